This design comes from an exercise in tuning for small area, a short achievable clock period and few clock cycles on the open sky130 flow, not from production work.
RTL that was checked went through simulation tests only; none was proved equivalent to the original.
Runs are listed by start time; runs that overlapped did not see each other's results, and the first one shown may already differ from the original design.
Some runs may be left out. An edit can pass the tests and still lose a function that they never use.
Function not checked in runs 1, 11, 12, 14 and 15: the RTL went through the layout flow alone.
No activity file was given, so power comes from the tool's default toggle rates.

==> design.v <==
module pvc_sram_exerciser (
    input  wire        clk,
    input  wire        rst,
    input  wire        start,
    input  wire [2:0]  cfg_sel,
    input  wire        cfg_rw,
    input  wire        cfg_ret,
    input  wire        cfg_siz,
    output wire        busy,
    output wire        done,
    output wire        fault,
    output reg  [3:0]  fault_code,
    output reg         verdict_fail,
    output reg  [31:0] fail_count,
    output wire        ev_valid,
    output reg  [2:0]  ev_kind,
    output reg  [31:0] ev_data,
    input  wire        ev_ready,
    input  wire        rsp_valid,
    input  wire [2:0]  rsp_nsym,
    input  wire        rsp_z,
    input  wire [7:0]  rsp_byte,
    input  wire [2:0]  rec_idx,
    output wire        rec_addr_valid,
    output wire [19:0] rec_addr,
    output wire [7:0]  rec_label,
    output wire [1:0]  rec_kind,
    output wire [7:0]  rec_expect,
    output wire [7:0]  rec_act_val,
    output wire [7:0]  rec_act_zmask
);
    localparam [2:0] EV_XACT = 3'd1;
    localparam [2:0] EV_TRS  = 3'd2;
    localparam [2:0] EV_IND  = 3'd3;
    localparam [2:0] EV_PASS = 3'd4;
    localparam [2:0] EV_FAIL = 3'd5;
    localparam [1:0] K_EQ = 2'd0;
    localparam [1:0] K_Z  = 2'd1;
    localparam [1:0] K_NE = 2'd2;
    localparam [3:0] F_BAD_PROFILE   = 4'd6;
    localparam [3:0] F_FRAME_INVALID = 4'd15;
    localparam [7:0] NEEDLE = 8'hA5;
    localparam [2:0] ST_IDLE  = 3'd0;
    localparam [2:0] ST_ISSUE = 3'd1;
    localparam [2:0] ST_WAIT  = 3'd2;
    localparam [2:0] ST_CHECK = 3'd3;
    localparam [2:0] ST_ADV   = 3'd4;
    localparam [2:0] ST_DONE  = 3'd5;
    localparam [2:0] ST_FAULT = 3'd6;
    localparam [2:0] PH_TRS       = 3'd0;
    localparam [2:0] PH_FLT       = 3'd1;
    localparam [2:0] PH_SZ_ZERO   = 3'd2;
    localparam [2:0] PH_SZ_NEEDLE = 3'd3;
    localparam [2:0] PH_SZ_READ   = 3'd4;
    localparam [2:0] PH_SWEEP     = 3'd5;
    localparam [2:0] PH_RETAIN    = 3'd6;
    localparam [2:0] PH_VRD       = 3'd7;
    reg [2:0]  state;
    reg [2:0]  phase;
    reg [1:0]  step;
    reg [1:0]  flt;
    reg [2:0]  pat;
    reg [19:0] addr;
    reg        ind;
    reg [2:0]  sel_r;
    reg        rw_r, ret_r, siz_r;
    reg        cap_z;
    reg [7:0]  cap_byte;
    reg [3:0]  rec_n;
    reg        rec_av_q  [0:7];
    reg [19:0] rec_a_q   [0:7];
    reg [7:0]  rec_l_q   [0:7];
    reg [1:0]  rec_k_q   [0:7];
    reg [7:0]  rec_e_q   [0:7];
    reg        rec_z_q   [0:7];
    reg [7:0]  rec_v_q   [0:7];
    wire has_cs2 = (sel_r == 3'd0) || (sel_r == 3'd2);
    reg [19:0] last_addr;
    always @(*) begin
        case (sel_r)
            3'd0:    last_addr = 20'h01FFF;    
            3'd1:    last_addr = 20'h07FFF;    
            3'd2:    last_addr = 20'h1FFFF;    
            3'd3:    last_addr = 20'h3FFFF;    
            default: last_addr = 20'h7FFFF;    
        endcase
    end
    wire at_last = (addr == last_addr);
    reg [7:0] pat_val;
    always @(*) begin
        case (pat)
            3'd0: pat_val = 8'hAA;
            3'd1: pat_val = 8'h55;
            3'd2: pat_val = 8'hF0;
            3'd3: pat_val = 8'h0F;
            3'd4: pat_val = 8'hCC;
            3'd5: pat_val = 8'h33;
            3'd6: pat_val = 8'hFF;
            default: pat_val = 8'h00;
        endcase
    end
    function [31:0] build;
        input        we, oe, cs1, cs2, cs2_decl;
        input [19:0] a;
        input [7:0]  d;
        begin
            build = {we, oe, cs1, cs2 & cs2_decl, a, d};
        end
    endfunction
    reg [2:0]  op_kind;
    reg [31:0] op_data;
    reg        op_chk;
    reg [1:0]  op_ckind;
    reg [7:0]  op_cval;
    reg [7:0]  op_label;
    reg        op_has_addr;
    always @(*) begin
        op_kind     = EV_XACT;
        op_data     = 32'd0;
        op_chk      = 1'b0;
        op_ckind    = K_EQ;
        op_cval     = 8'd0;
        op_label    = 8'd0;
        op_has_addr = 1'b1;
        case (phase)
            PH_TRS: begin
                op_kind = EV_TRS;
            end
            PH_FLT: begin
                op_data     = build(1'b1, 1'b0, (flt != 2'd2), (flt != 2'd0), has_cs2, 20'd0, 8'd0);
                op_chk      = 1'b1;
                op_ckind    = K_Z;
                op_label    = {6'd0, flt} + 8'd1;
                op_has_addr = 1'b0;
            end
            PH_SZ_ZERO: begin
                if (step == 2'd0)
                    op_data = build(1'b0, 1'b1, 1'b0, 1'b0, has_cs2, addr, 8'd0);
                else
                    op_data = build(1'b1, 1'b1, 1'b1, 1'b1, has_cs2, addr, 8'd0);
            end
            PH_SZ_NEEDLE: begin
                if (step == 2'd0)
                    op_data = build(1'b0, 1'b1, 1'b0, 1'b0, has_cs2, 20'd0, NEEDLE);
                else
                    op_data = build(1'b1, 1'b1, 1'b1, 1'b1, has_cs2, 20'd0, 8'd0);
            end
            PH_SZ_READ: begin
                op_data  = build(1'b1, 1'b0, 1'b0, 1'b0, has_cs2, addr, 8'd0);
                op_chk   = 1'b1;
                op_ckind = K_NE;
                op_cval  = NEEDLE;
                op_label = 8'h04;
            end
            PH_SWEEP: begin
                case (step)
                    2'd0: begin
                        op_kind = EV_IND;
                        op_data = {31'd0, ~ind};
                    end
                    2'd1: begin
                        op_data = build(1'b0, 1'b1, 1'b0, 1'b0, has_cs2, addr, pat_val);
                    end
                    2'd2: begin
                        op_data  = build(1'b1, 1'b1, 1'b1, 1'b1, has_cs2, addr, 8'd0);
                        op_chk   = 1'b1;
                        op_ckind = K_Z;
                        op_label = 8'h05;
                    end
                    default: begin
                        op_data  = build(1'b1, 1'b0, 1'b0, 1'b0, has_cs2, addr, 8'd0);
                        op_chk   = 1'b1;
                        op_ckind = K_EQ;
                        op_cval  = pat_val;
                        op_label = 8'h06;
                    end
                endcase
            end
            PH_RETAIN: begin
                op_data  = build(1'b1, 1'b0, 1'b0, 1'b0, has_cs2, addr, 8'd0);
                op_chk   = 1'b1;
                op_ckind = K_EQ;
                op_cval  = pat_val;
                op_label = 8'h07;
            end
            default: begin  
                op_kind = (fail_count != 32'd0) ? EV_FAIL : EV_PASS;
            end
        endcase
    end
    reg mismatch;
    always @(*) begin
        case (op_ckind)
            K_EQ:    mismatch = !(!cap_z && cap_byte == op_cval);
            K_Z:     mismatch = !cap_z;
            default: mismatch = (!cap_z && cap_byte == op_cval);
        endcase
    end
    assign busy     = (state == ST_ISSUE) || (state == ST_WAIT) ||
                      (state == ST_CHECK) || (state == ST_ADV);
    assign done     = (state == ST_DONE);
    assign fault    = (state == ST_FAULT);
    assign ev_valid = (state == ST_ISSUE);
    always @(*) begin
        ev_kind = op_kind;
        ev_data = op_data;
    end
    always @(posedge clk) begin
        if (rst) begin
            state      <= ST_IDLE;
            fault_code <= 4'd0;
            fail_count <= 32'd0;
            rec_n      <= 4'd0;
            verdict_fail <= 1'b0;
            ind        <= 1'b0;
            phase      <= PH_TRS;
            step       <= 2'd0;
            flt        <= 2'd0;
            pat        <= 3'd0;
            addr       <= 20'd0;
            sel_r      <= 3'd0;
            rw_r       <= 1'b0;
            ret_r      <= 1'b0;
            siz_r      <= 1'b0;
            cap_z      <= 1'b0;
            cap_byte   <= 8'd0;
        end else begin
            case (state)
                ST_IDLE, ST_DONE: begin
                    if (start) begin
                        if (cfg_sel > 3'd4) begin
                            state      <= ST_FAULT;
                            fault_code <= F_BAD_PROFILE;
                        end else begin
                            state        <= ST_ISSUE;
                            sel_r        <= cfg_sel;
                            rw_r         <= cfg_rw;
                            ret_r        <= cfg_ret;
                            siz_r        <= cfg_siz;
                            phase        <= PH_TRS;
                            step         <= 2'd0;
                            flt          <= 2'd0;
                            pat          <= 3'd0;
                            addr         <= 20'd0;
                            ind          <= 1'b0;
                            fail_count   <= 32'd0;
                            rec_n        <= 4'd0;
                            verdict_fail <= 1'b0;
                        end
                    end
                end
                ST_ISSUE: begin
                    if (ev_ready) begin
                        case (op_kind)
                            EV_XACT: state <= ST_WAIT;
                            EV_IND: begin
                                ind   <= ~ind;
                                state <= ST_ADV;
                            end
                            EV_PASS, EV_FAIL: begin
                                verdict_fail <= (op_kind == EV_FAIL);
                                state        <= ST_DONE;
                            end
                            default: state <= ST_ADV;
                        endcase
                    end
                end
                ST_WAIT: begin
                    if (rsp_valid) begin
                        if (rsp_nsym != 3'd1) begin
                            state      <= ST_FAULT;
                            fault_code <= F_FRAME_INVALID;
                        end else begin
                            cap_z    <= rsp_z;
                            cap_byte <= rsp_z ? 8'd0 : rsp_byte;
                            state    <= op_chk ? ST_CHECK : ST_ADV;
                        end
                    end
                end
                ST_CHECK: begin
                    if (mismatch) begin
                        if (fail_count != 32'hFFFF_FFFF)
                            fail_count <= fail_count + 32'd1;
                        if (rec_n != 4'd8)
                            rec_n <= rec_n + 4'd1;
                    end
                    state <= ST_ADV;
                end
                ST_ADV: begin
                    state <= ST_ISSUE;
                    case (phase)
                        PH_TRS: begin
                            if (has_cs2)    phase <= PH_FLT;
                            else if (siz_r) phase <= PH_SZ_ZERO;
                            else if (rw_r)  phase <= PH_SWEEP;
                            else            phase <= PH_VRD;
                            flt  <= 2'd0;
                            addr <= 20'd0;
                            step <= 2'd0;
                        end
                        PH_FLT: begin
                            if (flt != 2'd2) begin
                                flt <= flt + 2'd1;
                            end else begin
                                if (siz_r)     phase <= PH_SZ_ZERO;
                                else if (rw_r) phase <= PH_SWEEP;
                                else           phase <= PH_VRD;
                                addr <= 20'd0;
                                step <= 2'd0;
                            end
                        end
                        PH_SZ_ZERO: begin
                            if (step == 2'd0) begin
                                step <= 2'd1;
                            end else begin
                                step <= 2'd0;
                                if (at_last) begin
                                    phase <= PH_SZ_NEEDLE;
                                    addr  <= 20'd0;
                                end else begin
                                    addr <= addr + 20'd1;
                                end
                            end
                        end
                        PH_SZ_NEEDLE: begin
                            if (step == 2'd0) begin
                                step <= 2'd1;
                            end else begin
                                step  <= 2'd0;
                                phase <= PH_SZ_READ;
                                addr  <= 20'd1;
                            end
                        end
                        PH_SZ_READ: begin
                            if (at_last) begin
                                phase <= rw_r ? PH_SWEEP : PH_VRD;
                                addr  <= 20'd0;
                                step  <= 2'd0;
                                pat   <= 3'd0;
                            end else begin
                                addr <= addr + 20'd1;
                            end
                        end
                        PH_SWEEP: begin
                            if (step != 2'd3) begin
                                step <= step + 2'd1;
                            end else if (at_last) begin
                                addr <= 20'd0;
                                step <= 2'd0;
                                if (ret_r) begin
                                    phase <= PH_RETAIN;
                                end else if (pat == 3'd7) begin
                                    phase <= PH_VRD;
                                end else begin
                                    pat <= pat + 3'd1;
                                end
                            end else begin
                                addr <= addr + 20'd1;
                                step <= ((addr[6:0] + 7'd1) == 7'd0) ? 2'd0 : 2'd1;
                            end
                        end
                        PH_RETAIN: begin
                            if (at_last) begin
                                addr <= 20'd0;
                                step <= 2'd0;
                                if (pat == 3'd7) begin
                                    phase <= PH_VRD;
                                end else begin
                                    phase <= PH_SWEEP;
                                    pat   <= pat + 3'd1;
                                end
                            end else begin
                                addr <= addr + 20'd1;
                            end
                        end
                        default: ;
                    endcase
                end
                default: ;  
            endcase
        end
    end
    always @(posedge clk) begin
        if (!rst && state == ST_CHECK && mismatch && rec_n != 4'd8) begin
            rec_av_q[rec_n[2:0]] <= op_has_addr;
            rec_a_q[rec_n[2:0]]  <= op_has_addr ? addr : 20'd0;
            rec_l_q[rec_n[2:0]]  <= op_label;
            rec_k_q[rec_n[2:0]]  <= op_ckind;
            rec_e_q[rec_n[2:0]]  <= op_cval;
            rec_z_q[rec_n[2:0]]  <= cap_z;
            rec_v_q[rec_n[2:0]]  <= cap_byte;
        end
    end
    assign rec_addr_valid = rec_av_q[rec_idx];
    assign rec_addr       = rec_a_q[rec_idx];
    assign rec_label      = rec_l_q[rec_idx];
    assign rec_kind       = rec_k_q[rec_idx];
    assign rec_expect     = rec_e_q[rec_idx];
    assign rec_act_val    = rec_v_q[rec_idx];
    assign rec_act_zmask  = {8{rec_z_q[rec_idx]}};
endmodule
==> run.sh <==
#!/bin/bash
# synth_recipe.tcl (not shown) runs the flow's synth.tcl, then flattens the netlist and writes it again
# the make line also repeats each setting of config.mk as NAME=value (left out here)
make -C /OpenROAD-flow-scripts/flow DESIGN_CONFIG=/design/flow/config.mk WORK_HOME=/design/flow/orfs CLKGATE_MAP_FILE= SYNTH_SCRIPT=/design/flow/synth_recipe.tcl finish
==> config.mk <==
export PLATFORM = sky130hd
export DESIGN_NAME = pvc_sram_exerciser
export DESIGN_NICKNAME = pvc_sram_exerciser
export VERILOG_FILES = /design/flow/design.v
export SDC_FILE = /design/flow/constraint.sdc
export NUM_CORES = 4
export LEC_CHECK = 0
export CAP_MARGIN = 20
export CORE_MARGIN = 2
export CORE_UTILIZATION = 30
export SLEW_MARGIN = 20
==> constraint.sdc <==
create_clock -name core_clock -period 5.0 [get_ports {clk}]
set_input_delay 1.0000 -clock core_clock [delete_from_list [all_inputs] [get_ports {clk}]]
set_output_delay 1.0000 -clock core_clock [all_outputs]
set_load 0.01 [all_outputs]
==> results of run 1 <==
-- power by group through the flow --
| stage | Sequential, mW | Clock, mW | Combinational, mW |
|---|---|---|---|
| after CTS | 4.06 | 3.40 | 1.29 |
| after floorplan | 4.08 | 0 | 0.865 |
| final | 4.07 | 3.32 | 1.28 |
| after global routing | 4.07 | 3.53 | 1.40 |
| after global placement | 4.14 | 0 | 1.25 |
| after detailed placement | 4.14 | 0 | 1.28 |
-- state kept, by name, indices dropped and copies added, names as in the netlist, 3 cells and up --
signal and count:
rec_z_q 8, rec_e_q 64, pat 3, rec_n 4, rec_v_q 64, rec_l_q 24
cap_byte 8, rec_a_q 160, rec_av_q 8, rec_k_q 16, fail_count 32, addr 20
state 3, sel_r 3, phase 3
-- critical path: cells and delay by family (launching register included) --
family	cells	cell delay (ns)
buffers and inverters	3	1.18
flip-flops	1	0.67
AND/OR/NAND/NOR	5	1.19
-- layout make-up --
| type | instances | area share, % |
|---|---|---|
| inverters | 37 | 0.605 |
| flip-flops and latches | 432 | 52.7 |
| clock buffers | 63 | 5.43 |
| multi-input cells | 772 | 27.9 |
| clock inverters | 20 | 1.04 |
| well taps | 846 | 4.61 |
| repair buffers | 177 | 7.72 |
-- cells in the mapped netlist (all sizes together) (9+ instances only) --
cell | number | share of area (%)
mux2i | 20 | 1.1
o211ai | 9 | 0.36
nor3b | 13 | 0.52
mux4 | 86 | 10
nand3 | 31 | 0.82
ha | 21 | 1.4
nand2b | 11 | 0.36
mux2 | 44 | 2.6
and2 | 25 | 0.83
o31ai | 10 | 0.40
or3 | 24 | 0.79
and3 | 14 | 0.46
nor2b | 23 | 0.76
dfxtp | 88 | 9.3
clkbuf | 52 | 1.0
buf | 29 | 0.93
nand2 | 63 | 1.3
nand4 | 16 | 0.53
o21ai | 52 | 1.5
a21oi | 68 | 1.8
inv | 33 | 0.66
nor4 | 12 | 0.40
nor2 | 92 | 1.8
nor3 | 26 | 0.69
edfxtp | 344 | 55
xor2 | 17 | 0.79
-- stage by stage --
| step | utilization [%] | setup TNS [ns] | setup WS, ns |
|---|---|---|---|
| CTS | 36.6 | 0 | 0.327 |
| floorplan | - | -270.74 | -0.940 |
| global route | 36.6 | 0 | 0.154 |
| finish | 36.6 | 0 | 0.374 |
| detailed placement | 34.2 | 0 | 0.659 |
| global placement | 34.2 | 0 | 0.879 |
-- routing by layer --
layer | global-route usage, % | part of all wire (%) | vias to the layer above | wire [um]
li1 | - | - | 5367 | -
met3 | 2.06 | 5.1 | 65 | 2360
met1 | 19.0 | 43 | 5911 | 20200
met4 | 4.53 | 2.3 | 0 | 1070
met2 | 23.8 | 49 | 329 | 22900
met5 | 0 | 0 | - | 0
-- cells by family after synthesis --
logic type | count (synthesis) | synth area share (%)
muxes | 150 | 13.9
buffers and inverters | 118 | 2.70
xor gates and xnor gates | 23 | 1.07
AOI/OAI and AO/OA | 199 | 6.67
DFF | 432 | 63.9
other | 1 | 0.0198
and+or+nand+nor | 373 | 10.2
adders and majority gates | 22 | 1.44
-- worst min path at each step --
stage,endpoint,slack (ns),cells past startpoint
floorplan,ind$_SDFFE_PP0P_,0.44,2
global placement,ind$_SDFFE_PP0P_,0.46,2
detailed placement,ind$_SDFFE_PP0P_,0.47,2
CTS,ind$_SDFFE_PP0P_,0.47,2
global route,ind$_SDFFE_PP0P_,0.51,2
finish,ind$_SDFFE_PP0P_,0.47,2
==> results.json, run 1 <==
{
  "outcome": "no timing/DRC/antenna violations",
  "dp.cells": 2264,
  "grt_pass1_vias": 11600,
  "routed_via_density": 4.97,
  "antenna_found_initial": 0,
  "nNetsFinal": 1513,
  "synth-seq-cells": 432,
  "slowest_stage": "dfxtp_1",
  "grt_max_degree": 55,
  "track_usage_pct": 14.2,
  "cap_viol_max_count": 0,
  "num_vias": 11700,
  "multi_input_area_um2": 6400,
  "drc": 0,
  "layout-drive-gt1-share_pct": 16.3,
  "area.sequential_um2": 12100,
  "die_area_um2": 65100,
  "synth_ff_type": "edfxtp_1",
  "reg2reg_from": "phase[0]$_SDFFE_PP0P_",
  "layout_min_cycle_time_ns": 4.63,
  "power_mw": 8.67,
  "max_stage_delay_ns": 0.67,
  "crit_required_ns": 4.00,
  "slew_headroom_pct": 34.0,
  "drt-wirelength-per-cell_um": 19.8,
  "async_flop_share_pct": 0,
  "cts_resized": 0,
  "worst_pin_slew_ns": 0.983,
  "cts-root-buf": "clkbuf_16",
  "final_area_um2": 22900,
  "cts_tree": "built",
  "hold_ws_ns": 0.475,
  "die_h_um": 255,
  "p_leak_nw": 7.77,
  "start_kind": "flip-flop",
  "final_common_cell": "edfxtp_1",
  "p_per_area_nw_per_um2": 378,
  "ioPinCount": 157,
  "clk_latency_ns": 0.58,
  "synth.avg_cell_area_um2": 14.3,
  "fill_cells": 5911,
  "p_int_mw": 6.36,
  "crit_chain": "clkinv_1, nor2_1, nand2_1, inv_1, nand3_1, nor3_1, nor2_1, clkdlybuf4s50_1",
  "cts_buffer_depth": 3,
  "setup_viol": 0,
  "n_antenna_cell": 0,
  "synth_edf_count": 344,
  "crit_fanout": 17,
  "fmax_ghz": 0.216,
  "drv_slew": 0,
  "yosysSeqAreaShare_pct": 63.9,
  "netlist_area_um2": 18900,
  "globalplace.congestion": 0.857,
  "num_rows": 92,
  "routed_wl_um": 46500,
  "r2r-end": "rec_a_q[0][11]$_DFFE_PP_",
  "place_area_um2": 21400,
  "layout.cells.non_filler": 2347,
  "clk_pin_slew_ns": 0.06,
  "r2r_cells": 11,
  "initial_utilization_pct": 30.1,
  "hpwlAfterDp_um": 30200,
  "synthCells": 1318,
  "fp.dieW_um": 255,
  "p_comb_share_pct": 14.8,
  "switching_share_pct": 26.6,
  "fin_crit_sh_pct": 92.5,
  "port_buffers": 151,
  "power.switching_mw": 2.30,
  "ys_warn_count": 1,
  "rsz0062_at_grt": "no",
  "crit_type": "flip-flop to primary output",
  "h-tree-depth": 2,
  "worstHoldStart": "ind$_SDFFE_PP0P_",
  "arrival_ns": 3.63,
  "rrSetupSlack_ns": 0.56,
  "core_area_um2": 62700,
  "layout_common_cells": "edfxtp_1, clkdlybuf4s50_1, nor2_1",
  "holdBufCountCts": 0,
  "clkSinkCount": 432,
  "seqPwrFrac_pct": 46.9,
  "pwr-share-clk_pct": 38.3,
  "cts_setup_buffers": 0,
  "grt-ovfl-total": 0,
  "synthToLayoutAreaGrowth_pct": 21.3,
  "ys_types": 72,
  "dr.pass1.iters": 5,
  "end_kind": "primary output",
  "cts_made_buffers": 46,
  "peakVddDrop_mv": 0.231,
  "skew_ns": 0.0136,
  "grt_pass1_wl_um": 70200,
  "worstSetupEndpoint": "ev_kind[0]",
  "cp_common_cell": "nor2_1",
  "hold_path_class": "flip-flop to flip-flop",
  "drt-initial-drc-count": 765,
  "startpoint": "phase[0]$_SDFFE_PP0P_",
  "detail-route-antenna-nets": 0,
  "final_hold_viol_count": 0
}
==> run 2: changes to the inputs <==
==> design.v (replaced) <==
module pvc_sram_exerciser (
    input  wire        clk,
    input  wire        rst,
    input  wire        start,
    input  wire [2:0]  cfg_sel,
    input  wire        cfg_rw,
    input  wire        cfg_ret,
    input  wire        cfg_siz,
    output wire        busy,
    output wire        done,
    output wire        fault,
    output wire [3:0]  fault_code,
    output wire        verdict_fail,
    output reg  [31:0] fail_count,
    output wire        ev_valid,
    output reg  [2:0]  ev_kind,
    output wire [31:0] ev_data,
    input  wire        ev_ready,
    input  wire        rsp_valid,
    input  wire [2:0]  rsp_nsym,
    input  wire        rsp_z,
    input  wire [7:0]  rsp_byte,
    input  wire [2:0]  rec_idx,
    output wire        rec_addr_valid,
    output wire [19:0] rec_addr,
    output wire [7:0]  rec_label,
    output reg  [1:0]  rec_kind,
    output reg  [7:0]  rec_expect,
    output wire [7:0]  rec_act_val,
    output wire [7:0]  rec_act_zmask
);
    localparam [2:0] EV_XACT = 3'd1;
    localparam [2:0] EV_TRS  = 3'd2;
    localparam [2:0] EV_IND  = 3'd3;
    localparam [7:0] NEEDLE = 8'hA5;
    localparam [2:0] PH_TRS = 3'd0;
    localparam [2:0] PH_FLT = 3'd1;
    localparam [2:0] PH_SZ0 = 3'd2;    
    localparam [2:0] PH_SZN = 3'd3;    
    localparam [2:0] PH_SZR = 3'd4;    
    localparam [2:0] PH_SW  = 3'd5;    
    localparam [2:0] PH_RET = 3'd6;    
    localparam [2:0] PH_VRD = 3'd7;
    reg        run_q, done_q, fault_q;
    reg        fcode_q;                
    reg        wt;                     
    reg [2:0]  phase;
    reg [1:0]  step;
    reg [2:0]  pat;
    reg        ind;
    reg [18:0] addr;
    reg [2:0]  sel_r;
    reg        rw_r, ret_r, siz_r;
    reg [2:0]  plab;
    reg        full;
    reg [2:0]  rec_l_q [0:7];
    reg [2:0]  rec_p_q [0:7];
    reg        rec_z_q [0:7];
    reg [7:0]  rec_v_q [0:7];
    reg [18:0] rec_a_q [0:7];
    function [7:0] pat_val;
        input [2:0] p;
        begin
            case (p)
                3'd0: pat_val = 8'hAA;
                3'd1: pat_val = 8'h55;
                3'd2: pat_val = 8'hF0;
                3'd3: pat_val = 8'h0F;
                3'd4: pat_val = 8'hCC;
                3'd5: pat_val = 8'h33;
                3'd6: pat_val = 8'hFF;
                default: pat_val = 8'h00;
            endcase
        end
    endfunction
    wire has_cs2 = ~sel_r[2] & ~sel_r[0];           
    wire m13 = |sel_r;                              
    wire m15 = sel_r[2] | sel_r[1];                 
    wire m17 = sel_r[2] | (sel_r[1] & sel_r[0]);    
    wire m18 = sel_r[2];                            
    wire [18:0] amask = {m18, m17, m15, m15, m13, m13, 13'h1FFF};
    wire at_last = &(addr | ~amask);
    wire a_hi0   = ~|addr[18:7];
    wire a_lo127 = &addr[6:0];
    wire [18:0] addr_inc = addr + 19'd1;
    wire is_ind  = (phase == PH_SW) && (step == 2'd0);
    wire is_xact = (phase != PH_TRS) && (phase != PH_VRD) && !is_ind;
    wire nz      = full | (|fail_count[2:0]);
    reg        c_we, c_oe, c_cs1, c_cs2;
    reg [7:0]  d_out;
    reg [2:0]  lab;
    always @(*) begin
        c_we = 1'b0; c_oe = 1'b0; c_cs1 = 1'b0; c_cs2 = 1'b0;
        d_out = 8'd0;
        lab = 3'd0;
        ev_kind = EV_XACT;
        case (phase)
            PH_TRS: ev_kind = EV_TRS;
            PH_FLT: begin
                c_we = 1'b1; c_cs1 = (step != 2'd2); c_cs2 = (step != 2'd0);
                lab = {1'b0, step} + 3'd1;
            end
            PH_SZ0, PH_SZN: begin
                if (step[0]) begin
                    c_we = 1'b1; c_oe = 1'b1; c_cs1 = 1'b1; c_cs2 = 1'b1;
                end else begin
                    c_oe = 1'b1;
                    d_out = (phase == PH_SZN) ? NEEDLE : 8'd0;
                end
            end
            PH_SZR: begin
                c_we = 1'b1;
                lab = 3'd4;
            end
            PH_SW: begin
                case (step)
                    2'd0: begin
                        ev_kind = EV_IND;
                        d_out = {7'd0, ~ind};
                    end
                    2'd1: begin
                        c_oe = 1'b1;
                        d_out = pat_val(pat);
                    end
                    2'd2: begin
                        c_we = 1'b1; c_oe = 1'b1; c_cs1 = 1'b1; c_cs2 = 1'b1;
                        lab = 3'd5;
                    end
                    default: begin
                        c_we = 1'b1;
                        lab = 3'd6;
                    end
                endcase
            end
            PH_RET: begin
                c_we = 1'b1;
                lab = 3'd7;
            end
            default: ev_kind = {2'b10, nz};      
        endcase
    end
    assign ev_data = {c_we, c_oe, c_cs1, c_cs2 & has_cs2, 1'b0,
                      addr[18:7] & {12{~is_ind}}, addr[6:0], d_out};
    wire rsp_one = rsp_valid && (rsp_nsym == 3'd1);
    wire rsp_bad = wt && rsp_valid && (rsp_nsym != 3'd1);
    assign ev_valid = run_q && (!wt || (rsp_one && phase != PH_VRD));
    wire   adv      = ev_valid && ev_ready;
    assign busy  = run_q;
    assign done  = done_q;
    assign fault = fault_q;
    assign fault_code   = {fcode_q, 2'b11, fcode_q};
    assign verdict_fail = nz;
    wire [7:0] pv = pat_val(pat);
    reg mm;
    always @(*) begin
        case (plab)
            3'd4:        mm = !rsp_z && (rsp_byte == NEEDLE);
            3'd6, 3'd7:  mm = rsp_z || (rsp_byte != pv);
            default:     mm = !rsp_z;
        endcase
    end
    wire fire   = wt && rsp_one && (plab != 3'd0) && mm;
    wire sat    = &fail_count;
    wire rec_we = fire && !full;
    wire        dec   = plab[2] & (plab[1] | ~plab[0]);
    wire [18:0] raddr = (addr - {18'd0, dec}) & amask;
    always @(posedge clk) begin
        if (rst) begin
            run_q   <= 1'b0;
            done_q  <= 1'b0;
            fault_q <= 1'b0;
            wt      <= 1'b0;
        end else if (!run_q) begin
            if (start && !fault_q) begin
                done_q <= 1'b0;
                if (cfg_sel > 3'd4) begin
                    fault_q <= 1'b1;
                    fcode_q <= 1'b0;
                end else begin
                    run_q <= 1'b1;
                end
            end
        end else begin
            if (rsp_bad) begin
                run_q   <= 1'b0;
                wt      <= 1'b0;
                fault_q <= 1'b1;
                fcode_q <= 1'b1;
            end else if (adv) begin
                wt <= is_xact;
                if (phase == PH_VRD) begin
                    run_q  <= 1'b0;
                    done_q <= 1'b1;
                end
            end else if (rsp_valid) begin
                wt <= 1'b0;
            end
        end
    end
    always @(posedge clk) begin
        if (!run_q) begin
            if (start) begin
                sel_r <= cfg_sel;
                rw_r  <= cfg_rw;
                ret_r <= cfg_ret;
                siz_r <= cfg_siz;
                phase <= PH_TRS;
                step  <= 2'd0;
                pat   <= 3'd7;
                ind   <= 1'b0;
                addr  <= 19'd0;
            end
        end else if (adv) begin
            plab <= lab;
            case (phase)
                PH_TRS, PH_FLT: begin
                    if (phase == PH_TRS && has_cs2) begin
                        phase <= PH_FLT;
                        step  <= 2'd0;
                    end else if (phase == PH_FLT && step != 2'd2) begin
                        step <= step + 2'd1;
                    end else begin
                        step <= 2'd0;
                        if (siz_r)     phase <= PH_SZ0;
                        else if (rw_r) phase <= PH_SW;
                        else           phase <= PH_VRD;
                    end
                end
                PH_SZ0: begin
                    step <= ~step;
                    if (step[0]) begin
                        if (at_last) begin
                            phase <= PH_SZN;
                            addr  <= 19'd0;
                        end else begin
                            addr <= addr_inc;
                        end
                    end
                end
                PH_SZN: begin
                    step <= ~step;
                    if (step[0]) begin
                        phase <= PH_SZR;
                        addr  <= 19'd1;
                    end
                end
                PH_SZR: begin
                    if (at_last) begin
                        addr  <= 19'd0;
                        step  <= 2'd0;
                        phase <= rw_r ? PH_SW : PH_VRD;
                    end else begin
                        addr <= addr_inc;
                    end
                end
                PH_SW: begin
                    case (step)
                        2'd0: begin
                            step <= 2'd1;
                            ind  <= ~ind;
                            if (a_hi0) pat <= pat + 3'd1;
                        end
                        2'd1, 2'd2: step <= step + 2'd1;
                        default: begin
                            if (at_last) begin
                                addr <= 19'd0;
                                step <= 2'd0;
                                if (ret_r)             phase <= PH_RET;
                                else if (pat == 3'd7)  phase <= PH_VRD;
                            end else begin
                                addr <= addr_inc;
                                step <= a_lo127 ? 2'd0 : 2'd1;
                            end
                        end
                    endcase
                end
                PH_RET: begin
                    if (at_last) begin
                        addr  <= 19'd0;
                        step  <= 2'd0;
                        phase <= (pat == 3'd7) ? PH_VRD : PH_SW;
                    end else begin
                        addr <= addr_inc;
                    end
                end
                default: ;
            endcase
        end
    end
    always @(posedge clk) begin
        if (!run_q) begin
            if (start) begin
                fail_count <= 32'd0;
                full       <= 1'b0;
            end
        end else if (fire && !sat) begin
            fail_count <= fail_count + 32'd1;
            if (&fail_count[2:0]) full <= 1'b1;
        end
    end
    always @(posedge clk) begin
        if (run_q && rec_we) begin
            rec_l_q[fail_count[2:0]] <= plab;
            rec_p_q[fail_count[2:0]] <= pat;
            rec_z_q[fail_count[2:0]] <= rsp_z;
            rec_v_q[fail_count[2:0]] <= rsp_byte & {8{~rsp_z}};
            rec_a_q[fail_count[2:0]] <= raddr;
        end
    end
    wire [2:0] r_l = rec_l_q[rec_idx];
    wire [2:0] r_p = rec_p_q[rec_idx];
    assign rec_label      = {5'd0, r_l};
    assign rec_addr_valid = r_l[2];
    assign rec_addr       = {1'b0, rec_a_q[rec_idx]};
    assign rec_act_val    = rec_v_q[rec_idx];
    assign rec_act_zmask  = {8{rec_z_q[rec_idx]}};
    always @(*) begin
        case (r_l)
            3'd4: begin
                rec_kind   = 2'd2;
                rec_expect = NEEDLE;
            end
            3'd6, 3'd7: begin
                rec_kind   = 2'd0;
                rec_expect = pat_val(r_p);
            end
            default: begin
                rec_kind   = 2'd1;
                rec_expect = 8'd0;
            end
        endcase
    end
endmodule
==> run 2 against run 1 <==
Still clean. Worst hold slack better by 0.018 ns. Global-route usage is 0.70 points lower. Die area shrank 15%. Non-clock buffer count decreased by 11. Synthesized cell count shrank 21%.
==> results.json, run 2 <==
{
  "routed_wl_um": 37600,
  "die_h_um": 235,
  "clk_pin_slew_ns": 0.06,
  "worstHoldStart": "done_q$_SDFFE_PP0P_",
  "crit_required_ns": 4.00,
  "outcome": "no timing/DRC/antenna violations",
  "end_kind": "primary output",
  "hpwlAfterDp_um": 23500,
  "drt-wirelength-per-cell_um": 19.9,
  "cts_setup_buffers": 0,
  "ioPinCount": 157,
  "synth.avg_cell_area_um2": 15.4,
  "pre_cts_slack_ns": 0.389,
  "track_usage_pct": 13.5,
  "hold_path_class": "flip-flop to flip-flop",
  "setup_viol": 0,
  "multi_input_area_um2": 5170,
  "synth-seq-cells": 347,
  "core_area_um2": 52800,
  "worst_slack_ns": 0.400,
  "die_area_um2": 55400,
  "area.sequential_um2": 10400,
  "p_leak_nw": 6.28,
  "drv_slew": 0,
  "cts_resized": 0,
  "num_rows": 84,
  "worst_pin_slew_ns": 0.896,
  "slew_headroom_pct": 40.3,
  "crit_fanout": 10,
  "holdBufCountCts": 0,
  "holdPathEnd": "done_q$_SDFFE_PP0P_",
  "num_vias": 9187,
  "ys_warn_count": 1,
  "ys_types": 74,
  "antenna_found_initial": 1,
  "nNetsFinal": 1222,
  "rrSetupSlack_ns": 1.49,
  "drc": 0,
  "synth_edf_count": 343,
  "crit_type": "input pin to primary output",
  "final_common_cell": "edfxtp_1",
  "initial_utilization_pct": 30.5,
  "grt_max_degree": 55,
  "layout-drive-gt1-share_pct": 16.7,
  "start_kind": "input pin",
  "rsz0062_at_grt": "no",
  "fin_crit_sh_pct": 92.0,
  "yosys-top-cells-count": "edfxtp_1, mux4_2, nor2_1, nand2_1, and2_1",
  "synth_top_area_share_pct": 64.1,
  "clkSinkCount": 347,
  "detail-route-antenna-nets": 0,
  "synthToLayoutAreaGrowth_pct": 20.8,
  "skew_ns": 0.0192,
  "fmax_ghz": 0.217,
  "synthCells": 1044,
  "arrival_ns": 3.60,
  "p_per_area_nw_per_um2": 352,
  "yosys-top-cells-area": "edfxtp_1, mux4_2, mux2_2",
  "cts_made_buffers": 38,
  "cts_tree": "built",
  "peakVddDrop_mv": 0.218,
  "cap_viol_max_count": 0,
  "r2r_cells": 9,
  "yosysMostFrequentCell": "edfxtp_1",
  "routed_via_density": 4.86,
  "h-tree-depth": 2,
  "cts-root-buf": "clkbuf_16",
  "grt_pass1_wl_um": 57500,
  "layout_common_cells": "edfxtp_1, clkdlybuf4s50_1, mux4_2",
  "yosysSeqAreaShare_pct": 64.6,
  "layout_min_cycle_time_ns": 4.60,
  "synth_top_cell_by_area": "edfxtp_1",
  "async_flop_share_pct": 0,
  "fp.dieW_um": 235,
  "netlist_area_um2": 16100,
  "layout.cells.non_filler": 1889,
  "dr.pass1.iters": 5,
  "grt_pass1_vias": 9291,
  "synth_ff_type": "edfxtp_1",
  "drt-initial-drc-count": 764,
  "final_hold_viol_count": 0,
  "hold_ws_ns": 0.493,
  "port_buffers": 147,
  "power_mw": 6.83,
  "clk_latency_ns": 0.55,
  "grt-ovfl-total": 0,
  "r2r-end": "rec_a_q[5][3]$_DFFE_PP_",
  "largest_reg_flops": 152,
  "globalplace.congestion": 0.822,
  "reg2reg_from": "pat[0]$_SDFFCE_PN1P_",
  "fill_cells": 4997,
  "setup_tns_ns": 0,
  "dp.cells": 1821,
  "holdPathStages": 2,
  "cts_buffer_depth": 3
}
run 2: stage by stage:
stage | util (%) | area, um^2
floorplan | - | 16100
global placement | 34.5 | 18200
detailed placement | 34.5 | 18200
CTS | 36.8 | 19400
global route | 36.8 | 19400
finish | 36.8 | 19400
run 2: layout make-up:
type                            count  share of cell area (%)
Antenna cell                        1                  0.0129
Clock inverter                     16                   0.916
Timing Repair Buffer              166                    8.77
Tap cell                          688                    4.44
Inverter                           29                   0.561
Multi-Input combinational cell    591                    26.7
Clock buffer                       51                    5.15
Sequential cell                   347                    53.5
run 2: per-layer routing:
| metal | global-route usage, % | share of wire [%] |
|---|---|---|
| met1 | 17.7 | 43 |
| met2 | 22.4 | 49 |
| met3 | 3.04 | 6.2 |
| met4 | 3.96 | 2.1 |
| met5 | 0 | 0 |
run 2: kinds of logic (layout without fill, tap and decap cells):
family	Yosys count	count (layout)	share of synthesized area, %
adders and majority gates	24	24	1.85
xor gates and xnor gates	62	62	3.38
other	2	10	0.0467
muxes	106	106	12.2
buffers and inverters	113	262	3.72
and+or+nand+nor	284	284	9.79
AOI/OAI and AO/OA	106	106	4.38
DFF	347	347	64.6
run 2: worst max path at each step:
stage,startpoint,slack [ns],end,cells after the start
floorplan,pat[0]$_SDFFCE_PN1P_,-0.80,rec_a_q[0][0]$_DFFE_PP_,9
global route,rec_idx[0],0.22,rec_expect[5],10
detailed placement,rec_idx[0],0.39,rec_expect[5],10
finish,rec_idx[0],0.40,rec_expect[5],10
CTS,rec_idx[0],0.39,rec_expect[5],10
global placement,rec_idx[0],0.41,rec_expect[5],10
run 2: worst max-delay path, stage by stage:
cell and delay [ns]:
buf_4 0.20, mux4_2 0.52, mux2i_1 0.26, inv_1 0.11, ha_1 0.26, or3_1 0.38, nand3_1 0.11, a21oi_1 0.05
or2_1 0.23, clkdlybuf4s50_1 0.48
run 2: power breakdown:
group | leakage [nW] | total, mW | switching [mW] | internal, mW
sequential | 3.20 | 3.40 | 0.101 | 3.30
clock | 0.568 | 2.67 | 1.14 | 1.53
combinational | 2.52 | 0.756 | 0.406 | 0.350
Testbench counts for the RTL of run 2, summed over its fixed seeds: cycles 1,723,440.
==> run 3: changes to the inputs <==
--- a/config.mk
+++ b/config.mk
@@ -8,4 +8,5 @@
 export CAP_MARGIN = 20
 export CORE_MARGIN = 2
 export CORE_UTILIZATION = 30
+export SETUP_SLACK_MARGIN = 2.5
 export SLEW_MARGIN = 20
==> run 3 against run 2 <==
Power rose by 6.1%. Synthesized cell count did not move. Still clean on timing, DRC and antenna. Critical path type unchanged. Sequential share of layout area fell by 10 points. Global-route usage rose by 3.3 points. Largest cell class unchanged.
==> results.json, run 3 <==
{
  "outcome": "no timing/DRC/antenna violations",
  "grt_pass1_wl_um": 69700,
  "final_util_pct": 45.7,
  "ys_types": 74,
  "routed_via_density": 5.02,
  "grt-ovfl-total": 0,
  "cap_viol_max_count": 0,
  "initial_utilization_pct": 30.5,
  "num_vias": 10900,
  "worst_slack_ns": 1.08,
  "drc": 0,
  "detail-route-antenna-nets": 0,
  "die_h_um": 235,
  "fill_cells": 4519,
  "cts_made_buffers": 36,
  "peakVddDrop_mv": 0.208,
  "p_per_area_nw_per_um2": 300,
  "slowest_stage": "mux4_2",
  "power_mw": 7.24,
  "core_area_um2": 52800,
  "worst_pin_slew_ns": 0.820,
  "cts-root-buf": "clkbuf_16",
  "globalplace.congestion": 0.838,
  "skew_ns": 0.0222,
  "critical-path-top-delay-family": "simple AND/OR/NAND/NOR gates",
  "hold_ws_ns": 0.501,
  "rsz0062_at_grt": "yes",
  "layout_common_cells": "edfxtp_1, buf_6, buf_4",
  "yosys-top-cells-area": "edfxtp_1, mux4_2, mux2_2",
  "crit_chain": "buf_16, mux4_2, mux2i_4, inv_2, ha_4, or3_4, nand3_2, a21oi_1, or2_1, buf_2",
  "yosysSeqAreaShare_pct": 64.6,
  "holdBufCountCts": 0,
  "fmax_ghz": 0.255,
  "dp.cells": 1818,
  "grt_max_degree": 35,
  "clkSinkCount": 347,
  "fin_crit_sh_pct": 78.5,
  "final_common_cell": "edfxtp_1",
  "final_area_um2": 24100,
  "grt_pass1_vias": 10700,
  "setup_tns_ns": 0,
  "end_kind": "primary output",
  "synth.avg_cell_area_um2": 15.4,
  "routed_wl_um": 50300,
  "place_area_um2": 18300,
  "synth_edf_count": 343,
  "slew_headroom_pct": 45.2,
  "fp.dieW_um": 235,
  "num_rows": 84,
  "ioPinCount": 157,
  "layout.cells.non_filler": 2163,
  "start_kind": "input pin",
  "max_stage_delay_ns": 0.51,
  "hpwlAfterDp_um": 23400,
  "crit_required_ns": 4.00,
  "h-tree-depth": 2,
  "cts_buffer_depth": 3,
  "clk_latency_ns": 0.56,
  "async_flop_share_pct": 0,
  "final_hold_viol_count": 0,
  "netlist_area_um2": 16100,
  "cts_tree": "built",
  "n_antenna_cell": 0,
  "track_usage_pct": 16.8,
  "arrival_ns": 2.92,
  "yosysMostFrequentCell": "edfxtp_1",
  "port_buffers": 147,
  "die_area_um2": 55400,
  "synth_top_area_share_pct": 64.1,
  "pre_cts_slack_ns": 0.426,
  "largest_reg_flops": 152,
  "antenna_found_initial": 3,
  "layout_min_cycle_time_ns": 3.92,
  "synth_top_cell_by_area": "edfxtp_1",
  "crit_type": "input pin to primary output",
  "ys_warn_count": 1,
  "clk_pin_slew_ns": 0.06,
  "critPathBufInv": 3,
  "setup_viol": 0,
  "drt-wirelength-per-cell_um": 23.3,
  "crit_fanout": 5,
  "layout-drive-gt1-share_pct": 44.8,
  "synth_ff_type": "edfxtp_1",
  "synth-seq-cells": 347,
  "synthToLayoutAreaGrowth_pct": 50.2,
  "drt-initial-drc-count": 941,
  "p_leak_nw": 8.81,
  "nNetsFinal": 1497,
  "dr.pass1.iters": 6,
  "drv_slew": 0,
  "hold_path_class": "flip-flop to flip-flop",
  "synthCells": 1044,
  "yosys-top-cells-count": "edfxtp_1, mux4_2, nor2_1, nand2_1, and2_1"
}
-- run 3: cell counts after synthesis --
No cell type changed its count.
-- run 3: layout make-up --
class	count	area [um^2]	area share, %
timing repair buffer	442	5570	23.1
sequential	347	10400	43.0
multi-input combinational	592	6040	25.0
inverter	29	129	0.534
clock inverter	22	229	0.949
tap	688	861	3.57
clock buffer	43	927	3.84
-- run 3: cells by family (layout without fill, tap and decap cells) --
kind of cell / Yosys count / in the layout / synth area share, %
adders and majority gates: 24 / 24 / 1.85
buffers and inverters: 113 / 536 / 3.72
AOI/OAI and AO/OA: 106 / 107 / 4.38
xor gates and xnor gates: 62 / 62 / 3.38
other: 2 / 9 / 0.0467
and+or+nand+nor: 284 / 284 / 9.79
DFF: 347 / 347 / 64.6
muxes: 106 / 106 / 12.2
-- run 3: where the power goes --
group / leakage [nW] / internal [mW] / switching, mW
Combinational: 5.05 / 0.643 / 0.604
Clock: 0.564 / 1.46 / 1.18
Sequential: 3.20 / 3.30 / 0.0642
Total: 8.81 / 5.40 / 1.84
-- run 3: metal layers --
layer / share of wire, % / track usage (%) / wire [um] / vias to the layer above
li1: - / - / - / 4815
met5: 0.040 / 0 / 20 / -
met2: 52 / 29.7 / 26100 / 416
met4: 3.0 / 5.66 / 1530 / 4
met3: 6.4 / 3.25 / 3230 / 85
met1: 39 / 20.4 / 19400 / 5545
-- run 3: repair_timing --
action / CTS / global route
resized for setup: 640 / 177
cloned: 34 / 17
setup buffers: 172 / 57
pin swaps: 41 / 33
setup endpoints to repair: 546 / 467
-- run 3: worst paths after layout --
path	startpoint	endpoint	slack [ns]	depth (start not counted)
setup / recovery	rec_idx[0]	rec_expect[5]	1.08	10
setup reg to reg	pat[1]$_SDFFCE_PN1P_	rec_v_q[2][5]$_DFFE_PP_	1.59	17
hold / removal	done_q$_SDFFE_PP0P_	done_q$_SDFFE_PP0P_	0.50	2
hold reg to reg	done_q$_SDFFE_PP0P_	done_q$_SDFFE_PP0P_	0.50	2
-- run 3: worst register-to-register path, cell delays in order, from the launching register on --
cell	delay [ns]
edfxtp_1	0.45
buf_6	0.16
buf_6	0.11
buf_6	0.11
ha_4	0.15
or2_4	0.25
o221ai_1	0.17
a21bo_1	0.22
o2111ai_1	0.16
o31ai_4	0.12
buf_12	0.14
buf_6	0.10
buf_8	0.12
buf_6	0.13
nor4_4	0.23
buf_6	0.21
buf_4	0.14
clkbuf_16	0.14
==> run 4: changes to the inputs <==
--- a/config.mk
+++ b/config.mk
@@ -8,5 +8,5 @@
 export CAP_MARGIN = 20
 export CORE_MARGIN = 2
 export CORE_UTILIZATION = 30
-export SETUP_SLACK_MARGIN = 2.5
+export SETUP_SLACK_MARGIN = 1.6
 export SLEW_MARGIN = 20
==> run 4 against run 3 <==
Sequential cell count is the same. Critical path type unchanged. Utilization fell by 5.7 points. Clock skew hardly changed. Register-to-register slack gained 0.20 ns. Power decreased by 2.5%. Non-clock buffer count down 165. Synthesized cell count unchanged. Sequential share of layout area grew 6.1 points. Setup slack got worse by 0.0092 ns. Sequential power is essentially flat.
==> results.json, run 4 <==
{
  "globalplace.congestion": 0.794,
  "cts-root-buf": "clkbuf_16",
  "grt_pass1_wl_um": 60900,
  "drt-wirelength-per-cell_um": 20.4,
  "yosysMostFrequentCell": "edfxtp_1",
  "grt_max_degree": 42,
  "cts_tree": "built",
  "synth.avg_cell_area_um2": 15.4,
  "hold_path_class": "flip-flop to flip-flop",
  "end_kind": "primary output",
  "cts_buffer_depth": 3,
  "die_area_um2": 55400,
  "netlist_area_um2": 16100,
  "antenna_found_initial": 0,
  "grt_pass1_vias": 9701,
  "skew_ns": 0.0219,
  "ioPinCount": 157,
  "num_vias": 9814,
  "holdPathEnd": "done_q$_SDFFE_PP0P_",
  "yosysSeqAreaShare_pct": 64.6,
  "final_hold_viol_count": 0,
  "crit_chain": "buf_16, mux4_2, mux2_4, ha_4, or3_4, nand3_4, a21oi_1, or2_1, buf_2",
  "yosys-top-cells-area": "edfxtp_1, mux4_2, mux2_2",
  "arrival_ns": 2.93,
  "clk_latency_ns": 0.55,
  "ys_warn_count": 1,
  "routed_wl_um": 40800,
  "layout_min_cycle_time_ns": 3.93,
  "crit_type": "input pin to primary output",
  "layout-drive-gt1-share_pct": 30.9,
  "cap_viol_max_count": 0,
  "critical-path-top-delay-family": "multiplexers",
  "worstHoldStart": "done_q$_SDFFE_PP0P_",
  "die_h_um": 235,
  "drt-initial-drc-count": 880,
  "setup_viol": 0,
  "slew_headroom_pct": 37.0,
  "final_area_um2": 21100,
  "crit_required_ns": 4.00,
  "synthToLayoutAreaGrowth_pct": 31.4,
  "p_leak_nw": 7.30,
  "final_common_cell": "edfxtp_1",
  "synth_top_cell_by_area": "edfxtp_1",
  "cts_made_buffers": 36,
  "final_util_pct": 40.0,
  "synth-seq-cells": 347,
  "reg2reg_from": "pat[0]$_SDFFCE_PN1P_",
  "drv_slew": 0,
  "critPathBufInv": 2,
  "synthCells": 1044,
  "drc": 0,
  "fin_crit_sh_pct": 78.7,
  "dr.pass1.iters": 5,
  "routed_via_density": 4.91,
  "ys_types": 74,
  "layout_common_cells": "edfxtp_1, clkdlybuf4s50_1, buf_6",
  "max_stage_delay_ns": 0.49,
  "fmax_ghz": 0.254,
  "core_area_um2": 52800,
  "clk_pin_slew_ns": 0.05,
  "async_flop_share_pct": 0,
  "hpwlAfterDp_um": 23600,
  "p_per_area_nw_per_um2": 334,
  "path_depth": 9,
  "grt-ovfl-total": 0,
  "rrSetupSlack_ns": 1.79,
  "n_antenna_cell": 0,
  "largest_reg_flops": 152,
  "holdBufCountCts": 0,
  "slowest_stage": "mux4_2",
  "holdPathStages": 2,
  "r2r_cells": 13,
  "synth_top_area_share_pct": 64.1,
  "port_buffers": 147,
  "fp.dieW_um": 235,
  "initial_utilization_pct": 30.5,
  "start_kind": "input pin",
  "detail-route-antenna-nets": 0,
  "track_usage_pct": 14.3,
  "yosys-top-cells-count": "edfxtp_1, mux4_2, nor2_1, nand2_1, and2_1",
  "outcome": "no timing/DRC/antenna violations",
  "setup_tns_ns": 0,
  "worst_pin_slew_ns": 0.937,
  "synth_edf_count": 343,
  "num_rows": 84,
  "h-tree-depth": 2,
  "peakVddDrop_mv": 0.241,
  "synth_ff_type": "edfxtp_1",
  "clkSinkCount": 347,
  "place_area_um2": 18200,
  "nNetsFinal": 1332,
  "rsz0062_at_grt": "yes",
  "r2r-end": "rec_a_q[3][11]$_DFFE_PP_",
  "crit_fanout": 7
}
## run 4: cell counts after synthesis
No cell type changed its count.
## run 4: worst reg2reg max path, stage by stage (launching register included)
cell and delay [ns]:
edfxtp_1 0.42, buf_4 0.18, buf_4 0.14, ha_4 0.18, nor2b_4 0.14, buf_4 0.14, a211oi_4 0.30, xor2_1 0.24
o2111ai_2 0.20, buf_4 0.20, o31ai_4 0.27, buf_12 0.16, nor4_4 0.04, buf_6 0.25
## run 4: report_power, final
part           internal (mW)  switching (mW)  total, mW
combinational          0.476           0.491      0.966
sequential              3.30          0.0898       3.39
clock                   1.56            1.15       2.71
total                   5.33            1.73       7.06
## run 4: how the worst max path moves through the flow
stage,startpoint,endpoint,slack [ns]
6_report,rec_idx[0],rec_expect[5],1.07
5_1_grt,rec_idx[0],rec_expect[1],1.02
4_1_cts,rec_idx[0],rec_expect[5],1.08
3_5_place_dp,rec_idx[0],rec_expect[5],0.40
3_3_place_gp,rec_idx[0],rec_expect[7],0.44
2_1_floorplan,rec_idx[0],rec_expect[5],0.74
## run 4: stage by stage
stage | power, mW | std cells | hold slack [ns] | setup slack, ns
floorplan | 3.91 | 1051 | 0.492 | 0.741
global placement | 4.22 | 1820 | 0.470 | 0.443
detailed placement | 4.23 | 1820 | 0.491 | 0.396
CTS | 7.06 | 1946 | 0.512 | 1.08
global route | 7.33 | 1997 | 0.550 | 1.02
finish | 7.06 | 1997 | 0.513 | 1.07
## run 4: kinds of logic after synthesis
| family | count (synthesis) | synth area share [%] |
|---|---|---|
| AND/OR/NAND/NOR | 284 | 9.79 |
| buffers and inverters | 113 | 3.72 |
| adder cells (fa/ha/maj) | 24 | 1.85 |
| other | 2 | 0.0467 |
| flip-flops | 347 | 64.6 |
| multiplexers | 106 | 12.2 |
| AO/OA/AOI/OAI | 106 | 4.38 |
| XOR/XNOR | 62 | 3.38 |
## run 4: final cells by class
class	instances	area, um^2
clock buffer	45	935
fill	4830	31700
inverter	29	114
tap	688	861
clock inverter	19	259
multi-input combinational	592	5650
timing repair buffer	277	2910
sequential	347	10400
## run 4: what timing repair did
item / 4_1_cts / 5_1_grt
pin swaps: 16 / 12
resized for setup: 226 / 153
gates cloned: 9 / 0
endpoints found under the setup margin: 380 / 391
setup buffers: 53 / 51
## run 4: layer usage
metal / up-vias / routed length (um) / GRT usage [%]
met3: 49 / 1920 / 2.16
met2: 273 / 20000 / 24.2
li1: 4466 / - / -
met5: - / 0 / 0
met4: 0 / 767 / 3.59
met1: 5026 / 18100 / 19.2
==> run 5: changes to the inputs <==
--- a/config.mk
+++ b/config.mk
@@ -8,5 +8,5 @@
 export CAP_MARGIN = 20
 export CORE_MARGIN = 2
 export CORE_UTILIZATION = 30
-export SETUP_SLACK_MARGIN = 1.6
+export SETUP_SLACK_MARGIN = 1.0
 export SLEW_MARGIN = 20
==> run 5 against run 4 <==
Worst hold slack worse by 0.029 ns. Power is 3.6% lower. Critical path type unchanged. Via count decreased by 4.9%. Sequential power is essentially flat. Clock power is 4% lower.
==> results.json, run 5 <==
{
  "layout_common_cells": "edfxtp_1, clkdlybuf4s50_1, mux4_2",
  "synth_ff_type": "edfxtp_1",
  "cts_buffer_depth": 3,
  "max_stage_delay_ns": 0.49,
  "h-tree-depth": 2,
  "critPathBufInv": 3,
  "rsz0062_at_grt": "yes",
  "num_vias": 9331,
  "final_hold_viol_count": 0,
  "fp.dieW_um": 235,
  "peakVddDrop_mv": 0.216,
  "skew_ns": 0.0148,
  "p_per_area_nw_per_um2": 344,
  "grt-ovfl-total": 0,
  "num_rows": 84,
  "ioPinCount": 157,
  "detail-route-antenna-nets": 0,
  "core_area_um2": 52800,
  "cts_tree": "built",
  "clk_latency_ns": 0.54,
  "crit_chain": "buf_12, mux4_2, mux2_4, inv_1, ha_2, and3_1, clkdlybuf4s50_1",
  "dr.pass1.iters": 5,
  "port_buffers": 147,
  "setup_viol": 0,
  "synthCells": 1044,
  "grt_pass1_vias": 9280,
  "nNetsFinal": 1237,
  "n_antenna_cell": 0,
  "cts_made_buffers": 37,
  "hold_ws_ns": 0.484,
  "drt-wirelength-per-cell_um": 20.0,
  "final_common_cell": "edfxtp_1",
  "layout_min_cycle_time_ns": 3.97,
  "fmax_ghz": 0.252,
  "async_flop_share_pct": 0,
  "end_kind": "primary output",
  "synthToLayoutAreaGrowth_pct": 23.1,
  "p_leak_nw": 6.49,
  "hpwlAfterDp_um": 23600,
  "synth.avg_cell_area_um2": 15.4,
  "worst_pin_slew_ns": 0.880,
  "clkSinkCount": 347,
  "antenna_found_initial": 0,
  "cap_viol_max_count": 0,
  "synth_edf_count": 343,
  "initial_utilization_pct": 30.5,
  "die_area_um2": 55400,
  "netlist_area_um2": 16100,
  "largest_reg_flops": 152,
  "layout-drive-gt1-share_pct": 18.7,
  "crit_fanout": 7,
  "globalplace.congestion": 0.828,
  "ys_warn_count": 1,
  "crit_type": "input pin to primary output",
  "track_usage_pct": 13.4,
  "slowest_stage": "mux4_2",
  "drt-initial-drc-count": 671,
  "synth_top_cell_by_area": "edfxtp_1",
  "cts-root-buf": "clkbuf_16",
  "synth-seq-cells": 347,
  "yosysSeqAreaShare_pct": 64.6,
  "yosys-top-cells-area": "edfxtp_1, mux4_2, mux2_2",
  "die_h_um": 235,
  "yosys-top-cells-count": "edfxtp_1, mux4_2, nor2_1, nand2_1, and2_1",
  "grt_max_degree": 57,
  "slew_headroom_pct": 40.9,
  "grt_pass1_wl_um": 57200,
  "start_kind": "input pin",
  "fill_cells": 4965,
  "routed_wl_um": 38000,
  "hold_path_class": "flip-flop to flip-flop",
  "crit_required_ns": 4.00,
  "drc": 0,
  "fin_crit_sh_pct": 79.3,
  "outcome": "no timing/DRC/antenna violations",
  "clk_pin_slew_ns": 0.06,
  "setup_tns_ns": 0,
  "critical-path-top-delay-family": "multiplexers",
  "yosysMostFrequentCell": "edfxtp_1",
  "synth_top_area_share_pct": 64.1,
  "power_mw": 6.81,
  "arrival_ns": 2.97,
  "drv_slew": 0,
  "routed_via_density": 4.90,
  "ys_types": 74
}
run 5: changes by cell type in the layout (fill, tap and decap cells not counted), sizes merged, moves of 2 or more:
cell,previous run,this run
clkinv,14,18
clkdlybuf4s50,84,136
bufinv,4,2
clkbuf,59,45
buf,169,37
dlygate4sd2,6,4
run 5: repair_timing:
item,in CTS,in global routing
setup buffers,8,5
setup endpoints to repair,54,27
pin swaps,1,3
hold buffers,0,0
gates resized for setup,23,13
cloned,2,0
run 5: worst register-to-register path, delay by kind of cell, from the launching register on:
kind / cells / cell delay (ns)
fa+ha+maj: 1 / 0.27
simple gates: 2 / 0.56
compound gates: 3 / 0.80
xor+xnor: 1 / 0.13
flops: 1 / 0.40
buf+inv: 3 / 0.69
run 5: cells by family (layout without fill, tap and decap cells):
kind of cell / Yosys count / after routing / synth area share, %
buffers and inverters: 113 / 277 / 3.72
other: 2 / 9 / 0.0467
AO/OA/AOI/OAI: 106 / 106 / 4.38
flip-flops: 347 / 347 / 64.6
XOR/XNOR: 62 / 62 / 3.38
AND/OR/NAND/NOR: 284 / 284 / 9.79
adder cells (fa/ha/maj): 24 / 24 / 1.85
multiplexers: 106 / 106 / 12.2
run 5: where the power goes:
part | internal [mW] | switching [mW] | leakage (nW)
sequential | 3.30 | 0.0944 | 3.20
clock | 1.48 | 1.12 | 0.554
combinational | 0.375 | 0.430 | 2.74
run 5: path summary, 6_finish.rpt:
| kind | start | end | slack (ns) | depth (start not counted) |
|---|---|---|---|---|
| worst min-delay path | done_q$_SDFFE_PP0P_ | done_q$_SDFFE_PP0P_ | 0.48 | 2 |
| worst max register to register | pat[0]$_SDFFCE_PN1P_ | rec_a_q[0][9]$_DFFE_PP_ | 1.78 | 10 |
| worst max-delay path | rec_idx[0] | rec_expect[4] | 1.03 | 7 |
| worst min register to register | done_q$_SDFFE_PP0P_ | done_q$_SDFFE_PP0P_ | 0.48 | 2 |
run 5: area by class of cell:
type / count / area (um^2) / area share, %
flip-flops and latches: 347 / 10400 / 52.5
multi-input cells: 591 / 5330 / 27.0
repair buffers: 182 / 1940 / 9.80
clock buffers: 45 / 956 / 4.83
well taps: 688 / 861 / 4.35
clock inverters: 21 / 203 / 1.02
inverters: 29 / 109 / 0.550
run 5: per-stage QoR:
step | util [%] | cell area [um^2] | worst slack, ns | std cells
floorplan | - | 16200 | 0.596 | 1051
global placement | 34.8 | 18300 | 0.445 | 1822
detailed placement | 34.8 | 18300 | 0.445 | 1822
CTS | 37.3 | 19700 | 0.923 | 1898
global route | 37.5 | 19800 | 0.989 | 1903
finish | 37.5 | 19800 | 1.03 | 1903
run 5: per-layer routing:
metal	global-route usage, %	up-vias	share of wire, %	routed length (um)
met2	21.8	260	48	18200
li1	-	4260	-	-
met1	18.4	4764	45	17000
met5	0	-	0	0
met3	2.31	47	5.8	2190
met4	3.49	0	1.8	700
==> run 6: changes to the inputs <==
--- a/design.v
+++ b/design.v
@@ -307,27 +307,35 @@
             rec_a_q[fail_count[2:0]] <= raddr;
         end
     end
+    reg [1:0] rk_d [0:7];
+    reg [7:0] re_d [0:7];
+    integer i;
+    always @(*) begin
+        for (i = 0; i < 8; i = i + 1) begin
+            case (rec_l_q[i])
+                3'd4: begin
+                    rk_d[i] = 2'd2;
+                    re_d[i] = NEEDLE;
+                end
+                3'd6, 3'd7: begin
+                    rk_d[i] = 2'd0;
+                    re_d[i] = pat_val(rec_p_q[i]);
+                end
+                default: begin
+                    rk_d[i] = 2'd1;
+                    re_d[i] = 8'd0;
+                end
+            endcase
+        end
+    end
     wire [2:0] r_l = rec_l_q[rec_idx];
-    wire [2:0] r_p = rec_p_q[rec_idx];
     assign rec_label      = {5'd0, r_l};
     assign rec_addr_valid = r_l[2];
     assign rec_addr       = {1'b0, rec_a_q[rec_idx]};
     assign rec_act_val    = rec_v_q[rec_idx];
     assign rec_act_zmask  = {8{rec_z_q[rec_idx]}};
     always @(*) begin
-        case (r_l)
-            3'd4: begin
-                rec_kind   = 2'd2;
-                rec_expect = NEEDLE;
-            end
-            3'd6, 3'd7: begin
-                rec_kind   = 2'd0;
-                rec_expect = pat_val(r_p);
-            end
-            default: begin
-                rec_kind   = 2'd1;
-                rec_expect = 8'd0;
-            end
-        endcase
+        rec_kind   = rk_d[rec_idx];
+        rec_expect = re_d[rec_idx];
     end
 endmodule
--- a/config.mk
+++ b/config.mk
@@ -8,5 +8,5 @@
 export CAP_MARGIN = 20
 export CORE_MARGIN = 2
 export CORE_UTILIZATION = 30
-export SETUP_SLACK_MARGIN = 1.0
+export SETUP_SLACK_MARGIN = 2.0
 export SLEW_MARGIN = 20
==> run 6 against run 5 <==
Synthesized cell count up 27%. Wire length is 57% higher. Critical path depth is 4 higher. Sequential share of layout area is 12 points lower. Critical endpoint is now rec_act_val[5]. Via count rose by 44%. Still clean on timing, DRC and antenna. Critical path type unchanged.
==> results.json, run 6 <==
{
  "outcome": "no timing/DRC/antenna violations",
  "synth_edf_count": 343,
  "start_kind": "input pin",
  "yosys-top-cells-area": "edfxtp_1, a22oi_1, xnor2_1",
  "cts-root-buf": "clkbuf_16",
  "crit_fanout": 5,
  "ys_types": 78,
  "die_area_um2": 57500,
  "layout.cells.non_filler": 2525,
  "hpwlAfterDp_um": 29400,
  "ys_warn_count": 3,
  "peakVddDrop_mv": 0.266,
  "drt-wirelength-per-cell_um": 23.7,
  "dp.cells": 2170,
  "skew_ns": 0.0141,
  "layout-drive-gt1-share_pct": 37.3,
  "drv_slew": 0,
  "drc": 0,
  "setup_viol": 0,
  "crit_type": "input pin to primary output",
  "arrival_ns": 2.53,
  "final_common_cell": "edfxtp_1",
  "netlist_area_um2": 16700,
  "globalplace.congestion": 0.914,
  "drt-initial-drc-count": 1549,
  "clk_pin_slew_ns": 0.06,
  "grt_pass1_wl_um": 81400,
  "synth-seq-cells": 347,
  "rsz0062_at_grt": "yes",
  "p_per_area_nw_per_um2": 286,
  "die_h_um": 240,
  "synthToLayoutAreaGrowth_pct": 52.1,
  "synthCells": 1329,
  "detail-route-antenna-nets": 0,
  "routed_wl_um": 59900,
  "layout_min_cycle_time_ns": 3.53,
  "setup_tns_ns": 0,
  "worst_pin_slew_ns": 0.932,
  "initial_utilization_pct": 30.3,
  "synth_top_area_share_pct": 61.7,
  "fin_crit_sh_pct": 70.5,
  "yosysMostFrequentCell": "edfxtp_1",
  "cts_made_buffers": 39,
  "h-tree-depth": 2,
  "fmax_ghz": 0.284,
  "final_hold_viol_count": 0,
  "synth.avg_cell_area_um2": 12.6,
  "cts_buffer_depth": 3,
  "end_kind": "primary output",
  "ioPinCount": 157,
  "synth_ff_type": "edfxtp_1",
  "yosysSeqAreaShare_pct": 62.2,
  "synth_top_cell_by_area": "edfxtp_1",
  "async_flop_share_pct": 0,
  "largest_reg_flops": 152,
  "cts_tree": "built",
  "slew_headroom_pct": 37.4,
  "num_rows": 86,
  "layout_common_cells": "edfxtp_1, buf_6, buf_4",
  "grt_max_degree": 54,
  "nNetsFinal": 1807,
  "clkSinkCount": 347,
  "routed_via_density": 5.33,
  "holdBufCountCts": 0,
  "antenna_found_initial": 3,
  "grt-ovfl-total": 0,
  "grt_pass1_vias": 12800,
  "track_usage_pct": 19.0,
  "dr.pass1.iters": 7,
  "cap_viol_max_count": 0,
  "clk_latency_ns": 0.55,
  "p_leak_nw": 9.08,
  "crit_required_ns": 4.00,
  "num_vias": 13500,
  "hold_path_class": "flip-flop to flip-flop",
  "yosys-top-cells-count": "edfxtp_1, a22oi_1, nor2_1, xnor2_1, nand2_1",
  "port_buffers": 147,
  "fp.dieW_um": 240,
  "core_area_um2": 55100
}
run 6: cell count changes in the layout (fill, tap and decap cells not counted), sizes merged, moves of 34 or more:
cell	delta
nor2	+38
xnor2	+34
buf	+328
clkdlybuf4s50	-81
mux4	-67
a22oi	+115
run 6: critical path, cell delays in order:
cell	delay (ns)
buf_8	0.09
buf_8	0.13
nor3b_4	0.05
buf_6	0.12
buf_12	0.12
buf_12	0.13
buf_4	0.13
buf_6	0.12
a22oi_2	0.17
nand4_1	0.23
buf_2	0.22
run 6: per-layer routing:
layer,track usage [%],up-vias,part of all wire (%)
met5,0,-,0
met4,4.57,0,3.1
met3,3.43,118,8.5
met2,31.6,734,48
met1,25.7,6685,40
li1,-,5929,-
run 6: cell type report:
type	instances	area, um^2
antenna	1	2.50
clock buffer	46	1000
clock inverter	25	278
fill	4799	29700
inverter	46	179
multi-input combinational	852	7000
sequential	347	10400
tap	748	936
timing repair buffer	460	5620
run 6: logic make-up (layout without fill, tap and decap cells):
kind of cell	count (synthesis)	count (layout)	synth area share, %
buffers and inverters	137	577	4.06
XOR/XNOR	93	93	4.88
adder cells (fa/ha/maj)	35	35	2.62
AO/OA/AOI/OAI	292	292	12.2
flip-flops	347	347	62.2
other	2	10	0.0450
multiplexers	3	3	0.255
AND/OR/NAND/NOR	420	420	13.8
run 6: worst paths after layout:
path | startpoint | to | slack (ns) | depth (start not counted)
setup / recovery | rec_idx[1] | rec_act_val[5] | 1.47 | 11
hold / removal | fault_q$_SDFFE_PP0P_ | fault_q$_SDFFE_PP0P_ | 0.50 | 2
setup reg to reg | pat[0]$_SDFFCE_PN1P_ | rec_p_q[4][1]$_DFFE_PP_ | 1.69 | 18
hold reg to reg | fault_q$_SDFFE_PP0P_ | fault_q$_SDFFE_PP0P_ | 0.50 | 2
run 6: repair_timing:
action,CTS,global route
gates resized for setup,596,187
setup endpoints to repair,455,406
setup buffers,166,58
gates cloned,36,23
pin swaps,84,63
run 6: stage by stage:
stage / area [um^2] / hold slack, ns / total power, mW / worst slack, ns / utilization, %
after floorplan: 17200 / 0.492 / 3.81 / 1.55 / -
after global placement: 19200 / 0.487 / 4.12 / 0.342 / 34.9
after detailed placement: 19200 / 0.492 / 4.13 / 0.390 / 34.9
after CTS: 23800 / 0.504 / 7.19 / 1.51 / 43.2
after global routing: 25400 / 0.534 / 7.48 / 1.41 / 46.1
final: 25400 / 0.501 / 7.25 / 1.47 / 46.1
run 6: where the power goes:
| group | switching (mW) | internal, mW | total, mW |
|---|---|---|---|
| clock | 1.19 | 1.71 | 2.89 |
| combinational | 0.516 | 0.485 | 1.00 |
| sequential | 0.0758 | 3.28 | 3.36 |
Testbench counts for the RTL of run 6, summed over its fixed seeds: cycles 1,723,440.
==> run 7: changes to the inputs <==
--- a/config.mk
+++ b/config.mk
@@ -8,5 +8,5 @@
 export CAP_MARGIN = 20
 export CORE_MARGIN = 2
 export CORE_UTILIZATION = 30
-export SETUP_SLACK_MARGIN = 2.0
+export SETUP_SLACK_MARGIN = 1.5
 export SLEW_MARGIN = 20
==> run 7 against run 6 <==
Register-to-register slack improved by 0.09 ns. Utilization fell by 7.3 points. Critical path type unchanged. Clock power is 6% lower. Via count is 12% lower. First-iteration DRC count decreased by 29%. Final cell count shrank 8.3%. Synthesized cell count is the same. Die area did not move. Critical path depth is 1 lower. Critical endpoint is now rec_expect[7]. Largest cell class unchanged.
==> results.json, run 7 <==
{
  "dp.cells": 2171,
  "cts_tree": "built",
  "ys_types": 78,
  "arrival_ns": 2.68,
  "final_common_cell": "edfxtp_1",
  "die_h_um": 240,
  "setup_viol": 0,
  "layout_common_cells": "edfxtp_1, a22oi_1, clkdlybuf4s50_1",
  "h-tree-depth": 2,
  "layout_min_cycle_time_ns": 3.68,
  "hpwlAfterDp_um": 29500,
  "globalplace.congestion": 0.939,
  "synth_top_cell_by_area": "edfxtp_1",
  "grt-ovfl-total": 0,
  "final_hold_viol_count": 0,
  "cap_viol_max_count": 0,
  "nNetsFinal": 1599,
  "yosysMostFrequentCell": "edfxtp_1",
  "async_flop_share_pct": 0,
  "initial_utilization_pct": 30.3,
  "cts_made_buffers": 38,
  "hold_path_class": "flip-flop to flip-flop",
  "fp.dieW_um": 240,
  "routed_wl_um": 47200,
  "cts-root-buf": "clkbuf_16",
  "num_rows": 86,
  "synth_top_area_share_pct": 61.7,
  "ys_warn_count": 3,
  "antenna_found_initial": 0,
  "setup_tns_ns": 0,
  "peakVddDrop_mv": 0.240,
  "layout.cells.non_filler": 2316,
  "slew_headroom_pct": 44.2,
  "dr.pass1.iters": 5,
  "synthCells": 1329,
  "fin_crit_sh_pct": 73.5,
  "synth-seq-cells": 347,
  "synthToLayoutAreaGrowth_pct": 28.0,
  "die_area_um2": 57500,
  "critPathBufInv": 4,
  "num_vias": 11800,
  "crit_required_ns": 4.00,
  "synth_ff_type": "edfxtp_1",
  "drc": 0,
  "netlist_area_um2": 16700,
  "yosys-top-cells-area": "edfxtp_1, a22oi_1, xnor2_1",
  "yosysSeqAreaShare_pct": 62.2,
  "core_area_um2": 55100,
  "fmax_ghz": 0.272,
  "synth.avg_cell_area_um2": 12.6,
  "p_per_area_nw_per_um2": 320,
  "ioPinCount": 157,
  "worst_pin_slew_ns": 0.831,
  "crit_chain": "buf_12, buf_8, and3b_2, buf_4, nand3_2, o211ai_2, nor2_2, a21oi_2, or4_4, buf_6",
  "grt_pass1_vias": 11700,
  "detail-route-antenna-nets": 0,
  "crit_fanout": 5,
  "outcome": "no timing/DRC/antenna violations",
  "routed_via_density": 5.11,
  "drv_slew": 0,
  "hold_ws_ns": 0.509,
  "cts_buffer_depth": 3,
  "synth_edf_count": 343,
  "layout-drive-gt1-share_pct": 19.9,
  "crit_type": "input pin to primary output",
  "yosys-top-cells-count": "edfxtp_1, a22oi_1, nor2_1, xnor2_1, nand2_1",
  "port_buffers": 147,
  "clkSinkCount": 347,
  "p_leak_nw": 7.33,
  "holdBufCountCts": 0,
  "skew_ns": 0.0251,
  "critical-path-top-delay-family": "simple AND/OR/NAND/NOR gates",
  "clk_latency_ns": 0.56,
  "end_kind": "primary output",
  "slowest_stage": "or4_4",
  "track_usage_pct": 16.0,
  "grt_max_degree": 41,
  "rsz0062_at_grt": "yes",
  "clk_pin_slew_ns": 0.06,
  "start_kind": "input pin",
  "drt-initial-drc-count": 1102,
  "drt-wirelength-per-cell_um": 20.4,
  "largest_reg_flops": 152,
  "max_stage_delay_ns": 0.43,
  "grt_pass1_wl_um": 70200
}
run 7: cell counts after synthesis:
No cell type changed its count.
run 7: cell families after synthesis:
group	share of synthesized area [%]
other	0.0450
muxes	0.255
and+or+nand+nor	13.8
DFF	62.2
adders and majority gates	2.62
AOI/OAI and AO/OA	12.2
buffers and inverters	4.06
xor gates and xnor gates	4.88
run 7: worst paths after layout:
path / depth (start not counted) / from / slack (ns) / to
worst min-delay path: 2 / fault_q$_SDFFE_PP0P_ / 0.51 / fault_q$_SDFFE_PP0P_
worst max register to register: 7 / plab[1]$_DFFE_PP_ / 1.78 / rec_a_q[7][12]$_DFFE_PP_
worst max-delay path: 10 / rec_idx[2] / 1.32 / rec_expect[7]
worst min register to register: 2 / fault_q$_SDFFE_PP0P_ / 0.51 / fault_q$_SDFFE_PP0P_
run 7: worst reg2reg max path, cell delays in order (launching register included):
cell	delay, ns
edfxtp_1	0.60
inv_1	0.07
a21boi_0	0.37
ha_1	0.32
ha_1	0.25
nor3b_1	0.28
nand4_1	0.29
xnor2_1	0.74
run 7: layout make-up:
cell class | count | area, um^2
sequential | 347 | 10400
timing repair buffer | 253 | 2430
tap | 748 | 936
clock buffer | 45 | 977
fill | 5285 | 33700
clock inverter | 24 | 250
multi-input combinational | 852 | 6220
inverter | 46 | 176
antenna | 1 | 2.50
run 7: what timing repair did:
| item | in CTS | in global routing |
|---|---|---|
| gates resized for setup | 223 | 87 |
| setup buffers | 41 | 30 |
| endpoints found under the setup margin | 355 | 376 |
| pin swaps | 21 | 25 |
| cloned | 3 | 1 |
run 7: power breakdown:
| part | leakage, nW | internal, mW | switching [mW] |
|---|---|---|---|
| logic | 3.54 | 0.332 | 0.420 |
| registers | 3.20 | 3.28 | 0.0777 |
| clock network | 0.585 | 1.58 | 1.15 |
run 7: through the flow:
step           total power [mW]  worst slack (ns)  util (%)  instance area (um^2)
2_1_floorplan              3.80              1.52         -                 16900
3_3_place_gp               4.11             0.315      34.6                 19100
3_5_place_dp               4.12             0.294      34.6                 19100
4_1_cts                    6.90              1.34      38.0                 20900
5_1_grt                    7.11              1.30      38.8                 21400
6_report                   6.84              1.32      38.8                 21400
run 7: per-layer routing:
layer / track usage (%) / up-vias / wire [um]
met1: 22.4 / 5856 / 21000
met4: 4.78 / 0 / 1040
li1: - / 5460 / -
met2: 25.1 / 461 / 21600
met3: 3.24 / 68 / 3490
met5: 0 / - / 0
==> run 8: changes to the inputs <==
--- a/config.mk
+++ b/config.mk
@@ -8,5 +8,6 @@
 export CAP_MARGIN = 20
 export CORE_MARGIN = 2
 export CORE_UTILIZATION = 30
+export CTS_BUF_LIST = sky130_fd_sc_hd__clkbuf_4 sky130_fd_sc_hd__clkbuf_8
 export SETUP_SLACK_MARGIN = 1.5
 export SLEW_MARGIN = 20
==> run 8 against run 7 <==
Still clean on timing, DRC and antenna. Sequential cell count did not move. Setup slack improved by 0.045 ns. Synthesized cell count unchanged. Highest routed layer is now met5.
==> results.json, run 8 <==
{
  "globalplace.congestion": 0.939,
  "rrSetupSlack_ns": 1.80,
  "hold_path_class": "flip-flop to flip-flop",
  "slew_headroom_pct": 43.2,
  "worstSetupEndpoint": "rec_expect[7]",
  "ys_types": 78,
  "startpoint": "rec_idx[2]",
  "grt_max_degree": 41,
  "layout_common_cells": "edfxtp_1, a22oi_1, nor2_1, clkdlybuf4s50_1, xnor2_1",
  "num_rows": 86,
  "outcome": "no timing/DRC/antenna violations",
  "peakVddDrop_mv": 0.180,
  "skew_ns": 0.0425,
  "fmax_ghz": 0.275,
  "setup_tns_ns": 0,
  "setup_viol": 0,
  "synth_top_area_share_pct": 61.7,
  "drt-wirelength-per-cell_um": 20.7,
  "end_kind": "primary output",
  "synthCells": 1329,
  "crit_fanout": 6,
  "r2r_cells": 7,
  "r2r-end": "rec_a_q[2][12]$_DFFE_PP_",
  "hpwlAfterDp_um": 29500,
  "start_kind": "input pin",
  "routed_via_density": 5.15,
  "layout_min_cycle_time_ns": 3.63,
  "track_usage_pct": 16.4,
  "yosys-top-cells-count": "edfxtp_1, a22oi_1, nor2_1, xnor2_1, nand2_1",
  "synth_top_cell_by_area": "edfxtp_1",
  "p_leak_nw": 7.36,
  "p_per_area_nw_per_um2": 306,
  "yosys-top-cells-area": "edfxtp_1, a22oi_1, xnor2_1",
  "detail-route-antenna-nets": 0,
  "fp.dieW_um": 240,
  "nNetsFinal": 1621,
  "core_area_um2": 55100,
  "synth.avg_cell_area_um2": 12.6,
  "final_hold_viol_count": 0,
  "die_h_um": 240,
  "synth-seq-cells": 347,
  "die_area_um2": 57500,
  "synth_ff_type": "edfxtp_1",
  "netlist_area_um2": 16700,
  "ioPinCount": 157,
  "rsz0062_at_grt": "yes",
  "drv_slew": 0,
  "num_vias": 12100,
  "fill_cells": 5331,
  "port_buffers": 147,
  "layout.cells.non_filler": 2348,
  "clkSinkCount": 347,
  "cts_tree": "built",
  "grt-ovfl-total": 0,
  "cts_made_buffers": 55,
  "clk_latency_ns": 0.65,
  "worstHoldStart": "fault_q$_SDFFE_PP0P_",
  "grt_pass1_vias": 11900,
  "synth_edf_count": 343,
  "crit_required_ns": 4.00,
  "drc": 0,
  "largest_reg_flops": 152,
  "cap_viol_max_count": 0,
  "reg2reg_from": "plab[1]$_DFFE_PP_",
  "clk_pin_slew_ns": 0.06,
  "synthToLayoutAreaGrowth_pct": 27.8,
  "worst_pin_slew_ns": 0.846,
  "cts-root-buf": "clkbuf_8",
  "initial_utilization_pct": 30.3,
  "routed_wl_um": 48600,
  "drt-initial-drc-count": 942,
  "async_flop_share_pct": 0,
  "yosysMostFrequentCell": "edfxtp_1",
  "dr.pass1.iters": 7,
  "arrival_ns": 2.63,
  "h-tree-depth": 2,
  "ys_warn_count": 3,
  "grt_pass1_wl_um": 71700,
  "yosysSeqAreaShare_pct": 62.2,
  "antenna_found_initial": 1,
  "cts_buffer_depth": 3,
  "dp.cells": 2171,
  "holdBufCountCts": 0,
  "crit_type": "input pin to primary output",
  "fin_crit_sh_pct": 72.6,
  "layout-drive-gt1-share_pct": 22.3,
  "final_common_cell": "edfxtp_1"
}
run 8: report_power, final:
| group | total [mW] | internal [mW] | switching [mW] | leakage [nW] |
|---|---|---|---|---|
| logic | 0.765 | 0.338 | 0.428 | 3.59 |
| registers | 3.36 | 3.28 | 0.0778 | 3.20 |
| clock network | 2.41 | 1.29 | 1.13 | 0.577 |
| total | 6.54 | 4.91 | 1.63 | 7.36 |
run 8: layout make-up:
cell class / count / area (um^2) / area share [%]
antenna: 1 / 2.50 / 0.0117
clock buffer: 72 / 903 / 4.23
clock inverter: 24 / 184 / 0.862
inverter: 46 / 176 / 0.827
multi-input combinational: 852 / 6210 / 29.1
sequential: 347 / 10400 / 48.6
tap: 748 / 936 / 4.39
timing repair buffer: 258 / 2550 / 11.9
run 8: logic make-up (layout without fill, tap and decap cells):
family,count (synthesis),in the layout,synth area share (%)
xor gates and xnor gates,93,93,4.88
muxes,3,3,0.255
and+or+nand+nor,420,420,13.8
buffers and inverters,137,400,4.06
adders and majority gates,35,35,2.62
DFF,347,347,62.2
AOI/OAI and AO/OA,292,292,12.2
other,2,10,0.0450
run 8: what timing repair did:
item | CTS | global route
endpoints found under the setup margin | 348 | 290
gates cloned | 4 | 5
setup buffers | 51 | 20
pin swaps | 24 | 26
resized for setup | 241 | 100
run 8: worst max-delay path: stages:
cell      delay [ns]
buf_12          0.11
buf_8           0.11
and3b_2         0.25
nand3_2         0.10
o211ai_2        0.11
nor2_2          0.16
a21oi_2         0.09
or4_4           0.53
buf_2           0.15
run 8: how the worst min path moves through the flow:
stage,to,slack [ns],cells after the start
after floorplan,fault_q$_SDFFE_PP0P_,0.49,2
final,fault_q$_SDFFE_PP0P_,0.51,2
after CTS,done_q$_SDFFE_PP0P_,0.51,2
after global routing,fault_q$_SDFFE_PP0P_,0.53,2
after global placement,fault_q$_SDFFE_PP0P_,0.49,2
after detailed placement,done_q$_SDFFE_PP0P_,0.49,2
run 8: layer usage:
metal | share of wire [%] | track usage, %
met5 | 0.014 | 0
met3 | 7.5 | 3.19
met1 | 44 | 22.8
met4 | 2.4 | 4.76
met2 | 46 | 26.1
run 8: per-stage QoR:
stage / power (mW) / hold slack [ns] / setup WS, ns / instance area [um^2] / util (%)
floorplan: 3.80 / 0.492 / 1.52 / 16900 / -
global placement: 4.11 / 0.487 / 0.315 / 19100 / 34.6
detailed placement: 4.12 / 0.495 / 0.294 / 19100 / 34.6
CTS: 6.59 / 0.510 / 1.35 / 20900 / 38.0
global route: 6.81 / 0.535 / 1.32 / 21300 / 38.7
finish: 6.54 / 0.507 / 1.37 / 21300 / 38.7
==> run 9: changes to the inputs <==
==> flow/run.sh (new file) <==
#!/bin/bash
# The standard layout, with plain buffers (buf_2) on the ports instead of
# the delay buffers buffer_ports picks by default. make's full output goes
# to standard.log in the work folder.
set -euo pipefail
export BUFFER_PORTS_ARGS="-buffer_cell sky130_fd_sc_hd__buf_2"
bash standard.sh finish > standard.log 2>&1
==> standard.sh (new file) <==
#!/bin/bash
# synth_recipe.tcl (not shown) runs the flow's synth.tcl, then flattens the netlist and writes it again
# the make line also repeats each setting of config.mk as NAME=value (left out here)
make -C /OpenROAD-flow-scripts/flow DESIGN_CONFIG=/design/flow/config.mk WORK_HOME=/design/flow/orfs CLKGATE_MAP_FILE= SYNTH_SCRIPT=/design/flow/synth_recipe.tcl "${@:-finish}"
--- a/config.mk
+++ b/config.mk
@@ -8,6 +8,5 @@
 export CAP_MARGIN = 20
 export CORE_MARGIN = 2
 export CORE_UTILIZATION = 30
-export CTS_BUF_LIST = sky130_fd_sc_hd__clkbuf_4 sky130_fd_sc_hd__clkbuf_8
 export SETUP_SLACK_MARGIN = 1.5
 export SLEW_MARGIN = 20
removed: run.sh
==> run 9 against run 8 <==
Cell area decreased by 6.2%. Register-to-register slack about the same. Worst hold slack lost 0.012 ns. Sequential power barely moved. Still clean. Largest cell class unchanged. Synthesized area is the same. Sequential cell count did not move. Utilization is 2.4 points lower. Synthesized cell count unchanged. Non-clock buffer count fell by 53. Die area unchanged. First-iteration DRC count grew 5.3%. Clock skew is 0.022 ns lower.
==> results.json, run 9 <==
{
  "layout_min_cycle_time_ns": 3.52,
  "peakVddDrop_mv": 0.246,
  "hold_ws_ns": 0.496,
  "r2r-end": "fail_count[14]$_SDFFCE_PN0P_",
  "num_vias": 11600,
  "async_flop_share_pct": 0,
  "reg2reg_from": "pat[0]$_SDFFCE_PN1P_",
  "rrSetupSlack_ns": 1.79,
  "grt_pass1_wl_um": 67700,
  "ys_types": 78,
  "rsz0062_at_grt": "yes",
  "setup_viol": 0,
  "core_area_um2": 55100,
  "p_per_area_nw_per_um2": 341,
  "num_rows": 86,
  "fp.dieW_um": 240,
  "crit_required_ns": 4.00,
  "holdPathEnd": "fault_q$_SDFFE_PP0P_",
  "cts-root-buf": "clkbuf_16",
  "dr.pass1.iters": 5,
  "setup_tns_ns": 0,
  "ioPinCount": 157,
  "layout.cells.non_filler": 2264,
  "r2r_cells": 10,
  "drt-wirelength-per-cell_um": 20.0,
  "worstHoldStart": "fault_q$_SDFFE_PP0P_",
  "yosys-top-cells-area": "edfxtp_1, a22oi_1, xnor2_1",
  "start_kind": "input pin",
  "yosysMostFrequentCell": "edfxtp_1",
  "synth.avg_cell_area_um2": 12.6,
  "grt_pass1_vias": 11200,
  "clk_latency_ns": 0.56,
  "synthToLayoutAreaGrowth_pct": 19.9,
  "worst_slack_ns": 1.48,
  "synth_ff_type": "edfxtp_1",
  "routed_wl_um": 45300,
  "outcome": "no timing/DRC/antenna violations",
  "detail-route-antenna-nets": 0,
  "antenna_found_initial": 2,
  "die_h_um": 240,
  "grt-ovfl-total": 0,
  "layout_common_cells": "edfxtp_1, buf_2, a22oi_1",
  "synthCells": 1329,
  "cap_viol_max_count": 0,
  "die_area_um2": 57500,
  "final_util_pct": 36.3,
  "cts_tree": "built",
  "fmax_ghz": 0.284,
  "globalplace.congestion": 0.855,
  "skew_ns": 0.0200,
  "power_mw": 6.83,
  "drt-initial-drc-count": 992,
  "final_hold_viol_count": 0,
  "nNetsFinal": 1551,
  "n_antenna_cell": 0,
  "hold_path_class": "flip-flop to flip-flop",
  "place_area_um2": 18200,
  "yosysSeqAreaShare_pct": 62.2,
  "fin_crit_sh_pct": 70.3,
  "port_buffers": 147,
  "ys_warn_count": 3,
  "end_kind": "primary output",
  "grt_max_degree": 54,
  "crit_type": "input pin to primary output",
  "dp.cells": 2160,
  "pre_cts_slack_ns": 1.01,
  "drv_slew": 0,
  "crit_fanout": 12,
  "track_usage_pct": 15.5,
  "arrival_ns": 2.52,
  "largest_reg_flops": 152,
  "routed_via_density": 5.10,
  "synth_top_area_share_pct": 61.7,
  "synth_edf_count": 343,
  "clk_pin_slew_ns": 0.06,
  "layout-drive-gt1-share_pct": 22.0,
  "h-tree-depth": 2,
  "netlist_area_um2": 16700,
  "synth-seq-cells": 347,
  "synth_top_cell_by_area": "edfxtp_1",
  "holdBufCountCts": 0,
  "clkSinkCount": 347,
  "cts_buffer_depth": 3,
  "slew_headroom_pct": 39.4,
  "final_area_um2": 20000,
  "initial_utilization_pct": 30.3,
  "final_common_cell": "edfxtp_1",
  "hpwlAfterDp_um": 28700,
  "cts_made_buffers": 38,
  "holdPathStages": 2,
  "worst_pin_slew_ns": 0.902,
  "yosys-top-cells-count": "edfxtp_1, a22oi_1, nor2_1, xnor2_1, nand2_1",
  "p_leak_nw": 6.95,
  "drc": 0
}
[run 9: cell counts after synthesis]
No cell type changed its count.
[run 9: timing repair]
action,4_1_cts,5_1_grt
endpoints found under the setup margin,360,338
pin swaps,5,8
setup buffers,14,23
gates resized for setup,35,36
gates cloned,1,0
[run 9: layout make-up]
class,count,area (um^2)
clock buffers,42,966
clock inverters,24,299
fillers,5405,35100
inverters,46,173
multi-input cells,852,5980
flip-flops and latches,347,10400
well taps,748,936
repair buffers,205,1280
[run 9: worst max-delay path: stages]
cell	delay (ns)
buf_6	0.14
nor3b_4	0.34
nand3_4	0.15
o32a_1	0.38
o21ai_1	0.10
nor4_1	0.08
a22oi_1	0.14
buf_2	0.16
[run 9: per-layer routing]
metal / routed length [um] / share of wire (%) / GRT usage [%]
met5: 31 / 0.068 / 0
met4: 1030 / 2.3 / 4.22
met3: 3470 / 7.6 / 3.15
met2: 20600 / 45 / 24.1
met1: 20200 / 45 / 22.0
[run 9: cell families after synthesis]
family	share of synthesized area, %
mux	0.255
compound gates	12.2
other cells	0.0450
fa+ha+maj	2.62
simple gates	13.8
buf+inv	4.06
flops	62.2
xor+xnor	4.88
[run 9: how the worst max path moves through the flow]
stage | end | slack, ns | startpoint
final | rec_expect[5] | 1.48 | rec_idx[2]
after global routing | rec_expect[5] | 1.40 | rec_idx[2]
after CTS | rec_expect[1] | 1.44 | rec_idx[0]
after detailed placement | rec_expect[7] | 1.01 | rec_idx[2]
after global placement | rec_expect[7] | 1.08 | rec_idx[2]
after floorplan | rec_a_q[0][0]$_DFFE_PP_ | 1.52 | pat[0]$_SDFFCE_PN1P_
[run 9: power breakdown]
| part | switching, mW | leakage (nW) | internal, mW |
|---|---|---|---|
| clock network | 1.17 | 0.615 | 1.67 |
| logic | 0.395 | 3.14 | 0.231 |
| registers | 0.0779 | 3.20 | 3.28 |
| total | 1.64 | 6.95 | 5.19 |
==> run 10: changes to the inputs <==
--- a/config.mk
+++ b/config.mk
@@ -7,6 +7,9 @@
 export LEC_CHECK = 0
 export CAP_MARGIN = 20
 export CORE_MARGIN = 2
-export CORE_UTILIZATION = 30
+export CORE_UTILIZATION = 55
+export CTS_BUF_LIST = sky130_fd_sc_hd__clkbuf_8
+export CTS_CLUSTER_DIAMETER = 60
+export CTS_CLUSTER_SIZE = 18
 export SETUP_SLACK_MARGIN = 1.5
 export SLEW_MARGIN = 20
==> run 10 against run 9 <==
Critical path depth increased by 1. Synthesized cell count unchanged. Highest routed layer is now met4. Critical endpoint is now rec_expect[7]. Largest power group unchanged. Still clean on timing, DRC and antenna. Fmax decreased by 0.65%. Clock skew decreased by 0.0017 ns. Critical path type unchanged. Cell area decreased by 5.0%. Final cell count decreased by 16%.
==> results.json, run 10 <==
{
  "outcome": "no timing/DRC/antenna violations",
  "track_usage_pct": 25.2,
  "yosysMostFrequentCell": "edfxtp_1",
  "crit_chain": "buf_6, and3b_2, buf_4, nand3_2, o211ai_2, nor2_2, a21oi_2, or4_1, buf_2",
  "num_vias": 11500,
  "rsz0062_at_grt": "yes",
  "num_rows": 63,
  "h-tree-depth": 1,
  "cts_tree": "built",
  "arrival_ns": 2.54,
  "async_flop_share_pct": 0,
  "slew_headroom_pct": 35.1,
  "end_kind": "primary output",
  "use_met1_pct": 38.3,
  "drt-initial-drc-count": 996,
  "synthCells": 1329,
  "reg2reg_from": "plab[1]$_DFFE_PP_",
  "slowest_stage": "or4_1",
  "final_util_pct": 63.8,
  "clk_pin_slew_ns": 0.10,
  "critPathBufInv": 3,
  "final_common_cell": "edfxtp_1",
  "r2r_cells": 8,
  "core_area_um2": 29800,
  "r2r-end": "rec_a_q[1][10]$_DFFE_PP_",
  "setup_tns_ns": 0,
  "synth_top_cell_by_area": "edfxtp_1",
  "grt_max_degree": 54,
  "synth.avg_cell_area_um2": 12.6,
  "drv_slew": 0,
  "worst_pin_slew_ns": 0.967,
  "netlist_area_um2": 16700,
  "globalplace.congestion": 0.926,
  "hold_path_class": "flip-flop to flip-flop",
  "synth_ff_type": "edfxtp_1",
  "yosysSeqAreaShare_pct": 62.2,
  "largest_reg_flops": 152,
  "nNetsFinal": 1551,
  "antenna_found_initial": 2,
  "synthToLayoutAreaGrowth_pct": 13.9,
  "yosys-top-cells-area": "edfxtp_1, a22oi_1, xnor2_1",
  "cts_made_buffers": 29,
  "power_mw": 5.67,
  "crit_type": "input pin to primary output",
  "layout.cells.non_filler": 1902,
  "p_per_area_nw_per_um2": 298,
  "grt-ovfl-total": 0,
  "layout_common_cells": "edfxtp_1, buf_2, a22oi_1",
  "die_h_um": 178,
  "grt_busiest_layer": "met2",
  "detail-route-antenna-nets": 0,
  "routed_via_density": 6.02,
  "clk_latency_ns": 0.60,
  "holdPathStages": 2,
  "hpwlAfterDp_um": 25400,
  "ys_warn_count": 3,
  "crit_fanout": 12,
  "drt-wirelength-per-cell_um": 21.6,
  "ioPinCount": 157,
  "final_hold_viol_count": 0,
  "max_stage_delay_ns": 0.41,
  "skew_ns": 0.0183,
  "met3_usage_pct": 4.13,
  "fmax_ghz": 0.283,
  "cts_buffer_depth": 3,
  "synth_top_area_share_pct": 61.7,
  "ys_types": 78,
  "rrSetupSlack_ns": 1.68,
  "grt_pass1_vias": 10600,
  "port_buffers": 147,
  "initial_utilization_pct": 56.0,
  "peakVddDrop_mv": 0.212,
  "grt_pass1_wl_um": 61000,
  "dp.cells": 1804,
  "die_area_um2": 31800,
  "dr.pass1.iters": 5,
  "synth-seq-cells": 347,
  "layout-drive-gt1-share_pct": 23.0,
  "synth_edf_count": 343,
  "cts-root-buf": "clkbuf_8",
  "cap_viol_max_count": 0,
  "setup_viol": 0,
  "drc": 0,
  "crit_required_ns": 4.00,
  "start_kind": "input pin",
  "clkSinkCount": 347,
  "layout_min_cycle_time_ns": 3.54,
  "fp.dieW_um": 178,
  "routed_wl_um": 41000,
  "yosys-top-cells-count": "edfxtp_1, a22oi_1, nor2_1, xnor2_1, nand2_1",
  "p_leak_nw": 6.70,
  "fin_crit_sh_pct": 70.8,
  "holdPathEnd": "done_q$_SDFFE_PP0P_",
  "critical-path-top-delay-family": "simple AND/OR/NAND/NOR gates",
  "worstHoldStart": "done_q$_SDFFE_PP0P_",
  "grtUsageMet2_pct": 38.6
}
run 10: worst max-delay path by stage:
stage                         startpoint                 endpoint  slack (ns)  depth (start not counted)
finish                        rec_idx[0]            rec_expect[7]        1.46                          9
global placement              rec_idx[1]            rec_expect[7]        1.20                          8
global route                  rec_idx[0]            rec_expect[5]        1.40                          8
CTS                 pat[0]$_SDFFCE_PN1P_               ev_data[0]        1.48                          7
detailed placement            rec_idx[1]            rec_expect[7]        1.12                          8
floorplan           pat[0]$_SDFFCE_PN1P_  rec_a_q[0][0]$_DFFE_PP_        1.52                          8
run 10: through the flow:
| stage | setup WS (ns) | hold slack, ns | area [um^2] |
|---|---|---|---|
| 2_1_floorplan | 1.52 | 0.492 | 16900 |
| 6_report | 1.46 | 0.499 | 19000 |
| 3_3_place_gp | 1.20 | 0.481 | 17800 |
| 4_1_cts | 1.48 | 0.495 | 18600 |
| 5_1_grt | 1.40 | 0.518 | 19000 |
| 3_5_place_dp | 1.12 | 0.474 | 17800 |
run 10: where the power goes:
part | switching [mW] | internal [mW] | total [mW]
logic | 0.377 | 0.231 | 0.608
clock network | 1.02 | 0.691 | 1.71
registers | 0.0765 | 3.28 | 3.35
run 10: worst reg2reg max path: stages, from the launching register on:
cell and delay [ns]:
edfxtp_1 0.59, inv_1 0.07, a21boi_0 0.36, ha_1 0.27, ha_1 0.23, nor3b_1 0.29
nand2_1 0.11, or4_1 0.43, xnor2_1 0.66
run 10: area by class of cell:
class | instances | area (um^2)
fill | 2337 | 10800
sequential | 347 | 10400
tap | 390 | 488
antenna | 2 | 5.00
inverter | 46 | 173
multi-input combinational | 852 | 6030
clock buffer | 29 | 399
timing repair buffer | 214 | 1320
clock inverter | 22 | 218
run 10: logic make-up after synthesis:
| kind of cell | synth area share (%) |
|---|---|
| fa+ha+maj | 2.62 |
| buf+inv | 4.06 |
| other cells | 0.0450 |
| simple gates | 13.8 |
| flops | 62.2 |
| compound gates | 12.2 |
| mux | 0.255 |
| xor+xnor | 4.88 |
run 10: what timing repair did:
action,in CTS,in global routing
hold buffers,0,0
endpoints found under the setup margin,339,61
pin swaps,6,8
gates resized for setup,27,51
setup buffers,22,23
run 10: per-layer routing:
layer  share of wire (%)  wire (um)
met1                  47      19100
met4                 1.5        606
met5                   0          0
met2                  45      18500
met3                 6.7       2760
==> run 11: changes to the inputs <==
--- a/design.v
+++ b/design.v
@@ -82,7 +82,7 @@
     wire at_last = &(addr | ~amask);
     wire a_hi0   = ~|addr[18:7];
     wire a_lo127 = &addr[6:0];
-    wire [18:0] addr_inc = addr + 19'd1;
+    wire [18:0] addr_inc = (addr + 19'd1) & amask;
     wire is_ind  = (phase == PH_SW) && (step == 2'd0);
     wire is_xact = (phase != PH_TRS) && (phase != PH_VRD) && !is_ind;
     wire nz      = full | (|fail_count[2:0]);
@@ -229,28 +229,22 @@
                 PH_SZ0: begin
                     step <= ~step;
                     if (step[0]) begin
-                        if (at_last) begin
-                            phase <= PH_SZN;
-                            addr  <= 19'd0;
-                        end else begin
-                            addr <= addr_inc;
-                        end
+                        addr <= addr_inc;
+                        if (at_last) phase <= PH_SZN;
                     end
                 end
                 PH_SZN: begin
                     step <= ~step;
                     if (step[0]) begin
                         phase <= PH_SZR;
-                        addr  <= 19'd1;
+                        addr  <= addr_inc;
                     end
                 end
                 PH_SZR: begin
+                    addr <= addr_inc;
                     if (at_last) begin
-                        addr  <= 19'd0;
                         step  <= 2'd0;
                         phase <= rw_r ? PH_SW : PH_VRD;
-                    end else begin
-                        addr <= addr_inc;
                     end
                 end
                 PH_SW: begin
@@ -262,41 +256,41 @@
                         end
                         2'd1, 2'd2: step <= step + 2'd1;
                         default: begin
+                            addr <= addr_inc;
                             if (at_last) begin
-                                addr <= 19'd0;
                                 step <= 2'd0;
                                 if (ret_r)             phase <= PH_RET;
                                 else if (pat == 3'd7)  phase <= PH_VRD;
                             end else begin
-                                addr <= addr_inc;
                                 step <= a_lo127 ? 2'd0 : 2'd1;
                             end
                         end
                     endcase
                 end
                 PH_RET: begin
+                    addr <= addr_inc;
                     if (at_last) begin
-                        addr  <= 19'd0;
                         step  <= 2'd0;
                         phase <= (pat == 3'd7) ? PH_VRD : PH_SW;
-                    end else begin
-                        addr <= addr_inc;
                     end
                 end
                 default: ;
             endcase
         end
     end
-    always @(posedge clk) begin
-        if (!run_q) begin
-            if (start) begin
-                fail_count <= 32'd0;
-                full       <= 1'b0;
-            end
-        end else if (fire && !sat) begin
-            fail_count <= fail_count + 32'd1;
-            if (&fail_count[2:0]) full <= 1'b1;
+    wire [31:0] fc_ones;    
+    assign fc_ones[0] = 1'b1;
+    genvar g;
+    generate
+        for (g = 1; g < 32; g = g + 1) begin : g_ones
+            assign fc_ones[g] = fc_ones[g-1] & fail_count[g-1];
         end
+    endgenerate
+    wire inc = fire && !sat;
+    wire clr = !run_q && start;
+    always @(posedge clk) begin
+        fail_count <= clr ? 32'd0 : fail_count ^ (fc_ones & {32{inc}});
+        full       <= !clr && (full || (inc && fc_ones[3]));
     end
     always @(posedge clk) begin
         if (run_q && rec_we) begin
--- a/config.mk
+++ b/config.mk
@@ -8,8 +8,8 @@
 export CAP_MARGIN = 20
 export CORE_MARGIN = 2
 export CORE_UTILIZATION = 55
-export CTS_BUF_LIST = sky130_fd_sc_hd__clkbuf_8
+export CTS_BUF_LIST = sky130_fd_sc_hd__clkbuf_16
 export CTS_CLUSTER_DIAMETER = 60
-export CTS_CLUSTER_SIZE = 18
-export SETUP_SLACK_MARGIN = 1.5
+export CTS_CLUSTER_SIZE = 30
+export SETUP_SLACK_MARGIN = 1.8
 export SLEW_MARGIN = 20
==> run 11 against run 10 <==
Power rose by 11%. Clock skew up 0.0013 ns. Sequential share of layout area decreased by 8.8 points. Wire length grew 28%. Largest cell class unchanged. Setup slack worse by 0.060 ns. Count of clock-buffer cells in the layout decreased by 2. Critical path type unchanged. Utilization rose by 11 points. Via count grew 15%.
==> results.json, run 11 <==
{
  "core_area_um2": 29500,
  "p_leak_nw": 7.88,
  "ys_warn_count": 3,
  "place_area_um2": 17500,
  "grt-ovfl-total": 0,
  "setup_tns_ns": 0,
  "fin_crit_sh_pct": 71.9,
  "yosys-top-cells-count": "edfxtp_1, a22oi_1, nor2_1, nand2_1, a21oi_1",
  "cts-root-buf": "clkbuf_16",
  "drt-wirelength-per-cell_um": 25.1,
  "synth-seq-cells": 347,
  "reg2reg_from": "pat[0]$_SDFFCE_PN1P_",
  "setup_viol": 0,
  "synth_top_cell_by_area": "edfxtp_1",
  "final_hold_viol_count": 0,
  "final_util_pct": 74.4,
  "layout_min_cycle_time_ns": 3.60,
  "detail-route-antenna-nets": 0,
  "hold_path_class": "flip-flop to flip-flop",
  "startpoint": "rec_idx[2]",
  "yosysMostFrequentCell": "edfxtp_1",
  "n_antenna_cell": 0,
  "end_kind": "primary output",
  "rsz0062_at_grt": "yes",
  "cts_made_buffers": 27,
  "synth.avg_cell_area_um2": 11.8,
  "outcome": "no timing/DRC/antenna violations",
  "rrSetupSlack_ns": 1.73,
  "yosys-top-cells-area": "edfxtp_1, a22oi_1, dfxtp_1",
  "num_rows": 63,
  "die_h_um": 177,
  "fmax_ghz": 0.278,
  "track_usage_pct": 29.5,
  "grt_pass1_vias": 11900,
  "layout-drive-gt1-share_pct": 35.0,
  "die_area_um2": 31200,
  "hpwlAfterDp_um": 27700,
  "h-tree-depth": 1,
  "cts_tree": "built",
  "cts_buffer_depth": 3,
  "arrival_ns": 2.60,
  "multi_input_area_um2": 6690,
  "netlist_area_um2": 16400,
  "initial_utilization_pct": 55.5,
  "crit_type": "input pin to primary output",
  "layout_common_cells": "edfxtp_1, buf_2, buf_4",
  "cap_viol_max_count": 0,
  "num_vias": 13200,
  "synthToLayoutAreaGrowth_pct": 33.9,
  "clk_latency_ns": 0.57,
  "worstHoldStart": "fail_count[3]$_SDFF_PP0_",
  "dr.pass1.iters": 6,
  "antenna_found_initial": 2,
  "skew_ns": 0.0196,
  "drt-initial-drc-count": 1312,
  "synthCells": 1390,
  "nNetsFinal": 1739,
  "clk_pin_slew_ns": 0.07,
  "async_flop_share_pct": 0,
  "ioPinCount": 157,
  "routed_wl_um": 52400,
  "fill_cells": 1918,
  "fp.dieW_um": 177,
  "grt_max_degree": 39,
  "start_kind": "input pin",
  "slew_headroom_pct": 46.2,
  "synth_ff_type": "edfxtp_1",
  "grt_pass1_wl_um": 69600,
  "area.sequential_um2": 10000,
  "peakVddDrop_mv": 0.286,
  "crit_required_ns": 4.00,
  "holdBufCountCts": 0,
  "synth_top_area_share_pct": 56.9,
  "final_common_cell": "edfxtp_1",
  "synth_edf_count": 310,
  "final_area_um2": 21900,
  "largest_reg_flops": 152,
  "crit_fanout": 5,
  "clkSinkCount": 347,
  "routed_via_density": 6.33,
  "globalplace.congestion": 0.961,
  "port_buffers": 147,
  "yosysSeqAreaShare_pct": 61.4,
  "ys_types": 76,
  "worst_pin_slew_ns": 0.805,
  "drv_slew": 0,
  "drc": 0,
  "p_per_area_nw_per_um2": 287
}
run 11: path summary, 6_finish.rpt:
path | to | cells past startpoint
min reg2reg | fail_count[3]$_SDFF_PP0_ | 2
max reg2reg | rec_a_q[6][15]$_DFFE_PP_ | 15
max | rec_expect[5] | 8
min | fail_count[3]$_SDFF_PP0_ | 2
run 11: cell families after synthesis:
group	count (synthesis)	synth area share (%)
simple gates	435	13.5
compound gates	350	14.3
flops	347	61.4
buf+inv	154	4.35
xor+xnor	61	3.26
fa+ha+maj	34	2.60
mux	7	0.596
other cells	2	0.0459
run 11: per-layer routing:
| metal | wire [um] | GRT usage [%] | vias up |
|---|---|---|---|
| met2 | 24800 | 48.7 | 741 |
| met4 | 1870 | 8.78 | 2 |
| li1 | - | - | 5845 |
| met3 | 4930 | 4.91 | 136 |
| met5 | 13 | 0 | - |
| met1 | 20800 | 40.5 | 6501 |
run 11: cell type report:
class	instances	area share, %
clock buffers	27	3.08
clock inverters	22	1.10
inverters	54	0.970
multi-input cells	898	30.5
flip-flops and latches	347	45.8
well taps	390	2.23
repair buffers	351	16.3
run 11: timing repair:
item | CTS | global route
gates resized for setup | 208 | 127
setup buffers | 82 | 60
gates cloned | 14 | 29
setup endpoints to repair | 423 | 414
pin swaps | 58 | 74
run 11: critical path: stages:
cell	delay, ns
clkbuf_16	0.11
and3b_2	0.24
and3_1	0.25
a311oi_1	0.27
o2111ai_1	0.20
a311oi_2	0.25
o32ai_1	0.12
buf_2	0.15
run 11: power breakdown:
part | switching [mW] | internal [mW]
Combinational | 0.461 | 0.320
Sequential | 0.0593 | 3.23
Clock | 1.13 | 1.10
Total | 1.65 | 4.65
run 11: stage by stage:
stage / setup slack, ns / std cells / hold slack, ns / power, mW
after floorplan: 1.40 / 1397 / 0.478 / 3.73
after global placement: 1.09 / 1855 / 0.471 / 3.91
after detailed placement: 1.08 / 1855 / 0.479 / 3.92
after CTS: 1.41 / 2000 / 0.490 / 6.21
after global routing: 1.37 / 2089 / 0.512 / 6.47
final: 1.40 / 2089 / 0.484 / 6.30
==> run 12: changes to the inputs <==
--- a/config.mk
+++ b/config.mk
@@ -8,8 +8,8 @@
 export CAP_MARGIN = 20
 export CORE_MARGIN = 2
 export CORE_UTILIZATION = 55
-export CTS_BUF_LIST = sky130_fd_sc_hd__clkbuf_16
+export CTS_BUF_LIST = sky130_fd_sc_hd__clkbuf_8
 export CTS_CLUSTER_DIAMETER = 60
-export CTS_CLUSTER_SIZE = 30
-export SETUP_SLACK_MARGIN = 1.8
+export CTS_CLUSTER_SIZE = 18
+export SETUP_SLACK_MARGIN = 1.5
 export SLEW_MARGIN = 20
==> run 12 against run 11 <==
Fmax is 0.76% lower. Clock power is 27% lower. Highest routed layer is now met4. Critical path type unchanged. Final cell count is 7.1% lower. Non-clock buffer count is 143 lower. Global-route usage is 3.0 points lower. Largest power group unchanged.
==> results.json, run 12 <==
{
  "fmax_ghz": 0.276,
  "r2r-end": "rec_l_q[7][0]$_DFFE_PP_",
  "outcome": "no timing/DRC/antenna violations",
  "synthCells": 1390,
  "reg2reg_from": "pat[0]$_SDFFCE_PN1P_",
  "ys_warn_count": 3,
  "clk_pin_slew_ns": 0.10,
  "fp.dieW_um": 177,
  "num_rows": 63,
  "synth-seq-cells": 347,
  "dr.pass1.iters": 5,
  "setup_viol": 0,
  "h-tree-depth": 1,
  "holdPathStages": 2,
  "nNetsFinal": 1594,
  "final_hold_viol_count": 0,
  "synth_top_cell_by_area": "edfxtp_1",
  "detail-route-antenna-nets": 0,
  "slew_headroom_pct": 47.3,
  "p_per_area_nw_per_um2": 296,
  "async_flop_share_pct": 0,
  "synth_top_area_share_pct": 56.9,
  "p_int_mw": 4.12,
  "initial_utilization_pct": 55.5,
  "fin_crit_sh_pct": 72.5,
  "ioPinCount": 157,
  "cts_buffer_depth": 3,
  "drt-wirelength-per-cell_um": 21.6,
  "rrSetupSlack_ns": 1.72,
  "fill_cells": 2364,
  "routed_wl_um": 41900,
  "grt-ovfl-total": 0,
  "switching_share_pct": 25.5,
  "die_area_um2": 31200,
  "drv_slew": 0,
  "r2r_cells": 13,
  "layout-drive-gt1-share_pct": 20.8,
  "die_h_um": 177,
  "p_comb_share_pct": 11.0,
  "routed_via_density": 6.10,
  "crit_required_ns": 4.00,
  "end_kind": "primary output",
  "core_area_um2": 29500,
  "grt_pass1_wl_um": 63300,
  "p_leak_nw": 6.56,
  "max_stage_delay_ns": 0.29,
  "startpoint": "rec_idx[1]",
  "hpwlAfterDp_um": 26600,
  "cts_made_buffers": 27,
  "num_vias": 11800,
  "drc": 0,
  "grt_max_degree": 39,
  "layout_common_cells": "edfxtp_1, buf_2, a22oi_1",
  "port_buffers": 147,
  "clk_latency_ns": 0.62,
  "hold_ws_ns": 0.492,
  "synthToLayoutAreaGrowth_pct": 14.0,
  "pwr-share-clk_pct": 29.5,
  "pre_cts_slack_ns": 0.988,
  "setup_tns_ns": 0,
  "globalplace.congestion": 0.948,
  "holdBufCountCts": 0,
  "synth_edf_count": 310,
  "place_area_um2": 17500,
  "yosys-top-cells-count": "edfxtp_1, a22oi_1, nor2_1, nand2_1, a21oi_1",
  "worst_slack_ns": 1.38,
  "drt-initial-drc-count": 1122,
  "seqPwrFrac_pct": 59.5,
  "synth.avg_cell_area_um2": 11.8,
  "antenna_found_initial": 0,
  "layout_min_cycle_time_ns": 3.62,
  "skew_ns": 0.0330,
  "crit_fanout": 31,
  "hold_path_class": "flip-flop to flip-flop",
  "power.switching_mw": 1.41,
  "power_mw": 5.52,
  "cts_tree": "built",
  "ys_types": 76,
  "final_area_um2": 18700,
  "yosysSeqAreaShare_pct": 61.4,
  "largest_reg_flops": 152,
  "grt_pass1_vias": 11100,
  "synth_ff_type": "edfxtp_1",
  "holdPathEnd": "fault_q$_SDFFE_PP0P_",
  "crit_chain": "buf_6, nand2_1, nor2_2, buf_8, and3_1, o211ai_1, o211ai_1, nor4_4, o32ai_1, buf_2",
  "yosys-top-cells-area": "edfxtp_1, a22oi_1, dfxtp_1",
  "rsz0062_at_grt": "yes",
  "worstHoldStart": "fault_q$_SDFFE_PP0P_",
  "track_usage_pct": 26.5,
  "peakVddDrop_mv": 0.215,
  "cts-root-buf": "clkbuf_8",
  "yosysMostFrequentCell": "edfxtp_1",
  "crit_type": "input pin to primary output",
  "slowest_stage": "buf_8",
  "arrival_ns": 2.62,
  "start_kind": "input pin",
  "cp_common_cell": "o211ai_1",
  "worst_pin_slew_ns": 0.785,
  "cap_viol_max_count": 0,
  "netlist_area_um2": 16400,
  "clkSinkCount": 347,
  "final_common_cell": "edfxtp_1"
}
## run 12: cell types whose count changed in the layout (fill, tap and decap cells not counted), moves of 15 or more
cell,change
a22oi_1,+60
a22oi_2,-60
buf_4,-55
clkbuf_16,-46
clkbuf_8,+27
buf_6,-25
buf_12,-24
buf_16,-15
## run 12: critical path: cells and delay by family
family,cells,cell delay (ns)
compound gates,3,0.41
simple gates,4,0.59
buf+inv,3,0.61
## run 12: final cells by class
class / count / area (um^2) / share of cell area [%]
Clock inverter: 17 / 204 / 1.09
Tap cell: 390 / 488 / 2.61
Clock buffer: 27 / 372 / 1.99
Timing Repair Buffer: 208 / 1350 / 7.25
Inverter: 54 / 206 / 1.11
Multi-Input combinational cell: 896 / 5990 / 32.1
Sequential cell: 347 / 10000 / 53.8
Antenna cell: 1 / 2.50 / 0.0134
## run 12: per-layer routing
layer	vias to the layer above	track usage, %	wire length, um
met5	-	0	0
met4	0	6.75	971
met3	67	4.33	3180
met2	477	42.3	19300
met1	5764	38.2	18400
li1	5530	-	-
## run 12: worst max path at each step
| stage | to |
|---|---|
| final | rec_expect[7] |
| after global routing | rec_expect[5] |
| after CTS | rec_expect[7] |
| after detailed placement | rec_expect[7] |
| after global placement | rec_expect[7] |
| after floorplan | rec_a_q[2][0]$_DFFE_PP_ |
## run 12: cells by family (layout without fill, tap and decap cells)
| logic type | after synthesis | after routing | synth area share [%] |
|---|---|---|---|
| AO/OA/AOI/OAI | 350 | 350 | 14.3 |
| XOR/XNOR | 61 | 61 | 3.26 |
| buffers and inverters | 154 | 306 | 4.35 |
| flip-flops | 347 | 347 | 61.4 |
| multiplexers | 7 | 7 | 0.596 |
| other | 2 | 10 | 0.0459 |
| adder cells (fa/ha/maj) | 34 | 34 | 2.60 |
| AND/OR/NAND/NOR | 435 | 435 | 13.5 |
## run 12: timing repair
action | CTS | global route
gates cloned | 0 | 1
resized for setup | 43 | 43
pin swaps | 11 | 5
setup buffers | 17 | 18
endpoints found under the setup margin | 284 | 294
## run 12: power groups by stage
stage               Clock [mW]  Combinational, mW  Sequential [mW]
global placement             0              0.546             3.36
finish                    1.63              0.606             3.29
global route              1.77              0.663             3.30
floorplan                    0              0.400             3.32
CTS                       1.66              0.571             3.29
detailed placement           0              0.548             3.36
## run 12: through the flow
step | util (%) | cells
final | 63.3 | 1940
after global placement | 59.3 | 1859
after CTS | 62.2 | 1920
after global routing | 63.3 | 1939
after detailed placement | 59.3 | 1859
after floorplan | - | 1397
==> run 13: changes to the inputs <==
--- a/design.v
+++ b/design.v
@@ -322,14 +322,38 @@
             endcase
         end
     end
-    wire [2:0] r_l = rec_l_q[rec_idx];
+    wire [8*41-1:0] rec_flat;
+    genvar r;
+    generate
+        for (r = 0; r < 8; r = r + 1) begin : g_rec
+            assign rec_flat[41*r +: 41] = {rec_l_q[r], rk_d[r], re_d[r], rec_z_q[r], rec_v_q[r], rec_a_q[r]};
+        end
+    endgenerate
+    wire [40:0] rec_q;
+    wire [7:0] rec_sel = 8'd1 << rec_idx;
+    pvc_rec_mux u_rec_mux (.sel(rec_sel), .d(rec_flat), .q(rec_q));
+    wire [2:0] r_l = rec_q[40:38];
     assign rec_label      = {5'd0, r_l};
     assign rec_addr_valid = r_l[2];
-    assign rec_addr       = {1'b0, rec_a_q[rec_idx]};
-    assign rec_act_val    = rec_v_q[rec_idx];
-    assign rec_act_zmask  = {8{rec_z_q[rec_idx]}};
+    assign rec_addr       = {1'b0, rec_q[18:0]};
+    assign rec_act_val    = rec_q[26:19];
+    assign rec_act_zmask  = {8{rec_q[27]}};
+    always @(*) begin
+        rec_kind   = rec_q[37:36];
+        rec_expect = rec_q[35:28];
+    end
+endmodule
+module pvc_rec_mux (
+    input  wire [7:0]       sel,
+    input  wire [8*41-1:0]  d,
+    output wire [40:0]      q
+);
+    reg [40:0] acc;
+    integer k;
     always @(*) begin
-        rec_kind   = rk_d[rec_idx];
-        rec_expect = re_d[rec_idx];
+        acc = 41'd0;
+        for (k = 0; k < 8; k = k + 1)
+            acc = acc | (d[41*k +: 41] & {41{sel[k]}});
     end
+    assign q = acc;
 endmodule
--- a/config.mk
+++ b/config.mk
@@ -11,5 +11,6 @@
 export CTS_BUF_LIST = sky130_fd_sc_hd__clkbuf_8
 export CTS_CLUSTER_DIAMETER = 60
 export CTS_CLUSTER_SIZE = 18
-export SETUP_SLACK_MARGIN = 1.5
+export SETUP_SLACK_MARGIN = 1.8
 export SLEW_MARGIN = 20
+export SYNTH_HIERARCHICAL = 1
==> run 13 against run 12 <==
Still clean on timing, DRC and antenna. Via count is 12% higher. Register-to-register slack worse by 0.07 ns. Wire length is 26% higher. Cell area is 15% higher. Synthesized cell count is 3.8% higher. Die area is 5.2% higher. Clock power is 14% higher. Count of clock-buffer cells in the layout is 4 higher. Combinational power is 34% higher. First-iteration DRC count is 11% higher. Power is 8.1% higher. Largest power group unchanged.
==> results.json, run 13 <==
{
  "outcome": "no timing/DRC/antenna violations",
  "crit_fanout": 19,
  "pre_cts_slack_ns": 1.11,
  "slowest_stage": "edfxtp_1",
  "synth_ff_type": "edfxtp_1",
  "antenna_found_initial": 1,
  "r2r_cells": 14,
  "routed_wl_um": 52700,
  "synth_fa_ha_area_share_pct": 2.53,
  "crit_chain": "buf_6, inv_1, ha_4, o21a_1, nor2_2, a21o_1, o211ai_1, buf_2",
  "critical-path-top-delay-family": "compound AO/OA/AOI/OAI gates",
  "async_flop_share_pct": 0,
  "drt-initial-drc-count": 1244,
  "final_hold_viol_count": 0,
  "p_leak_nw": 7.67,
  "synth_top_area_share_pct": 54.0,
  "synth_comb_area_leader": "compound AO/OA/AOI/OAI gates",
  "power.switching_mw": 1.60,
  "synth_top_cell_by_area": "edfxtp_1",
  "grt_max_degree": 38,
  "cts-root-buf": "clkbuf_8",
  "hold_ws_ns": 0.464,
  "ys_types": 74,
  "clk_latency_ns": 0.61,
  "rsz0062_at_grt": "yes",
  "clkSinkCount": 347,
  "arrival_ns": 2.38,
  "peakVddDrop_mv": 0.189,
  "detail-route-antenna-nets": 0,
  "die_h_um": 181,
  "routed_via_density": 6.27,
  "grt_pass1_vias": 12000,
  "end_kind": "primary output",
  "p_comb_share_pct": 13.6,
  "clk_pin_slew_ns": 0.10,
  "layout-drive-gt1-share_pct": 33.1,
  "cts_made_buffers": 31,
  "globalplace.congestion": 0.908,
  "crit_type": "flip-flop to primary output",
  "synth-seq-cells": 347,
  "cts_tree": "built",
  "die_area_um2": 32800,
  "slew_headroom_pct": 30.0,
  "dr.pass1.iters": 5,
  "ys_warn_count": 10,
  "fill_cells": 2198,
  "holdPathStages": 2,
  "initial_utilization_pct": 56.1,
  "multi_input_area_um2": 6970,
  "h-tree-depth": 1,
  "fin_crit_sh_pct": 67.6,
  "yosysSeqAreaShare_pct": 58.3,
  "switching_share_pct": 26.8,
  "p_per_area_nw_per_um2": 279,
  "pwr-share-clk_pct": 31.1,
  "layout_min_cycle_time_ns": 3.38,
  "grt_busiest_layer": "met2",
  "synth_edf_count": 310,
  "met3_usage_pct": 6.05,
  "largest_reg_flops": 152,
  "netlist_area_um2": 17200,
  "hpwlAfterDp_um": 29000,
  "drt-wirelength-per-cell_um": 25.0,
  "final_common_cell": "edfxtp_1",
  "port_buffers": 147,
  "num_vias": 13200,
  "setup_viol": 0,
  "path_depth": 8,
  "n_antenna_cell": 0,
  "hold_path_class": "flip-flop to flip-flop",
  "synth_compound_area_share_pct": 15.6,
  "area.sequential_um2": 10000,
  "layout_common_cells": "edfxtp_1, buf_2, nor2_1",
  "worst_slack_ns": 1.62,
  "setup_tns_ns": 0,
  "cap_viol_max_count": 0,
  "holdBufCountCts": 0,
  "synthSimpleGateAreaFrac_pct": 14.1,
  "grt-ovfl-total": 0,
  "grt_pass1_wl_um": 73400,
  "fmax_ghz": 0.296,
  "yosys-top-cells-count": "edfxtp_1, a22oi_1, nor2_1, nand2_1, a21oi_1",
  "synth.avg_cell_area_um2": 12.0,
  "crit_required_ns": 4.00,
  "worst_pin_slew_ns": 1.05,
  "ioPinCount": 157,
  "track_usage_pct": 29.4,
  "use_met1_pct": 40.7,
  "synthToLayoutAreaGrowth_pct": 24.2,
  "drv_slew": 0,
  "nNetsFinal": 1748,
  "cts_buffer_depth": 3,
  "max_stage_delay_ns": 0.38,
  "skew_ns": 0.0211,
  "start_kind": "flip-flop",
  "synthCells": 1443,
  "synthXorXnorAreaFrac_pct": 3.05,
  "yosysMostFrequentCell": "edfxtp_1",
  "num_rows": 64,
  "muxShareOfSynthArea_pct": 0.290,
  "p_int_mw": 4.37,
  "drc": 0,
  "grtUsageMet2_pct": 47.3,
  "seqPwrFrac_pct": 55.2,
  "fp.dieW_um": 181,
  "critPathBufInv": 3,
  "core_area_um2": 30700,
  "yosys-top-cells-area": "edfxtp_1, a22oi_1, dfxtp_1"
}
## run 13: repair_timing
item | 4_1_cts | 5_1_grt
gates resized for setup | 109 | 138
cloned | 16 | 17
pin swaps | 37 | 58
setup endpoints to repair | 436 | 416
setup buffers | 58 | 50
## run 13: logic make-up (layout without fill, tap and decap cells)
kind of cell    after synthesis  after routing
flops                       347            347
mux                           5              5
compound gates              358            358
xor+xnor                     60             60
simple gates                462            470
other cells                   2              9
fa+ha+maj                    35             35
buf+inv                     174            425
## run 13: stage by stage
step	util, %	power (mW)	instances	area [um^2]
6_report	69.6	5.97	2105	21400
5_1_grt	69.6	6.16	2105	21400
4_1_cts	65.3	5.88	2037	20100
3_5_place_dp	58.9	3.94	1909	18100
3_3_place_gp	58.9	3.94	1909	18100
2_1_floorplan	-	3.74	1450	17400
## run 13: cell type report
cell class,instances,area share (%)
flip-flops and latches,347,46.9
multi-input cells,937,32.5
repair buffers,310,13.8
well taps,396,2.31
clock buffers,31,1.99
clock inverters,23,1.31
inverters,61,1.09
## run 13: per-module statistics from Yosys (local to each module, per instance)
| module | times used | flip-flops and latches |
|---|---|---|
| pvc_rec_mux | 1 | 0 |
| pvc_sram_exerciser | 1 | 347 |
## run 13: metal layers
layer	share of wire, %	vias to the layer above
li1	-	5955
met2	48	677
met4	2.5	0
met1	41	6482
met5	0	-
met3	9.0	88
## run 13: power by group through the flow
stage,clock network [mW],registers [mW],logic [mW]
floorplan,0,3.31,0.424
global placement,0,3.37,0.566
detailed placement,0,3.37,0.568
CTS,1.88,3.29,0.700
global route,2.00,3.30,0.863
finish,1.86,3.30,0.812
## run 13: worst paths after layout
| check | start | end | slack, ns |
|---|---|---|---|
| min | done_q$_SDFFE_PP0P_ | done_q$_SDFFE_PP0P_ | 0.46 |
| max | pat[2]$_SDFFCE_PN1P_ | ev_data[0] | 1.62 |
| max reg2reg | pat[1]$_SDFFCE_PN1P_ | rec_a_q[7][10]$_DFFE_PP_ | 1.65 |
| min reg2reg | done_q$_SDFFE_PP0P_ | done_q$_SDFFE_PP0P_ | 0.46 |
## run 13: worst register-to-register path, delay by kind of cell, from the launching register on
kind	cells	cell delay [ns]
fa+ha+maj	1	0.20
compound gates	4	0.55
xor+xnor	1	0.13
flops	1	0.51
simple gates	1	0.46
buf+inv	7	1.20
Testbench counts for the RTL of run 13, summed over its fixed seeds: cycles 1,723,440.
==> run 14: changes to the inputs <==
--- a/design.v
+++ b/design.v
@@ -13,7 +13,7 @@
     output wire        verdict_fail,
     output reg  [31:0] fail_count,
     output wire        ev_valid,
-    output reg  [2:0]  ev_kind,
+    output wire [2:0]  ev_kind,
     output wire [31:0] ev_data,
     input  wire        ev_ready,
     input  wire        rsp_valid,
@@ -86,61 +86,20 @@
     wire is_ind  = (phase == PH_SW) && (step == 2'd0);
     wire is_xact = (phase != PH_TRS) && (phase != PH_VRD) && !is_ind;
     wire nz      = full | (|fail_count[2:0]);
-    reg        c_we, c_oe, c_cs1, c_cs2;
-    reg [7:0]  d_out;
     reg [2:0]  lab;
     always @(*) begin
-        c_we = 1'b0; c_oe = 1'b0; c_cs1 = 1'b0; c_cs2 = 1'b0;
-        d_out = 8'd0;
-        lab = 3'd0;
-        ev_kind = EV_XACT;
         case (phase)
-            PH_TRS: ev_kind = EV_TRS;
-            PH_FLT: begin
-                c_we = 1'b1; c_cs1 = (step != 2'd2); c_cs2 = (step != 2'd0);
-                lab = {1'b0, step} + 3'd1;
-            end
-            PH_SZ0, PH_SZN: begin
-                if (step[0]) begin
-                    c_we = 1'b1; c_oe = 1'b1; c_cs1 = 1'b1; c_cs2 = 1'b1;
-                end else begin
-                    c_oe = 1'b1;
-                    d_out = (phase == PH_SZN) ? NEEDLE : 8'd0;
-                end
-            end
-            PH_SZR: begin
-                c_we = 1'b1;
-                lab = 3'd4;
-            end
-            PH_SW: begin
-                case (step)
-                    2'd0: begin
-                        ev_kind = EV_IND;
-                        d_out = {7'd0, ~ind};
-                    end
-                    2'd1: begin
-                        c_oe = 1'b1;
-                        d_out = pat_val(pat);
-                    end
-                    2'd2: begin
-                        c_we = 1'b1; c_oe = 1'b1; c_cs1 = 1'b1; c_cs2 = 1'b1;
-                        lab = 3'd5;
-                    end
-                    default: begin
-                        c_we = 1'b1;
-                        lab = 3'd6;
-                    end
-                endcase
-            end
-            PH_RET: begin
-                c_we = 1'b1;
-                lab = 3'd7;
-            end
-            default: ev_kind = {2'b10, nz};      
+            PH_FLT:  lab = {1'b0, step} + 3'd1;
+            PH_SZR:  lab = 3'd4;
+            PH_SW:   lab = (step == 2'd2) ? 3'd5 : (step == 2'd3) ? 3'd6 : 3'd0;
+            PH_RET:  lab = 3'd7;
+            default: lab = 3'd0;
         endcase
     end
-    assign ev_data = {c_we, c_oe, c_cs1, c_cs2 & has_cs2, 1'b0,
-                      addr[18:7] & {12{~is_ind}}, addr[6:0], d_out};
+    pvc_ev_dec u_ev_dec (
+        .phase(phase), .step(step), .pat(pat), .ind(ind), .addr(addr),
+        .has_cs2(has_cs2), .nz(nz), .ev_kind(ev_kind), .ev_data(ev_data)
+    );
     wire rsp_one = rsp_valid && (rsp_nsym == 3'd1);
     wire rsp_bad = wt && rsp_valid && (rsp_nsym != 3'd1);
     assign ev_valid = run_q && (!wt || (rsp_one && phase != PH_VRD));
@@ -357,3 +316,70 @@
     end
     assign q = acc;
 endmodule
+module pvc_ev_dec (
+    input  wire [2:0]  phase,
+    input  wire [1:0]  step,
+    input  wire [2:0]  pat,
+    input  wire        ind,
+    input  wire [18:0] addr,
+    input  wire        has_cs2,
+    input  wire        nz,
+    output reg  [2:0]  ev_kind,
+    output wire [31:0] ev_data
+);
+    reg        c_we, c_oe, c_cs1, c_cs2;
+    reg [7:0]  d_out;
+    reg [7:0]  pv;
+    wire is_ind = (phase == 3'd5) && (step == 2'd0);
+    always @(*) begin
+        case (pat)
+            3'd0: pv = 8'hAA;
+            3'd1: pv = 8'h55;
+            3'd2: pv = 8'hF0;
+            3'd3: pv = 8'h0F;
+            3'd4: pv = 8'hCC;
+            3'd5: pv = 8'h33;
+            3'd6: pv = 8'hFF;
+            default: pv = 8'h00;
+        endcase
+    end
+    always @(*) begin
+        c_we = 1'b0; c_oe = 1'b0; c_cs1 = 1'b0; c_cs2 = 1'b0;
+        d_out = 8'd0;
+        ev_kind = 3'd1;
+        case (phase)
+            3'd0: ev_kind = 3'd2;                        
+            3'd1: begin                                  
+                c_we = 1'b1; c_cs1 = (step != 2'd2); c_cs2 = (step != 2'd0);
+            end
+            3'd2, 3'd3: begin                            
+                if (step[0]) begin
+                    c_we = 1'b1; c_oe = 1'b1; c_cs1 = 1'b1; c_cs2 = 1'b1;
+                end else begin
+                    c_oe = 1'b1;
+                    d_out = (phase == 3'd3) ? 8'hA5 : 8'd0;
+                end
+            end
+            3'd5: begin                                  
+                case (step)
+                    2'd0: begin
+                        ev_kind = 3'd3;
+                        d_out = {7'd0, ~ind};
+                    end
+                    2'd1: begin
+                        c_oe = 1'b1;
+                        d_out = pv;
+                    end
+                    2'd2: begin
+                        c_we = 1'b1; c_oe = 1'b1; c_cs1 = 1'b1; c_cs2 = 1'b1;
+                    end
+                    default: c_we = 1'b1;
+                endcase
+            end
+            3'd4, 3'd6: c_we = 1'b1;                     
+            default: ev_kind = {2'b10, nz};              
+        endcase
+    end
+    assign ev_data = {c_we, c_oe, c_cs1, c_cs2 & has_cs2, 1'b0,
+                      addr[18:7] & {12{~is_ind}}, addr[6:0], d_out};
+endmodule
--- a/config.mk
+++ b/config.mk
@@ -11,6 +11,6 @@
 export CTS_BUF_LIST = sky130_fd_sc_hd__clkbuf_8
 export CTS_CLUSTER_DIAMETER = 60
 export CTS_CLUSTER_SIZE = 18
-export SETUP_SLACK_MARGIN = 1.8
+export SETUP_SLACK_MARGIN = 1.5
 export SLEW_MARGIN = 20
 export SYNTH_HIERARCHICAL = 1
==> run 14 against run 13 <==
Sequential cell count unchanged. Synthesized area is 0.87% higher. Still clean on timing, DRC and antenna. Power down 5.9%. Sequential power is essentially flat. Critical path type is now input pin to primary output. Clock power down 8%. Die area is 0.85% higher. Final cell count down 4.7%. Via count is 7.6% lower. Wire length shrank 17%. Register-to-register slack got worse by 0.03 ns. Setup slack worse by 0.061 ns.
==> results.json, run 14 <==
{
  "outcome": "no timing/DRC/antenna violations",
  "worst_pin_slew_ns": 0.839,
  "yosysMostFrequentCell": "edfxtp_1",
  "crit_chain": "buf_2, nand2_1, nor2_4, buf_12, buf_4, a22oi_1, nand4_1, buf_2",
  "clk_latency_ns": 0.61,
  "use_met1_pct": 36.9,
  "die_area_um2": 33100,
  "slew_headroom_pct": 43.9,
  "grt_pass1_wl_um": 66900,
  "synthXorXnorAreaFrac_pct": 3.37,
  "arrival_ns": 2.44,
  "drt-initial-drc-count": 923,
  "yosys-top-cells-area": "edfxtp_1, a22oi_1, dfxtp_1",
  "layout_common_cells": "edfxtp_1, buf_2, a22oi_1",
  "p_leak_nw": 6.75,
  "detail-route-antenna-nets": 0,
  "netlist_area_um2": 17400,
  "peakVddDrop_mv": 0.240,
  "async_flop_share_pct": 0,
  "r2r-end": "phase[0]$_SDFFCE_PN0P_",
  "dp.cells": 1930,
  "port_buffers": 147,
  "synth_top_area_share_pct": 53.5,
  "crit_required_ns": 4.00,
  "power_mw": 5.62,
  "hpwlAfterDp_um": 28500,
  "synth.avg_cell_area_um2": 12.0,
  "grt-ovfl-total": 0,
  "slowest_stage": "nand2_1",
  "die_h_um": 182,
  "grt_max_degree": 42,
  "met3_usage_pct": 2.73,
  "dr.pass1.iters": 5,
  "fp.dieW_um": 182,
  "track_usage_pct": 26.2,
  "nNetsFinal": 1645,
  "layout.cells.non_filler": 2007,
  "worst_slack_ns": 1.56,
  "rsz0062_at_grt": "yes",
  "holdPathEnd": "fail_count[15]$_SDFF_PP0_",
  "clk_pin_slew_ns": 0.09,
  "grtUsageMet2_pct": 44.6,
  "setup_viol": 0,
  "routed_via_density": 6.08,
  "pre_cts_slack_ns": 1.09,
  "num_rows": 65,
  "globalplace.congestion": 0.852,
  "layout-drive-gt1-share_pct": 22.1,
  "synth_compound_area_share_pct": 16.2,
  "ys_types": 82,
  "core_area_um2": 31300,
  "synthToLayoutAreaGrowth_pct": 10.7,
  "start_kind": "input pin",
  "synth_fa_ha_area_share_pct": 2.59,
  "synth_edf_count": 310,
  "crit_fanout": 12,
  "holdPathStages": 2,
  "muxShareOfSynthArea_pct": 0.173,
  "final_hold_viol_count": 0,
  "reg2reg_from": "addr[0]$_SDFFCE_PN0P_",
  "n_antenna_cell": 0,
  "ioPinCount": 157,
  "hold_path_class": "flip-flop to flip-flop",
  "setup_tns_ns": 0,
  "synthCells": 1449,
  "clkSinkCount": 347,
  "num_vias": 12200,
  "yosysSeqAreaShare_pct": 57.8,
  "synth_top_cell_by_area": "edfxtp_1",
  "yosys-top-cells-count": "edfxtp_1, a22oi_1, nor2_1, nand2_1, inv_1",
  "skew_ns": 0.0254,
  "drt-wirelength-per-cell_um": 21.9,
  "grt_pass1_vias": 11400,
  "cts_made_buffers": 30,
  "ys_warn_count": 11,
  "grt_busiest_layer": "met2",
  "max_stage_delay_ns": 0.26,
  "cts_buffer_depth": 3,
  "layout_min_cycle_time_ns": 3.44,
  "routed_wl_um": 43900,
  "drv_slew": 0,
  "fin_crit_sh_pct": 68.9,
  "hold_ws_ns": 0.477,
  "synth_comb_area_leader": "compound AO/OA/AOI/OAI gates",
  "cap_viol_max_count": 0,
  "synthSimpleGateAreaFrac_pct": 13.6,
  "h-tree-depth": 1,
  "crit_type": "input pin to primary output",
  "cts-root-buf": "clkbuf_8",
  "worstHoldStart": "fail_count[15]$_SDFF_PP0_",
  "cts_tree": "built",
  "synth_ff_type": "edfxtp_1",
  "cp_common_cell": "buf_2",
  "drc": 0,
  "synth-seq-cells": 347,
  "p_per_area_nw_per_um2": 292,
  "r2r_cells": 8,
  "largest_reg_flops": 152,
  "end_kind": "primary output",
  "fmax_ghz": 0.290,
  "initial_utilization_pct": 55.6,
  "final_common_cell": "edfxtp_1",
  "rrSetupSlack_ns": 1.62,
  "antenna_found_initial": 1
}
## run 14: changes by cell type after synthesis, sizes merged, moves of 6 or more
cell / delta
inv: +9
and2: +9
a21oi: -10
nor3: +10
nor2: -8
or4: +6
clkbuf: -14
and3: -7
nand4: -9
xnor2: +11
a21boi: +7
nand2: +7
or3: -8
## run 14: report_power, final
group / total [mW] / switching, mW / internal, mW
clock network: 1.72 / 1.05 / 0.666
registers: 3.28 / 0.0635 / 3.22
logic: 0.615 / 0.392 / 0.224
## run 14: logic make-up (layout without fill, tap and decap cells)
| logic type | Yosys count | after routing |
|---|---|---|
| adders and majority gates | 36 | 36 |
| AOI/OAI and AO/OA | 364 | 364 |
| buffers and inverters | 173 | 320 |
| muxes | 3 | 3 |
| other | 3 | 9 |
| xor gates and xnor gates | 67 | 67 |
| and+or+nand+nor | 456 | 459 |
| DFF | 347 | 347 |
## run 14: Yosys stat by module (local to each module, per instance)
module	cells	flip-flops and latches
pvc_sram_exerciser	1122	347
pvc_rec_mux	245	0
pvc_ev_dec	82	0
## run 14: layout make-up
type / instances / area [um^2]
Clock buffer: 33 / 454
Clock inverter: 21 / 183
Fill cell: 2547 / 12100
Inverter: 71 / 267
Multi-Input combinational cell: 938 / 6590
Sequential cell: 347 / 10000
Tap cell: 402 / 503
Timing Repair Buffer: 195 / 1210
## run 14: worst max-delay path: cells and delay by family
kind / cells / cell delay (ns)
simple gates: 3 / 0.49
buf+inv: 4 / 0.67
compound gates: 1 / 0.26
## run 14: repair_timing
item                                    CTS  global route
pin swaps                                 4             3
endpoints found under the hold margin     0             0
resized for setup                        10            17
setup buffers                            10            10
endpoints found under the setup margin  316           235
gates cloned                              3             0
hold buffers                              0             0
## run 14: stage by stage
| step | area (um^2) | util [%] |
|---|---|---|
| after detailed placement | 18300 | 58.4 |
| final | 19300 | 61.5 |
| after CTS | 19100 | 60.9 |
| after global routing | 19300 | 61.5 |
| after floorplan | 17600 | - |
| after global placement | 18300 | 58.4 |
## run 14: how the worst max path moves through the flow
| stage | from | cells past startpoint | to | slack (ns) |
|---|---|---|---|---|
| 2_1_floorplan | pat[0]$_SDFFCE_PN1P_ | 8 | rec_a_q[6][0]$_DFFE_PP_ | 1.21 |
| 3_3_place_gp | rsp_nsym[1] | 8 | rec_a_q[0][5]$_DFFE_PP_ | 1.16 |
| 3_5_place_dp | rsp_z | 7 | rec_a_q[0][4]$_DFFE_PP_ | 1.09 |
| 4_1_cts | rec_idx[1] | 6 | rec_addr[12] | 1.51 |
| 5_1_grt | rec_idx[0] | 6 | rec_act_zmask[2] | 1.48 |
| 6_report | rec_idx[1] | 8 | rec_expect[1] | 1.56 |
## run 14: per-layer routing
metal  wire [um]  vias to the layer above
li1            -                     5725
met1       19500                     6003
met2       21000                      418
met3        2560                       54
met4         765                        2
met5          11                        -
==> run 15: changes to the inputs <==
--- a/config.mk
+++ b/config.mk
@@ -11,6 +11,6 @@
 export CTS_BUF_LIST = sky130_fd_sc_hd__clkbuf_8
 export CTS_CLUSTER_DIAMETER = 60
 export CTS_CLUSTER_SIZE = 18
-export SETUP_SLACK_MARGIN = 1.5
+export SETUP_SLACK_MARGIN = 1.7
 export SLEW_MARGIN = 20
 export SYNTH_HIERARCHICAL = 1
==> run 15 against run 14 <==
Still clean on timing, DRC and antenna. Clock skew is 0.0052 ns lower. Sequential power barely moved. Synthesized area unchanged. Combinational power up 12%. Fmax increased by 2.5%. Sequential cell count stayed put. Via count grew 4.7%. Largest power group unchanged.
==> results.json, run 15 <==
{
  "outcome": "no timing/DRC/antenna violations",
  "r2r_cells": 11,
  "cts_buffer_depth": 3,
  "skew_ns": 0.0202,
  "grt-ovfl-total": 0,
  "initial_utilization_pct": 55.6,
  "n_antenna_cell": 0,
  "core_area_um2": 31300,
  "end_kind": "primary output",
  "holdBufCountCts": 0,
  "synthToLayoutAreaGrowth_pct": 16.8,
  "layout.cells.non_filler": 2071,
  "crit_fanout": 8,
  "drv_slew": 0,
  "synth_ff_type": "edfxtp_1",
  "synth-seq-cells": 347,
  "place_area_um2": 18300,
  "dr.pass1.iters": 6,
  "path_depth": 8,
  "fill_cells": 2442,
  "layout_min_cycle_time_ns": 3.36,
  "ys_types": 82,
  "ys_warn_count": 11,
  "slew_headroom_pct": 47.6,
  "drt-initial-drc-count": 1098,
  "final_area_um2": 20300,
  "track_usage_pct": 28.3,
  "setup_viol": 0,
  "area.sequential_um2": 10100,
  "synthCells": 1449,
  "worst_pin_slew_ns": 0.780,
  "h-tree-depth": 1,
  "grt_max_degree": 35,
  "synth_top_cell_by_area": "edfxtp_1",
  "num_rows": 65,
  "die_area_um2": 33100,
  "hpwlAfterDp_um": 28000,
  "globalplace.congestion": 0.852,
  "synth_edf_count": 310,
  "synth_top_area_share_pct": 53.5,
  "nNetsFinal": 1710,
  "synth.avg_cell_area_um2": 12.0,
  "cap_viol_max_count": 0,
  "layout-drive-gt1-share_pct": 27.4,
  "detail-route-antenna-nets": 0,
  "async_flop_share_pct": 0,
  "fp.dieW_um": 182,
  "yosysMostFrequentCell": "edfxtp_1",
  "yosysSeqAreaShare_pct": 57.8,
  "crit_required_ns": 4.00,
  "dp.cells": 1930,
  "cts-root-buf": "clkbuf_8",
  "setup_tns_ns": 0,
  "p_leak_nw": 7.23,
  "multi_input_area_um2": 6840,
  "yosys-top-cells-area": "edfxtp_1, a22oi_1, dfxtp_1",
  "netlist_area_um2": 17400,
  "final_common_cell": "edfxtp_1",
  "port_buffers": 147,
  "clk_latency_ns": 0.61,
  "power_mw": 5.72,
  "critical-path-top-delay-family": "buffers and inverters",
  "grt_pass1_vias": 11900,
  "die_h_um": 182,
  "fin_crit_sh_pct": 67.2,
  "clkSinkCount": 347,
  "clk_pin_slew_ns": 0.11,
  "largest_reg_flops": 152,
  "layout_common_cells": "edfxtp_1, buf_2, nor2_1",
  "drc": 0,
  "routed_via_density": 6.17,
  "slowest_stage": "nand4_1",
  "start_kind": "input pin",
  "yosys-top-cells-count": "edfxtp_1, a22oi_1, nor2_1, nand2_1, inv_1",
  "cts_made_buffers": 28,
  "critPathBufInv": 5,
  "routed_wl_um": 48900,
  "rsz0062_at_grt": "yes",
  "peakVddDrop_mv": 0.195,
  "arrival_ns": 2.36,
  "hold_path_class": "flip-flop to flip-flop",
  "holdPathStages": 2,
  "num_vias": 12800,
  "max_stage_delay_ns": 0.21,
  "drt-wirelength-per-cell_um": 23.6,
  "cts_tree": "built",
  "crit_type": "input pin to primary output",
  "crit_chain": "buf_16, nor3b_4, buf_6, buf_12, clkbuf_8, a22oi_1, nand4_1, buf_2",
  "fmax_ghz": 0.298,
  "ioPinCount": 157,
  "grt_pass1_wl_um": 71200,
  "final_hold_viol_count": 0,
  "p_per_area_nw_per_um2": 281,
  "antenna_found_initial": 0
}
==> run 15: cells by family (layout without fill, tap and decap cells) <==
| logic type | after synthesis | after routing | synth area share, % |
|---|---|---|---|
| AND/OR/NAND/NOR | 456 | 461 | 13.6 |
| other | 3 | 9 | 0.0647 |
| XOR/XNOR | 67 | 67 | 3.37 |
| adder cells (fa/ha/maj) | 36 | 36 | 2.59 |
| buffers and inverters | 173 | 382 | 6.18 |
| multiplexers | 3 | 3 | 0.173 |
| flip-flops | 347 | 347 | 57.8 |
| AO/OA/AOI/OAI | 364 | 364 | 16.2 |
==> run 15: cell type report <==
cell class                 count  share of cell area (%)
multi-input combinational    940                    33.6
tap                          402                    2.47
sequential                   347                    49.5
inverter                      71                    1.31
clock inverter                22                    1.13
clock buffer                  29                    1.96
timing repair buffer         260                    10.0
==> run 15: timing repair <==
action / CTS / global route
resized for setup: 49 / 59
cloned: 10 / 3
endpoints found under the setup margin: 406 / 309
setup buffers: 39 / 38
pin swaps: 12 / 14
==> run 15: worst paths after layout <==
path / from / to / slack, ns
setup reg to reg: pat[1]$_SDFFCE_PN1P_ / rec_p_q[4][2]$_DFFE_PP_ / 1.81
hold reg to reg: done_q$_SDFFE_PP0P_ / done_q$_SDFFE_PP0P_ / 0.49
hold / removal: done_q$_SDFFE_PP0P_ / done_q$_SDFFE_PP0P_ / 0.49
setup / recovery: rec_idx[2] / rec_addr[9] / 1.64
==> run 15: worst register-to-register path: stages (launching register included) <==
cell,delay [ns]
edfxtp_1,0.41
buf_4,0.22
ha_4,0.21
nor2b_2,0.16
o21a_1,0.18
or4_4,0.50
a32oi_4,0.29
a31oi_4,0.19
o21ai_4,0.19
buf_12,0.17
nor4_4,0.04
clkbuf_8,0.30
==> run 15: layer usage <==
layer	up-vias	track usage, %	routed length [um]
li1	5852	-	-
met1	6367	39.5	21200
met2	490	47.4	23600
met3	70	3.65	2950
met4	0	7.06	1180
met5	-	0	0
==> run 15: per-stage QoR <==
| stage | worst slack [ns] | util, % | hold slack, ns |
|---|---|---|---|
| 2_1_floorplan | 1.22 | - | 0.486 |
| 3_3_place_gp | 1.23 | 58.4 | 0.461 |
| 3_5_place_dp | 1.08 | 58.4 | 0.476 |
| 4_1_cts | 1.60 | 62.9 | 0.498 |
| 5_1_grt | 1.58 | 64.9 | 0.526 |
| 6_report | 1.64 | 64.9 | 0.492 |
==> run 15: where the power goes <==
part	internal, mW	switching, mW
logic	0.264	0.426
clock network	0.738	1.01
registers	3.22	0.0585
total	4.22	1.49
==> run 15: Yosys stat by module, one instance, submodules excluded <==
module              area (um^2)  cells  flip-flops and latches
pvc_ev_dec                  541     82                       0
pvc_sram_exerciser        14700   1122                     347
pvc_rec_mux                2160    245                       0
==> run 16: changes to the inputs <==
==> design.v: back to that of run 13 <==
--- a/config.mk
+++ b/config.mk
@@ -11,6 +11,6 @@
 export CTS_BUF_LIST = sky130_fd_sc_hd__clkbuf_8
 export CTS_CLUSTER_DIAMETER = 60
 export CTS_CLUSTER_SIZE = 18
-export SETUP_SLACK_MARGIN = 1.7
+export SETUP_SLACK_MARGIN = 1.5
 export SLEW_MARGIN = 20
 export SYNTH_HIERARCHICAL = 1
==> run 16 against run 15 <==
Still clean. Setup slack worse by 0.075 ns. Utilization is 2.9 points lower. Via count is 3.7% lower. Synthesized area is 0.86% lower. First-iteration DRC count is 9.1% lower. Power is 3.2% lower. Critical endpoint is now rec_label[0]. Largest cell class unchanged.
==> results.json, run 16 <==
{
  "netlist_area_um2": 17200,
  "critPathBufInv": 4,
  "cts_buffer_depth": 3,
  "clk_latency_ns": 0.60,
  "crit_type": "input pin to primary output",
  "power.switching_mw": 1.50,
  "worst_pin_slew_ns": 0.969,
  "seqPwrFrac_pct": 59.6,
  "arrival_ns": 2.44,
  "grt_max_degree": 56,
  "hpwlAfterDp_um": 29500,
  "drc": 0,
  "largest_reg_flops": 152,
  "cap_viol_max_count": 0,
  "core_area_um2": 30700,
  "slowest_stage": "buf_6",
  "synthToLayoutAreaGrowth_pct": 10.6,
  "globalplace.congestion": 0.888,
  "fin_crit_sh_pct": 68.7,
  "p_leak_nw": 6.69,
  "drt-wirelength-per-cell_um": 23.4,
  "synth_ff_type": "edfxtp_1",
  "end_kind": "primary output",
  "num_vias": 12300,
  "routed_wl_um": 46600,
  "yosys-top-cells-count": "edfxtp_1, a22oi_1, nor2_1, nand2_1, a21oi_1",
  "cts-root-buf": "clkbuf_8",
  "port_buffers": 147,
  "critical-path-top-delay-family": "buffers and inverters",
  "synth-seq-cells": 347,
  "fmax_ghz": 0.291,
  "final_hold_viol_count": 0,
  "ioPinCount": 157,
  "pre_cts_slack_ns": 1.08,
  "drt-initial-drc-count": 998,
  "async_flop_share_pct": 0,
  "yosys-top-cells-area": "edfxtp_1, a22oi_1, dfxtp_1",
  "p_int_mw": 4.03,
  "slew_headroom_pct": 35.4,
  "layout-drive-gt1-share_pct": 22.6,
  "grt_pass1_wl_um": 70600,
  "worst_slack_ns": 1.56,
  "peakVddDrop_mv": 0.266,
  "path_depth": 7,
  "startpoint": "rec_idx[0]",
  "die_area_um2": 32800,
  "pwr-share-clk_pct": 29.0,
  "fp.dieW_um": 181,
  "layout_common_cells": "edfxtp_1, buf_2, a22oi_1",
  "clkSinkCount": 347,
  "crit_required_ns": 4.00,
  "detail-route-antenna-nets": 0,
  "n_antenna_cell": 0,
  "layout_min_cycle_time_ns": 3.44,
  "holdPathStages": 2,
  "start_kind": "input pin",
  "track_usage_pct": 28.0,
  "synthCells": 1443,
  "routed_via_density": 6.18,
  "synth_top_area_share_pct": 54.0,
  "synth.avg_cell_area_um2": 12.0,
  "reg2reg_from": "pat[0]$_SDFFCE_PN1P_",
  "yosysSeqAreaShare_pct": 58.3,
  "ys_types": 74,
  "final_common_cell": "edfxtp_1",
  "worstHoldStart": "done_q$_SDFFE_PP0P_",
  "nNetsFinal": 1635,
  "grt-ovfl-total": 0,
  "p_per_area_nw_per_um2": 290,
  "outcome": "no timing/DRC/antenna violations",
  "antenna_found_initial": 0,
  "yosysMostFrequentCell": "edfxtp_1",
  "ys_warn_count": 10,
  "rsz0062_at_grt": "yes",
  "crit_chain": "buf_2, nor3b_4, buf_4, buf_6, a22oi_2, nand4_1, buf_2",
  "final_util_pct": 62.0,
  "switching_share_pct": 27.1,
  "skew_ns": 0.0253,
  "cts_made_buffers": 29,
  "p_comb_share_pct": 11.4,
  "h-tree-depth": 1,
  "crit_fanout": 20,
  "grt_pass1_vias": 11800,
  "clk_pin_slew_ns": 0.10,
  "synth_edf_count": 310,
  "r2r_cells": 9,
  "max_stage_delay_ns": 0.30,
  "drv_slew": 0,
  "setup_viol": 0,
  "die_h_um": 181,
  "cp_common_cell": "buf_2",
  "dr.pass1.iters": 5,
  "setup_tns_ns": 0,
  "initial_utilization_pct": 56.1,
  "hold_path_class": "flip-flop to flip-flop",
  "cts_tree": "built",
  "synth_top_cell_by_area": "edfxtp_1",
  "num_rows": 64
}
## run 16: repair_timing
action,4_1_cts,5_1_grt
gates resized for setup,17,31
hold endpoints to repair,0,0
setup buffers,20,11
pin swaps,5,5
setup endpoints to repair,324,330
gates cloned,3,2
hold buffers,0,0
## run 16: worst paths after layout
check,to,slack (ns)
min reg2reg,done_q$_SDFFE_PP0P_,0.46
max reg2reg,rec_a_q[4][1]$_DFFE_PP_,1.62
min,done_q$_SDFFE_PP0P_,0.46
max,rec_label[0],1.56
## run 16: per-stage QoR
stage | total power [mW] | hold WS (ns) | instance area [um^2] | cells
after floorplan | 3.74 | 0.469 | 17400 | 1450
after global placement | 3.93 | 0.453 | 18000 | 1904
after detailed placement | 3.93 | 0.449 | 18000 | 1904
after CTS | 5.53 | 0.466 | 18800 | 1978
after global routing | 5.73 | 0.486 | 19100 | 1991
final | 5.53 | 0.465 | 19100 | 1991
## run 16: area by class of cell
| cell class | instances | area, um^2 |
|---|---|---|
| clock inverter | 22 | 168 |
| clock buffer | 29 | 399 |
| fill | 2502 | 11700 |
| timing repair buffer | 203 | 1260 |
| tap | 396 | 495 |
| inverter | 61 | 229 |
| sequential | 347 | 10000 |
| multi-input combinational | 933 | 6470 |
## run 16: power by group through the flow
stage	sequential, mW	clock [mW]	combinational (mW)
after global routing	3.30	1.75	0.680
after global placement	3.38	0	0.551
after floorplan	3.31	0	0.424
final	3.30	1.60	0.629
after detailed placement	3.38	0	0.556
after CTS	3.30	1.63	0.601
## run 16: cells by family (layout without fill, tap and decap cells)
group | after synthesis | count (layout) | share of synthesized area (%)
AND/OR/NAND/NOR | 462 | 466 | 14.1
other | 2 | 9 | 0.0436
adder cells (fa/ha/maj) | 35 | 35 | 2.53
multiplexers | 5 | 5 | 0.290
buffers and inverters | 174 | 315 | 6.11
XOR/XNOR | 60 | 60 | 3.05
flip-flops | 347 | 347 | 58.3
AO/OA/AOI/OAI | 358 | 358 | 15.6
## run 16: per-layer routing
layer,track usage [%],wire (um),vias to the layer above
li1,-,-,5707
met1,40.5,20600,6081
met2,46.6,22200,452
met3,2.86,2840,60
met4,5.56,891,0
met5,0,0,-
## run 16: tightest hold or removal path: stages, from the launching register on
cell,delay (ns)
dfxtp_1,0.33
inv_1,0.05
a211oi_1,0.05
## run 16: Yosys stat by module (local to each module, per instance)
module	cell area [um^2]	flip-flops and latches	times used	cells
pvc_rec_mux	2160	0	1	245
pvc_sram_exerciser	15100	347	1	1198
Testbench counts for the RTL of run 16, summed over its fixed seeds: cycles 1,723,440.
==> run 17: changes to the inputs <==
==> flow/run.sh (replaced) <==
#!/bin/bash
# The standard layout, with plain buffers (buf_1) on the ports instead of
# the delay buffers buffer_ports picks by default. make's full output goes
# to standard.log in the work folder.
set -euo pipefail
export BUFFER_PORTS_ARGS="-buffer_cell sky130_fd_sc_hd__buf_1"
bash standard.sh finish > standard.log 2>&1
--- a/config.mk
+++ b/config.mk
@@ -7,10 +7,10 @@
 export LEC_CHECK = 0
 export CAP_MARGIN = 20
 export CORE_MARGIN = 2
-export CORE_UTILIZATION = 55
-export CTS_BUF_LIST = sky130_fd_sc_hd__clkbuf_8
-export CTS_CLUSTER_DIAMETER = 60
-export CTS_CLUSTER_SIZE = 18
+export CORE_UTILIZATION = 70
+export CTS_BUF_LIST = sky130_fd_sc_hd__clkbuf_16
+export CTS_CLUSTER_DIAMETER = 100
+export CTS_CLUSTER_SIZE = 25
 export SETUP_SLACK_MARGIN = 1.5
 export SLEW_MARGIN = 20
 export SYNTH_HIERARCHICAL = 1
==> run 17 against run 16 <==
Sequential share of layout area rose by 1.4 points. Critical path depth fell by 3. Combinational power fell by 7.8%. Global-route usage rose by 4.6 points. Clock skew fell by 0.0059 ns. Count of clock-buffer cells in the layout fell by 12. Critical path type is now flip-flop to primary output.
==> results.json, run 17 <==
{
  "critPathBufInv": 1,
  "end_kind": "primary output",
  "layout-drive-gt1-share_pct": 11.2,
  "cts-root-buf": "clkbuf_16",
  "clkSinkCount": 347,
  "initial_utilization_pct": 71.1,
  "slowest_stage": "edfxtp_1",
  "yosys-top-cells-count": "edfxtp_1, a22oi_1, nor2_1, nand2_1, a21oi_1",
  "clk_latency_ns": 0.52,
  "hold_path_class": "flip-flop to flip-flop",
  "core_area_um2": 24200,
  "nNetsFinal": 1617,
  "async_flop_share_pct": 0,
  "dr.pass1.iters": 5,
  "netlist_area_um2": 17200,
  "skew_ns": 0.0194,
  "yosys-top-cells-area": "edfxtp_1, a22oi_1, dfxtp_1",
  "antenna_found_initial": 0,
  "h-tree-depth": 1,
  "track_usage_pct": 32.6,
  "num_rows": 57,
  "grt_max_degree": 56,
  "drv_slew": 0,
  "num_vias": 12500,
  "fin_crit_sh_pct": 69.1,
  "synth_ff_type": "edfxtp_1",
  "slew_headroom_pct": 32.3,
  "largest_reg_flops": 152,
  "synth_top_cell_by_area": "edfxtp_1",
  "hpwlAfterDp_um": 28400,
  "drt-wirelength-per-cell_um": 22.8,
  "final_common_cell": "edfxtp_1",
  "grt-ovfl-total": 0,
  "crit_chain": "and2_2, nand2_1, o31ai_1, buf_1",
  "routed_wl_um": 43100,
  "layout_common_cells": "edfxtp_1, buf_1, a22oi_1",
  "port_buffers": 147,
  "fp.dieW_um": 161,
  "crit_fanout": 20,
  "grt_pass1_wl_um": 64900,
  "routed_via_density": 6.59,
  "drt-initial-drc-count": 1547,
  "n_antenna_cell": 0,
  "layout_min_cycle_time_ns": 3.45,
  "peakVddDrop_mv": 0.287,
  "cap_viol_max_count": 0,
  "cts_tree": "built",
  "synth.avg_cell_area_um2": 12.0,
  "die_area_um2": 25900,
  "arrival_ns": 2.45,
  "setup_viol": 0,
  "p_leak_nw": 6.15,
  "outcome": "no timing/DRC/antenna violations",
  "ys_warn_count": 10,
  "yosysMostFrequentCell": "edfxtp_1",
  "ys_types": 74,
  "max_stage_delay_ns": 0.72,
  "p_per_area_nw_per_um2": 289,
  "synthToLayoutAreaGrowth_pct": 7.79,
  "globalplace.congestion": 0.893,
  "hold_ws_ns": 0.474,
  "synth_top_area_share_pct": 54.0,
  "cts_made_buffers": 17,
  "die_h_um": 161,
  "yosysSeqAreaShare_pct": 58.3,
  "worst_pin_slew_ns": 1.01,
  "fmax_ghz": 0.290,
  "cts_buffer_depth": 3,
  "clk_pin_slew_ns": 0.10,
  "synthCells": 1443,
  "setup_tns_ns": 0,
  "start_kind": "flip-flop",
  "critical-path-top-delay-family": "flip-flops",
  "detail-route-antenna-nets": 0,
  "ioPinCount": 157,
  "grt_pass1_vias": 11400,
  "crit_type": "flip-flop to primary output",
  "final_hold_viol_count": 0,
  "synth-seq-cells": 347,
  "crit_required_ns": 4.00,
  "drc": 0,
  "synth_edf_count": 310,
  "rsz0062_at_grt": "no"
}
run 17: worst paths after layout:
check	from	endpoint	slack (ns)	cells past startpoint
min reg2reg	done_q$_SDFFE_PP0P_	done_q$_SDFFE_PP0P_	0.47	2
max reg2reg	plab[1]$_DFFE_PP_	rec_a_q[0][18]$_DFFE_PP_	1.58	12
min	done_q$_SDFFE_PP0P_	done_q$_SDFFE_PP0P_	0.47	2
max	phase[0]$_SDFFCE_PN0P_	ev_data[7]	1.55	4
run 17: layout make-up:
type | instances | area, um^2
sequential | 347 | 10100
timing repair buffer | 197 | 1000
fill | 1609 | 5660
inverter | 61 | 229
clock buffer | 17 | 425
tap | 324 | 405
clock inverter | 12 | 51.3
multi-input combinational | 933 | 6420
run 17: per-layer routing:
| metal | GRT usage (%) | up-vias | wire [um] |
|---|---|---|---|
| met3 | 5.29 | 74 | 4000 |
| met4 | 10.4 | 0 | 1300 |
| li1 | - | 5647 | - |
| met1 | 47.6 | 6081 | 17700 |
| met2 | 51.1 | 664 | 20100 |
| met5 | 0 | - | 0 |
run 17: tightest hold or removal path, stage by stage (launching register included):
cell and delay [ns]:
dfxtp_1 0.32, inv_1 0.05, a211oi_1 0.06
run 17: where the power goes:
part,switching (mW),internal [mW]
logic,0.392,0.188
registers,0.0734,3.23
clock network,0.860,0.629
total,1.33,4.04
run 17: kinds of logic after synthesis:
kind of cell	count (synthesis)	share of synthesized area, %
AND/OR/NAND/NOR	462	14.1
AO/OA/AOI/OAI	358	15.6
flip-flops	347	58.3
buffers and inverters	174	6.11
XOR/XNOR	60	3.05
adder cells (fa/ha/maj)	35	2.53
multiplexers	5	0.290
other	2	0.0436
run 17: Yosys stat by module (local to each module, per instance):
module,copies in the design,cells inside,flops+latches
pvc_sram_exerciser,1,1198,347
pvc_rec_mux,1,245,0
run 17: per-stage QoR:
step,power (mW),utilization [%],area [um^2],setup slack [ns],std cells
2_1_floorplan,3.74,-,17400,1.05,1450
3_3_place_gp,3.89,73.4,17800,1.21,1839
3_5_place_dp,3.90,73.4,17800,1.18,1839
4_1_cts,5.36,76.0,18400,1.50,1882
5_1_grt,5.53,76.7,18600,1.49,1891
6_report,5.37,76.7,18600,1.55,1891
run 17: repair_timing:
item,in CTS,in global routing
hold buffers,0,0
setup endpoints to repair,423,408
pin swaps,1,5
resized for setup,18,19
cloned,2,2
setup buffers,12,7
==> run 18: changes to the inputs <==
--- a/config.mk
+++ b/config.mk
@@ -11,6 +11,6 @@
 export CTS_BUF_LIST = sky130_fd_sc_hd__clkbuf_16
 export CTS_CLUSTER_DIAMETER = 100
 export CTS_CLUSTER_SIZE = 25
-export SETUP_SLACK_MARGIN = 1.5
+export SETUP_SLACK_MARGIN = 1.3
 export SLEW_MARGIN = 20
 export SYNTH_HIERARCHICAL = 1
==> run 18 against run 17 <==
Still clean. Register-to-register slack lost 0.04 ns. Final cell count shrank 0.26%. Combinational power grew 2%. Sequential cell count is the same. Largest cell class unchanged.
==> results.json, run 18 <==
{
  "final_hold_viol_count": 0,
  "antenna_found_initial": 1,
  "layout-drive-gt1-share_pct": 10.4,
  "core_area_um2": 24200,
  "setup_viol": 0,
  "critPathBufInv": 3,
  "yosys-top-cells-count": "edfxtp_1, a22oi_1, nor2_1, nand2_1, a21oi_1",
  "synth_ff_type": "edfxtp_1",
  "die_h_um": 161,
  "seqPwrFrac_pct": 61.5,
  "switching_share_pct": 24.5,
  "crit_type": "input pin to primary output",
  "dr.pass1.iters": 6,
  "pwr-share-clk_pct": 27.4,
  "synth.avg_cell_area_um2": 12.0,
  "cts_buffer_depth": 3,
  "hpwlAfterDp_um": 27300,
  "yosys-top-cells-area": "edfxtp_1, a22oi_1, dfxtp_1",
  "nNetsFinal": 1611,
  "fmax_ghz": 0.276,
  "drv_slew": 0,
  "clk_latency_ns": 0.51,
  "grt_pass1_vias": 11600,
  "crit_fanout": 41,
  "netlist_area_um2": 17200,
  "num_rows": 57,
  "port_buffers": 147,
  "ys_warn_count": 10,
  "layout_common_cells": "edfxtp_1, buf_1, a22oi_1",
  "final_common_cell": "edfxtp_1",
  "p_per_area_nw_per_um2": 289,
  "fin_crit_sh_pct": 72.4,
  "p_comb_share_pct": 11.0,
  "grt_pass1_wl_um": 64700,
  "slowest_stage": "clkbuf_8",
  "skew_ns": 0.0287,
  "p_leak_nw": 6.10,
  "routed_via_density": 6.65,
  "peakVddDrop_mv": 0.247,
  "drt-initial-drc-count": 1838,
  "end_kind": "primary output",
  "hold_path_class": "flip-flop to flip-flop",
  "holdBufCountCts": 0,
  "synth-seq-cells": 347,
  "power.switching_mw": 1.31,
  "start_kind": "input pin",
  "initial_utilization_pct": 71.1,
  "cap_viol_max_count": 0,
  "p_int_mw": 4.04,
  "max_stage_delay_ns": 0.39,
  "largest_reg_flops": 152,
  "synthToLayoutAreaGrowth_pct": 7.23,
  "cts_made_buffers": 17,
  "routed_wl_um": 42700,
  "clkSinkCount": 347,
  "ys_types": 74,
  "grt-ovfl-total": 0,
  "fp.dieW_um": 161,
  "arrival_ns": 2.62,
  "globalplace.congestion": 0.899,
  "ioPinCount": 157,
  "crit_required_ns": 4.00,
  "drt-wirelength-per-cell_um": 22.6,
  "detail-route-antenna-nets": 0,
  "cts-root-buf": "clkbuf_16",
  "grt_max_degree": 56,
  "synth_edf_count": 310,
  "clk_pin_slew_ns": 0.10,
  "track_usage_pct": 32.1,
  "crit_chain": "buf_2, nor3b_2, clkbuf_8, a22oi_1, nand4_1, buf_1",
  "yosysSeqAreaShare_pct": 58.3,
  "worst_pin_slew_ns": 1.01,
  "fill_cells": 1635,
  "rsz0062_at_grt": "no",
  "h-tree-depth": 1,
  "cts_tree": "built",
  "yosysMostFrequentCell": "edfxtp_1",
  "synthCells": 1443,
  "synth_top_area_share_pct": 54.0,
  "layout_min_cycle_time_ns": 3.62,
  "critical-path-top-delay-family": "buffers and inverters",
  "setup_tns_ns": 0,
  "async_flop_share_pct": 0,
  "drc": 0,
  "synth_top_cell_by_area": "edfxtp_1",
  "final_util_pct": 76.3,
  "outcome": "no timing/DRC/antenna violations",
  "slew_headroom_pct": 32.5,
  "num_vias": 12500,
  "die_area_um2": 25900
}
==> run 18: path summary, 6_finish.rpt <==
kind / slack, ns / depth (start not counted) / from / endpoint
min: 0.48 / 2 / done_q$_SDFFE_PP0P_ / done_q$_SDFFE_PP0P_
min reg2reg: 0.48 / 2 / done_q$_SDFFE_PP0P_ / done_q$_SDFFE_PP0P_
max reg2reg: 1.54 / 9 / pat[1]$_SDFFCE_PN1P_ / rec_a_q[7][17]$_DFFE_PP_
max: 1.38 / 6 / rec_idx[2] / rec_act_zmask[6]
==> run 18: modules after synthesis, one instance, submodules excluded <==
module / cell area [um^2] / cells / copies in the design
pvc_rec_mux: 2160 / 245 / 1
pvc_sram_exerciser: 15100 / 1198 / 1
==> run 18: cell type report <==
type / instances / area [um^2] / share of cell area (%)
timing repair buffer: 192 / 948 / 5.13
sequential: 347 / 10000 / 54.4
antenna: 1 / 2.50 / 0.0135
clock inverter: 12 / 45.0 / 0.244
clock buffer: 17 / 425 / 2.30
inverter: 61 / 229 / 1.24
multi-input combinational: 932 / 6380 / 34.5
tap: 324 / 405 / 2.19
==> run 18: cell families (layout without fill, tap and decap cells) <==
logic type	Yosys count	after routing	share of synthesized area, %
AND/OR/NAND/NOR	462	465	14.1
XOR/XNOR	60	60	3.05
other	2	10	0.0436
AO/OA/AOI/OAI	358	358	15.6
buffers and inverters	174	282	6.11
multiplexers	5	5	0.290
flip-flops	347	347	58.3
adder cells (fa/ha/maj)	35	35	2.53
==> run 18: routing by layer <==
metal  global-route usage, %  up-vias  share of wire (%)
li1                        -     5640                  -
met1                    46.7     6132                 41
met2                    51.7      685                 47
met3                    5.14       77                 10
met4                    7.63        0                2.0
met5                       0        -                  0
==> run 18: what timing repair did <==
item / in CTS / in global routing
pin swaps: 4 / 4
cloned: 1 / 2
setup endpoints to repair: 295 / 204
setup buffers: 12 / 6
gates resized for setup: 7 / 10
==> run 18: worst reg2reg max path, cell delays in order (launching register included) <==
cell      delay (ns)
edfxtp_1        0.42
buf_4           0.21
ha_1            0.29
nor2_2          0.31
xor2_1          0.19
o41ai_1         0.12
or4_4           0.66
o21bai_4        0.50
nor4_4          0.08
buf_4           0.29
==> run 18: power by group through the flow <==
stage / Clock, mW / Sequential, mW / Combinational, mW
2_1_floorplan: 0 / 3.31 / 0.424
3_3_place_gp: 0 / 3.37 / 0.522
3_5_place_dp: 0 / 3.37 / 0.530
4_1_cts: 1.49 / 3.30 / 0.558
5_1_grt: 1.58 / 3.30 / 0.631
6_report: 1.47 / 3.29 / 0.590
==> run 18: through the flow <==
stage / setup WS (ns) / total power [mW] / hold WS (ns) / instances / area, um^2
finish: 1.38 / 5.35 / 0.477 / 1886 / 18500
global route: 1.30 / 5.51 / 0.482 / 1885 / 18500
CTS: 1.31 / 5.34 / 0.469 / 1877 / 18400
detailed placement: 0.867 / 3.90 / 0.455 / 1835 / 17800
global placement: 1.06 / 3.89 / 0.456 / 1835 / 17800
floorplan: 1.05 / 3.74 / 0.469 / 1450 / 17400
==> run 19: changes to the inputs <==
--- a/design.v
+++ b/design.v
@@ -54,7 +54,8 @@
     reg [2:0]  plab;
     reg        full;
     reg [2:0]  rec_l_q [0:7];
-    reg [2:0]  rec_p_q [0:7];
+    reg [3:0]  rec_h_q [0:7];     
+    reg        rec_i_q [0:7];     
     reg        rec_z_q [0:7];
     reg [7:0]  rec_v_q [0:7];
     reg [18:0] rec_a_q [0:7];
@@ -292,68 +293,68 @@
         fail_count <= clr ? 32'd0 : fail_count ^ (fc_ones & {32{inc}});
         full       <= !clr && (full || (inc && fc_ones[3]));
     end
+    wire [7:0] w_exp = (plab == 3'd4) ? NEEDLE :
+                       (plab[2] & plab[1]) ? pv : 8'd0;
+    wire       w_inv = w_exp[7:4] != w_exp[3:0];
     always @(posedge clk) begin
         if (run_q && rec_we) begin
             rec_l_q[fail_count[2:0]] <= plab;
-            rec_p_q[fail_count[2:0]] <= pat;
+            rec_h_q[fail_count[2:0]] <= w_exp[7:4];
+            rec_i_q[fail_count[2:0]] <= w_inv;
             rec_z_q[fail_count[2:0]] <= rsp_z;
             rec_v_q[fail_count[2:0]] <= rsp_byte & {8{~rsp_z}};
             rec_a_q[fail_count[2:0]] <= raddr;
         end
     end
-    reg [1:0] rk_d [0:7];
-    reg [7:0] re_d [0:7];
-    integer i;
-    always @(*) begin
-        for (i = 0; i < 8; i = i + 1) begin
-            case (rec_l_q[i])
-                3'd4: begin
-                    rk_d[i] = 2'd2;
-                    re_d[i] = NEEDLE;
-                end
-                3'd6, 3'd7: begin
-                    rk_d[i] = 2'd0;
-                    re_d[i] = pat_val(rec_p_q[i]);
-                end
-                default: begin
-                    rk_d[i] = 2'd1;
-                    re_d[i] = 8'd0;
-                end
-            endcase
-        end
-    end
-    wire [8*41-1:0] rec_flat;
+    wire [8*9-1:0]  rb_flat;
+    wire [8*27-1:0] ra_flat;
     genvar r;
     generate
         for (r = 0; r < 8; r = r + 1) begin : g_rec
-            assign rec_flat[41*r +: 41] = {rec_l_q[r], rk_d[r], re_d[r], rec_z_q[r], rec_v_q[r], rec_a_q[r]};
+            assign rb_flat[9*r +: 9]   = {rec_l_q[r], rec_h_q[r], rec_i_q[r], rec_z_q[r]};
+            assign ra_flat[27*r +: 27] = {rec_v_q[r], rec_a_q[r]};
         end
     endgenerate
-    wire [40:0] rec_q;
-    wire [7:0] rec_sel = 8'd1 << rec_idx;
-    pvc_rec_mux u_rec_mux (.sel(rec_sel), .d(rec_flat), .q(rec_q));
-    wire [2:0] r_l = rec_q[40:38];
+    wire [7:0]  sel_b, sel_a;
+    wire [8:0]  rb_q;
+    wire [26:0] ra_q;
+    pvc_sel_dec u_sel_b (.idx(rec_idx), .sel(sel_b));
+    pvc_sel_dec u_sel_a (.idx(rec_idx), .sel(sel_a));
+    pvc_rec_mux #(.W(9))  u_mux_b (.sel(sel_b), .d(rb_flat), .q(rb_q));
+    pvc_rec_mux #(.W(27)) u_mux_a (.sel(sel_a), .d(ra_flat), .q(ra_q));
+    wire [2:0] r_l = rb_q[8:6];
+    wire [3:0] r_h = rb_q[5:2];
+    wire       r_i = rb_q[1];
     assign rec_label      = {5'd0, r_l};
     assign rec_addr_valid = r_l[2];
-    assign rec_addr       = {1'b0, rec_q[18:0]};
-    assign rec_act_val    = rec_q[26:19];
-    assign rec_act_zmask  = {8{rec_q[27]}};
+    assign rec_addr       = {1'b0, ra_q[18:0]};
+    assign rec_act_val    = ra_q[26:19];
+    assign rec_act_zmask  = {8{rb_q[0]}};
     always @(*) begin
-        rec_kind   = rec_q[37:36];
-        rec_expect = rec_q[35:28];
+        rec_kind[1] = r_l[2] & ~r_l[1] & ~r_l[0];      
+        rec_kind[0] = ~r_l[2] | (~r_l[1] & r_l[0]);    
+        rec_expect  = {r_h, r_h ^ {4{r_i}}};
     end
 endmodule
-module pvc_rec_mux (
-    input  wire [7:0]       sel,
-    input  wire [8*41-1:0]  d,
-    output wire [40:0]      q
+module pvc_sel_dec (
+    input  wire [2:0] idx,
+    output wire [7:0] sel
+);
+    assign sel = 8'd1 << idx;
+endmodule
+module pvc_rec_mux #(
+    parameter W = 1
+) (
+    input  wire [7:0]     sel,
+    input  wire [8*W-1:0] d,
+    output wire [W-1:0]   q
 );
-    reg [40:0] acc;
+    reg [W-1:0] acc;
     integer k;
     always @(*) begin
-        acc = 41'd0;
+        acc = {W{1'b0}};
         for (k = 0; k < 8; k = k + 1)
-            acc = acc | (d[41*k +: 41] & {41{sel[k]}});
+            acc = acc | (d[W*k +: W] & {W{sel[k]}});
     end
     assign q = acc;
 endmodule
--- a/config.mk
+++ b/config.mk
@@ -11,6 +11,6 @@
 export CTS_BUF_LIST = sky130_fd_sc_hd__clkbuf_16
 export CTS_CLUSTER_DIAMETER = 100
 export CTS_CLUSTER_SIZE = 25
-export SETUP_SLACK_MARGIN = 1.3
+export SETUP_SLACK_MARGIN = 1.5
 export SLEW_MARGIN = 20
 export SYNTH_HIERARCHICAL = 1
==> run 19 against run 18 <==
Still clean. Utilization is 0.53 points higher. Via count is 12% lower. Die area is 6.3% lower. Power is 5.2% higher.
==> results.json, run 19 <==
{
  "synth.avg_cell_area_um2": 13.2,
  "routed_wl_um": 38800,
  "cts_tree": "built",
  "yosys-top-cells-area": "edfxtp_1, a22oi_1, dfxtp_1",
  "synth_edf_count": 326,
  "fmax_ghz": 0.290,
  "final_hold_viol_count": 0,
  "crit_required_ns": 4.00,
  "holdBufCountCts": 0,
  "grt_pass1_vias": 10200,
  "crit_chain": "clkbuf_4, and3b_4, a22oi_1, nand4_1, buf_1",
  "max_stage_delay_ns": 0.66,
  "p_per_area_nw_per_um2": 324,
  "fill_cells": 1471,
  "crit_type": "input pin to primary output",
  "fin_crit_sh_pct": 68.9,
  "setup_tns_ns": 0,
  "hold_path_class": "flip-flop to flip-flop",
  "arrival_ns": 2.45,
  "synthToLayoutAreaGrowth_pct": 7.76,
  "clk_latency_ns": 0.53,
  "grt_pass1_wl_um": 57700,
  "yosysMostFrequentCell": "edfxtp_1",
  "area.sequential_um2": 10500,
  "cts_buffer_depth": 3,
  "nNetsFinal": 1377,
  "num_rows": 55,
  "end_kind": "primary output",
  "fp.dieW_um": 156,
  "worst_pin_slew_ns": 0.955,
  "hpwlAfterDp_um": 22500,
  "drc": 0,
  "synth-seq-cells": 363,
  "track_usage_pct": 31.2,
  "p_leak_nw": 5.47,
  "h-tree-depth": 1,
  "place_area_um2": 16600,
  "ioPinCount": 157,
  "multi_input_area_um2": 4990,
  "num_vias": 11000,
  "synth_top_area_share_pct": 60.7,
  "synth_ff_type": "edfxtp_1",
  "port_buffers": 147,
  "initial_utilization_pct": 71.3,
  "slowest_stage": "and3b_4",
  "netlist_area_um2": 16100,
  "cap_viol_max_count": 0,
  "clkSinkCount": 363,
  "skew_ns": 0.0162,
  "die_h_um": 156,
  "crit_fanout": 27,
  "outcome": "no timing/DRC/antenna violations",
  "drt-wirelength-per-cell_um": 23.9,
  "synth_top_cell_by_area": "edfxtp_1",
  "n_antenna_cell": 0,
  "yosysSeqAreaShare_pct": 65.3,
  "async_flop_share_pct": 0,
  "die_area_um2": 24300,
  "routed_via_density": 6.79,
  "drv_slew": 0,
  "layout-drive-gt1-share_pct": 8.98,
  "synthCells": 1221,
  "cts-root-buf": "clkbuf_16",
  "ys_types": 74,
  "final_area_um2": 17400,
  "slew_headroom_pct": 35.6,
  "grt-ovfl-total": 0,
  "worstSetupEndpoint": "rec_addr[13]",
  "dr.pass1.iters": 5,
  "layout_common_cells": "edfxtp_1, a22oi_1, buf_1",
  "rrSetupSlack_ns": 1.58,
  "globalplace.congestion": 0.879,
  "final_common_cell": "edfxtp_1",
  "setup_viol": 0,
  "detail-route-antenna-nets": 0,
  "clk_pin_slew_ns": 0.10,
  "largest_reg_flops": 152,
  "hold_ws_ns": 0.458,
  "startpoint": "rec_idx[0]",
  "antenna_found_initial": 4,
  "grt_max_degree": 37,
  "yosys-top-cells-count": "edfxtp_1, a22oi_1, nand4_1, nor2_1",
  "start_kind": "input pin",
  "reg2reg_from": "pat[0]$_SDFFCE_PN1P_",
  "rsz0062_at_grt": "no",
  "core_area_um2": 22600,
  "r2r_cells": 10,
  "cts_made_buffers": 18,
  "ys_warn_count": 9,
  "r2r-end": "rec_l_q[0][1]$_DFFE_PP_",
  "layout_min_cycle_time_ns": 3.45,
  "drt-initial-drc-count": 1438,
  "peakVddDrop_mv": 0.218
}
[run 19: how the worst min path moves through the flow]
stage,to,cells after the start,slack [ns],startpoint
finish,done_q$_SDFFE_PP0P_,2,0.46,done_q$_SDFFE_PP0P_
floorplan,wt$_SDFFE_PP0P_,2,0.46,wt$_SDFFE_PP0P_
CTS,done_q$_SDFFE_PP0P_,2,0.46,done_q$_SDFFE_PP0P_
global route,done_q$_SDFFE_PP0P_,2,0.50,done_q$_SDFFE_PP0P_
detailed placement,done_q$_SDFFE_PP0P_,2,0.45,done_q$_SDFFE_PP0P_
global placement,done_q$_SDFFE_PP0P_,2,0.44,done_q$_SDFFE_PP0P_
[run 19: layout make-up]
| class | instances | share of cell area (%) |
|---|---|---|
| clock buffers | 18 | 2.59 |
| clock inverters | 6 | 0.273 |
| inverters | 25 | 0.540 |
| multi-input cells | 737 | 28.7 |
| flip-flops and latches | 363 | 60.6 |
| well taps | 285 | 2.05 |
| repair buffers | 188 | 5.27 |
[run 19: critical path: cells and delay by family]
kind	cells	cell delay, ns
AND/OR/NAND/NOR	2	0.87
buffers and inverters	2	0.38
AO/OA/AOI/OAI	1	0.17
[run 19: repair_timing]
item                                    4_1_cts  5_1_grt
resized for setup                            20       15
gates cloned                                  2        1
endpoints found under the setup margin      328      316
pin swaps                                     3        4
setup buffers                                 7       13
[run 19: power breakdown]
group	switching, mW	internal, mW	total, mW
combinational	0.407	0.197	0.604
clock	0.908	0.665	1.57
sequential	0.0743	3.38	3.45
[run 19: cells by family after synthesis]
group	Yosys count	synth area share [%]
and+or+nand+nor	369	12.9
AOI/OAI and AO/OA	293	12.5
muxes	1	0.0621
DFF	363	65.3
xor gates and xnor gates	43	2.33
other	2	0.0466
adders and majority gates	19	1.46
buffers and inverters	131	5.46
[run 19: through the flow]
step | util [%] | total power [mW] | setup WS, ns | instances
after floorplan | - | 3.92 | 0.965 | 1228
after global placement | 73.2 | 4.06 | 0.972 | 1575
after detailed placement | 73.2 | 4.08 | 0.913 | 1575
after CTS | 76.0 | 5.60 | 1.52 | 1608
after global routing | 76.8 | 5.78 | 1.46 | 1622
final | 76.8 | 5.63 | 1.55 | 1622
[run 19: layer usage]
metal | global-route usage [%] | vias up | share of wire, %
met5 | 0 | - | 0
met3 | 4.17 | 72 | 9.4
met4 | 8.78 | 0 | 2.4
met1 | 48.0 | 5404 | 41
li1 | - | 4921 | -
met2 | 47.6 | 618 | 47
[run 19: per-module statistics from Yosys, one instance, submodules excluded, a selection]
module | area (um^2) | flops+latches | times used
pvc_sram_exerciser | 14300 | 363 | 1
pvc_sel_dec | 65.1 | 0 | 2
Testbench counts for the RTL of run 19, summed over its fixed seeds: cycles 1,723,440.
==> run 20: changes to the inputs <==
--- a/design.v
+++ b/design.v
@@ -13,7 +13,7 @@
     output wire        verdict_fail,
     output reg  [31:0] fail_count,
     output wire        ev_valid,
-    output reg  [2:0]  ev_kind,
+    output wire [2:0]  ev_kind,
     output wire [31:0] ev_data,
     input  wire        ev_ready,
     input  wire        rsp_valid,
@@ -87,61 +87,20 @@
     wire is_ind  = (phase == PH_SW) && (step == 2'd0);
     wire is_xact = (phase != PH_TRS) && (phase != PH_VRD) && !is_ind;
     wire nz      = full | (|fail_count[2:0]);
-    reg        c_we, c_oe, c_cs1, c_cs2;
-    reg [7:0]  d_out;
     reg [2:0]  lab;
     always @(*) begin
-        c_we = 1'b0; c_oe = 1'b0; c_cs1 = 1'b0; c_cs2 = 1'b0;
-        d_out = 8'd0;
-        lab = 3'd0;
-        ev_kind = EV_XACT;
         case (phase)
-            PH_TRS: ev_kind = EV_TRS;
-            PH_FLT: begin
-                c_we = 1'b1; c_cs1 = (step != 2'd2); c_cs2 = (step != 2'd0);
-                lab = {1'b0, step} + 3'd1;
-            end
-            PH_SZ0, PH_SZN: begin
-                if (step[0]) begin
-                    c_we = 1'b1; c_oe = 1'b1; c_cs1 = 1'b1; c_cs2 = 1'b1;
-                end else begin
-                    c_oe = 1'b1;
-                    d_out = (phase == PH_SZN) ? NEEDLE : 8'd0;
-                end
-            end
-            PH_SZR: begin
-                c_we = 1'b1;
-                lab = 3'd4;
-            end
-            PH_SW: begin
-                case (step)
-                    2'd0: begin
-                        ev_kind = EV_IND;
-                        d_out = {7'd0, ~ind};
-                    end
-                    2'd1: begin
-                        c_oe = 1'b1;
-                        d_out = pat_val(pat);
-                    end
-                    2'd2: begin
-                        c_we = 1'b1; c_oe = 1'b1; c_cs1 = 1'b1; c_cs2 = 1'b1;
-                        lab = 3'd5;
-                    end
-                    default: begin
-                        c_we = 1'b1;
-                        lab = 3'd6;
-                    end
-                endcase
-            end
-            PH_RET: begin
-                c_we = 1'b1;
-                lab = 3'd7;
-            end
-            default: ev_kind = {2'b10, nz};      
+            PH_FLT:  lab = {1'b0, step} + 3'd1;
+            PH_SZR:  lab = 3'd4;
+            PH_SW:   lab = (step == 2'd2) ? 3'd5 : (step == 2'd3) ? 3'd6 : 3'd0;
+            PH_RET:  lab = 3'd7;
+            default: lab = 3'd0;
         endcase
     end
-    assign ev_data = {c_we, c_oe, c_cs1, c_cs2 & has_cs2, 1'b0,
-                      addr[18:7] & {12{~is_ind}}, addr[6:0], d_out};
+    pvc_ev_dec u_ev_dec (
+        .phase(phase), .step(step), .pat(pat), .ind(ind), .addr(addr),
+        .has_cs2(has_cs2), .nz(nz), .ev_kind(ev_kind), .ev_data(ev_data)
+    );
     wire rsp_one = rsp_valid && (rsp_nsym == 3'd1);
     wire rsp_bad = wt && rsp_valid && (rsp_nsym != 3'd1);
     assign ev_valid = run_q && (!wt || (rsp_one && phase != PH_VRD));
@@ -307,21 +266,27 @@
         end
     end
     wire [8*9-1:0]  rb_flat;
-    wire [8*27-1:0] ra_flat;
+    wire [8*14-1:0] ra_flat;
+    wire [8*13-1:0] rc_flat;
     genvar r;
     generate
         for (r = 0; r < 8; r = r + 1) begin : g_rec
             assign rb_flat[9*r +: 9]   = {rec_l_q[r], rec_h_q[r], rec_i_q[r], rec_z_q[r]};
-            assign ra_flat[27*r +: 27] = {rec_v_q[r], rec_a_q[r]};
+            assign ra_flat[14*r +: 14] = {rec_v_q[r], rec_a_q[r][18:13]};
+            assign rc_flat[13*r +: 13] = rec_a_q[r][12:0];
         end
     endgenerate
-    wire [7:0]  sel_b, sel_a;
+    wire [7:0]  sel_b, sel_a, sel_c;
     wire [8:0]  rb_q;
-    wire [26:0] ra_q;
+    wire [13:0] ra_hi;
+    wire [12:0] ra_lo;
     pvc_sel_dec u_sel_b (.idx(rec_idx), .sel(sel_b));
     pvc_sel_dec u_sel_a (.idx(rec_idx), .sel(sel_a));
+    pvc_sel_dec u_sel_c (.idx(rec_idx), .sel(sel_c));
     pvc_rec_mux #(.W(9))  u_mux_b (.sel(sel_b), .d(rb_flat), .q(rb_q));
-    pvc_rec_mux #(.W(27)) u_mux_a (.sel(sel_a), .d(ra_flat), .q(ra_q));
+    pvc_rec_mux #(.W(14)) u_mux_a (.sel(sel_a), .d(ra_flat), .q(ra_hi));
+    pvc_rec_mux #(.W(13)) u_mux_c (.sel(sel_c), .d(rc_flat), .q(ra_lo));
+    wire [26:0] ra_q = {ra_hi, ra_lo};
     wire [2:0] r_l = rb_q[8:6];
     wire [3:0] r_h = rb_q[5:2];
     wire       r_i = rb_q[1];
@@ -358,3 +323,70 @@
     end
     assign q = acc;
 endmodule
+module pvc_ev_dec (
+    input  wire [2:0]  phase,
+    input  wire [1:0]  step,
+    input  wire [2:0]  pat,
+    input  wire        ind,
+    input  wire [18:0] addr,
+    input  wire        has_cs2,
+    input  wire        nz,
+    output reg  [2:0]  ev_kind,
+    output wire [31:0] ev_data
+);
+    reg        c_we, c_oe, c_cs1, c_cs2;
+    reg [7:0]  d_out;
+    reg [7:0]  pv;
+    wire is_ind = (phase == 3'd5) && (step == 2'd0);
+    always @(*) begin
+        case (pat)
+            3'd0: pv = 8'hAA;
+            3'd1: pv = 8'h55;
+            3'd2: pv = 8'hF0;
+            3'd3: pv = 8'h0F;
+            3'd4: pv = 8'hCC;
+            3'd5: pv = 8'h33;
+            3'd6: pv = 8'hFF;
+            default: pv = 8'h00;
+        endcase
+    end
+    always @(*) begin
+        c_we = 1'b0; c_oe = 1'b0; c_cs1 = 1'b0; c_cs2 = 1'b0;
+        d_out = 8'd0;
+        ev_kind = 3'd1;
+        case (phase)
+            3'd0: ev_kind = 3'd2;                        
+            3'd1: begin                                  
+                c_we = 1'b1; c_cs1 = (step != 2'd2); c_cs2 = (step != 2'd0);
+            end
+            3'd2, 3'd3: begin                            
+                if (step[0]) begin
+                    c_we = 1'b1; c_oe = 1'b1; c_cs1 = 1'b1; c_cs2 = 1'b1;
+                end else begin
+                    c_oe = 1'b1;
+                    d_out = (phase == 3'd3) ? 8'hA5 : 8'd0;
+                end
+            end
+            3'd5: begin                                  
+                case (step)
+                    2'd0: begin
+                        ev_kind = 3'd3;
+                        d_out = {7'd0, ~ind};
+                    end
+                    2'd1: begin
+                        c_oe = 1'b1;
+                        d_out = pv;
+                    end
+                    2'd2: begin
+                        c_we = 1'b1; c_oe = 1'b1; c_cs1 = 1'b1; c_cs2 = 1'b1;
+                    end
+                    default: c_we = 1'b1;
+                endcase
+            end
+            3'd4, 3'd6: c_we = 1'b1;                     
+            default: ev_kind = {2'b10, nz};              
+        endcase
+    end
+    assign ev_data = {c_we, c_oe, c_cs1, c_cs2 & has_cs2, 1'b0,
+                      addr[18:7] & {12{~is_ind}}, addr[6:0], d_out};
+endmodule
--- a/config.mk
+++ b/config.mk
@@ -11,6 +11,6 @@
 export CTS_BUF_LIST = sky130_fd_sc_hd__clkbuf_16
 export CTS_CLUSTER_DIAMETER = 100
 export CTS_CLUSTER_SIZE = 25
-export SETUP_SLACK_MARGIN = 1.5
+export SETUP_SLACK_MARGIN = 1.75
 export SLEW_MARGIN = 20
 export SYNTH_HIERARCHICAL = 1
==> run 20 against run 19 <==
Still clean. Worst hold slack better by 0.016 ns. Power is 1.8% higher. First-iteration DRC count decreased by 11%. Non-clock buffer count increased by 45. Count of clock-buffer cells in the layout rose by 1. Fmax decreased by 0.38%. Wire length is 5.9% higher.
==> results.json, run 20 <==
{
  "pwr-share-clk_pct": 27.8,
  "synthToLayoutAreaGrowth_pct": 14.6,
  "p_leak_nw": 6.11,
  "synthCells": 1244,
  "switching_share_pct": 24.4,
  "routed_via_density": 6.78,
  "routed_wl_um": 41100,
  "outcome": "no timing/DRC/antenna violations",
  "port_buffers": 147,
  "worst_slack_ns": 1.54,
  "cts_tree": "built",
  "holdBufCountCts": 0,
  "nNetsFinal": 1465,
  "layout-drive-gt1-share_pct": 16.3,
  "final_hold_viol_count": 0,
  "crit_required_ns": 4.00,
  "synth_ff_type": "edfxtp_1",
  "layout_common_cells": "edfxtp_1, buf_1, a22oi_1",
  "p_int_mw": 4.33,
  "peakVddDrop_mv": 0.240,
  "drt-wirelength-per-cell_um": 24.0,
  "netlist_area_um2": 16100,
  "reg2reg_from": "pat[0]$_SDFFCE_PN1P_",
  "fp.dieW_um": 156,
  "largest_reg_flops": 152,
  "rsz0062_at_grt": "yes",
  "fill_cells": 1270,
  "num_vias": 11600,
  "cts_buffer_depth": 3,
  "dr.pass1.iters": 6,
  "rrSetupSlack_ns": 1.84,
  "r2r_cells": 13,
  "antenna_found_initial": 0,
  "yosys-top-cells-count": "edfxtp_1, a22oi_1, nor2_1, nand2_1, a21oi_1",
  "grt_max_degree": 38,
  "power.switching_mw": 1.40,
  "drt-initial-drc-count": 1281,
  "die_h_um": 156,
  "synth-seq-cells": 363,
  "drv_slew": 0,
  "track_usage_pct": 30.9,
  "detail-route-antenna-nets": 0,
  "place_area_um2": 16700,
  "hpwlAfterDp_um": 23000,
  "pre_cts_slack_ns": 0.947,
  "arrival_ns": 2.46,
  "num_rows": 55,
  "skew_ns": 0.0178,
  "final_common_cell": "edfxtp_1",
  "yosysSeqAreaShare_pct": 65.2,
  "layout_min_cycle_time_ns": 3.46,
  "yosys-top-cells-area": "edfxtp_1, a22oi_1, dfxtp_1",
  "r2r-end": "rec_a_q[3][0]$_DFFE_PP_",
  "clkSinkCount": 363,
  "ys_warn_count": 11,
  "h-tree-depth": 1,
  "slew_headroom_pct": 29.2,
  "ioPinCount": 157,
  "end_kind": "primary output",
  "clk_latency_ns": 0.52,
  "synth_top_area_share_pct": 60.6,
  "power_mw": 5.73,
  "crit_fanout": 8,
  "setup_viol": 0,
  "cts_made_buffers": 18,
  "final_area_um2": 18500,
  "initial_utilization_pct": 71.3,
  "n_antenna_cell": 0,
  "core_area_um2": 22600,
  "drc": 0,
  "synth_top_cell_by_area": "edfxtp_1",
  "hold_path_class": "flip-flop to flip-flop",
  "yosysMostFrequentCell": "edfxtp_1",
  "fin_crit_sh_pct": 69.2,
  "clk_pin_slew_ns": 0.10,
  "final_util_pct": 81.7,
  "seqPwrFrac_pct": 59.9,
  "grt_pass1_vias": 10000,
  "setup_tns_ns": 0,
  "die_area_um2": 24300,
  "globalplace.congestion": 0.844,
  "fmax_ghz": 0.289,
  "grt_pass1_wl_um": 57500,
  "cap_viol_max_count": 0,
  "synth.avg_cell_area_um2": 13.0,
  "area.sequential_um2": 10500,
  "synth_edf_count": 326,
  "crit_type": "input pin to primary output",
  "async_flop_share_pct": 0,
  "p_comb_share_pct": 12.3,
  "holdPathStages": 2,
  "worst_pin_slew_ns": 1.05,
  "grt-ovfl-total": 0,
  "ys_types": 71,
  "p_per_area_nw_per_um2": 310,
  "worstHoldStart": "fail_count[15]$_SDFF_PP0_",
  "cts-root-buf": "clkbuf_16",
  "multi_input_area_um2": 5430,
  "holdPathEnd": "fail_count[15]$_SDFF_PP0_",
  "start_kind": "input pin"
}
==> run 20: cell types whose count changed after synthesis, moves of 8 or more <==
cell,previous run,this run
o21ai_0,46,34
xnor2_1,13,22
inv_1,24,34
nor2_1,62,72
nor3_1,20,28
nand2_1,49,62
nand4_1,62,44
buf_2,5,13
clkbuf_1,32,23
buf_6,34,18
==> run 20: critical path: stages <==
cell	delay, ns
buf_8	0.11
buf_12	0.14
nor3b_4	0.17
buf_6	0.15
a22oi_2	0.21
nand4_1	0.26
xor2_1	0.25
buf_2	0.16
==> run 20: cells by family after synthesis <==
logic type	Yosys count	share of synthesized area, %
flops	363	65.2
simple gates	392	13.6
compound gates	291	12.2
mux	4	0.248
buf+inv	124	4.61
other cells	3	0.0697
xor+xnor	47	2.55
fa+ha+maj	20	1.55
==> run 20: repair_timing <==
action	in CTS	in global routing
pin swaps	18	20
gates cloned	12	7
resized for setup	92	113
setup endpoints to repair	368	415
setup buffers	14	33
==> run 20: area by class of cell <==
class / count / share of cell area [%]
Sequential cell: 363 / 56.9
Multi-Input combinational cell: 768 / 29.3
Timing Repair Buffer: 233 / 8.35
Clock buffer: 19 / 2.57
Tap cell: 285 / 1.93
Inverter: 35 / 0.710
Clock inverter: 7 / 0.210
==> run 20: routing by layer <==
| layer | track usage (%) | part of all wire, % |
|---|---|---|
| met5 | 0 | 0 |
| met3 | 3.86 | 9.6 |
| met4 | 7.91 | 3.2 |
| met2 | 50.9 | 48 |
| met1 | 44.7 | 39 |
==> run 20: worst max path at each step <==
stage | start | endpoint | slack (ns) | cells past startpoint
after floorplan | rsp_byte[7] | rec_a_q[4][0]$_DFFE_PP_ | 1.40 | 8
after global placement | rsp_z | rec_a_q[2][4]$_DFFE_PP_ | 1.08 | 9
after detailed placement | rec_idx[2] | rec_expect[0] | 0.95 | 6
after CTS | rec_idx[0] | rec_expect[2] | 1.69 | 7
after global routing | rec_idx[0] | rec_expect[0] | 1.53 | 9
final | rec_idx[0] | rec_expect[1] | 1.54 | 8
==> run 20: Yosys stat by module, one instance, submodules excluded, a selection <==
module	copies in the design	cell area [um^2]	cells inside
pvc_sram_exerciser	1	13900	934
pvc_ev_dec	1	541	82
pvc_sel_dec	3	65.1	8
==> run 20: power groups by stage <==
stage | clock network [mW] | logic, mW | registers [mW]
6_report | 1.59 | 0.705 | 3.43
5_1_grt | 1.68 | 0.756 | 3.44
4_1_cts | 1.58 | 0.607 | 3.44
3_5_place_dp | 0 | 0.552 | 3.52
3_3_place_gp | 0 | 0.537 | 3.52
2_1_floorplan | 0 | 0.431 | 3.47
==> run 20: metrics by stage <==
step / hold slack [ns] / cells
3_3_place_gp: 0.452 / 1618
2_1_floorplan: 0.477 / 1250
6_report: 0.475 / 1710
5_1_grt: 0.494 / 1710
4_1_cts: 0.477 / 1670
3_5_place_dp: 0.467 / 1618
Testbench counts for the RTL of run 20, summed over its fixed seeds: cycles 1,723,440.
==> run 21: changes to the inputs <==
--- a/config.mk
+++ b/config.mk
@@ -11,6 +11,6 @@
 export CTS_BUF_LIST = sky130_fd_sc_hd__clkbuf_16
 export CTS_CLUSTER_DIAMETER = 100
 export CTS_CLUSTER_SIZE = 25
-export SETUP_SLACK_MARGIN = 1.75
+export SETUP_SLACK_MARGIN = 1.6
 export SLEW_MARGIN = 20
 export SYNTH_HIERARCHICAL = 1
==> run 21 against run 20 <==
Power shrank 1.5%. Still clean on timing, DRC and antenna. Non-clock buffer count decreased by 55. Count of clock-buffer cells in the layout unchanged. Sequential power barely moved. Cell area decreased by 5.4%. Utilization is 4.4 points lower. Global-route usage decreased by 0.56 points. Clock skew decreased by 0.0021 ns. Synthesized area unchanged. Critical path type unchanged. Critical path depth decreased by 1. Sequential share of layout area grew 3.3 points.
==> results.json, run 21 <==
{
  "synth_comb_area_leader": "simple AND/OR/NAND/NOR gates",
  "muxShareOfSynthArea_pct": 0.248,
  "synth_compound_area_share_pct": 12.2,
  "p_per_area_nw_per_um2": 322,
  "multi_input_area_um2": 5110,
  "synth_edf_count": 326,
  "yosys-top-cells-count": "edfxtp_1, a22oi_1, nor2_1, nand2_1, a21oi_1",
  "crit_required_ns": 4.00,
  "synthSimpleGateAreaFrac_pct": 13.6,
  "setup_tns_ns": 0,
  "setup_viol": 0,
  "routed_via_density": 6.55,
  "synthXorXnorAreaFrac_pct": 2.55,
  "grt_max_degree": 41,
  "synth_ff_type": "edfxtp_1",
  "die_area_um2": 24300,
  "dr.pass1.iters": 5,
  "drt-initial-drc-count": 1078,
  "cts_tree": "built",
  "final_util_pct": 77.3,
  "area.sequential_um2": 10500,
  "peakVddDrop_mv": 0.280,
  "drt-wirelength-per-cell_um": 22.6,
  "p_leak_nw": 5.68,
  "yosys-top-cells-area": "edfxtp_1, a22oi_1, dfxtp_1",
  "grt-ovfl-total": 0,
  "num_vias": 10900,
  "globalplace.congestion": 0.841,
  "fin_crit_sh_pct": 67.2,
  "fill_cells": 1447,
  "clk_pin_slew_ns": 0.09,
  "worst_slack_ns": 1.64,
  "antenna_found_initial": 0,
  "drv_slew": 0,
  "synthCells": 1244,
  "synth-seq-cells": 363,
  "die_h_um": 156,
  "rsz0062_at_grt": "yes",
  "n_antenna_cell": 0,
  "use_met1_pct": 44.7,
  "skew_ns": 0.0157,
  "track_usage_pct": 30.4,
  "ys_types": 71,
  "slowest_stage": "and3b_2",
  "synth_top_cell_by_area": "edfxtp_1",
  "power_mw": 5.64,
  "netlist_area_um2": 16100,
  "synth_top_area_share_pct": 60.6,
  "cts-root-buf": "clkbuf_16",
  "cts_buffer_depth": 3,
  "fmax_ghz": 0.297,
  "hold_path_class": "flip-flop to flip-flop",
  "layout-drive-gt1-share_pct": 8.65,
  "cts_made_buffers": 18,
  "drc": 0,
  "initial_utilization_pct": 71.3,
  "max_stage_delay_ns": 0.31,
  "clkSinkCount": 363,
  "final_hold_viol_count": 0,
  "port_buffers": 147,
  "yosysMostFrequentCell": "edfxtp_1",
  "end_kind": "primary output",
  "async_flop_share_pct": 0,
  "crit_chain": "buf_6, and3b_2, a22oi_1, nand4_1, buf_4, xor2_1, clkbuf_2",
  "grt_busiest_layer": "met2",
  "h-tree-depth": 1,
  "ys_warn_count": 11,
  "grtUsageMet2_pct": 48.7,
  "crit_fanout": 26,
  "worst_pin_slew_ns": 1.00,
  "core_area_um2": 22600,
  "hpwlAfterDp_um": 23100,
  "detail-route-antenna-nets": 0,
  "final_common_cell": "edfxtp_1",
  "cap_viol_max_count": 0,
  "num_rows": 55,
  "grt_pass1_wl_um": 56300,
  "pre_cts_slack_ns": 0.919,
  "slew_headroom_pct": 32.4,
  "arrival_ns": 2.36,
  "met3_usage_pct": 4.75,
  "largest_reg_flops": 152,
  "synthToLayoutAreaGrowth_pct": 8.41,
  "start_kind": "input pin",
  "ioPinCount": 157,
  "layout_common_cells": "edfxtp_1, a22oi_1, buf_1",
  "yosysSeqAreaShare_pct": 65.2,
  "fp.dieW_um": 156,
  "grt_pass1_vias": 9906,
  "crit_type": "input pin to primary output",
  "layout_min_cycle_time_ns": 3.36,
  "nNetsFinal": 1410,
  "routed_wl_um": 37500,
  "synth_fa_ha_area_share_pct": 1.55,
  "outcome": "no timing/DRC/antenna violations",
  "synth.avg_cell_area_um2": 13.0,
  "clk_latency_ns": 0.52
}
==> run 21: cell counts after synthesis <==
No cell type changed its count.
==> run 21: routing by layer <==
metal	share of wire (%)	wire length, um	vias up
li1	-	-	5004
met4	1.8	676	0
met1	42	15800	5319
met2	47	17800	509
met3	8.6	3230	41
met5	0	0	-
==> run 21: report_power, final <==
group	switching [mW]	leakage (nW)	internal [mW]
clock network	0.909	0.301	0.700
registers	0.0711	3.27	3.38
logic	0.393	2.10	0.196
total	1.37	5.68	4.27
==> run 21: logic make-up (layout without fill, tap and decap cells) <==
kind of cell / count (synthesis) / in the layout
AOI/OAI and AO/OA: 291 / 291
and+or+nand+nor: 392 / 397
other: 3 / 9
adders and majority gates: 20 / 20
buffers and inverters: 124 / 245
DFF: 363 / 363
muxes: 4 / 4
xor gates and xnor gates: 47 / 47
==> run 21: stage by stage <==
step | instances | hold slack (ns) | instance area, um^2
6_report | 1661 | 0.480 | 17500
5_1_grt | 1661 | 0.507 | 17500
4_1_cts | 1655 | 0.476 | 17400
3_5_place_dp | 1616 | 0.462 | 16700
3_3_place_gp | 1616 | 0.448 | 16700
2_1_floorplan | 1250 | 0.477 | 16200
==> run 21: path summary, 6_finish.rpt <==
kind / startpoint / slack (ns) / cells past startpoint / endpoint
worst max-delay path: rec_idx[2] / 1.64 / 7 / rec_expect[1]
worst min-delay path: fail_count[15]$_SDFF_PP0_ / 0.48 / 2 / fail_count[15]$_SDFF_PP0_
worst max register to register: pat[0]$_SDFFCE_PN1P_ / 1.77 / 11 / rec_a_q[4][10]$_DFFE_PP_
worst min register to register: fail_count[15]$_SDFF_PP0_ / 0.48 / 2 / fail_count[15]$_SDFF_PP0_
==> run 21: what timing repair did <==
| item | 4_1_cts | 5_1_grt |
|---|---|---|
| hold buffers | 0 | 0 |
| resized for setup | 19 | 30 |
| setup buffers | 4 | 3 |
| pin swaps | 4 | 3 |
| gates cloned | 3 | 2 |
| setup endpoints to repair | 346 | 324 |
==> run 21: layout make-up <==
| cell class | count | area share (%) |
|---|---|---|
| sequential | 363 | 60.2 |
| multi-input combinational | 768 | 29.2 |
| timing repair buffer | 178 | 4.78 |
| clock buffer | 19 | 2.72 |
| tap | 285 | 2.04 |
| inverter | 35 | 0.751 |
| clock inverter | 13 | 0.336 |
==> run 21: critical path, delay by kind of cell <==
family	cells	cell delay (ns)
and+or+nand+nor	2	0.48
buffers and inverters	3	0.51
xor gates and xnor gates	1	0.16
AOI/OAI and AO/OA	1	0.19
==> run 21: modules after synthesis (local to each module, per instance), a selection <==
module	cells inside	copies in the design	cell area, um^2	flops+latches
pvc_sram_exerciser	934	1	13900	363
pvc_ev_dec	82	1	541	0
pvc_sel_dec	8	3	65.1	0
==> run 22: changes to the inputs <==
--- a/config.mk
+++ b/config.mk
@@ -9,8 +9,8 @@
 export CORE_MARGIN = 2
 export CORE_UTILIZATION = 70
 export CTS_BUF_LIST = sky130_fd_sc_hd__clkbuf_16
-export CTS_CLUSTER_DIAMETER = 100
-export CTS_CLUSTER_SIZE = 25
+export CTS_CLUSTER_DIAMETER = 120
+export CTS_CLUSTER_SIZE = 30
 export SETUP_SLACK_MARGIN = 1.6
 export SLEW_MARGIN = 20
 export SYNTH_HIERARCHICAL = 1
==> run 22 against run 21 <==
Die area is the same. Clock skew grew 0.027 ns. Sequential cell count is the same. Final cell count grew 0.18%. Worst hold slack lost 0.0018 ns. Setup slack lost 0.13 ns. Non-clock buffer count grew 6. Clock power shrank 6%. Combinational power grew 3%. Power shrank 1.2%. Fmax shrank 3.8%. Largest cell class unchanged. Highest routed layer is now met5.
==> results.json, run 22 <==
{
  "layout_min_cycle_time_ns": 3.50,
  "yosys-top-cells-count": "edfxtp_1, a22oi_1, nor2_1, nand2_1, a21oi_1",
  "fin_crit_sh_pct": 69.9,
  "synth_ff_type": "edfxtp_1",
  "layout-drive-gt1-share_pct": 9.43,
  "yosysMostFrequentCell": "edfxtp_1",
  "cts_made_buffers": 16,
  "dp.cells": 1616,
  "rsz0062_at_grt": "yes",
  "h-tree-depth": 1,
  "drv_slew": 0,
  "final_hold_viol_count": 0,
  "num_vias": 11100,
  "die_h_um": 156,
  "synth-seq-cells": 363,
  "n_antenna_cell": 0,
  "cts-root-buf": "clkbuf_16",
  "skew_ns": 0.0428,
  "crit_required_ns": 4.00,
  "cts_buffer_depth": 3,
  "outcome": "no timing/DRC/antenna violations",
  "yosys-top-cells-area": "edfxtp_1, a22oi_1, dfxtp_1",
  "async_flop_share_pct": 0,
  "cts_tree": "built",
  "track_usage_pct": 30.2,
  "clk_latency_ns": 0.52,
  "worst_pin_slew_ns": 0.963,
  "setup_tns_ns": 0,
  "ioPinCount": 157,
  "arrival_ns": 2.50,
  "hpwlAfterDp_um": 23100,
  "dr.pass1.iters": 5,
  "synth_edf_count": 326,
  "holdPathEnd": "fail_count[15]$_SDFF_PP0_",
  "antenna_found_initial": 1,
  "detail-route-antenna-nets": 0,
  "hold_ws_ns": 0.478,
  "crit_fanout": 27,
  "ys_types": 71,
  "drt-wirelength-per-cell_um": 23.0,
  "fp.dieW_um": 156,
  "p_leak_nw": 5.72,
  "layout.cells.non_filler": 1664,
  "holdPathStages": 2,
  "routed_wl_um": 38200,
  "die_area_um2": 24300,
  "clk_pin_slew_ns": 0.11,
  "core_area_um2": 22600,
  "cap_viol_max_count": 0,
  "layout_common_cells": "edfxtp_1, buf_1, a22oi_1",
  "num_rows": 55,
  "place_area_um2": 16700,
  "rrSetupSlack_ns": 1.70,
  "drt-initial-drc-count": 1255,
  "synthCells": 1244,
  "netlist_area_um2": 16100,
  "final_util_pct": 77.8,
  "routed_via_density": 6.64,
  "setup_viol": 0,
  "drc": 0,
  "r2r-end": "rec_v_q[0][1]$_DFFE_PP_",
  "final_area_um2": 17600,
  "slew_headroom_pct": 35.8,
  "port_buffers": 147,
  "grt_max_degree": 41,
  "grt_pass1_vias": 9929,
  "synth_top_area_share_pct": 60.6,
  "final_common_cell": "edfxtp_1",
  "worstHoldStart": "fail_count[15]$_SDFF_PP0_",
  "synth_top_cell_by_area": "edfxtp_1",
  "initial_utilization_pct": 71.3,
  "crit_type": "input pin to primary output",
  "grt_pass1_wl_um": 56000,
  "synth.avg_cell_area_um2": 13.0,
  "ys_warn_count": 11,
  "clkSinkCount": 363,
  "yosysSeqAreaShare_pct": 65.2,
  "fmax_ghz": 0.286,
  "start_kind": "input pin",
  "grt-ovfl-total": 0,
  "reg2reg_from": "pat[2]$_SDFFCE_PN1P_",
  "end_kind": "primary output",
  "largest_reg_flops": 152,
  "nNetsFinal": 1415,
  "peakVddDrop_mv": 0.313,
  "globalplace.congestion": 0.841,
  "synthToLayoutAreaGrowth_pct": 9.14,
  "p_per_area_nw_per_um2": 316,
  "r2r_cells": 11,
  "holdBufCountCts": 0,
  "hold_path_class": "flip-flop to flip-flop"
}
## run 22: stage by stage
stage	power (mW)	worst slack, ns
2_1_floorplan	3.91	1.40
3_3_place_gp	4.06	1.03
3_5_place_dp	4.07	0.919
4_1_cts	5.55	1.57
5_1_grt	5.74	1.49
6_report	5.58	1.50
## run 22: repair_timing
action / in CTS / in global routing
setup endpoints to repair: 346 / 319
gates resized for setup: 21 / 46
endpoints found under the hold margin: 0 / 0
setup buffers: 6 / 4
cloned: 4 / 5
pin swaps: 8 / 5
## run 22: logic make-up (layout without fill, tap and decap cells)
| kind of cell | Yosys count | count (layout) | synth area share (%) |
|---|---|---|---|
| flip-flops | 363 | 363 | 65.2 |
| multiplexers | 4 | 4 | 0.248 |
| adder cells (fa/ha/maj) | 20 | 20 | 1.55 |
| AO/OA/AOI/OAI | 291 | 291 | 12.2 |
| other | 3 | 9 | 0.0697 |
| buffers and inverters | 124 | 247 | 4.61 |
| AND/OR/NAND/NOR | 392 | 398 | 13.6 |
| XOR/XNOR | 47 | 47 | 2.55 |
## run 22: power by group
| part | switching, mW | internal [mW] |
|---|---|---|
| sequential | 0.0711 | 3.38 |
| clock | 0.886 | 0.637 |
| combinational | 0.400 | 0.207 |
| total | 1.36 | 4.22 |
## run 22: how the worst max path moves through the flow
| stage | slack [ns] | cells past startpoint | end | start |
|---|---|---|---|---|
| CTS | 1.57 | 6 | rec_kind[1] | rec_idx[1] |
| detailed placement | 0.92 | 9 | rec_a_q[1][4]$_DFFE_PP_ | rsp_z |
| global route | 1.49 | 6 | rec_kind[1] | rec_idx[0] |
| finish | 1.50 | 6 | rec_kind[1] | rec_idx[0] |
| global placement | 1.03 | 9 | rec_a_q[1][4]$_DFFE_PP_ | rsp_z |
| floorplan | 1.40 | 8 | rec_a_q[4][0]$_DFFE_PP_ | rsp_byte[7] |
## run 22: area by class of cell
cell class	instances	area, um^2
inverters	35	131
multi-input cells	769	5170
clock buffers	17	425
clock inverters	11	67.6
well taps	285	357
flip-flops and latches	363	10500
repair buffers	184	935
fillers	1423	5020
## run 22: Yosys stat by module (local to each module, per instance), a selection
module / flip-flops and latches / cell area (um^2) / cells inside
pvc_ev_dec: 0 / 541 / 82
pvc_sel_dec: 0 / 65.1 / 8
pvc_sram_exerciser: 363 / 13900 / 934
## run 22: per-layer routing
metal	share of wire, %	vias up	global-route usage, %
li1	-	5024	-
met3	9.6	68	4.78
met4	2.7	2	7.43
met1	40	5381	44.7
met5	0.034	-	0
met2	47	582	47.8
## run 22: worst max-delay path, stage by stage
cell     delay [ns]
buf_12         0.14
and3b_2        0.29
a22oi_1        0.20
nand4_1        0.31
nor3b_4        0.36
buf_2          0.19
==> run 23: changes to the inputs <==
--- a/config.mk
+++ b/config.mk
@@ -9,8 +9,8 @@
 export CORE_MARGIN = 2
 export CORE_UTILIZATION = 70
 export CTS_BUF_LIST = sky130_fd_sc_hd__clkbuf_16
-export CTS_CLUSTER_DIAMETER = 120
-export CTS_CLUSTER_SIZE = 30
-export SETUP_SLACK_MARGIN = 1.6
+export CTS_CLUSTER_DIAMETER = 100
+export CTS_CLUSTER_SIZE = 25
+export SETUP_SLACK_MARGIN = 1.65
 export SLEW_MARGIN = 20
 export SYNTH_HIERARCHICAL = 1
==> run 23 against run 22 <==
Utilization rose by 2.6 points. Clock power rose by 5%. Wire length rose by 5.3%. Die area did not move. Fmax fell by 1.5%. Setup slack got worse by 0.053 ns. Still clean. Sequential share of layout area fell by 1.9 points. Critical path type unchanged.
==> results.json, run 23 <==
{
  "outcome": "no timing/DRC/antenna violations",
  "clk_latency_ns": 0.52,
  "end_kind": "primary output",
  "muxShareOfSynthArea_pct": 0.248,
  "largest_reg_flops": 152,
  "grt_pass1_vias": 10200,
  "async_flop_share_pct": 0,
  "p_per_area_nw_per_um2": 313,
  "die_area_um2": 24300,
  "start_kind": "input pin",
  "detail-route-antenna-nets": 0,
  "cts_tree": "built",
  "synth_top_cell_by_area": "edfxtp_1",
  "die_h_um": 156,
  "fp.dieW_um": 156,
  "hold_path_class": "flip-flop to flip-flop",
  "cts_made_buffers": 18,
  "crit_type": "input pin to primary output",
  "antenna_found_initial": 0,
  "reg2reg_from": "pat[0]$_SDFFCE_PN1P_",
  "final_common_cell": "edfxtp_1",
  "hpwlAfterDp_um": 23300,
  "setup_tns_ns": 0,
  "crit_required_ns": 4.00,
  "critical-path-top-delay-family": "simple AND/OR/NAND/NOR gates",
  "num_vias": 11500,
  "peakVddDrop_mv": 0.299,
  "clkSinkCount": 363,
  "worstHoldStart": "fail_count[15]$_SDFF_PP0_",
  "drt-wirelength-per-cell_um": 23.5,
  "p_leak_nw": 6.00,
  "initial_utilization_pct": 71.3,
  "slew_headroom_pct": 32.9,
  "track_usage_pct": 30.9,
  "yosys-top-cells-count": "edfxtp_1, a22oi_1, nor2_1, nand2_1, a21oi_1",
  "globalplace.congestion": 0.846,
  "layout_min_cycle_time_ns": 3.55,
  "synth_ff_type": "edfxtp_1",
  "crit_fanout": 8,
  "synth-seq-cells": 363,
  "h-tree-depth": 1,
  "grt_pass1_wl_um": 57500,
  "layout-drive-gt1-share_pct": 14.0,
  "yosysMostFrequentCell": "edfxtp_1",
  "routed_via_density": 6.70,
  "synth.avg_cell_area_um2": 13.0,
  "crit_chain": "buf_8, buf_6, and3b_2, a22oi_2, nand4_1, nor3b_4, buf_2",
  "synth_top_area_share_pct": 60.6,
  "synth_edf_count": 326,
  "netlist_area_um2": 16100,
  "dr.pass1.iters": 5,
  "slowest_stage": "nor3b_4",
  "num_rows": 55,
  "final_hold_viol_count": 0,
  "worst_pin_slew_ns": 0.996,
  "layout.cells.non_filler": 1710,
  "skew_ns": 0.0130,
  "synthCells": 1244,
  "max_stage_delay_ns": 0.35,
  "core_area_um2": 22600,
  "layout_common_cells": "edfxtp_1, buf_1, a22oi_1",
  "cts-root-buf": "clkbuf_16",
  "cap_viol_max_count": 0,
  "yosysSeqAreaShare_pct": 65.2,
  "synth_fa_ha_area_share_pct": 1.55,
  "rrSetupSlack_ns": 1.82,
  "nNetsFinal": 1459,
  "clk_pin_slew_ns": 0.09,
  "pre_cts_slack_ns": 1.12,
  "routed_wl_um": 40200,
  "fmax_ghz": 0.282,
  "arrival_ns": 2.55,
  "worst_slack_ns": 1.45,
  "cts_buffer_depth": 3,
  "synthSimpleGateAreaFrac_pct": 13.6,
  "drt-initial-drc-count": 1307,
  "ys_types": 71,
  "n_antenna_cell": 0,
  "synthToLayoutAreaGrowth_pct": 12.7,
  "drv_slew": 0,
  "ioPinCount": 157,
  "synth_comb_area_leader": "simple AND/OR/NAND/NOR gates",
  "grt_max_degree": 41,
  "fin_crit_sh_pct": 71.0,
  "ys_warn_count": 11,
  "port_buffers": 147,
  "rsz0062_at_grt": "yes",
  "yosys-top-cells-area": "edfxtp_1, a22oi_1, dfxtp_1",
  "drc": 0,
  "startpoint": "rec_idx[1]",
  "grt-ovfl-total": 0,
  "synthXorXnorAreaFrac_pct": 2.55,
  "dp.cells": 1622,
  "critPathBufInv": 3,
  "setup_viol": 0,
  "synth_compound_area_share_pct": 12.2
}
## run 23: cell counts after synthesis
Identical to the previous run, type by type.
## run 23: what timing repair did
action	CTS	global route
endpoints found under the setup margin	341	379
gates resized for setup	48	84
hold buffers	0	0
setup buffers	13	31
pin swaps	12	21
gates cloned	5	6
## run 23: worst min-delay path: stages, from the launching register on
cell and delay (ns):
dfxtp_1 0.34, inv_1 0.06, a21oi_1 0.05
## run 23: where the power goes
part           switching [mW]  leakage (nW)  internal [mW]
Combinational           0.428          2.43          0.234
Sequential             0.0660          3.27           3.38
Clock                   0.896         0.297          0.700
Total                    1.39          6.00           4.31
## run 23: area by class of cell
cell class	instances	area, um^2
Sequential cell	363	10500
Inverter	35	131
Fill cell	1359	4440
Tap cell	285	357
Timing Repair Buffer	228	1350
Clock buffer	19	475
Multi-Input combinational cell	767	5300
Clock inverter	13	57.6
## run 23: final timing paths
check                                   end  cells after the start
hold / removal    fail_count[15]$_SDFF_PP0_                      2
setup / recovery                rec_kind[1]                      7
setup reg to reg    rec_a_q[1][4]$_DFFE_PP_                     11
hold reg to reg   fail_count[15]$_SDFF_PP0_                      2
## run 23: per-layer routing
layer | vias up | global-route usage, % | part of all wire (%)
met5 | - | 0 | 0
met4 | 0 | 8.21 | 2.6
met3 | 71 | 4.00 | 9.2
met2 | 645 | 50.2 | 49
met1 | 5634 | 45.0 | 40
li1 | 5115 | - | -
## run 23: cells by family after synthesis
| group | count (synthesis) |
|---|---|
| AND/OR/NAND/NOR | 392 |
| adder cells (fa/ha/maj) | 20 |
| AO/OA/AOI/OAI | 291 |
| flip-flops | 363 |
| other | 3 |
| multiplexers | 4 |
| XOR/XNOR | 47 |
| buffers and inverters | 124 |
## run 23: modules after synthesis (local to each module, per instance), a selection
module / cells inside / flip-flops and latches
pvc_ev_dec: 82 / 0
pvc_sram_exerciser: 934 / 363
pvc_sel_dec: 8 / 0
## run 23: stage by stage
| stage | util [%] | instance area (um^2) | power (mW) | hold WS [ns] |
|---|---|---|---|---|
| finish | 80.4 | 18200 | 5.70 | 0.476 |
| global route | 80.4 | 18200 | 5.87 | 0.515 |
| CTS | 77.6 | 17600 | 5.64 | 0.483 |
| detailed placement | 74.0 | 16800 | 4.07 | 0.468 |
| global placement | 74.0 | 16800 | 4.06 | 0.453 |
| floorplan | - | 16300 | 3.91 | 0.477 |
==> run 24: changes to the inputs <==
--- a/config.mk
+++ b/config.mk
@@ -7,10 +7,10 @@
 export LEC_CHECK = 0
 export CAP_MARGIN = 20
 export CORE_MARGIN = 2
-export CORE_UTILIZATION = 70
+export CORE_UTILIZATION = 62
 export CTS_BUF_LIST = sky130_fd_sc_hd__clkbuf_16
 export CTS_CLUSTER_DIAMETER = 100
 export CTS_CLUSTER_SIZE = 25
-export SETUP_SLACK_MARGIN = 1.65
+export SETUP_SLACK_MARGIN = 1.6
 export SLEW_MARGIN = 20
 export SYNTH_HIERARCHICAL = 1
==> run 24 against run 23 <==
Still clean. Setup slack better by 0.21 ns. Wire length is 6.3% lower. Cell area decreased by 2.3%. Global-route usage down 3.8 points. Die area grew 13%. Sequential share of layout area rose by 1.4 points. Via count down 4.8%. Critical path depth shrank 1. Combinational power decreased by 9.2%. Sequential power about the same. Power down 0.73%. Critical endpoint unchanged.
==> results.json, run 24 <==
{
  "port_buffers": 147,
  "worst_slack_ns": 1.67,
  "yosysSeqAreaShare_pct": 65.2,
  "netlist_area_um2": 16100,
  "holdBufCountCts": 0,
  "yosys-top-cells-area": "edfxtp_1, a22oi_1, dfxtp_1",
  "final_common_cell": "edfxtp_1",
  "final_hold_viol_count": 0,
  "hpwlAfterDp_um": 23700,
  "routed_via_density": 6.29,
  "synth-seq-cells": 363,
  "fill_cells": 1904,
  "die_h_um": 165,
  "crit_chain": "buf_8, and3b_2, a22oi_1, nand4_1, nor3b_2, clkbuf_2",
  "end_kind": "primary output",
  "clk_latency_ns": 0.53,
  "h-tree-depth": 1,
  "hold_ws_ns": 0.475,
  "nNetsFinal": 1434,
  "globalplace.congestion": 0.833,
  "worst_pin_slew_ns": 1.01,
  "antenna_found_initial": 0,
  "drt-initial-drc-count": 1038,
  "pre_cts_slack_ns": 1.10,
  "detail-route-antenna-nets": 0,
  "synth_fa_ha_area_share_pct": 1.55,
  "synth_top_area_share_pct": 60.6,
  "ioPinCount": 157,
  "cts-root-buf": "clkbuf_16",
  "slowest_stage": "and3b_2",
  "slew_headroom_pct": 32.5,
  "synth_top_cell_by_area": "edfxtp_1",
  "p_leak_nw": 5.82,
  "num_rows": 59,
  "final_util_pct": 68.8,
  "die_area_um2": 27400,
  "layout_min_cycle_time_ns": 3.33,
  "initial_utilization_pct": 62.5,
  "fin_crit_sh_pct": 66.7,
  "clkSinkCount": 363,
  "cts_made_buffers": 18,
  "synthSimpleGateAreaFrac_pct": 13.6,
  "muxShareOfSynthArea_pct": 0.248,
  "async_flop_share_pct": 0,
  "crit_required_ns": 4.00,
  "cap_viol_max_count": 0,
  "drc": 0,
  "dr.pass1.iters": 5,
  "grt_pass1_wl_um": 56500,
  "fp.dieW_um": 165,
  "critical-path-top-delay-family": "simple AND/OR/NAND/NOR gates",
  "skew_ns": 0.0210,
  "grt_pass1_vias": 10000,
  "ys_warn_count": 11,
  "rrSetupSlack_ns": 1.82,
  "n_antenna_cell": 0,
  "arrival_ns": 2.33,
  "peakVddDrop_mv": 0.275,
  "yosys-top-cells-count": "edfxtp_1, a22oi_1, nor2_1, nand2_1, a21oi_1",
  "synth.avg_cell_area_um2": 13.0,
  "clk_pin_slew_ns": 0.09,
  "outcome": "no timing/DRC/antenna violations",
  "power_mw": 5.66,
  "drt-wirelength-per-cell_um": 21.7,
  "setup_viol": 0,
  "cts_buffer_depth": 3,
  "largest_reg_flops": 152,
  "routed_wl_um": 37700,
  "synth_edf_count": 326,
  "crit_fanout": 27,
  "synth_comb_area_leader": "simple AND/OR/NAND/NOR gates",
  "crit_type": "input pin to primary output",
  "cts_tree": "built",
  "num_vias": 10900,
  "yosysMostFrequentCell": "edfxtp_1",
  "grt_max_degree": 38,
  "critPathBufInv": 2,
  "layout-drive-gt1-share_pct": 10.1,
  "synth_ff_type": "edfxtp_1",
  "start_kind": "input pin",
  "synthXorXnorAreaFrac_pct": 2.55,
  "p_per_area_nw_per_um2": 318,
  "track_usage_pct": 27.1,
  "max_stage_delay_ns": 0.30,
  "rsz0062_at_grt": "no",
  "hold_path_class": "flip-flop to flip-flop",
  "synth_compound_area_share_pct": 12.2,
  "setup_tns_ns": 0,
  "core_area_um2": 25800,
  "drv_slew": 0,
  "synthToLayoutAreaGrowth_pct": 10.1,
  "ys_types": 71,
  "layout_common_cells": "edfxtp_1, buf_1, a22oi_1",
  "synthCells": 1244,
  "fmax_ghz": 0.300,
  "grt-ovfl-total": 0
}
==> run 24: cell counts after synthesis <==
Identical to the previous run, type by type.
==> run 24: per-module statistics from Yosys, one instance, submodules excluded, a selection <==
module              cells inside  area (um^2)
pvc_sram_exerciser           934        13900
pvc_ev_dec                    82          541
pvc_sel_dec                    8         65.1
==> run 24: layer usage <==
layer  vias to the layer above  GRT usage (%)  part of all wire, %  routed length, um
met5                         -              0                    0                  0
met4                         0           5.72                  1.6                605
li1                       5042              -                    -                  -
met3                        49           3.42                  7.3               2750
met2                       456           44.3                   48              18000
met1                      5362           39.5                   43              16300
==> run 24: layout make-up <==
class                           instances  area, um^2  area share, %
Inverter                               35         131          0.739
Sequential cell                       363       10500           59.2
Timing Repair Buffer                  204        1060           5.94
Multi-Input combinational cell        766        5110           28.7
Clock buffer                           19         475           2.67
Tap cell                              335         419           2.36
Clock inverter                         13        61.3          0.345
==> run 24: cell families after synthesis <==
group	count (synthesis)
other	3
AOI/OAI and AO/OA	291
and+or+nand+nor	392
buffers and inverters	124
muxes	4
xor gates and xnor gates	47
adders and majority gates	20
DFF	363
==> run 24: timing repair <==
item | CTS | global route
setup endpoints to repair | 334 | 313
cloned | 0 | 4
pin swaps | 1 | 5
resized for setup | 16 | 32
setup buffers | 7 | 19
==> run 24: power by group <==
group / switching (mW) / internal [mW]
Combinational: 0.399 / 0.202
Clock: 0.916 / 0.701
Sequential: 0.0638 / 3.38
==> run 24: worst register-to-register path, delay by kind of cell (launching register included) <==
family	cells	cell delay, ns
buf+inv	3	0.79
compound gates	3	0.61
flops	1	0.46
fa+ha+maj	1	0.36
simple gates	3	0.35
xor+xnor	1	0.23
==> run 24: worst paths after layout <==
kind	startpoint	to	cells after the start
max	rec_idx[0]	rec_kind[1]	6
min	fail_count[15]$_SDFF_PP0_	fail_count[15]$_SDFF_PP0_	2
max reg2reg	pat[1]$_SDFFCE_PN1P_	rec_a_q[4][13]$_DFFE_PP_	11
min reg2reg	fail_count[15]$_SDFF_PP0_	fail_count[15]$_SDFF_PP0_	2
==> run 24: metrics by stage <==
step,cells,cell area [um^2]
finish,1735,17800
global route,1735,17800
CTS,1712,17500
detailed placement,1673,16900
global placement,1673,16900
floorplan,1250,16200
==> run 25: changes to the inputs <==
--- a/config.mk
+++ b/config.mk
@@ -7,7 +7,7 @@
 export LEC_CHECK = 0
 export CAP_MARGIN = 20
 export CORE_MARGIN = 2
-export CORE_UTILIZATION = 62
+export CORE_UTILIZATION = 76
 export CTS_BUF_LIST = sky130_fd_sc_hd__clkbuf_16
 export CTS_CLUSTER_DIAMETER = 100
 export CTS_CLUSTER_SIZE = 25
==> run 25 against run 24 <==
Combinational power up 8.0%. Sequential power about the same. Worst hold slack lost 0.0077 ns. Cell area grew 0.53%. Critical path depth grew 2. Final cell count fell by 3.5%. Via count increased by 9.3%. Synthesized cell count did not move. Critical path type unchanged. Critical endpoint is now rec_expect[3]. Largest power group unchanged.
==> results.json, run 25 <==
{
  "outcome": "no timing/DRC/antenna violations",
  "routed_wl_um": 43300,
  "power_mw": 5.70,
  "critical-path-top-delay-family": "buffers and inverters",
  "synth-seq-cells": 363,
  "hpwlAfterDp_um": 23500,
  "fmax_ghz": 0.284,
  "p_per_area_nw_per_um2": 319,
  "h-tree-depth": 1,
  "layout_common_cells": "edfxtp_1, buf_1, a22oi_1",
  "slowest_stage": "nand4_1",
  "drc": 0,
  "clkSinkCount": 363,
  "final_hold_viol_count": 0,
  "num_vias": 11900,
  "layout.cells.non_filler": 1675,
  "synthToLayoutAreaGrowth_pct": 10.7,
  "synth_top_cell_by_area": "edfxtp_1",
  "n_antenna_cell": 0,
  "cts_made_buffers": 18,
  "ys_warn_count": 11,
  "rsz0062_at_grt": "yes",
  "pwr-share-clk_pct": 28.2,
  "yosys-top-cells-count": "edfxtp_1, a22oi_1, nor2_1, nand2_1, a21oi_1",
  "grt-ovfl-total": 0,
  "holdBufCountCts": 0,
  "p_int_mw": 4.29,
  "critPathBufInv": 4,
  "slew_headroom_pct": 31.2,
  "cp_common_cell": "buf_4",
  "fin_crit_sh_pct": 70.5,
  "setup_tns_ns": 0,
  "synthCells": 1244,
  "skew_ns": 0.0146,
  "power.switching_mw": 1.41,
  "drt-initial-drc-count": 1426,
  "seqPwrFrac_pct": 60.4,
  "detail-route-antenna-nets": 0,
  "port_buffers": 147,
  "largest_reg_flops": 152,
  "nNetsFinal": 1440,
  "core_area_um2": 21000,
  "initial_utilization_pct": 77.1,
  "cts_buffer_depth": 3,
  "dr.pass1.iters": 7,
  "switching_share_pct": 24.7,
  "clk_pin_slew_ns": 0.09,
  "synth_ff_type": "edfxtp_1",
  "crit_chain": "buf_4, nor3b_2, buf_4, buf_4, a22oi_1, nand4_1, xor2_1, clkbuf_2",
  "globalplace.congestion": 0.856,
  "grt_pass1_vias": 11100,
  "crit_type": "input pin to primary output",
  "worst_pin_slew_ns": 1.02,
  "die_area_um2": 22400,
  "crit_required_ns": 4.00,
  "synth_edf_count": 326,
  "die_h_um": 150,
  "peakVddDrop_mv": 0.229,
  "ys_types": 71,
  "hold_path_class": "flip-flop to flip-flop",
  "crit_fanout": 16,
  "synth.avg_cell_area_um2": 13.0,
  "antenna_found_initial": 0,
  "netlist_area_um2": 16100,
  "final_area_um2": 17900,
  "end_kind": "primary output",
  "layout_min_cycle_time_ns": 3.52,
  "cap_viol_max_count": 0,
  "p_leak_nw": 5.84,
  "final_common_cell": "edfxtp_1",
  "yosysSeqAreaShare_pct": 65.2,
  "num_rows": 53,
  "ioPinCount": 157,
  "async_flop_share_pct": 0,
  "yosysMostFrequentCell": "edfxtp_1",
  "fp.dieW_um": 150,
  "setup_viol": 0,
  "track_usage_pct": 37.2,
  "routed_via_density": 7.12,
  "start_kind": "input pin",
  "dp.cells": 1608,
  "p_comb_share_pct": 11.4,
  "arrival_ns": 2.52,
  "drt-wirelength-per-cell_um": 25.8,
  "yosys-top-cells-area": "edfxtp_1, a22oi_1, dfxtp_1",
  "clk_latency_ns": 0.52,
  "place_area_um2": 16700,
  "grt_pass1_wl_um": 62900,
  "max_stage_delay_ns": 0.27,
  "layout-drive-gt1-share_pct": 11.8,
  "cts-root-buf": "clkbuf_16",
  "grt_max_degree": 41,
  "drv_slew": 0,
  "cts_tree": "built",
  "synth_top_area_share_pct": 60.6
}
run 25: cell count changes in the layout (fill, tap and decap cells not counted), sizes merged:
cell    delta
inv        -6
and3       +2
buf        +2
and4       +1
clkbuf     +1
run 25: modules after synthesis (local to each module, per instance), excerpt:
module / cells inside / copies in the design
pvc_sel_dec: 8 / 3
pvc_ev_dec: 82 / 1
pvc_sram_exerciser: 934 / 1
run 25: stage by stage:
step | utilization, % | hold slack [ns] | setup WS [ns]
4_1_cts | 84.0 | 0.469 | 1.57
3_3_place_gp | 79.8 | 0.454 | 0.800
2_1_floorplan | - | 0.477 | 1.40
6_report | 85.3 | 0.467 | 1.48
3_5_place_dp | 79.8 | 0.459 | 0.926
5_1_grt | 85.3 | 0.503 | 1.40
run 25: final cells by class:
type,count,area (um^2)
fillers,1058,3080
clock inverters,7,38.8
inverters,35,131
repair buffers,207,1110
multi-input cells,769,5250
clock buffers,19,475
flip-flops and latches,363,10500
well taps,275,344
run 25: path summary, 6_finish.rpt:
path	startpoint	end	slack [ns]	depth (start not counted)
max reg2reg	plab[1]$_DFFE_PP_	rec_a_q[6][14]$_DFFE_PP_	1.73	9
min	fail_count[15]$_SDFF_PP0_	fail_count[15]$_SDFF_PP0_	0.47	2
max	rec_idx[2]	rec_expect[3]	1.48	8
min reg2reg	fail_count[15]$_SDFF_PP0_	fail_count[15]$_SDFF_PP0_	0.47	2
run 25: layer usage:
metal / track usage (%) / share of wire, % / up-vias
met1: 51.8 / 35 / 5667
met5: 0 / 0 / -
met4: 12.5 / 3.4 / 0
li1: - / - / 5063
met3: 6.34 / 12 / 135
met2: 60.9 / 49 / 1056
run 25: power groups by stage:
stage / logic (mW) / registers (mW) / clock network (mW)
after floorplan: 0.431 / 3.47 / 0
after global placement: 0.537 / 3.51 / 0
after detailed placement: 0.556 / 3.52 / 0
after CTS: 0.596 / 3.44 / 1.58
after global routing: 0.697 / 3.45 / 1.68
final: 0.650 / 3.44 / 1.61
run 25: timing repair:
action                                  CTS  global route
resized for setup                        49            34
endpoints found under the setup margin  346           352
gates cloned                              6             2
setup buffers                            16            17
pin swaps                                14            10
run 25: worst register-to-register path: cells and delay by family (launching register included):
family / cells / cell delay [ns]
simple gates: 5 / 1.34
fa+ha+maj: 2 / 0.49
flops: 1 / 0.79
buf+inv: 1 / 0.19
xor+xnor: 1 / 0.14
run 25: logic make-up after synthesis:
logic type	count (synthesis)	share of synthesized area, %
buffers and inverters	124	4.61
and+or+nand+nor	392	13.6
AOI/OAI and AO/OA	291	12.2
muxes	4	0.248
xor gates and xnor gates	47	2.55
DFF	363	65.2
adders and majority gates	20	1.55
other	3	0.0697
==> run 26: changes to the inputs <==
==> flow/run.sh (replaced) <==
#!/bin/bash
# The standard layout, with plain buffers (buf_1) on the ports instead of
# the delay buffers buffer_ports picks by default, and timing repair free to
# change a cell's footprint. make's full output goes to standard.log in the
# work folder.
set -euo pipefail
export BUFFER_PORTS_ARGS="-buffer_cell sky130_fd_sc_hd__buf_1"
bash standard.sh MATCH_CELL_FOOTPRINT=0 finish > standard.log 2>&1
--- a/config.mk
+++ b/config.mk
@@ -7,7 +7,7 @@
 export LEC_CHECK = 0
 export CAP_MARGIN = 20
 export CORE_MARGIN = 2
-export CORE_UTILIZATION = 76
+export CORE_UTILIZATION = 70
 export CTS_BUF_LIST = sky130_fd_sc_hd__clkbuf_16
 export CTS_CLUSTER_DIAMETER = 100
 export CTS_CLUSTER_SIZE = 25
==> run 26 against run 25 <==
Utilization decreased by 7.5 points. Register-to-register slack about the same. Sequential cell count unchanged. Combinational power decreased by 8.6%. Clock skew increased by 0.0019 ns. Synthesized cell count unchanged. Global-route usage decreased by 6.8 points. Highest routed layer unchanged. Critical path depth decreased by 2. Count of clock-buffer cells in the layout unchanged. Worst hold slack improved by 0.013 ns.
==> results.json, run 26 <==
{
  "cap_viol_max_count": 0,
  "peakVddDrop_mv": 0.278,
  "outcome": "no timing/DRC/antenna violations",
  "synth_top_cell_by_area": "edfxtp_1",
  "n_antenna_cell": 0,
  "globalplace.congestion": 0.841,
  "drc": 0,
  "worst_pin_slew_ns": 1.01,
  "core_area_um2": 22600,
  "crit_required_ns": 4.00,
  "hold_ws_ns": 0.480,
  "drt-initial-drc-count": 1102,
  "hpwlAfterDp_um": 23100,
  "clk_pin_slew_ns": 0.10,
  "synthCells": 1244,
  "synth_ff_type": "edfxtp_1",
  "initial_utilization_pct": 71.3,
  "grt-ovfl-total": 0,
  "num_vias": 11000,
  "die_h_um": 156,
  "grt_max_degree": 41,
  "routed_wl_um": 37900,
  "synth-seq-cells": 363,
  "die_area_um2": 24300,
  "synthToLayoutAreaGrowth_pct": 9.05,
  "layout_common_cells": "edfxtp_1, a22oi_1, buf_1",
  "p_per_area_nw_per_um2": 321,
  "end_kind": "primary output",
  "ys_warn_count": 11,
  "track_usage_pct": 30.5,
  "nNetsFinal": 1417,
  "r2r-end": "rec_a_q[7][4]$_DFFE_PP_",
  "holdPathEnd": "fail_count[15]$_SDFF_PP0_",
  "worst_slack_ns": 1.57,
  "final_common_cell": "edfxtp_1",
  "clk_latency_ns": 0.53,
  "cts_made_buffers": 18,
  "async_flop_share_pct": 0,
  "h-tree-depth": 1,
  "antenna_found_initial": 0,
  "hold_path_class": "flip-flop to flip-flop",
  "fill_cells": 1420,
  "routed_via_density": 6.61,
  "yosys-top-cells-count": "edfxtp_1, a22oi_1, nor2_1, nand2_1, a21oi_1",
  "rsz0062_at_grt": "yes",
  "synth_top_area_share_pct": 60.6,
  "clkSinkCount": 363,
  "setup_tns_ns": 0,
  "layout_min_cycle_time_ns": 3.43,
  "grt_pass1_wl_um": 56500,
  "fp.dieW_um": 156,
  "skew_ns": 0.0166,
  "synth_edf_count": 326,
  "cts-root-buf": "clkbuf_16",
  "ioPinCount": 157,
  "arrival_ns": 2.43,
  "num_rows": 55,
  "port_buffers": 147,
  "yosys-top-cells-area": "edfxtp_1, a22oi_1, dfxtp_1",
  "final_hold_viol_count": 0,
  "crit_type": "input pin to primary output",
  "setup_viol": 0,
  "layout-drive-gt1-share_pct": 8.89,
  "drv_slew": 0,
  "slew_headroom_pct": 32.2,
  "detail-route-antenna-nets": 0,
  "r2r_cells": 8,
  "worstHoldStart": "fail_count[15]$_SDFF_PP0_",
  "ys_types": 71,
  "netlist_area_um2": 16100,
  "cts_tree": "built",
  "crit_fanout": 27,
  "dr.pass1.iters": 6,
  "synth.avg_cell_area_um2": 13.0,
  "start_kind": "input pin",
  "rrSetupSlack_ns": 1.74,
  "grt_pass1_vias": 9962,
  "reg2reg_from": "plab[1]$_DFFE_PP_",
  "largest_reg_flops": 152,
  "yosysMostFrequentCell": "edfxtp_1",
  "fmax_ghz": 0.292,
  "yosysSeqAreaShare_pct": 65.2,
  "p_leak_nw": 5.72,
  "fin_crit_sh_pct": 68.6,
  "drt-wirelength-per-cell_um": 22.7,
  "cts_buffer_depth": 3,
  "pre_cts_slack_ns": 0.919,
  "holdPathStages": 2
}
==> run 26: cell types whose count changed in the layout (fill, tap and decap cells not counted), sizes merged <==
cell,before,now
buf,202,181
inv,41,46
clkinv,1,2
clkbuf,24,22
==> run 26: per-layer routing <==
| metal | vias up | share of wire [%] | wire length, um | GRT usage [%] |
|---|---|---|---|---|
| met3 | 55 | 9.2 | 3500 | 4.83 |
| met2 | 541 | 47 | 17700 | 48.8 |
| li1 | 5027 | - | - | - |
| met4 | 0 | 2.5 | 959 | 7.56 |
| met1 | 5403 | 42 | 15700 | 44.7 |
| met5 | - | 0 | 0 | 0 |
==> run 26: critical path, cell delays in order <==
cell and delay [ns]:
buf_8 0.14, nor3b_1 0.14, buf_4 0.18, a22oi_1 0.32, nand4_1 0.39, buf_1 0.24
==> run 26: cell type report <==
class,count,area [um^2],share of cell area (%)
Tap cell,285,357,2.03
Multi-Input combinational cell,769,5140,29.2
Sequential cell,363,10500,59.8
Inverter,35,131,0.746
Clock buffer,19,475,2.70
Clock inverter,13,58.8,0.334
Timing Repair Buffer,184,916,5.20
==> run 26: per-module statistics from Yosys (local to each module, per instance), excerpt <==
module              area (um^2)  copies in the design  flip-flops and latches
pvc_sram_exerciser        13900                     1                     363
pvc_ev_dec                  541                     1                       0
pvc_sel_dec                65.1                     3                       0
==> run 26: per-stage QoR <==
stage | cells | util, % | power, mW | cell area (um^2)
after global routing | 1668 | 77.8 | 5.81 | 17600
final | 1668 | 77.8 | 5.65 | 17600
after detailed placement | 1616 | 73.8 | 4.07 | 16700
after global placement | 1616 | 73.8 | 4.06 | 16700
after CTS | 1658 | 76.7 | 5.63 | 17400
after floorplan | 1250 | - | 3.91 | 16200
==> run 26: worst max-delay path by stage <==
stage	start	to	slack, ns
floorplan	rsp_byte[7]	rec_a_q[4][0]$_DFFE_PP_	1.40
finish	rec_idx[1]	rec_act_zmask[5]	1.57
detailed placement	rsp_z	rec_a_q[1][4]$_DFFE_PP_	0.92
global placement	rsp_z	rec_a_q[1][4]$_DFFE_PP_	1.03
global route	rec_idx[1]	rec_act_zmask[5]	1.51
CTS	pat[0]$_SDFFCE_PN1P_	rec_a_q[0][6]$_DFFE_PP_	1.60
==> run 26: what timing repair did <==
action / 4_1_cts / 5_1_grt
resized for setup: 24 / 37
hold endpoints to repair: 0 / 0
hold buffers: 0 / 0
setup buffers: 5 / 7
cloned: 5 / 2
endpoints found under the setup margin: 346 / 334
pin swaps: 6 / 3
==> run 26: report_power, final <==
group / internal (mW) / switching (mW) / total (mW)
registers: 3.38 / 0.0712 / 3.45
clock network: 0.700 / 0.908 / 1.61
logic: 0.198 / 0.395 / 0.594
==> run 26: cell families (layout without fill, tap and decap cells) <==
| kind of cell | Yosys count | in the layout | synth area share (%) |
|---|---|---|---|
| XOR/XNOR | 47 | 47 | 2.55 |
| AND/OR/NAND/NOR | 392 | 398 | 13.6 |
| AO/OA/AOI/OAI | 291 | 291 | 12.2 |
| adder cells (fa/ha/maj) | 20 | 20 | 1.55 |
| flip-flops | 363 | 363 | 65.2 |
| multiplexers | 4 | 4 | 0.248 |
| other | 3 | 9 | 0.0697 |
| buffers and inverters | 124 | 251 | 4.61 |
==> run 27: changes to the inputs <==
==> flow/run.sh (replaced) <==
#!/bin/bash
# The standard layout, with plain buffers (buf_1) on the ports instead of
# the delay buffers buffer_ports picks by default. make's full output goes
# to standard.log in the work folder.
set -euo pipefail
export BUFFER_PORTS_ARGS="-buffer_cell sky130_fd_sc_hd__buf_1"
bash standard.sh finish > standard.log 2>&1
--- a/config.mk
+++ b/config.mk
@@ -8,9 +8,9 @@
 export CAP_MARGIN = 20
 export CORE_MARGIN = 2
 export CORE_UTILIZATION = 70
-export CTS_BUF_LIST = sky130_fd_sc_hd__clkbuf_16
-export CTS_CLUSTER_DIAMETER = 100
-export CTS_CLUSTER_SIZE = 25
+export CTS_BUF_LIST = sky130_fd_sc_hd__clkbuf_8
+export CTS_CLUSTER_DIAMETER = 60
+export CTS_CLUSTER_SIZE = 18
 export SETUP_SLACK_MARGIN = 1.6
 export SLEW_MARGIN = 20
 export SYNTH_HIERARCHICAL = 1
==> run 27 against run 26 <==
Utilization grew 0.10 points. Final cell count grew 1.4%. Sequential cell count is the same. Count of clock-buffer cells in the layout grew 8. Worst hold slack lost 0.0033 ns. Synthesized area is the same. Synthesized cell count is the same. Fmax grew 1.0%. First-iteration DRC count grew 4.0%. Power is essentially flat. Critical path depth grew 1. Critical path type unchanged. Largest cell class unchanged.
==> results.json, run 27 <==
{
  "outcome": "no timing/DRC/antenna violations",
  "p_per_area_nw_per_um2": 321,
  "slew_headroom_pct": 33.8,
  "dp.cells": 1616,
  "start_kind": "input pin",
  "core_area_um2": 22600,
  "port_buffers": 147,
  "hold_path_class": "flip-flop to flip-flop",
  "fp.dieW_um": 156,
  "yosys-top-cells-area": "edfxtp_1, a22oi_1, dfxtp_1",
  "drc": 0,
  "synth_fa_ha_area_share_pct": 1.55,
  "muxShareOfSynthArea_pct": 0.248,
  "grt_pass1_wl_um": 55800,
  "fill_cells": 1420,
  "synthToLayoutAreaGrowth_pct": 9.20,
  "cts-root-buf": "clkbuf_8",
  "drv_slew": 0,
  "rsz0062_at_grt": "yes",
  "holdBufCountCts": 0,
  "async_flop_share_pct": 0,
  "crit_fanout": 26,
  "fmax_ghz": 0.295,
  "cts_made_buffers": 27,
  "routed_wl_um": 37600,
  "yosysMostFrequentCell": "edfxtp_1",
  "worst_pin_slew_ns": 0.983,
  "clk_latency_ns": 0.60,
  "num_vias": 11000,
  "power_mw": 5.65,
  "synth_ff_type": "edfxtp_1",
  "cap_viol_max_count": 0,
  "largest_reg_flops": 152,
  "synthXorXnorAreaFrac_pct": 2.55,
  "final_hold_viol_count": 0,
  "drt-wirelength-per-cell_um": 22.2,
  "setup_tns_ns": 0,
  "cts_buffer_depth": 3,
  "die_h_um": 156,
  "synth_edf_count": 326,
  "max_stage_delay_ns": 0.29,
  "crit_chain": "buf_6, and3b_2, buf_4, a22oi_1, nand4_1, xor2_1, clkbuf_2",
  "ioPinCount": 157,
  "grt_pass1_vias": 9949,
  "drt-initial-drc-count": 1146,
  "yosysSeqAreaShare_pct": 65.2,
  "critPathBufInv": 3,
  "synth.avg_cell_area_um2": 13.0,
  "grt_max_degree": 41,
  "critical-path-top-delay-family": "simple AND/OR/NAND/NOR gates",
  "layout_min_cycle_time_ns": 3.40,
  "num_rows": 55,
  "yosys-top-cells-count": "edfxtp_1, a22oi_1, nor2_1, nand2_1, a21oi_1",
  "area.sequential_um2": 10500,
  "netlist_area_um2": 16100,
  "clkSinkCount": 363,
  "arrival_ns": 2.40,
  "n_antenna_cell": 0,
  "multi_input_area_um2": 5120,
  "skew_ns": 0.0431,
  "layout_common_cells": "edfxtp_1, a22oi_1, buf_1",
  "die_area_um2": 24300,
  "synthSimpleGateAreaFrac_pct": 13.6,
  "h-tree-depth": 1,
  "synth_top_cell_by_area": "edfxtp_1",
  "layout.cells.non_filler": 1691,
  "end_kind": "primary output",
  "antenna_found_initial": 0,
  "grt-ovfl-total": 0,
  "track_usage_pct": 30.0,
  "globalplace.congestion": 0.841,
  "ys_types": 71,
  "crit_required_ns": 4.00,
  "layout-drive-gt1-share_pct": 10.7,
  "p_leak_nw": 5.76,
  "dr.pass1.iters": 5,
  "routed_via_density": 6.51,
  "slowest_stage": "and3b_2",
  "synth-seq-cells": 363,
  "initial_utilization_pct": 71.3,
  "clk_pin_slew_ns": 0.10,
  "crit_type": "input pin to primary output",
  "synth_compound_area_share_pct": 12.2,
  "synthCells": 1244,
  "peakVddDrop_mv": 0.243,
  "synth_top_area_share_pct": 60.6,
  "final_common_cell": "edfxtp_1",
  "detail-route-antenna-nets": 0,
  "nNetsFinal": 1432,
  "setup_viol": 0,
  "fin_crit_sh_pct": 67.9,
  "hpwlAfterDp_um": 23100,
  "ys_warn_count": 11,
  "synth_comb_area_leader": "simple AND/OR/NAND/NOR gates",
  "cts_tree": "built"
}
-- run 27: power breakdown --
group	switching (mW)	internal, mW
Sequential	0.0651	3.38
Clock	0.963	0.643
Combinational	0.401	0.206
-- run 27: per-layer routing --
metal	GRT usage, %	part of all wire [%]	vias up
met4	6.12	1.9	0
met1	44.5	42	5337
met5	0	0	-
met3	5.19	9.3	59
li1	-	-	5053
met2	47.8	47	556
-- run 27: stage by stage --
stage | utilization [%] | hold slack [ns] | worst slack [ns] | instance area [um^2]
final | 77.9 | 0.476 | 1.60 | 17600
after global routing | 77.9 | 0.508 | 1.53 | 17600
after CTS | 76.8 | 0.477 | 1.57 | 17400
after detailed placement | 73.8 | 0.462 | 0.919 | 16700
after global placement | 73.8 | 0.448 | 1.03 | 16700
after floorplan | - | 0.477 | 1.40 | 16200
-- run 27: Yosys stat by module, one instance, submodules excluded, excerpt --
module / area [um^2] / cells / copies in the design / flip-flops and latches
pvc_sram_exerciser: 13900 / 934 / 1 / 363
pvc_sel_dec: 65.1 / 8 / 3 / 0
pvc_ev_dec: 541 / 82 / 1 / 0
-- run 27: cell type report --
type / count / area share (%)
clock buffer: 27 / 2.11
clock inverter: 22 / 1.09
inverter: 35 / 0.745
multi-input combinational: 768 / 29.0
sequential: 363 / 59.7
tap: 285 / 2.02
timing repair buffer: 191 / 5.27
-- run 27: worst paths after layout --
path	start	end	slack [ns]	depth (start not counted)
worst max-delay path	rec_idx[2]	rec_expect[2]	1.60	7
worst min-delay path	fail_count[15]$_SDFF_PP0_	fail_count[15]$_SDFF_PP0_	0.48	2
worst max register to register	pat[0]$_SDFFCE_PN1P_	rec_v_q[0][0]$_DFFE_PP_	1.70	11
worst min register to register	fail_count[15]$_SDFF_PP0_	fail_count[15]$_SDFF_PP0_	0.48	2
-- run 27: cells by family (layout without fill, tap and decap cells) --
logic type | count (synthesis) | count (layout)
other | 3 | 9
AOI/OAI and AO/OA | 291 | 291
DFF | 363 | 363
muxes | 4 | 4
xor gates and xnor gates | 47 | 47
and+or+nand+nor | 392 | 397
adders and majority gates | 20 | 20
buffers and inverters | 124 | 275
-- run 27: worst register-to-register path, stage by stage, from the launching register on --
cell and delay [ns]:
edfxtp_1 0.47, inv_1 0.16, ha_2 0.32, nor2_1 0.12
a21oi_1 0.19, xor2_1 0.19, nor4_2 0.10, a31oi_2 0.28
o21ai_2 0.07, buf_4 0.23, nor2_4 0.24, and3_2 0.59
-- run 27: what timing repair did --
item,4_1_cts,5_1_grt
gates cloned,3,2
resized for setup,18,33
setup endpoints to repair,346,328
setup buffers,4,16
pin swaps,4,11
==> run 28: changes to the inputs <==
--- a/config.mk
+++ b/config.mk
@@ -8,9 +8,9 @@
 export CAP_MARGIN = 20
 export CORE_MARGIN = 2
 export CORE_UTILIZATION = 70
-export CTS_BUF_LIST = sky130_fd_sc_hd__clkbuf_8
-export CTS_CLUSTER_DIAMETER = 60
-export CTS_CLUSTER_SIZE = 18
-export SETUP_SLACK_MARGIN = 1.6
+export CTS_BUF_LIST = sky130_fd_sc_hd__clkbuf_16
+export CTS_CLUSTER_DIAMETER = 100
+export CTS_CLUSTER_SIZE = 25
+export SETUP_SLACK_MARGIN = 1.55
 export SLEW_MARGIN = 20
 export SYNTH_HIERARCHICAL = 1
==> run 28 against run 27 <==
Combinational power shrank 3%. Sequential power is essentially flat. Via count is essentially flat. Clock skew shrank 0.027 ns. Wire length shrank 1.5%. Critical endpoint is now rec_kind[1].
==> results.json, run 28 <==
{
  "outcome": "no timing/DRC/antenna violations",
  "grt_max_degree": 41,
  "start_kind": "input pin",
  "final_util_pct": 77.2,
  "reg2reg_from": "pat[0]$_SDFFCE_PN1P_",
  "grtUsageMet2_pct": 47.8,
  "yosysMostFrequentCell": "edfxtp_1",
  "area.sequential_um2": 10500,
  "clkSinkCount": 363,
  "h-tree-depth": 1,
  "ioPinCount": 157,
  "track_usage_pct": 29.7,
  "async_flop_share_pct": 0,
  "holdPathStages": 2,
  "grt_pass1_vias": 9969,
  "die_h_um": 156,
  "pre_cts_slack_ns": 0.927,
  "grt-ovfl-total": 0,
  "crit_fanout": 25,
  "r2r_cells": 10,
  "die_area_um2": 24300,
  "p_leak_nw": 5.69,
  "power_mw": 5.62,
  "synthSimpleGateAreaFrac_pct": 13.6,
  "peakVddDrop_mv": 0.262,
  "yosys-top-cells-area": "edfxtp_1, a22oi_1, dfxtp_1",
  "skew_ns": 0.0166,
  "rrSetupSlack_ns": 1.70,
  "worst_slack_ns": 1.63,
  "initial_utilization_pct": 71.3,
  "detail-route-antenna-nets": 0,
  "cts_buffer_depth": 3,
  "grt_busiest_layer": "met2",
  "dp.cells": 1619,
  "cap_viol_max_count": 0,
  "num_vias": 11000,
  "drt-initial-drc-count": 1053,
  "r2r-end": "rec_z_q[0]$_DFFE_PP_",
  "use_met1_pct": 44.5,
  "final_common_cell": "edfxtp_1",
  "routed_via_density": 6.60,
  "synth_top_cell_by_area": "edfxtp_1",
  "worstHoldStart": "fail_count[15]$_SDFF_PP0_",
  "grt_pass1_wl_um": 55500,
  "ys_types": 71,
  "synthToLayoutAreaGrowth_pct": 8.31,
  "drt-wirelength-per-cell_um": 22.2,
  "cts_made_buffers": 18,
  "slew_headroom_pct": 36.4,
  "core_area_um2": 22600,
  "final_area_um2": 17500,
  "holdBufCountCts": 0,
  "hold_ws_ns": 0.469,
  "crit_type": "input pin to primary output",
  "fmax_ghz": 0.297,
  "synth_ff_type": "edfxtp_1",
  "routed_wl_um": 37000,
  "ys_warn_count": 11,
  "drc": 0,
  "nNetsFinal": 1414,
  "layout.cells.non_filler": 1665,
  "cts_tree": "built",
  "yosys-top-cells-count": "edfxtp_1, a22oi_1, nor2_1, nand2_1, a21oi_1",
  "yosysSeqAreaShare_pct": 65.2,
  "synth.avg_cell_area_um2": 13.0,
  "crit_required_ns": 4.00,
  "p_per_area_nw_per_um2": 322,
  "worst_pin_slew_ns": 0.943,
  "synth-seq-cells": 363,
  "clk_pin_slew_ns": 0.09,
  "synth_fa_ha_area_share_pct": 1.55,
  "setup_tns_ns": 0,
  "num_rows": 55,
  "layout_common_cells": "edfxtp_1, a22oi_1, buf_1",
  "layout-drive-gt1-share_pct": 8.26,
  "layout_min_cycle_time_ns": 3.37,
  "drv_slew": 0,
  "dr.pass1.iters": 7,
  "fill_cells": 1448,
  "fin_crit_sh_pct": 67.4,
  "arrival_ns": 2.37,
  "synth_comb_area_leader": "simple AND/OR/NAND/NOR gates",
  "hpwlAfterDp_um": 23100,
  "met3_usage_pct": 3.94,
  "synth_edf_count": 326,
  "rsz0062_at_grt": "no",
  "setup_viol": 0,
  "cts-root-buf": "clkbuf_16",
  "place_area_um2": 16700,
  "largest_reg_flops": 152,
  "end_kind": "primary output",
  "final_hold_viol_count": 0,
  "port_buffers": 147,
  "globalplace.congestion": 0.860,
  "muxShareOfSynthArea_pct": 0.248,
  "holdPathEnd": "fail_count[15]$_SDFF_PP0_",
  "netlist_area_um2": 16100,
  "hold_path_class": "flip-flop to flip-flop",
  "multi_input_area_um2": 5030,
  "synthCells": 1244,
  "fp.dieW_um": 156,
  "n_antenna_cell": 0,
  "antenna_found_initial": 0,
  "clk_latency_ns": 0.52,
  "synth_compound_area_share_pct": 12.2,
  "synthXorXnorAreaFrac_pct": 2.55,
  "synth_top_area_share_pct": 60.6
}
[run 28: cell types whose count changed in the layout (fill, tap and decap cells not counted), sizes merged]
cell,before,now
inv,51,47
and3b,12,11
clkinv,4,1
and3,19,18
buf,187,182
and4,6,5
bufinv,2,0
clkbuf,31,22
[run 28: how the worst max path moves through the flow]
stage | startpoint | endpoint | slack (ns) | cells after the start
finish | rec_idx[2] | rec_kind[1] | 1.63 | 7
detailed placement | rec_idx[0] | rec_expect[0] | 0.93 | 6
global placement | rec_idx[0] | rec_expect[0] | 1.02 | 6
floorplan | rsp_byte[7] | rec_a_q[4][0]$_DFFE_PP_ | 1.40 | 8
CTS | phase[0]$_SDFFCE_PN0P_ | ev_data[6] | 1.55 | 3
global route | pat[0]$_SDFFCE_PN1P_ | rec_z_q[0]$_DFFE_PP_ | 1.49 | 10
[run 28: where the power goes]
part / total [mW] / internal [mW] / leakage [nW] / switching, mW
registers: 3.44 / 3.37 / 3.27 / 0.0643
logic: 0.591 / 0.196 / 2.12 / 0.395
clock network: 1.59 / 0.700 / 0.303 / 0.893
[run 28: modules after synthesis, one instance, submodules excluded, excerpt]
module | area (um^2) | times used | flops+latches | cells
pvc_ev_dec | 541 | 1 | 0 | 82
pvc_sel_dec | 65.1 | 3 | 0 | 8
pvc_sram_exerciser | 13900 | 1 | 363 | 934
[run 28: critical path: stages]
cell	delay (ns)
buf_6	0.15
nor3b_2	0.16
buf_4	0.18
a22oi_1	0.18
nand4_1	0.26
nor3b_1	0.25
buf_1	0.18
[run 28: layer usage]
metal | up-vias | routed length (um) | share of wire (%)
met1 | 5407 | 15600 | 42
met2 | 544 | 17500 | 47
met3 | 31 | 3500 | 9.4
met5 | - | 0 | 0
met4 | 0 | 438 | 1.2
li1 | 5012 | - | -
[run 28: area by class of cell]
class | instances | share of cell area [%]
clock inverters | 13 | 0.329
well taps | 285 | 2.04
multi-input cells | 765 | 28.8
clock buffers | 19 | 2.72
inverters | 35 | 0.751
repair buffers | 185 | 5.17
flip-flops and latches | 363 | 60.2
[run 28: what timing repair did]
action | 4_1_cts | 5_1_grt
cloned | 0 | 2
gates resized for setup | 15 | 23
setup buffers | 4 | 8
pin swaps | 2 | 2
setup endpoints to repair | 355 | 335
[run 28: cells by family after synthesis]
group / count (synthesis)
other cells: 3
mux: 4
xor+xnor: 47
flops: 363
simple gates: 392
compound gates: 291
buf+inv: 124
fa+ha+maj: 20

-- port drivers added, routing unchanged --
Ports are ideal in the flow. The routed layouts listed here were re-timed in OpenROAD. Step 1 assumes that a clkbuf_16 drives the clock port and a buf_2 every other input. Step 2 also shifts input and output timing later by t, the mid clock arrival at the registers, as if the neighbouring blocks saw the same clock. a / b / c = ideal / step 1 / step 2; a / b = the first two.
run | t (ns) | setup slack, ns | latest minus earliest clock arrival (ns) | worst slew at a driven data input, ns | cell pins on the clock port's net
run 1 | 0.637 | 0.374 / 0.313 / 0.564 | 0.017 / 0.017 | 0.05 | 1
run 2 | 0.595 | 0.400 / 0.361 / 0.361 | 0.020 / 0.020 | 0.09 | 1
run 3 | 0.597 | 1.076 / 0.903 / 0.903 | 0.028 / 0.029 | 0.18 | 1
run 4 | 0.585 | 1.067 / 0.981 / 0.981 | 0.027 / 0.027 | 0.08 | 1
run 5 | 0.585 | 1.034 / 0.963 / 0.963 | 0.021 / 0.020 | 0.08 | 1
run 6 | 0.595 | 1.473 / 1.384 / 1.247 | 0.017 / 0.016 | 0.16 | 1
run 7 | 0.595 | 1.325 / 1.276 / 0.997 | 0.026 / 0.025 | 0.06 | 1
run 8 | 0.673 | 1.370 / 1.321 / 1.041 | 0.050 / 0.050 | 0.06 | 1
run 9 | 0.598 | 1.485 / 1.443 / 1.370 | 0.020 / 0.020 | 0.05 | 1
run 10 | 0.647 | 1.462 / 1.412 / 1.360 | 0.026 / 0.026 | 0.08 | 1
run 11 | 0.608 | 1.403 / 1.220 / 1.220 | 0.020 / 0.020 | 0.20 | 1
run 12 | 0.645 | 1.375 / 1.327 / 1.327 | 0.033 / 0.033 | 0.06 | 1
run 13 | 0.650 | 1.619 / 1.567 / 1.020 | 0.026 / 0.026 | 0.16 | 1
run 14 | 0.647 | 1.557 / 1.538 / 1.329 | 0.027 / 0.026 | 0.07 | 1
run 15 | 0.652 | 1.640 / 1.579 / 1.264 | 0.026 / 0.026 | 0.08 | 1
run 16 | 0.642 | 1.565 / 1.526 / 1.084 | 0.033 / 0.032 | 0.04 | 1
run 17 | 0.561 | 1.547 / 1.497 / 1.112 | 0.021 / 0.021 | 0.05 | 1
run 18 | 0.548 | 1.379 / 1.350 / 1.156 | 0.029 / 0.029 | 0.04 | 1
run 19 | 0.562 | 1.554 / 1.531 / 1.237 | 0.025 / 0.025 | 0.06 | 1
run 20 | 0.564 | 1.541 / 1.405 / 1.405 | 0.019 / 0.019 | 0.23 | 1
run 21 | 0.566 | 1.638 / 1.585 / 1.409 | 0.017 / 0.016 | 0.06 | 1
run 22 | 0.550 | 1.504 / 1.420 / 1.393 | 0.044 / 0.043 | 0.15 | 1
run 23 | 0.561 | 1.452 / 1.400 / 1.400 | 0.015 / 0.014 | 0.05 | 1
run 24 | 0.561 | 1.666 / 1.611 / 1.313 | 0.022 / 0.022 | 0.05 | 1
run 25 | 0.565 | 1.476 / 1.444 / 1.376 | 0.015 / 0.015 | 0.06 | 1
run 26 | 0.567 | 1.570 / 1.515 / 1.406 | 0.017 / 0.018 | 0.07 | 1
run 27 | 0.627 | 1.605 / 1.546 / 1.160 | 0.044 / 0.043 | 0.07 | 1
run 28 | 0.565 | 1.631 / 1.592 / 1.391 | 0.019 / 0.019 | 0.05 | 1
After both steps every run listed still meets setup and hold. For run 13, which loses most, drivers alone change the setup slack by -0.052 ns; drivers and shift together by -0.599 ns.
